Context: an optimization exercise on an open-source flow, tuned for small area, a short achievable clock period and few clock cycles per item. The choices shown serve that exercise and are no tape-out recipe. Function was checked by simulation only, so behaviour that the tests miss may differ from the original. The runs stand in the order in which they began. Some may have run side by side, so a run need not build on the results above it, and the first need not be the original design. Not every run is shown, and edits may drop behaviour that the tests do not exercise. Power figures rest on the tool's default switching activity, not on a simulated workload.

==> config.mk <==
export PLATFORM = sky130hd
export DESIGN_NAME = spidrv_core
export DESIGN_NICKNAME = spidrv_core
export VERILOG_FILES = /design/flow/design.v
export SDC_FILE = /design/flow/constraint.sdc
export NUM_CORES = 4
export LEC_CHECK = 0
export CAP_MARGIN = 20
export CORE_MARGIN = 2
export CORE_UTILIZATION = 40
export SLEW_MARGIN = 20
==> constraint.sdc <==
create_clock -name core_clock -period 32.0 [get_ports {clk}]
set_input_delay 6.4000 -clock core_clock [delete_from_list [all_inputs] [get_ports {clk}]]
set_output_delay 6.4000 -clock core_clock [all_outputs]
set_load 0.01 [all_outputs]
==> design.v <==
module spidrv_int2f (
    input  wire        sign,
    input  wire [31:0] mag,
    output reg  [31:0] f
);
    reg [5:0]  lz;
    reg [31:0] norm;
    reg [23:0] mant;
    reg        guard, sticky, round_up;
    reg [24:0] mant_r;
    reg [7:0]  exp_r;
    integer    k;
    always @* begin
        lz = 6'd32;
        for (k = 0; k < 32; k = k + 1)
            if (mag[k]) lz = 6'd31 - k[5:0];
        norm     = mag << lz[4:0];
        mant     = norm[31:8];
        guard    = norm[7];
        sticky   = |norm[6:0];
        round_up = guard & (sticky | mant[0]);
        mant_r   = {1'b0, mant} + {24'd0, round_up};
        exp_r    = 8'd158 - {2'b00, lz};           
        if (mant_r[24]) begin
            exp_r  = exp_r + 8'd1;
            mant_r = mant_r >> 1;
        end
        if (mag == 32'd0)
            f = 32'd0;
        else
            f = {sign, exp_r, mant_r[22:0]};
    end
endmodule
module spidrv_fmul (
    input  wire [31:0] a,
    input  wire [31:0] b,
    output reg  [31:0] p
);
    reg        sign;
    reg [23:0] ma, mb;
    reg [47:0] prod;
    reg [23:0] mant;
    reg        guard, sticky, round_up;
    reg [24:0] mant_r;
    reg [9:0]  exp_r;
    always @* begin
        sign = a[31] ^ b[31];
        ma   = {1'b1, a[22:0]};
        mb   = {1'b1, b[22:0]};
        prod = ma * mb;
        exp_r = {2'b00, a[30:23]} + {2'b00, b[30:23]} - 10'd127;
        if (prod[47]) begin
            mant   = prod[47:24];
            guard  = prod[23];
            sticky = |prod[22:0];
            exp_r  = exp_r + 10'd1;
        end else begin
            mant   = prod[46:23];
            guard  = prod[22];
            sticky = |prod[21:0];
        end
        round_up = guard & (sticky | mant[0]);
        mant_r   = {1'b0, mant} + {24'd0, round_up};
        if (mant_r[24]) begin
            exp_r  = exp_r + 10'd1;
            mant_r = mant_r >> 1;
        end
        if (a[30:23] == 8'd0 || b[30:23] == 8'd0)
            p = {sign, 31'd0};
        else
            p = {sign, exp_r[7:0], mant_r[22:0]};
    end
endmodule
module spidrv_f2i (
    input  wire [31:0] f,
    output reg  [31:0] q
);
    reg        sign;
    reg [7:0]  e;
    reg [54:0] shifted;
    reg [31:0] mag;
    always @* begin
        sign    = f[31];
        e       = f[30:23];
        shifted = {31'd0, 1'b1, f[22:0]} << (e - 8'd127);
        mag     = shifted[54:23];
        if (e < 8'd127)
            q = 32'd0;                       
        else if (e > 8'd157)
            q = 32'h8000_0000;               
        else
            q = sign ? (32'd0 - mag) : mag;
    end
endmodule
module spidrv_newmapper (
    input  wire        clk,
    input  wire        rst,
    input  wire        start,           
    input  wire [31:0] in_min,
    input  wire [31:0] in_max,
    input  wire [31:0] out_min,
    input  wire [31:0] out_max,
    output wire        busy,
    output reg         done,            
    output reg  [2:0]  err,             
    output reg  [31:0] scale
);
    localparam S_IDLE = 2'd0, S_DIV = 2'd1, S_ROUND = 2'd2;
    reg [1:0]  state;
    reg [4:0]  count;
    reg [25:0] rem;
    reg [23:0] divisor;
    reg [25:0] quo;
    reg [8:0]  exp_q;                   
    reg        num_zero;
    wire [31:0] u_out = out_max - out_min;
    wire [31:0] u_in  = in_max - in_min;
    wire [31:0] f_num, f_den;
    spidrv_int2f u_cvt_num (.sign(1'b0), .mag(u_out), .f(f_num));
    spidrv_int2f u_cvt_den (.sign(1'b0), .mag(u_in),  .f(f_den));
    wire [2:0] chk_err = out_max[31]       ? 3'd3 :
                         in_max[31]        ? 3'd4 :
                         (in_max == in_min) ? 3'd5 : 3'd0;
    assign busy = (state != S_IDLE);
    wire [25:0] diff   = rem - {2'b00, divisor};
    wire        q_bit  = ~diff[25];
    reg  [23:0] q_mant;
    reg         q_guard, q_sticky;
    reg  [24:0] q_mant_r;
    reg  [8:0]  q_exp;
    always @* begin
        if (quo[25]) begin
            q_mant   = quo[25:2];
            q_guard  = quo[1];
            q_sticky = quo[0] | (rem != 26'd0);
            q_exp    = exp_q;
        end else begin
            q_mant   = quo[24:1];
            q_guard  = quo[0];
            q_sticky = (rem != 26'd0);
            q_exp    = exp_q - 9'd1;
        end
        q_mant_r = {1'b0, q_mant} + {24'd0, q_guard & (q_sticky | q_mant[0])};
        if (q_mant_r[24]) begin
            q_mant_r = q_mant_r >> 1;
            q_exp    = q_exp + 9'd1;
        end
    end
    always @(posedge clk) begin
        if (rst) begin
            state <= S_IDLE;
            done  <= 1'b0;
            err   <= 3'd0;
            scale <= 32'd0;
            count <= 5'd0;
        end else begin
            done <= 1'b0;
            case (state)
                S_IDLE: begin
                    if (start) begin
                        if (chk_err != 3'd0) begin
                            err  <= chk_err;
                            done <= 1'b1;
                        end else begin
                            err      <= 3'd0;
                            num_zero <= (u_out == 32'd0);
                            rem      <= {2'b00, 1'b1, f_num[22:0]};
                            divisor  <= {1'b1, f_den[22:0]};
                            exp_q    <= {1'b0, f_num[30:23]} - {1'b0, f_den[30:23]} + 9'd127;
                            quo      <= 26'd0;
                            count    <= 5'd0;
                            state    <= S_DIV;
                        end
                    end
                end
                S_DIV: begin
                    quo <= {quo[24:0], q_bit};
                    rem <= (q_bit ? diff : rem) << 1;
                    count <= count + 5'd1;
                    if (count == 5'd25)
                        state <= S_ROUND;
                end
                S_ROUND: begin
                    if (num_zero)
                        scale <= 32'd0;
                    else
                        scale <= {1'b0, q_exp[7:0], q_mant_r[22:0]};
                    done  <= 1'b1;
                    state <= S_IDLE;
                end
                default: state <= S_IDLE;
            endcase
        end
    end
endmodule
module spidrv_remap (
    input  wire [23:0] raw,             
    input  wire        little_endian,
    input  wire [31:0] in_min,
    input  wire [31:0] out_min,
    input  wire [31:0] scale,
    output wire [31:0] y
);
    wire [23:0] u = little_endian ? {raw[23:16], raw[15:8], raw[7:0]}
                                  : {raw[7:0],   raw[15:8], raw[23:16]};
    wire [31:0] s = {{8{u[23]}}, u};
    wire [31:0] t   = s - in_min;
    wire [31:0] mag = t[31] ? (32'd0 - t) : t;
    wire [31:0] x, p, q;
    spidrv_int2f u_i2f (.sign(t[31]), .mag(mag), .f(x));
    spidrv_fmul  u_mul (.a(x), .b(scale), .p(p));
    spidrv_f2i   u_f2i (.f(p), .q(q));
    assign y = q + out_min;
endmodule
module spidrv_core (
    input  wire        clk,
    input  wire        rst,
    input  wire        cfg_valid,
    output wire        cfg_ready,
    input  wire [31:0] cfg_in_min,
    input  wire [31:0] cfg_in_max,
    input  wire [31:0] cfg_out_min,
    input  wire [31:0] cfg_out_max,
    input  wire        cfg_little_endian,
    output wire        cfg_done,
    output wire [2:0]  cfg_err,
    output wire [31:0] cfg_scale,
    input  wire        s_valid,
    output wire        s_ready,
    input  wire [23:0] s_data,
    output reg         m_valid,
    input  wire        m_ready,
    output reg  [31:0] m_data
);
    reg        mapper_ok;
    reg        little_endian;
    reg [31:0] in_min, out_min;
    wire cfg_busy;
    wire cfg_fire = cfg_valid & cfg_ready;
    assign cfg_ready = ~cfg_busy;
    spidrv_newmapper u_newmapper (
        .clk     (clk),
        .rst     (rst),
        .start   (cfg_fire),
        .in_min  (cfg_in_min),
        .in_max  (cfg_in_max),
        .out_min (cfg_out_min),
        .out_max (cfg_out_max),
        .busy    (cfg_busy),
        .done    (cfg_done),
        .err     (cfg_err),
        .scale   (cfg_scale)
    );
    always @(posedge clk) begin
        if (rst) begin
            mapper_ok     <= 1'b0;
            little_endian <= 1'b0;
            in_min        <= 32'd0;
            out_min       <= 32'd0;
        end else if (cfg_fire) begin
            mapper_ok     <= 1'b0;
            little_endian <= cfg_little_endian;
            in_min        <= cfg_in_min;
            out_min       <= cfg_out_min;
        end else if (cfg_done) begin
            mapper_ok     <= (cfg_err == 3'd0);
        end
    end
    wire [31:0] y;
    spidrv_remap u_remap (
        .raw           (s_data),
        .little_endian (little_endian),
        .in_min        (in_min),
        .out_min       (out_min),
        .scale         (cfg_scale),
        .y             (y)
    );
    assign s_ready = mapper_ok & ~cfg_busy & ~cfg_valid & (~m_valid | m_ready);
    wire   s_fire  = s_valid & s_ready;
    always @(posedge clk) begin
        if (rst) begin
            m_valid <= 1'b0;
            m_data  <= 32'd0;
        end else begin
            if (m_ready)
                m_valid <= 1'b0;
            if (s_fire) begin
                m_valid <= 1'b1;
                m_data  <= y;
            end
        end
    end
endmodule
==> run.sh <==
#!/bin/bash
# synth_recipe.tcl (not shown) runs the flow's synth.tcl, then flattens the netlist and writes it again
# the make line also repeats each setting of config.mk as NAME=value (left out here)
make -C /OpenROAD-flow-scripts/flow DESIGN_CONFIG=/design/flow/config.mk WORK_HOME=/design/flow/orfs CLKGATE_MAP_FILE= SYNTH_SCRIPT=/design/flow/synth_recipe.tcl finish
==> results of run 1 <==
[metal layers]
metal	global-route usage	wire [µm]	up-vias	part of all wire
met5	0	0	-	0
met4	0.0997	8090	0	0.040
met3	0.0271	11300	390	0.056
met2	0.482	96300	1969	0.48
met1	0.361	84900	26700	0.42
li1	-	-	26000	-
[power groups by stage]
stage | Sequential [mW] | Clock, mW | Combinational (mW)
after CTS | 0.332 | 0.304 | 3.74
after detailed placement | 0.338 | 0 | 3.71
after global routing | 0.334 | 0.313 | 4.14
after floorplan | 0.335 | 0 | 2.32
final | 0.333 | 0.296 | 3.83
after global placement | 0.338 | 0 | 3.70
[state kept, by name (all words and copies together), names as in the netlist]
register              count
in_min                   32
little_endian             1
m_data                   32
m_valid                   1
mapper_ok                 1
out_min                  32
u_newmapper.count         5
u_newmapper.divisor      23
u_newmapper.done          1
u_newmapper.err           3
u_newmapper.exp_q         8
u_newmapper.num_zero      1
u_newmapper.quo          26
u_newmapper.rem          26
u_newmapper.scale        31
u_newmapper.state         2
[Yosys cell counts (46+ instances only)]
library cell / number
nor2_1: 664
nand2_1: 880
fa_1: 489
a21o_1: 106
dfxtp_1: 141
nor4_1: 61
o22ai_1: 46
mux2_2: 57
nor3_1: 209
o21ai_0: 284
mux2i_1: 161
clkbuf_1: 289
a211oi_1: 98
a31oi_1: 71
xor2_1: 129
o211ai_1: 107
edfxtp_1: 84
inv_1: 837
nand2b_1: 65
a22oi_1: 51
nor2b_1: 62
ha_1: 371
nand4_1: 75
and2_1: 236
a21oi_1: 406
nand3_1: 157
and3_1: 73
or3_1: 50
xnor2_1: 211
[stage by stage]
stage           util  power, mW  setup TNS, ps  hold slack, ps
2_1_floorplan      -       2.66              0             436
3_3_place_gp   0.447       4.04           -394             444
3_5_place_dp   0.447       4.04          -1210             447
4_1_cts        0.453       4.37              0             455
5_1_grt        0.456       4.78              0             470
6_report       0.456       4.45              0             454
[area by class of cell]
| class | instances | share of cell area |
|---|---|---|
| sequential | 225 | 0.0864 |
| tap | 1781 | 0.0360 |
| clock inverter | 17 | 0.00198 |
| timing repair buffer | 596 | 0.0826 |
| inverter | 845 | 0.0512 |
| multi-input combinational | 5877 | 0.731 |
| clock buffer | 33 | 0.0113 |
[worst max-delay path: cells and delay by family]
kind	cells	cell delay [ps]
buffers and inverters	16	2440
xor gates and xnor gates	2	310
AOI/OAI and AO/OA	42	9190
and+or+nand+nor	30	6890
adders and majority gates	14	5480
muxes	2	330
[layout by cell type (no fill, tap or decap), types with 57 or more instances in the layout]
cell type / synthesis / final
a211oi_1: 98 / 96
a21o_1: 106 / 106
a21oi_1: 406 / 397
a31oi_1: 71 / 69
and2_1: 236 / 235
and3_1: 73 / 72
buf_4: 6 / 362
clkdlybuf4s50_1: 0 / 226
dfxtp_1: 141 / 140
edfxtp_1: 84 / 84
fa_1: 489 / 488
ha_1: 371 / 369
inv_1: 837 / 837
mux2_2: 57 / 57
mux2i_1: 161 / 160
nand2_1: 880 / 877
nand2b_1: 65 / 64
nand3_1: 157 / 155
nand4_1: 75 / 75
nor2_1: 664 / 661
nor2b_1: 62 / 61
nor3_1: 209 / 203
nor4_1: 61 / 59
o211ai_1: 107 / 107
o21ai_0: 284 / 277
xnor2_1: 211 / 206
xor2_1: 129 / 127
[path summary, 6_finish.rpt]
check / startpoint / end / slack (ps) / cells after the start
setup / recovery: s_data[0] / m_data[31]$_SDFFE_PP0P_ / 1400 / 106
hold / removal: in_min[10]$_SDFFE_PP0P_ / in_min[10]$_SDFFE_PP0P_ / 450 / 2
setup reg to reg: little_endian$_SDFFE_PP0P_ / m_data[31]$_SDFFE_PP0P_ / 6660 / 105
hold reg to reg: in_min[10]$_SDFFE_PP0P_ / in_min[10]$_SDFFE_PP0P_ / 450 / 2
[cell families (layout without fill, tap and decap cells)]
kind of cell               Yosys count  after routing  synth area share
buffers and inverters             1200           1491            0.0835
adders and majority gates          860            860             0.264
xor gates and xnor gates           343            343            0.0553
DFF                                225            225            0.0977
other                                1              1         0.0000685
and+or+nand+nor                   2712           2712             0.238
AOI/OAI and AO/OA                 1734           1735             0.218
muxes                              226            226            0.0439
[what timing repair did]
action | CTS | global route
hold buffers | 0 | 0
pin swaps | 0 | 14
setup buffers | 0 | 15
cloned | 0 | 1
hold endpoints to repair | 0 | 0
resized for setup | 1 | 69
endpoints found under the setup margin | 2 | 16
==> results.toml, run 1 <==
[critical_path]
startpoint_type = "input pin"
cp_max_fo = 31
worstPathArrival_ps = 31090
worst_path_most_repeated_cell = "a21oi_1"
cp-end-kind = "flop"
cp_slowest_stage_delay_ps = 600
path_class = "input pin to flop"
slowest_stage = "or4_4"
required_ps = 32480

[sta]
setup_violations = 0
hold_viol_final = 0
max_slew_margin = 0.287
clock-skew-final_ps = 33.0
period_needed_ps = 30600
fin_ws_ps = 1400
fmax_mhz = 32.7
finalCritPeriodShare = 0.956
grt_setup_unrepaired = "false"
worst_slew_pin_slew_ps = 1060
drv_slew = 0

[power_and_ir_drop]
internal_power_mw = 1.83
irDropWorstVdd_uv = 60.5
power_frac_seq = 0.075
power.leakage_nw = 26.8
p_clk_frac = 0.066
combPwrFrac = 0.859
switching_share = 0.589
p_per_area_nw_per_um2 = 71.9
switchingPower_mw = 2.62

[drt]
wl_per_cell_um = 21.4
drt_wl_total_um = 201000
drtPass1Iterations = 5
vias_per_cell = 5.87
final_antenna_net_count = 0
num_vias = 55000
first_iter_violations = 4735
drc = 0

[die]
fp.dieH_um = 374
rows = 135
core_um2 = 136000
dieArea_um2 = 140000
initial_utilization = 0.403
io_pins = 229
die_w_um = 374

[cts]
cts.path.max_buffers = 3
h-tree-depth = 1
cts_root_buf = "clkbuf_16"
clkTransAtPathRegs_ps = 60
clock_sinks = 225
cts_tree = "done"
cts_buffers = 27
clk_latency_ps = 590

[placed_design]
placed_cell_area_um2 = 60600
gp_congestion = 1.01
numPortBuffers = 227
post-place-ws_ps = -514
hpwl_um = 165000
dp.cells = 9307

[job]
maxCapViolCount = 0

[logic_synthesis]
synthArstFlopShare = 0
yosys_warnings = 5
synthesis.area_um2 = 54700
syn_inst = 7301
synth_cell_types = 128
ys_seq_area_frac = 0.0977
syn_nets = 8319
synth_area_leaders = "fa_1 18%, ha_1 8.5%, nand2_1 6.0%, inv_1 5.7%, dfxtp_1 5.2%"
synthFlopType = "dfxtp_1"
synth.top_cell.area_share = 0.179
synth_seq_cells = 225
synth-edff-count = 84
avgSynthCellArea_um2 = 7.50
synth_area_leader_cell = "fa_1"

[global_route]
grt_max_degree = 77
overflow = 0
grt_pass1_wl_um = 313000
grt_pass1_vias = 54000
antenna_found_initial = 1
grtUsageTotal = 0.279

[finish]
multi_input_area_um2 = 45200
drive_gt1_frac = 0.0876
num-nets-final = 8590
seq_area_um2 = 5350
area_delta_synth_final_pct = 13.1
stdcell_area_um2 = 61900
filler_cell_count = 13800
antennaDiodeCount = 0
layoutNonFillerInstCount = 9374

[status]
status = "complete, no violations"

[hold_path]
holdCritPathClass = "flop to flop"
Testbench counts, summed over its fixed seeds: cycles 22,080, items 19,200.
==> inputs of run 2 (changes only) <==
==> design.v (replaced) <==
module spidrv_int2f (
    input  wire [31:0] a,
    input  wire [31:0] b,
    input  wire        uns,
    output wire        zero,
    output wire        neg,
    output wire [7:0]  e,
    output wire [22:0] m
);
    wire [31:0] t  = a - b;
    wire [31:0] tn = b - a;
    assign neg = ~uns & t[31];
    wire [31:0] mag = neg ? tn : t;
    reg [31:0] n;
    reg [4:0]  lz;
    always @* begin
        n  = mag;
        lz = 5'd0;
        if (n[31:16] == 16'd0) begin n = n << 16; lz[4] = 1'b1; end
        if (n[31:24] ==  8'd0) begin n = n << 8;  lz[3] = 1'b1; end
        if (n[31:28] ==  4'd0) begin n = n << 4;  lz[2] = 1'b1; end
        if (n[31:30] ==  2'd0) begin n = n << 2;  lz[1] = 1'b1; end
        if (n[31]    ==  1'b0) begin n = n << 1;  lz[0] = 1'b1; end
    end
    assign zero = ~n[31];
    wire        rnd = n[7] & ((|n[6:0]) | n[8]);
    wire [24:0] mr  = {1'b0, n[31:8]} + {24'd0, rnd};
    assign e = 8'd158 - {3'd0, lz} + {7'd0, mr[24]};
    assign m = mr[22:0];
endmodule
module spidrv_fmul (
    input  wire        zx,           
    input  wire [7:0]  ex,
    input  wire [22:0] mx,
    input  wire [31:0] scale,
    output wire [25:0] ph,           
    output wire        pl,           
    output wire        zp,           
    output wire        ovf,          
    output wire        big,          
    output wire [5:0]  sh            
);
    wire [47:0] P = {1'b1, mx} * {1'b1, scale[22:0]};
    assign ph = P[47:22];
    assign pl = |P[21:0];
    wire [7:0] es = scale[30:23];
    assign zp = zx | (es == 8'd0);
    wire [9:0] s = 10'd284 - {2'd0, ex} - {2'd0, es};
    assign ovf = s[9];
    assign big = ~s[9] & (s[8:0] > 9'd32);
    assign sh  = s[5:0];
endmodule
module spidrv_f2i (
    input  wire [25:0] ph,
    input  wire        pl,
    input  wire        zp,
    input  wire        ovf,
    input  wire        big,
    input  wire [5:0]  sh,
    input  wire        neg,
    input  wire [31:0] out_min,
    output wire [31:0] y
);
    wire        p47  = ph[25];
    wire [23:0] mant = p47 ? ph[25:2] : ph[24:1];
    wire        g    = p47 ? ph[1] : ph[0];
    wire        st   = p47 ? (ph[0] | pl) : pl;
    wire [24:0] r    = {1'b0, mant} + {24'd0, g & (st | mant[0])};
    wire [6:0]  s    = {1'b0, sh} - {6'd0, p47};      
    wire [31:0] v    = {r, 7'd0} >> s[4:0];
    wire        oor  = ovf | s[6] | (~s[5] & v[31]);
    wire        zr   = big | s[5];
    wire [31:0] qq   = zp ? 32'd0 : oor ? 32'h8000_0000 : zr ? 32'd0 : v;
    wire [31:0] q    = neg ? (32'd0 - qq) : qq;
    assign y = q + out_min;
endmodule
module spidrv_newmapper (
    input  wire [24:0] rem,         
    input  wire [23:0] den,         
    output wire [1:0]  qb,          
    output wire [24:0] rem_n
);
    wire [25:0] d1 = {1'b0, rem} - {2'b00, den};
    assign qb[1]   = ~d1[25];
    wire [23:0] r1 = qb[1] ? d1[23:0] : rem[23:0];
    wire [25:0] d2 = {1'b0, r1, 1'b0} - {2'b00, den};
    assign qb[0]   = ~d2[25];
    wire [23:0] r2 = qb[0] ? d2[23:0] : {r1[22:0], 1'b0};
    assign rem_n   = {r2, 1'b0};
endmodule
module spidrv_qround (
    input  wire [25:0] quo,
    input  wire        rem_nz,
    input  wire [7:0]  e_num,
    input  wire [7:0]  e_den,
    input  wire        num_zero,
    output wire [31:0] scale
);
    wire [23:0] mant = quo[25] ? quo[25:2] : quo[24:1];
    wire        g    = quo[25] ? quo[1] : quo[0];
    wire        st   = quo[25] ? (quo[0] | rem_nz) : rem_nz;
    wire [24:0] mr   = {1'b0, mant} + {24'd0, g & (st | mant[0])};
    wire [7:0]  ex   = e_num - e_den + 8'd126 + {7'd0, quo[25]} + {7'd0, mr[24]};
    assign scale = num_zero ? 32'd0 : {1'b0, ex, mr[22:0]};
endmodule
module spidrv_remap (
    input  wire [31:0] e0,
    input  wire        le,
    input  wire        cfgm,
    output wire [31:0] a
);
    assign a[23:0]  = (le | cfgm) ? e0[23:0] : {e0[7:0], e0[15:8], e0[23:16]};
    assign a[31:24] = cfgm ? e0[31:24] : {8{a[23]}};
endmodule
module spidrv_core (
    input  wire        clk,
    input  wire        rst,
    input  wire        cfg_valid,
    output reg         cfg_ready,
    input  wire [31:0] cfg_in_min,
    input  wire [31:0] cfg_in_max,
    input  wire [31:0] cfg_out_min,
    input  wire [31:0] cfg_out_max,
    input  wire        cfg_little_endian,
    output reg         cfg_done,
    output reg  [2:0]  cfg_err,
    output reg  [31:0] cfg_scale,
    input  wire        s_valid,
    output reg         s_ready,
    input  wire [23:0] s_data,
    output reg         m_valid,
    input  wire        m_ready,
    output reg  [31:0] m_data
);
    localparam S_IDLE = 3'd0, S_C1 = 3'd1, S_C2 = 3'd2, S_DIV = 3'd3, S_RND = 3'd4;
    reg [2:0]  state;
    reg [3:0]  dcnt;
    reg        mapper_ok;
    reg        little_endian;
    reg [31:0] bsub;                
    reg [31:0] out_min;
    reg [31:0] e0;
    reg [23:0] e1;
    reg [1:0]  fcnt;
    reg        v1, z1, n1;
    reg [7:0]  ex1;
    reg [22:0] m1;
    reg        v2, zp2, ovf2, big2, n2, pl2;
    reg [25:0] ph2;
    reg [5:0]  sh2;
    reg [24:0] rem;
    reg [7:0]  e_num;
    reg        num_zero, err3, err4;
    wire idle  = (state == S_IDLE);
    wire cfgm  = (state == S_C1) | (state == S_C2);
    wire cstart = idle & cfg_valid;
    wire [31:0] opa;
    spidrv_remap u_dec (.e0(e0), .le(little_endian), .cfgm(cfgm), .a(opa));
    wire        z1_d, n1_d;
    wire [7:0]  ex1_d;
    wire [22:0] m1_d;
    spidrv_int2f u_i2f (.a(opa), .b(bsub), .uns(cfgm),
                        .zero(z1_d), .neg(n1_d), .e(ex1_d), .m(m1_d));
    wire [25:0] ph2_d;
    wire        pl2_d, zp2_d, ovf2_d, big2_d;
    wire [5:0]  sh2_d;
    spidrv_fmul u_mul (.zx(z1), .ex(ex1), .mx(m1), .scale(cfg_scale),
                       .ph(ph2_d), .pl(pl2_d), .zp(zp2_d), .ovf(ovf2_d),
                       .big(big2_d), .sh(sh2_d));
    wire [31:0] y;
    spidrv_f2i u_f2i (.ph(ph2), .pl(pl2), .zp(zp2), .ovf(ovf2), .big(big2),
                      .sh(sh2), .neg(n2), .out_min(out_min), .y(y));
    wire [1:0]  qb;
    wire [24:0] rem_n;
    spidrv_newmapper u_div (.rem(rem), .den({1'b1, m1}), .qb(qb), .rem_n(rem_n));
    wire [31:0] scale_r;
    spidrv_qround u_qr (.quo(cfg_scale[25:0]), .rem_nz(rem != 25'd0),
                        .e_num(e_num), .e_den(ex1), .num_zero(num_zero),
                        .scale(scale_r));
    wire en   = ~m_valid | m_ready;
    wire push = s_valid & s_ready;
    wire pop  = en & (fcnt != 2'd0);
    wire [1:0] fcnt_n = fcnt + {1'b0, push} - {1'b0, pop};
    wire cerr = err3 | err4 | z1;
    always @(posedge clk) begin
        if (cstart) begin
            e0   <= cfg_out_max;
            bsub <= cfg_out_min;
        end else if (state == S_C1) begin
            e0            <= cfg_in_max;
            bsub          <= cfg_in_min;
            out_min       <= cfg_out_min;
            little_endian <= cfg_little_endian;
            err3          <= e0[31];
        end else if ((fcnt == 2'd0) | pop) begin
            e0[23:0] <= (fcnt == 2'd2) ? e1 : s_data;
        end
        if (s_ready)
            e1 <= s_data;
        if (idle ? en : cfgm) begin
            z1  <= z1_d;
            n1  <= n1_d;
            ex1 <= ex1_d;
            m1  <= m1_d;
        end
        if (en) begin
            ph2  <= ph2_d;
            pl2  <= pl2_d;
            zp2  <= zp2_d;
            ovf2 <= ovf2_d;
            big2 <= big2_d;
            sh2  <= sh2_d;
            n2   <= n1;
            m_data <= y;
        end
        if (state == S_C2) begin
            rem      <= {1'b1, m1};
            e_num    <= ex1;
            num_zero <= z1;
            err4     <= e0[31];
        end else if (state == S_DIV) begin
            rem       <= rem_n;
            cfg_scale <= {cfg_scale[29:0], qb};
        end else if (state == S_RND) begin
            cfg_scale <= scale_r;
        end
        if (rst) begin
            state     <= S_IDLE;
            dcnt      <= 4'd0;
            mapper_ok <= 1'b0;
            fcnt      <= 2'd0;
            v1        <= 1'b0;
            v2        <= 1'b0;
            m_valid   <= 1'b0;
            s_ready   <= 1'b0;
            cfg_ready <= 1'b0;
            cfg_done  <= 1'b0;
            cfg_err   <= 3'd0;
        end else begin
            cfg_done <= 1'b0;
            if (en) begin
                v1      <= fcnt != 2'd0;
                v2      <= v1;
                m_valid <= v2;
            end
            fcnt    <= fcnt_n;
            s_ready <= mapper_ok & idle & ~cfg_valid & (fcnt_n != 2'd2);
            case (state)
                S_IDLE: begin
                    dcnt <= 4'd0;
                    if (cfg_valid) begin
                        state     <= S_C1;
                        mapper_ok <= 1'b0;
                    end
                end
                S_C1: begin
                    state     <= S_C2;
                    cfg_ready <= 1'b1;
                end
                S_C2: begin
                    state     <= S_DIV;
                    cfg_ready <= 1'b0;
                end
                S_DIV: begin
                    dcnt <= dcnt + 4'd1;
                    if (dcnt == 4'd0 && cerr) begin
                        state    <= S_IDLE;
                        cfg_done <= 1'b1;
                        cfg_err  <= err3 ? 3'd3 : err4 ? 3'd4 : 3'd5;
                    end else if (dcnt == 4'd12) begin
                        state <= S_RND;
                    end
                end
                S_RND: begin
                    state     <= S_IDLE;
                    cfg_done  <= 1'b1;
                    cfg_err   <= 3'd0;
                    mapper_ok <= 1'b1;
                    s_ready   <= 1'b1;
                end
                default: state <= S_IDLE;
            endcase
        end
    end
endmodule
==> results.toml, run 2 <==
[hold_path]
min_from = "v2$_SDFFE_PP0P_"
hold-path-cell-count = 2
holdCritPathClass = "flop to flop"
min_to = "v2$_SDFFE_PP0P_"

[critical_path]
required_ps = 32310
cpLargestDelayFamily = "simple AND/OR/NAND/NOR gates"
cp-end-kind = "flop"
cp_num_buf_inv = 3
r2r_cells = 33
worstPathArrival_ps = 12110
worst_path_most_repeated_cell = "ha_1"
cp_slowest_stage_delay_ps = 860
slowest_stage = "o311a_1"
cp_max_fo = 35
rr_startpoint = "state[1]$_SDFFE_PP0P_"
r2r_setup_slack_ps = 20200
startpoint_type = "flop"
path_class = "flop to flop"
r2r-end = "ex1[4]$_DFFE_PP_"

[sta]
fin_setup_tns_ps = 0
grt_setup_unrepaired = "false"
finalCritPeriodShare = 0.369
drv_slew = 0
setup_violations = 0
hold_viol_final = 0
worst_slew_pin_slew_ps = 1090
fmax_mhz = 84.7
clock-skew-final_ps = 26.2
max_slew_margin = 0.272
period_needed_ps = 11800

[logic_synthesis]
syn_nets = 6065
yosys_warnings = 2
synthTopCellsByCount = "720 x inv_1, 555 x nand2_1, 491 x fa_1"
synth_seq_cells = 310
synthArstFlopShare = 0
ys_seq_area_frac = 0.200
synth_cell_types = 125
synth-edff-count = 289
yosysMostFrequentCell = "inv_1"
syn_inst = 5065
synthFlopType = "edfxtp_1"
synth_area_leader_cell = "fa_1"
synth_area_leaders = "fa_1 22%, edfxtp_1 19%, ha_1 9.7%, inv_1 6.0%, nand2_1 4.6%"
synth.top_cell.area_share = 0.216
synthesis.area_um2 = 45400
avgSynthCellArea_um2 = 8.96

[finish]
final_common_cell = "inv_1"
drive_gt1_frac = 0.0642
final_cell_mix = "719 x inv_1, 554 x nand2_1, 491 x fa_1"
num-nets-final = 6169
area_delta_synth_final_pct = 11.3

[die]
initial_utilization = 0.404
dieArea_um2 = 116000
rows = 123
core_um2 = 112000
die_w_um = 341
io_pins = 229
fp.dieH_um = 341

[global_route]
antenna_found_initial = 2
grt_pass1_vias = 37000
overflow = 0
grt_pass1_wl_um = 222000
grtUsageTotal = 0.246
grt_max_degree = 74

[drt]
vias_per_cell = 5.59
first_iter_violations = 3146
drtPass1Iterations = 6
final_antenna_net_count = 0
drc = 0
num_vias = 37400
wl_per_cell_um = 21.4
drt_wl_total_um = 143000

[placed_design]
numPortBuffers = 228
hpwl_um = 113000
gp_congestion = 0.926

[job]
maxCapViolCount = 0

[cts]
clock_sinks = 310
cts_repair_resize_count = 0
h-tree-depth = 2
cts.path.max_buffers = 3
cts_buffers = 40
cts_setup_buffers = 0
clk_latency_ps = 590
clkTransAtPathRegs_ps = 60
cts_tree = "done"
cts_root_buf = "clkbuf_16"
holdBufCountCts = 0

[status]
status = "complete, no violations"
-- run 2: changes by cell type in the layout (fill, tap and decap cells not counted), moves of 120 or more --
cell	previous run	this run
buf_4	362	81
nor2_1	661	325
nor3_1	203	83
edfxtp_1	84	289
a21oi_1	397	207
nand2_1	877	554
-- run 2: how the worst max path moves through the flow --
stage	start	endpoint	cells past startpoint
finish	state[1]$_SDFFE_PP0P_	ex1[4]$_DFFE_PP_	33
global route	state[1]$_SDFFE_PP0P_	ex1[4]$_DFFE_PP_	33
CTS	state[1]$_SDFFE_PP0P_	ex1[4]$_DFFE_PP_	33
detailed placement	state[1]$_SDFFE_PP0P_	ex1[4]$_DFFE_PP_	33
floorplan	m_ready	e0[0]$_DFFE_PP_	3
global placement	state[1]$_SDFFE_PP0P_	ex1[4]$_DFFE_PP_	33
-- run 2: final cells by class --
cell class	count	area (µm²)
Fill cell	11000	62000
Multi-Input combinational cell	3781	32600
Sequential cell	310	9100
Clock inverter	18	216
Clock buffer	54	1090
Inverter	727	2730
Tap cell	1500	1880
Antenna cell	2	5.00
Timing Repair Buffer	309	2890
-- run 2: worst min-delay path: stages, from the launching register on --
cell	delay [ps]
dfxtp_1	310
nand2_1	50
a21oi_1	50
-- run 2: logic make-up (layout without fill, tap and decap cells) --
group                      count (synthesis)  after routing  synth area share
AOI/OAI and AO/OA                        974            974             0.146
adders and majority gates                842            842             0.313
muxes                                    196            196            0.0495
xor gates and xnor gates                 238            238            0.0461
and+or+nand+nor                         1531           1531             0.162
other                                      0              2                 0
DFF                                      310            310             0.200
buffers and inverters                    974           1108            0.0827
-- run 2: metrics by stage --
stage,instance area (µm²),std cells,worst slack (ps),hold slack [ps],util
final,50500,6701,20200,467,0.449
after global routing,50500,6699,19200,491,0.449
after CTS,50500,6699,20370,473,0.449
after detailed placement,49200,6627,20460,465,0.437
after global placement,49200,6627,20480,443,0.437
after floorplan,45400,5065,22980,400,-
-- run 2: routing by layer --
| metal | vias to the layer above | share of wire | track usage |
|---|---|---|---|
| met4 | 2 | 0.026 | 0.0625 |
| met1 | 18800 | 0.44 | 0.341 |
| met3 | 177 | 0.061 | 0.0302 |
| met5 | - | 0.000084 | 0 |
| met2 | 1116 | 0.47 | 0.408 |
| li1 | 17300 | - | - |
Testbench counts for the RTL of run 2, summed over its fixed seeds: cycles 21,312, items 19,200.
Power of run 2 is left out: the tool's default activity adds up to more than one toggle a clock period on the data nets, which glitch-free logic cannot reach.
==> inputs of run 3 (changes only) <==
==> flow/run.sh (new file) <==
#!/bin/bash
# Standard layout, with repair_timing asked to keep extra setup margin so that
# the critical paths are sized for speed (the clock and constraints are unchanged).
set -euo pipefail
bash standard.sh SETUP_SLACK_MARGIN=24 finish > standard_flow.log 2>&1
==> standard.sh (new file) <==
#!/bin/bash
# synth_recipe.tcl (not shown) runs the flow's synth.tcl, then flattens the netlist and writes it again
# the make line also repeats each setting of config.mk as NAME=value (left out here)
make -C /OpenROAD-flow-scripts/flow DESIGN_CONFIG=/design/flow/config.mk WORK_HOME=/design/flow/orfs CLKGATE_MAP_FILE= SYNTH_SCRIPT=/design/flow/synth_recipe.tcl "${@:-finish}"
removed: run.sh
==> results.toml, run 3 <==
[cts]
clk_latency_ps = 600
clock_sinks = 310
h-tree-depth = 2
cts_root_buf = "clkbuf_16"
holdBufCountCts = 0
cts_tree = "done"
cts.path.max_buffers = 3
clkTransAtPathRegs_ps = 60
cts_buffers = 40

[critical_path]
r2r-end = "ex1[4]$_DFFE_PP_"
path_class = "input pin to flop"
cp-end-kind = "flop"
cp_slowest_stage_delay_ps = 550
cp_cell_sequence = "clkdlybuf4s50_1 -> and3_4 -> buf_16 -> or2_4 -> or3_4"
startpoint_type = "input pin"
required_ps = 32310
r2r_setup_slack_ps = 24050
worstPathArrival_ps = 8320
rr_startpoint = "state[1]$_SDFFE_PP0P_"
slowest_stage = "clkdlybuf4s50_1"
r2r_cells = 37
cp_max_fo = 34

[finish]
stdcell_area_um2 = 55800
final_util = 0.496
filler_cell_count = 10500
final_common_cell = "inv_1"
final_cell_mix = "696 x inv_1, 548 x nand2_1, 486 x fa_1"
num-nets-final = 6477
drive_gt1_frac = 0.164
area_delta_synth_final_pct = 22.9

[drt]
drc = 0
dr_wl_met2_um = 71600
m1WireLength_um = 64100
num_vias = 39500
first_iter_violations = 3329
top_layer = "met5"
vias_per_cell = 5.63
wl_per_cell_um = 21.9
drt_wl_total_um = 154000
drtPass1Iterations = 6
final_antenna_net_count = 0
wl_met3_um = 12300

[sta]
finalCritPeriodShare = 0.250
setup_violations = 0
period_needed_ps = 8000
clock-skew-final_ps = 21.8
whs_ps = 460
drv_slew = 0
grt_setup_unrepaired = "true"
worst_slew_pin_slew_ps = 1080
max_slew_margin = 0.278
fmax_mhz = 125
hold_viol_final = 0
fin_setup_tns_ps = 0

[hold_path]
min_from = "v2$_SDFFE_PP0P_"
hold-path-cell-count = 2
holdCritPathClass = "flop to flop"
min_to = "v2$_SDFFE_PP0P_"

[die]
fp.dieH_um = 341
initial_utilization = 0.404
io_pins = 229
dieArea_um2 = 116000
die_w_um = 341
core_um2 = 112000
rows = 123

[logic_synthesis]
synth_cell_types = 125
syn_nets = 6065
synth-edff-count = 289
syn_inst = 5065
synthArstFlopShare = 0
synthTopCellsByCount = "720 x inv_1, 555 x nand2_1, 491 x fa_1"
ys_seq_area_frac = 0.200
yosysMostFrequentCell = "inv_1"
synthFlopType = "edfxtp_1"
synth_seq_cells = 310
synth_area_leaders = "fa_1 22%, edfxtp_1 19%, ha_1 9.7%, inv_1 6.0%, nand2_1 4.6%"
synthesis.area_um2 = 45400
yosys_warnings = 2
avgSynthCellArea_um2 = 8.96
synth_area_leader_cell = "fa_1"
synth.top_cell.area_share = 0.216

[global_route]
grt_pass1_vias = 38900
antenna_found_initial = 9
grtUsageTotal = 0.256
grt_max_degree = 73
overflow = 0
grt_pass1_wl_um = 230000

[placed_design]
numPortBuffers = 228
gp_congestion = 0.941
hpwl_um = 111000
placed_cell_area_um2 = 49200

[job]
maxCapViolCount = 0

[status]
status = "complete, no violations"
[run 3: cell counts after synthesis]
No cell type changed its count.
[run 3: worst max-delay path by stage]
stage / start / endpoint / slack [ps] / depth (start not counted)
6_report: cfg_valid / e0[10]$_DFFE_PP_ / 24000 / 5
5_1_grt: state[1]$_SDFFE_PP0P_ / ex1[4]$_DFFE_PP_ / 23790 / 36
4_1_cts: state[0]$_SDFFE_PP0P_ / ex1[4]$_DFFE_PP_ / 23870 / 36
3_5_place_dp: state[1]$_SDFFE_PP0P_ / ex1[4]$_DFFE_PP_ / 20820 / 33
3_3_place_gp: state[1]$_SDFFE_PP0P_ / ex1[4]$_DFFE_PP_ / 20910 / 33
2_1_floorplan: m_ready / e0[0]$_DFFE_PP_ / 23440 / 3
[run 3: through the flow]
step,instances,worst slack [ps]
floorplan,5065,23440
global placement,6620,20910
detailed placement,6621,20820
CTS,6881,23870
global route,7010,23790
finish,7010,24000
[run 3: cell type report]
cell class                 instances  area, µm²  share of cell area
multi-input combinational       3788      34400               0.617
sequential                       310       9110               0.163
timing repair buffer             607       6110               0.109
inverter                         727       2850              0.0511
tap                             1500       1880              0.0336
clock buffer                      45       1040              0.0187
clock inverter                    29        340             0.00610
timing repair inverter             3       25.0            0.000449
antenna                            1       2.50           0.0000449
[run 3: metal layers]
layer / track usage / vias up
met3: 0.0489 / 300
met4: 0.0836 / 4
met2: 0.419 / 1567
li1: - / 18000
met5: 0 / -
met1: 0.340 / 19700
[run 3: logic make-up (layout without fill, tap and decap cells)]
logic type      Yosys count  in the layout  synth area share
mux                     196            196            0.0495
simple gates           1531           1537             0.162
other cells               0              1                 0
buf+inv                 974           1411            0.0827
xor+xnor                238            238            0.0461
compound gates          974            975             0.146
fa+ha+maj               842            842             0.313
flops                   310            310             0.200
[run 3: timing repair]
action | in CTS | in global routing
hold endpoints to repair | 0 | 0
gates cloned | 19 | 10
pin swaps | 60 | 105
setup buffers | 167 | 118
endpoints found under the setup margin | 220 | 72
resized for setup | 322 | 243
[run 3: worst max-delay path: cells and delay by family]
kind | cells | cell delay, ps
and+or+nand+nor | 3 | 1150
buffers and inverters | 2 | 740
Power of run 3 is left out for the same reason.
==> inputs of run 4 (changes only) <==
==> design.v (replaced) <==
module spidrv_absdiff (
    input  wire [31:0] a,
    input  wire [31:0] b,
    input  wire        uns,
    output wire [31:0] mag,
    output wire        neg
);
    wire [31:0] t  = a - b;
    wire [31:0] tn = b - a;
    assign neg = ~uns & t[31];
    assign mag = neg ? tn : t;
endmodule
module spidrv_int2f (
    input  wire [31:0] mag,
    output wire        zero,
    output wire [7:0]  e,
    output wire [22:0] m
);
    wire [15:0] z1;                      
    wire [15:0] p1;                      
    genvar g;
    generate for (g = 0; g < 16; g = g + 1) begin : l1
        assign z1[g] = ~(mag[2*g+1] | mag[2*g]);
        assign p1[g] = ~mag[2*g+1];
    end endgenerate
    wire [7:0] z2; wire [15:0] p2;       
    generate for (g = 0; g < 8; g = g + 1) begin : l2
        assign z2[g] = z1[2*g+1] & z1[2*g];
        assign p2[2*g+1:2*g] = z1[2*g+1] ? {1'b1, p1[2*g]} : {1'b0, p1[2*g+1]};
    end endgenerate
    wire [3:0] z3; wire [11:0] p3;       
    generate for (g = 0; g < 4; g = g + 1) begin : l3
        assign z3[g] = z2[2*g+1] & z2[2*g];
        assign p3[3*g+2:3*g] = z2[2*g+1] ? {1'b1, p2[4*g+1:4*g]} : {1'b0, p2[4*g+3:4*g+2]};
    end endgenerate
    wire [1:0] z4; wire [7:0] p4;        
    generate for (g = 0; g < 2; g = g + 1) begin : l4
        assign z4[g] = z3[2*g+1] & z3[2*g];
        assign p4[4*g+3:4*g] = z3[2*g+1] ? {1'b1, p3[6*g+2:6*g]} : {1'b0, p3[6*g+5:6*g+3]};
    end endgenerate
    wire [4:0] lz = z4[1] ? {1'b1, p4[3:0]} : {1'b0, p4[7:4]};
    assign zero = z4[1] & z4[0];
    wire [31:0] n   = mag << lz;
    wire        rnd = n[7] & ((|n[6:0]) | n[8]);
    wire [24:0] mr  = {1'b0, n[31:8]} + {24'd0, rnd};
    assign e = 8'd158 - {3'd0, lz} + {7'd0, mr[24]};
    assign m = mr[22:0];
endmodule
module spidrv_fmul (
    input  wire [23:0] mx,
    input  wire [23:0] ms,
    input  wire [25:0] m3,           
    output wire [47:0] p
);
    wire [11:0] s1, s2, s3;
    genvar g;
    generate for (g = 0; g < 12; g = g + 1) begin : dig
        assign s1[g] =  mx[2*g] & ~mx[2*g+1];
        assign s2[g] = ~mx[2*g] &  mx[2*g+1];
        assign s3[g] =  mx[2*g] &  mx[2*g+1];
    end endgenerate
    wire pp1;
    wire pp2;
    wire pp3;
    wire pp4;
    wire pp5;
    wire pp6;
    wire pp7;
    wire pp8;
    wire pp9;
    wire pp10;
    wire pp11;
    wire pp12;
    wire pp13;
    wire pp14;
    wire pp15;
    wire pp16;
    wire pp17;
    wire pp18;
    wire pp19;
    wire pp20;
    wire pp21;
    wire pp22;
    wire pp23;
    wire pp24;
    wire pp25;
    wire pp26;
    wire pp27;
    wire pp28;
    wire pp29;
    wire pp30;
    wire pp31;
    wire pp32;
    wire pp33;
    wire pp34;
    wire pp35;
    wire pp36;
    wire pp37;
    wire pp38;
    wire pp39;
    wire pp40;
    wire pp41;
    wire pp42;
    wire pp43;
    wire pp44;
    wire pp45;
    wire pp46;
    wire pp47;
    wire pp48;
    wire pp49;
    wire pp50;
    wire pp51;
    wire pp52;
    wire pp53;
    wire pp54;
    wire pp55;
    wire pp56;
    wire pp57;
    wire pp58;
    wire pp59;
    wire pp60;
    wire pp61;
    wire pp62;
    wire pp63;
    wire pp64;
    wire pp65;
    wire pp66;
    wire pp67;
    wire pp68;
    wire pp69;
    wire pp70;
    wire pp71;
    wire pp72;
    wire pp73;
    wire pp74;
    wire pp75;
    wire pp76;
    wire pp77;
    wire pp78;
    wire pp79;
    wire pp80;
    wire pp81;
    wire pp82;
    wire pp83;
    wire pp84;
    wire pp85;
    wire pp86;
    wire pp87;
    wire pp88;
    wire pp89;
    wire pp90;
    wire pp91;
    wire pp92;
    wire pp93;
    wire pp94;
    wire pp95;
    wire pp96;
    wire pp97;
    wire pp98;
    wire pp99;
    wire pp100;
    wire pp101;
    wire pp102;
    wire pp103;
    wire pp104;
    wire pp105;
    wire pp106;
    wire pp107;
    wire pp108;
    wire pp109;
    wire pp110;
    wire pp111;
    wire pp112;
    wire pp113;
    wire pp114;
    wire pp115;
    wire pp116;
    wire pp117;
    wire pp118;
    wire pp119;
    wire pp120;
    wire pp121;
    wire pp122;
    wire pp123;
    wire pp124;
    wire pp125;
    wire pp126;
    wire pp127;
    wire pp128;
    wire pp129;
    wire pp130;
    wire pp131;
    wire pp132;
    wire pp133;
    wire pp134;
    wire pp135;
    wire pp136;
    wire pp137;
    wire pp138;
    wire pp139;
    wire pp140;
    wire pp141;
    wire pp142;
    wire pp143;
    wire pp144;
    wire pp145;
    wire pp146;
    wire pp147;
    wire pp148;
    wire pp149;
    wire pp150;
    wire pp151;
    wire pp152;
    wire pp153;
    wire pp154;
    wire pp155;
    wire pp156;
    wire pp157;
    wire pp158;
    wire pp159;
    wire pp160;
    wire pp161;
    wire pp162;
    wire pp163;
    wire pp164;
    wire pp165;
    wire pp166;
    wire pp167;
    wire pp168;
    wire pp169;
    wire pp170;
    wire pp171;
    wire pp172;
    wire pp173;
    wire pp174;
    wire pp175;
    wire pp176;
    wire pp177;
    wire pp178;
    wire pp179;
    wire pp180;
    wire pp181;
    wire pp182;
    wire pp183;
    wire pp184;
    wire pp185;
    wire pp186;
    wire pp187;
    wire pp188;
    wire pp189;
    wire pp190;
    wire pp191;
    wire pp192;
    wire pp193;
    wire pp194;
    wire pp195;
    wire pp196;
    wire pp197;
    wire pp198;
    wire pp199;
    wire pp200;
    wire pp201;
    wire pp202;
    wire pp203;
    wire pp204;
    wire pp205;
    wire pp206;
    wire pp207;
    wire pp208;
    wire pp209;
    wire pp210;
    wire pp211;
    wire pp212;
    wire pp213;
    wire pp214;
    wire pp215;
    wire pp216;
    wire pp217;
    wire pp218;
    wire pp219;
    wire pp220;
    wire pp221;
    wire pp222;
    wire pp223;
    wire pp224;
    wire pp225;
    wire pp226;
    wire pp227;
    wire pp228;
    wire pp229;
    wire pp230;
    wire pp231;
    wire pp232;
    wire pp233;
    wire pp234;
    wire pp235;
    wire pp236;
    wire pp237;
    wire pp238;
    wire pp239;
    wire pp240;
    wire pp241;
    wire pp242;
    wire pp243;
    wire pp244;
    wire pp245;
    wire pp246;
    wire pp247;
    wire pp248;
    wire pp249;
    wire pp250;
    wire pp251;
    wire pp252;
    wire pp253;
    wire pp254;
    wire pp255;
    wire pp256;
    wire pp257;
    wire pp258;
    wire pp259;
    wire pp260;
    wire pp261;
    wire pp262;
    wire pp263;
    wire pp264;
    wire pp265;
    wire pp266;
    wire pp267;
    wire pp268;
    wire pp269;
    wire pp270;
    wire pp271;
    wire pp272;
    wire pp273;
    wire pp274;
    wire pp275;
    wire pp276;
    wire pp277;
    wire pp278;
    wire pp279;
    wire pp280;
    wire pp281;
    wire pp282;
    wire pp283;
    wire pp284;
    wire pp285;
    wire pp286;
    wire pp287;
    wire pp288;
    wire pp289;
    wire pp290;
    wire pp291;
    wire pp292;
    wire pp293;
    wire pp294;
    wire pp295;
    wire pp296;
    wire pp297;
    wire pp298;
    wire pp299;
    wire pp300;
    wire pp301;
    wire pp302;
    wire pp303;
    wire pp304;
    wire pp305;
    wire pp306;
    wire pp307;
    wire pp308;
    wire pp309;
    wire pp310;
    wire pp311;
    wire pp312;
    wire hs313;
    wire hc314;
    wire fs315;
    wire fc316;
    wire fs317;
    wire fc318;
    wire hs319;
    wire hc320;
    wire fs321;
    wire fc322;
    wire fs323;
    wire fc324;
    wire fs325;
    wire fc326;
    wire fs327;
    wire fc328;
    wire hs329;
    wire hc330;
    wire fs331;
    wire fc332;
    wire fs333;
    wire fc334;
    wire fs335;
    wire fc336;
    wire fs337;
    wire fc338;
    wire fs339;
    wire fc340;
    wire fs341;
    wire fc342;
    wire fs343;
    wire fc344;
    wire fs345;
    wire fc346;
    wire fs347;
    wire fc348;
    wire fs349;
    wire fc350;
    wire fs351;
    wire fc352;
    wire hs353;
    wire hc354;
    wire fs355;
    wire fc356;
    wire fs357;
    wire fc358;
    wire hs359;
    wire hc360;
    wire fs361;
    wire fc362;
    wire fs363;
    wire fc364;
    wire fs365;
    wire fc366;
    wire hs367;
    wire hc368;
    wire fs369;
    wire fc370;
    wire hs371;
    wire hc372;
    wire hs373;
    wire hc374;
    wire fs375;
    wire fc376;
    wire fs377;
    wire fc378;
    wire hs379;
    wire hc380;
    wire fs381;
    wire fc382;
    wire fs383;
    wire fc384;
    wire fs385;
    wire fc386;
    wire fs387;
    wire fc388;
    wire hs389;
    wire hc390;
    wire fs391;
    wire fc392;
    wire fs393;
    wire fc394;
    wire fs395;
    wire fc396;
    wire fs397;
    wire fc398;
    wire fs399;
    wire fc400;
    wire fs401;
    wire fc402;
    wire fs403;
    wire fc404;
    wire fs405;
    wire fc406;
    wire fs407;
    wire fc408;
    wire fs409;
    wire fc410;
    wire fs411;
    wire fc412;
    wire fs413;
    wire fc414;
    wire fs415;
    wire fc416;
    wire fs417;
    wire fc418;
    wire fs419;
    wire fc420;
    wire fs421;
    wire fc422;
    wire fs423;
    wire fc424;
    wire fs425;
    wire fc426;
    wire fs427;
    wire fc428;
    wire fs429;
    wire fc430;
    wire fs431;
    wire fc432;
    wire fs433;
    wire fc434;
    wire fs435;
    wire fc436;
    wire fs437;
    wire fc438;
    wire fs439;
    wire fc440;
    wire fs441;
    wire fc442;
    wire fs443;
    wire fc444;
    wire fs445;
    wire fc446;
    wire fs447;
    wire fc448;
    wire fs449;
    wire fc450;
    wire fs451;
    wire fc452;
    wire fs453;
    wire fc454;
    wire fs455;
    wire fc456;
    wire fs457;
    wire fc458;
    wire fs459;
    wire fc460;
    wire fs461;
    wire fc462;
    wire fs463;
    wire fc464;
    wire fs465;
    wire fc466;
    wire fs467;
    wire fc468;
    wire fs469;
    wire fc470;
    wire fs471;
    wire fc472;
    wire fs473;
    wire fc474;
    wire fs475;
    wire fc476;
    wire fs477;
    wire fc478;
    wire fs479;
    wire fc480;
    wire fs481;
    wire fc482;
    wire fs483;
    wire fc484;
    wire fs485;
    wire fc486;
    wire fs487;
    wire fc488;
    wire fs489;
    wire fc490;
    wire hs491;
    wire hc492;
    wire fs493;
    wire fc494;
    wire fs495;
    wire fc496;
    wire fs497;
    wire fc498;
    wire hs499;
    wire hc500;
    wire fs501;
    wire fc502;
    wire hs503;
    wire hc504;
    wire hs505;
    wire hc506;
    wire fs507;
    wire fc508;
    wire fs509;
    wire fc510;
    wire hs511;
    wire hc512;
    wire fs513;
    wire fc514;
    wire fs515;
    wire fc516;
    wire fs517;
    wire fc518;
    wire fs519;
    wire fc520;
    wire fs521;
    wire fc522;
    wire fs523;
    wire fc524;
    wire fs525;
    wire fc526;
    wire fs527;
    wire fc528;
    wire fs529;
    wire fc530;
    wire fs531;
    wire fc532;
    wire fs533;
    wire fc534;
    wire fs535;
    wire fc536;
    wire fs537;
    wire fc538;
    wire fs539;
    wire fc540;
    wire fs541;
    wire fc542;
    wire fs543;
    wire fc544;
    wire fs545;
    wire fc546;
    wire fs547;
    wire fc548;
    wire fs549;
    wire fc550;
    wire fs551;
    wire fc552;
    wire fs553;
    wire fc554;
    wire fs555;
    wire fc556;
    wire fs557;
    wire fc558;
    wire fs559;
    wire fc560;
    wire fs561;
    wire fc562;
    wire fs563;
    wire fc564;
    wire fs565;
    wire fc566;
    wire fs567;
    wire fc568;
    wire fs569;
    wire fc570;
    wire fs571;
    wire fc572;
    wire fs573;
    wire fc574;
    wire fs575;
    wire fc576;
    wire fs577;
    wire fc578;
    wire fs579;
    wire fc580;
    wire fs581;
    wire fc582;
    wire fs583;
    wire fc584;
    wire fs585;
    wire fc586;
    wire fs587;
    wire fc588;
    wire fs589;
    wire fc590;
    wire fs591;
    wire fc592;
    wire fs593;
    wire fc594;
    wire fs595;
    wire fc596;
    wire fs597;
    wire fc598;
    wire fs599;
    wire fc600;
    wire fs601;
    wire fc602;
    wire fs603;
    wire fc604;
    wire fs605;
    wire fc606;
    wire fs607;
    wire fc608;
    wire fs609;
    wire fc610;
    wire fs611;
    wire fc612;
    wire fs613;
    wire fc614;
    wire fs615;
    wire fc616;
    wire fs617;
    wire fc618;
    wire fs619;
    wire fc620;
    wire fs621;
    wire fc622;
    wire fs623;
    wire fc624;
    wire fs625;
    wire fc626;
    wire hs627;
    wire hc628;
    wire fs629;
    wire fc630;
    wire hs631;
    wire hc632;
    wire hs633;
    wire hc634;
    wire fs635;
    wire fc636;
    wire fs637;
    wire fc638;
    wire fs639;
    wire fc640;
    wire fs641;
    wire fc642;
    wire fs643;
    wire fc644;
    wire fs645;
    wire fc646;
    wire fs647;
    wire fc648;
    wire fs649;
    wire fc650;
    wire fs651;
    wire fc652;
    wire fs653;
    wire fc654;
    wire fs655;
    wire fc656;
    wire fs657;
    wire fc658;
    wire fs659;
    wire fc660;
    wire fs661;
    wire fc662;
    wire fs663;
    wire fc664;
    wire fs665;
    wire fc666;
    wire fs667;
    wire fc668;
    wire fs669;
    wire fc670;
    wire fs671;
    wire fc672;
    wire fs673;
    wire fc674;
    wire fs675;
    wire fc676;
    wire fs677;
    wire fc678;
    wire fs679;
    wire fc680;
    wire fs681;
    wire fc682;
    wire fs683;
    wire fc684;
    wire fs685;
    wire fc686;
    wire fs687;
    wire fc688;
    wire fs689;
    wire fc690;
    wire fs691;
    wire fc692;
    wire fs693;
    wire fc694;
    wire fs695;
    wire fc696;
    wire fs697;
    wire fc698;
    wire fs699;
    wire fc700;
    wire fs701;
    wire fc702;
    wire fs703;
    wire fc704;
    wire fs705;
    wire fc706;
    wire hs707;
    wire hc708;
    wire hs709;
    wire hc710;
    wire fs711;
    wire fc712;
    wire fs713;
    wire fc714;
    wire fs715;
    wire fc716;
    wire fs717;
    wire fc718;
    wire fs719;
    wire fc720;
    wire fs721;
    wire fc722;
    wire fs723;
    wire fc724;
    wire fs725;
    wire fc726;
    wire fs727;
    wire fc728;
    wire fs729;
    wire fc730;
    wire fs731;
    wire fc732;
    wire fs733;
    wire fc734;
    wire fs735;
    wire fc736;
    wire fs737;
    wire fc738;
    wire fs739;
    wire fc740;
    wire fs741;
    wire fc742;
    wire fs743;
    wire fc744;
    wire fs745;
    wire fc746;
    wire fs747;
    wire fc748;
    wire fs749;
    wire fc750;
    wire fs751;
    wire fc752;
    wire fs753;
    wire fc754;
    wire fs755;
    wire fc756;
    wire fs757;
    wire fc758;
    wire fs759;
    wire fc760;
    wire fs761;
    wire fc762;
    wire fs763;
    wire fc764;
    wire fs765;
    wire fc766;
    wire fs767;
    wire fc768;
    wire fs769;
    wire fc770;
    wire fs771;
    wire fc772;
    wire fs773;
    wire fc774;
    wire fs775;
    wire fc776;
    wire fs777;
    wire fc778;
    wire fs779;
    wire fc780;
    wire fs781;
    wire fc782;
    wire fs783;
    wire fc784;
    wire fs785;
    wire fc786;
    wire fs787;
    wire fc788;
    wire fs789;
    wire fc790;
    wire hs791;
    wire hc792;
    assign pp1 = (s1[0] & ms[0]) | (s3[0] & m3[0]);
    assign pp2 = (s1[0] & ms[1]) | (s2[0] & ms[0]) | (s3[0] & m3[1]);
    assign pp3 = (s1[0] & ms[2]) | (s2[0] & ms[1]) | (s3[0] & m3[2]);
    assign pp4 = (s1[0] & ms[3]) | (s2[0] & ms[2]) | (s3[0] & m3[3]);
    assign pp5 = (s1[0] & ms[4]) | (s2[0] & ms[3]) | (s3[0] & m3[4]);
    assign pp6 = (s1[0] & ms[5]) | (s2[0] & ms[4]) | (s3[0] & m3[5]);
    assign pp7 = (s1[0] & ms[6]) | (s2[0] & ms[5]) | (s3[0] & m3[6]);
    assign pp8 = (s1[0] & ms[7]) | (s2[0] & ms[6]) | (s3[0] & m3[7]);
    assign pp9 = (s1[0] & ms[8]) | (s2[0] & ms[7]) | (s3[0] & m3[8]);
    assign pp10 = (s1[0] & ms[9]) | (s2[0] & ms[8]) | (s3[0] & m3[9]);
    assign pp11 = (s1[0] & ms[10]) | (s2[0] & ms[9]) | (s3[0] & m3[10]);
    assign pp12 = (s1[0] & ms[11]) | (s2[0] & ms[10]) | (s3[0] & m3[11]);
    assign pp13 = (s1[0] & ms[12]) | (s2[0] & ms[11]) | (s3[0] & m3[12]);
    assign pp14 = (s1[0] & ms[13]) | (s2[0] & ms[12]) | (s3[0] & m3[13]);
    assign pp15 = (s1[0] & ms[14]) | (s2[0] & ms[13]) | (s3[0] & m3[14]);
    assign pp16 = (s1[0] & ms[15]) | (s2[0] & ms[14]) | (s3[0] & m3[15]);
    assign pp17 = (s1[0] & ms[16]) | (s2[0] & ms[15]) | (s3[0] & m3[16]);
    assign pp18 = (s1[0] & ms[17]) | (s2[0] & ms[16]) | (s3[0] & m3[17]);
    assign pp19 = (s1[0] & ms[18]) | (s2[0] & ms[17]) | (s3[0] & m3[18]);
    assign pp20 = (s1[0] & ms[19]) | (s2[0] & ms[18]) | (s3[0] & m3[19]);
    assign pp21 = (s1[0] & ms[20]) | (s2[0] & ms[19]) | (s3[0] & m3[20]);
    assign pp22 = (s1[0] & ms[21]) | (s2[0] & ms[20]) | (s3[0] & m3[21]);
    assign pp23 = (s1[0] & ms[22]) | (s2[0] & ms[21]) | (s3[0] & m3[22]);
    assign pp24 = (s1[0] & ms[23]) | (s2[0] & ms[22]) | (s3[0] & m3[23]);
    assign pp25 = (s2[0] & ms[23]) | (s3[0] & m3[24]);
    assign pp26 = (s3[0] & m3[25]);
    assign pp27 = (s1[1] & ms[0]) | (s3[1] & m3[0]);
    assign pp28 = (s1[1] & ms[1]) | (s2[1] & ms[0]) | (s3[1] & m3[1]);
    assign pp29 = (s1[1] & ms[2]) | (s2[1] & ms[1]) | (s3[1] & m3[2]);
    assign pp30 = (s1[1] & ms[3]) | (s2[1] & ms[2]) | (s3[1] & m3[3]);
    assign pp31 = (s1[1] & ms[4]) | (s2[1] & ms[3]) | (s3[1] & m3[4]);
    assign pp32 = (s1[1] & ms[5]) | (s2[1] & ms[4]) | (s3[1] & m3[5]);
    assign pp33 = (s1[1] & ms[6]) | (s2[1] & ms[5]) | (s3[1] & m3[6]);
    assign pp34 = (s1[1] & ms[7]) | (s2[1] & ms[6]) | (s3[1] & m3[7]);
    assign pp35 = (s1[1] & ms[8]) | (s2[1] & ms[7]) | (s3[1] & m3[8]);
    assign pp36 = (s1[1] & ms[9]) | (s2[1] & ms[8]) | (s3[1] & m3[9]);
    assign pp37 = (s1[1] & ms[10]) | (s2[1] & ms[9]) | (s3[1] & m3[10]);
    assign pp38 = (s1[1] & ms[11]) | (s2[1] & ms[10]) | (s3[1] & m3[11]);
    assign pp39 = (s1[1] & ms[12]) | (s2[1] & ms[11]) | (s3[1] & m3[12]);
    assign pp40 = (s1[1] & ms[13]) | (s2[1] & ms[12]) | (s3[1] & m3[13]);
    assign pp41 = (s1[1] & ms[14]) | (s2[1] & ms[13]) | (s3[1] & m3[14]);
    assign pp42 = (s1[1] & ms[15]) | (s2[1] & ms[14]) | (s3[1] & m3[15]);
    assign pp43 = (s1[1] & ms[16]) | (s2[1] & ms[15]) | (s3[1] & m3[16]);
    assign pp44 = (s1[1] & ms[17]) | (s2[1] & ms[16]) | (s3[1] & m3[17]);
    assign pp45 = (s1[1] & ms[18]) | (s2[1] & ms[17]) | (s3[1] & m3[18]);
    assign pp46 = (s1[1] & ms[19]) | (s2[1] & ms[18]) | (s3[1] & m3[19]);
    assign pp47 = (s1[1] & ms[20]) | (s2[1] & ms[19]) | (s3[1] & m3[20]);
    assign pp48 = (s1[1] & ms[21]) | (s2[1] & ms[20]) | (s3[1] & m3[21]);
    assign pp49 = (s1[1] & ms[22]) | (s2[1] & ms[21]) | (s3[1] & m3[22]);
    assign pp50 = (s1[1] & ms[23]) | (s2[1] & ms[22]) | (s3[1] & m3[23]);
    assign pp51 = (s2[1] & ms[23]) | (s3[1] & m3[24]);
    assign pp52 = (s3[1] & m3[25]);
    assign pp53 = (s1[2] & ms[0]) | (s3[2] & m3[0]);
    assign pp54 = (s1[2] & ms[1]) | (s2[2] & ms[0]) | (s3[2] & m3[1]);
    assign pp55 = (s1[2] & ms[2]) | (s2[2] & ms[1]) | (s3[2] & m3[2]);
    assign pp56 = (s1[2] & ms[3]) | (s2[2] & ms[2]) | (s3[2] & m3[3]);
    assign pp57 = (s1[2] & ms[4]) | (s2[2] & ms[3]) | (s3[2] & m3[4]);
    assign pp58 = (s1[2] & ms[5]) | (s2[2] & ms[4]) | (s3[2] & m3[5]);
    assign pp59 = (s1[2] & ms[6]) | (s2[2] & ms[5]) | (s3[2] & m3[6]);
    assign pp60 = (s1[2] & ms[7]) | (s2[2] & ms[6]) | (s3[2] & m3[7]);
    assign pp61 = (s1[2] & ms[8]) | (s2[2] & ms[7]) | (s3[2] & m3[8]);
    assign pp62 = (s1[2] & ms[9]) | (s2[2] & ms[8]) | (s3[2] & m3[9]);
    assign pp63 = (s1[2] & ms[10]) | (s2[2] & ms[9]) | (s3[2] & m3[10]);
    assign pp64 = (s1[2] & ms[11]) | (s2[2] & ms[10]) | (s3[2] & m3[11]);
    assign pp65 = (s1[2] & ms[12]) | (s2[2] & ms[11]) | (s3[2] & m3[12]);
    assign pp66 = (s1[2] & ms[13]) | (s2[2] & ms[12]) | (s3[2] & m3[13]);
    assign pp67 = (s1[2] & ms[14]) | (s2[2] & ms[13]) | (s3[2] & m3[14]);
    assign pp68 = (s1[2] & ms[15]) | (s2[2] & ms[14]) | (s3[2] & m3[15]);
    assign pp69 = (s1[2] & ms[16]) | (s2[2] & ms[15]) | (s3[2] & m3[16]);
    assign pp70 = (s1[2] & ms[17]) | (s2[2] & ms[16]) | (s3[2] & m3[17]);
    assign pp71 = (s1[2] & ms[18]) | (s2[2] & ms[17]) | (s3[2] & m3[18]);
    assign pp72 = (s1[2] & ms[19]) | (s2[2] & ms[18]) | (s3[2] & m3[19]);
    assign pp73 = (s1[2] & ms[20]) | (s2[2] & ms[19]) | (s3[2] & m3[20]);
    assign pp74 = (s1[2] & ms[21]) | (s2[2] & ms[20]) | (s3[2] & m3[21]);
    assign pp75 = (s1[2] & ms[22]) | (s2[2] & ms[21]) | (s3[2] & m3[22]);
    assign pp76 = (s1[2] & ms[23]) | (s2[2] & ms[22]) | (s3[2] & m3[23]);
    assign pp77 = (s2[2] & ms[23]) | (s3[2] & m3[24]);
    assign pp78 = (s3[2] & m3[25]);
    assign pp79 = (s1[3] & ms[0]) | (s3[3] & m3[0]);
    assign pp80 = (s1[3] & ms[1]) | (s2[3] & ms[0]) | (s3[3] & m3[1]);
    assign pp81 = (s1[3] & ms[2]) | (s2[3] & ms[1]) | (s3[3] & m3[2]);
    assign pp82 = (s1[3] & ms[3]) | (s2[3] & ms[2]) | (s3[3] & m3[3]);
    assign pp83 = (s1[3] & ms[4]) | (s2[3] & ms[3]) | (s3[3] & m3[4]);
    assign pp84 = (s1[3] & ms[5]) | (s2[3] & ms[4]) | (s3[3] & m3[5]);
    assign pp85 = (s1[3] & ms[6]) | (s2[3] & ms[5]) | (s3[3] & m3[6]);
    assign pp86 = (s1[3] & ms[7]) | (s2[3] & ms[6]) | (s3[3] & m3[7]);
    assign pp87 = (s1[3] & ms[8]) | (s2[3] & ms[7]) | (s3[3] & m3[8]);
    assign pp88 = (s1[3] & ms[9]) | (s2[3] & ms[8]) | (s3[3] & m3[9]);
    assign pp89 = (s1[3] & ms[10]) | (s2[3] & ms[9]) | (s3[3] & m3[10]);
    assign pp90 = (s1[3] & ms[11]) | (s2[3] & ms[10]) | (s3[3] & m3[11]);
    assign pp91 = (s1[3] & ms[12]) | (s2[3] & ms[11]) | (s3[3] & m3[12]);
    assign pp92 = (s1[3] & ms[13]) | (s2[3] & ms[12]) | (s3[3] & m3[13]);
    assign pp93 = (s1[3] & ms[14]) | (s2[3] & ms[13]) | (s3[3] & m3[14]);
    assign pp94 = (s1[3] & ms[15]) | (s2[3] & ms[14]) | (s3[3] & m3[15]);
    assign pp95 = (s1[3] & ms[16]) | (s2[3] & ms[15]) | (s3[3] & m3[16]);
    assign pp96 = (s1[3] & ms[17]) | (s2[3] & ms[16]) | (s3[3] & m3[17]);
    assign pp97 = (s1[3] & ms[18]) | (s2[3] & ms[17]) | (s3[3] & m3[18]);
    assign pp98 = (s1[3] & ms[19]) | (s2[3] & ms[18]) | (s3[3] & m3[19]);
    assign pp99 = (s1[3] & ms[20]) | (s2[3] & ms[19]) | (s3[3] & m3[20]);
    assign pp100 = (s1[3] & ms[21]) | (s2[3] & ms[20]) | (s3[3] & m3[21]);
    assign pp101 = (s1[3] & ms[22]) | (s2[3] & ms[21]) | (s3[3] & m3[22]);
    assign pp102 = (s1[3] & ms[23]) | (s2[3] & ms[22]) | (s3[3] & m3[23]);
    assign pp103 = (s2[3] & ms[23]) | (s3[3] & m3[24]);
    assign pp104 = (s3[3] & m3[25]);
    assign pp105 = (s1[4] & ms[0]) | (s3[4] & m3[0]);
    assign pp106 = (s1[4] & ms[1]) | (s2[4] & ms[0]) | (s3[4] & m3[1]);
    assign pp107 = (s1[4] & ms[2]) | (s2[4] & ms[1]) | (s3[4] & m3[2]);
    assign pp108 = (s1[4] & ms[3]) | (s2[4] & ms[2]) | (s3[4] & m3[3]);
    assign pp109 = (s1[4] & ms[4]) | (s2[4] & ms[3]) | (s3[4] & m3[4]);
    assign pp110 = (s1[4] & ms[5]) | (s2[4] & ms[4]) | (s3[4] & m3[5]);
    assign pp111 = (s1[4] & ms[6]) | (s2[4] & ms[5]) | (s3[4] & m3[6]);
    assign pp112 = (s1[4] & ms[7]) | (s2[4] & ms[6]) | (s3[4] & m3[7]);
    assign pp113 = (s1[4] & ms[8]) | (s2[4] & ms[7]) | (s3[4] & m3[8]);
    assign pp114 = (s1[4] & ms[9]) | (s2[4] & ms[8]) | (s3[4] & m3[9]);
    assign pp115 = (s1[4] & ms[10]) | (s2[4] & ms[9]) | (s3[4] & m3[10]);
    assign pp116 = (s1[4] & ms[11]) | (s2[4] & ms[10]) | (s3[4] & m3[11]);
    assign pp117 = (s1[4] & ms[12]) | (s2[4] & ms[11]) | (s3[4] & m3[12]);
    assign pp118 = (s1[4] & ms[13]) | (s2[4] & ms[12]) | (s3[4] & m3[13]);
    assign pp119 = (s1[4] & ms[14]) | (s2[4] & ms[13]) | (s3[4] & m3[14]);
    assign pp120 = (s1[4] & ms[15]) | (s2[4] & ms[14]) | (s3[4] & m3[15]);
    assign pp121 = (s1[4] & ms[16]) | (s2[4] & ms[15]) | (s3[4] & m3[16]);
    assign pp122 = (s1[4] & ms[17]) | (s2[4] & ms[16]) | (s3[4] & m3[17]);
    assign pp123 = (s1[4] & ms[18]) | (s2[4] & ms[17]) | (s3[4] & m3[18]);
    assign pp124 = (s1[4] & ms[19]) | (s2[4] & ms[18]) | (s3[4] & m3[19]);
    assign pp125 = (s1[4] & ms[20]) | (s2[4] & ms[19]) | (s3[4] & m3[20]);
    assign pp126 = (s1[4] & ms[21]) | (s2[4] & ms[20]) | (s3[4] & m3[21]);
    assign pp127 = (s1[4] & ms[22]) | (s2[4] & ms[21]) | (s3[4] & m3[22]);
    assign pp128 = (s1[4] & ms[23]) | (s2[4] & ms[22]) | (s3[4] & m3[23]);
    assign pp129 = (s2[4] & ms[23]) | (s3[4] & m3[24]);
    assign pp130 = (s3[4] & m3[25]);
    assign pp131 = (s1[5] & ms[0]) | (s3[5] & m3[0]);
    assign pp132 = (s1[5] & ms[1]) | (s2[5] & ms[0]) | (s3[5] & m3[1]);
    assign pp133 = (s1[5] & ms[2]) | (s2[5] & ms[1]) | (s3[5] & m3[2]);
    assign pp134 = (s1[5] & ms[3]) | (s2[5] & ms[2]) | (s3[5] & m3[3]);
    assign pp135 = (s1[5] & ms[4]) | (s2[5] & ms[3]) | (s3[5] & m3[4]);
    assign pp136 = (s1[5] & ms[5]) | (s2[5] & ms[4]) | (s3[5] & m3[5]);
    assign pp137 = (s1[5] & ms[6]) | (s2[5] & ms[5]) | (s3[5] & m3[6]);
    assign pp138 = (s1[5] & ms[7]) | (s2[5] & ms[6]) | (s3[5] & m3[7]);
    assign pp139 = (s1[5] & ms[8]) | (s2[5] & ms[7]) | (s3[5] & m3[8]);
    assign pp140 = (s1[5] & ms[9]) | (s2[5] & ms[8]) | (s3[5] & m3[9]);
    assign pp141 = (s1[5] & ms[10]) | (s2[5] & ms[9]) | (s3[5] & m3[10]);
    assign pp142 = (s1[5] & ms[11]) | (s2[5] & ms[10]) | (s3[5] & m3[11]);
    assign pp143 = (s1[5] & ms[12]) | (s2[5] & ms[11]) | (s3[5] & m3[12]);
    assign pp144 = (s1[5] & ms[13]) | (s2[5] & ms[12]) | (s3[5] & m3[13]);
    assign pp145 = (s1[5] & ms[14]) | (s2[5] & ms[13]) | (s3[5] & m3[14]);
    assign pp146 = (s1[5] & ms[15]) | (s2[5] & ms[14]) | (s3[5] & m3[15]);
    assign pp147 = (s1[5] & ms[16]) | (s2[5] & ms[15]) | (s3[5] & m3[16]);
    assign pp148 = (s1[5] & ms[17]) | (s2[5] & ms[16]) | (s3[5] & m3[17]);
    assign pp149 = (s1[5] & ms[18]) | (s2[5] & ms[17]) | (s3[5] & m3[18]);
    assign pp150 = (s1[5] & ms[19]) | (s2[5] & ms[18]) | (s3[5] & m3[19]);
    assign pp151 = (s1[5] & ms[20]) | (s2[5] & ms[19]) | (s3[5] & m3[20]);
    assign pp152 = (s1[5] & ms[21]) | (s2[5] & ms[20]) | (s3[5] & m3[21]);
    assign pp153 = (s1[5] & ms[22]) | (s2[5] & ms[21]) | (s3[5] & m3[22]);
    assign pp154 = (s1[5] & ms[23]) | (s2[5] & ms[22]) | (s3[5] & m3[23]);
    assign pp155 = (s2[5] & ms[23]) | (s3[5] & m3[24]);
    assign pp156 = (s3[5] & m3[25]);
    assign pp157 = (s1[6] & ms[0]) | (s3[6] & m3[0]);
    assign pp158 = (s1[6] & ms[1]) | (s2[6] & ms[0]) | (s3[6] & m3[1]);
    assign pp159 = (s1[6] & ms[2]) | (s2[6] & ms[1]) | (s3[6] & m3[2]);
    assign pp160 = (s1[6] & ms[3]) | (s2[6] & ms[2]) | (s3[6] & m3[3]);
    assign pp161 = (s1[6] & ms[4]) | (s2[6] & ms[3]) | (s3[6] & m3[4]);
    assign pp162 = (s1[6] & ms[5]) | (s2[6] & ms[4]) | (s3[6] & m3[5]);
    assign pp163 = (s1[6] & ms[6]) | (s2[6] & ms[5]) | (s3[6] & m3[6]);
    assign pp164 = (s1[6] & ms[7]) | (s2[6] & ms[6]) | (s3[6] & m3[7]);
    assign pp165 = (s1[6] & ms[8]) | (s2[6] & ms[7]) | (s3[6] & m3[8]);
    assign pp166 = (s1[6] & ms[9]) | (s2[6] & ms[8]) | (s3[6] & m3[9]);
    assign pp167 = (s1[6] & ms[10]) | (s2[6] & ms[9]) | (s3[6] & m3[10]);
    assign pp168 = (s1[6] & ms[11]) | (s2[6] & ms[10]) | (s3[6] & m3[11]);
    assign pp169 = (s1[6] & ms[12]) | (s2[6] & ms[11]) | (s3[6] & m3[12]);
    assign pp170 = (s1[6] & ms[13]) | (s2[6] & ms[12]) | (s3[6] & m3[13]);
    assign pp171 = (s1[6] & ms[14]) | (s2[6] & ms[13]) | (s3[6] & m3[14]);
    assign pp172 = (s1[6] & ms[15]) | (s2[6] & ms[14]) | (s3[6] & m3[15]);
    assign pp173 = (s1[6] & ms[16]) | (s2[6] & ms[15]) | (s3[6] & m3[16]);
    assign pp174 = (s1[6] & ms[17]) | (s2[6] & ms[16]) | (s3[6] & m3[17]);
    assign pp175 = (s1[6] & ms[18]) | (s2[6] & ms[17]) | (s3[6] & m3[18]);
    assign pp176 = (s1[6] & ms[19]) | (s2[6] & ms[18]) | (s3[6] & m3[19]);
    assign pp177 = (s1[6] & ms[20]) | (s2[6] & ms[19]) | (s3[6] & m3[20]);
    assign pp178 = (s1[6] & ms[21]) | (s2[6] & ms[20]) | (s3[6] & m3[21]);
    assign pp179 = (s1[6] & ms[22]) | (s2[6] & ms[21]) | (s3[6] & m3[22]);
    assign pp180 = (s1[6] & ms[23]) | (s2[6] & ms[22]) | (s3[6] & m3[23]);
    assign pp181 = (s2[6] & ms[23]) | (s3[6] & m3[24]);
    assign pp182 = (s3[6] & m3[25]);
    assign pp183 = (s1[7] & ms[0]) | (s3[7] & m3[0]);
    assign pp184 = (s1[7] & ms[1]) | (s2[7] & ms[0]) | (s3[7] & m3[1]);
    assign pp185 = (s1[7] & ms[2]) | (s2[7] & ms[1]) | (s3[7] & m3[2]);
    assign pp186 = (s1[7] & ms[3]) | (s2[7] & ms[2]) | (s3[7] & m3[3]);
    assign pp187 = (s1[7] & ms[4]) | (s2[7] & ms[3]) | (s3[7] & m3[4]);
    assign pp188 = (s1[7] & ms[5]) | (s2[7] & ms[4]) | (s3[7] & m3[5]);
    assign pp189 = (s1[7] & ms[6]) | (s2[7] & ms[5]) | (s3[7] & m3[6]);
    assign pp190 = (s1[7] & ms[7]) | (s2[7] & ms[6]) | (s3[7] & m3[7]);
    assign pp191 = (s1[7] & ms[8]) | (s2[7] & ms[7]) | (s3[7] & m3[8]);
    assign pp192 = (s1[7] & ms[9]) | (s2[7] & ms[8]) | (s3[7] & m3[9]);
    assign pp193 = (s1[7] & ms[10]) | (s2[7] & ms[9]) | (s3[7] & m3[10]);
    assign pp194 = (s1[7] & ms[11]) | (s2[7] & ms[10]) | (s3[7] & m3[11]);
    assign pp195 = (s1[7] & ms[12]) | (s2[7] & ms[11]) | (s3[7] & m3[12]);
    assign pp196 = (s1[7] & ms[13]) | (s2[7] & ms[12]) | (s3[7] & m3[13]);
    assign pp197 = (s1[7] & ms[14]) | (s2[7] & ms[13]) | (s3[7] & m3[14]);
    assign pp198 = (s1[7] & ms[15]) | (s2[7] & ms[14]) | (s3[7] & m3[15]);
    assign pp199 = (s1[7] & ms[16]) | (s2[7] & ms[15]) | (s3[7] & m3[16]);
    assign pp200 = (s1[7] & ms[17]) | (s2[7] & ms[16]) | (s3[7] & m3[17]);
    assign pp201 = (s1[7] & ms[18]) | (s2[7] & ms[17]) | (s3[7] & m3[18]);
    assign pp202 = (s1[7] & ms[19]) | (s2[7] & ms[18]) | (s3[7] & m3[19]);
    assign pp203 = (s1[7] & ms[20]) | (s2[7] & ms[19]) | (s3[7] & m3[20]);
    assign pp204 = (s1[7] & ms[21]) | (s2[7] & ms[20]) | (s3[7] & m3[21]);
    assign pp205 = (s1[7] & ms[22]) | (s2[7] & ms[21]) | (s3[7] & m3[22]);
    assign pp206 = (s1[7] & ms[23]) | (s2[7] & ms[22]) | (s3[7] & m3[23]);
    assign pp207 = (s2[7] & ms[23]) | (s3[7] & m3[24]);
    assign pp208 = (s3[7] & m3[25]);
    assign pp209 = (s1[8] & ms[0]) | (s3[8] & m3[0]);
    assign pp210 = (s1[8] & ms[1]) | (s2[8] & ms[0]) | (s3[8] & m3[1]);
    assign pp211 = (s1[8] & ms[2]) | (s2[8] & ms[1]) | (s3[8] & m3[2]);
    assign pp212 = (s1[8] & ms[3]) | (s2[8] & ms[2]) | (s3[8] & m3[3]);
    assign pp213 = (s1[8] & ms[4]) | (s2[8] & ms[3]) | (s3[8] & m3[4]);
    assign pp214 = (s1[8] & ms[5]) | (s2[8] & ms[4]) | (s3[8] & m3[5]);
    assign pp215 = (s1[8] & ms[6]) | (s2[8] & ms[5]) | (s3[8] & m3[6]);
    assign pp216 = (s1[8] & ms[7]) | (s2[8] & ms[6]) | (s3[8] & m3[7]);
    assign pp217 = (s1[8] & ms[8]) | (s2[8] & ms[7]) | (s3[8] & m3[8]);
    assign pp218 = (s1[8] & ms[9]) | (s2[8] & ms[8]) | (s3[8] & m3[9]);
    assign pp219 = (s1[8] & ms[10]) | (s2[8] & ms[9]) | (s3[8] & m3[10]);
    assign pp220 = (s1[8] & ms[11]) | (s2[8] & ms[10]) | (s3[8] & m3[11]);
    assign pp221 = (s1[8] & ms[12]) | (s2[8] & ms[11]) | (s3[8] & m3[12]);
    assign pp222 = (s1[8] & ms[13]) | (s2[8] & ms[12]) | (s3[8] & m3[13]);
    assign pp223 = (s1[8] & ms[14]) | (s2[8] & ms[13]) | (s3[8] & m3[14]);
    assign pp224 = (s1[8] & ms[15]) | (s2[8] & ms[14]) | (s3[8] & m3[15]);
    assign pp225 = (s1[8] & ms[16]) | (s2[8] & ms[15]) | (s3[8] & m3[16]);
    assign pp226 = (s1[8] & ms[17]) | (s2[8] & ms[16]) | (s3[8] & m3[17]);
    assign pp227 = (s1[8] & ms[18]) | (s2[8] & ms[17]) | (s3[8] & m3[18]);
    assign pp228 = (s1[8] & ms[19]) | (s2[8] & ms[18]) | (s3[8] & m3[19]);
    assign pp229 = (s1[8] & ms[20]) | (s2[8] & ms[19]) | (s3[8] & m3[20]);
    assign pp230 = (s1[8] & ms[21]) | (s2[8] & ms[20]) | (s3[8] & m3[21]);
    assign pp231 = (s1[8] & ms[22]) | (s2[8] & ms[21]) | (s3[8] & m3[22]);
    assign pp232 = (s1[8] & ms[23]) | (s2[8] & ms[22]) | (s3[8] & m3[23]);
    assign pp233 = (s2[8] & ms[23]) | (s3[8] & m3[24]);
    assign pp234 = (s3[8] & m3[25]);
    assign pp235 = (s1[9] & ms[0]) | (s3[9] & m3[0]);
    assign pp236 = (s1[9] & ms[1]) | (s2[9] & ms[0]) | (s3[9] & m3[1]);
    assign pp237 = (s1[9] & ms[2]) | (s2[9] & ms[1]) | (s3[9] & m3[2]);
    assign pp238 = (s1[9] & ms[3]) | (s2[9] & ms[2]) | (s3[9] & m3[3]);
    assign pp239 = (s1[9] & ms[4]) | (s2[9] & ms[3]) | (s3[9] & m3[4]);
    assign pp240 = (s1[9] & ms[5]) | (s2[9] & ms[4]) | (s3[9] & m3[5]);
    assign pp241 = (s1[9] & ms[6]) | (s2[9] & ms[5]) | (s3[9] & m3[6]);
    assign pp242 = (s1[9] & ms[7]) | (s2[9] & ms[6]) | (s3[9] & m3[7]);
    assign pp243 = (s1[9] & ms[8]) | (s2[9] & ms[7]) | (s3[9] & m3[8]);
    assign pp244 = (s1[9] & ms[9]) | (s2[9] & ms[8]) | (s3[9] & m3[9]);
    assign pp245 = (s1[9] & ms[10]) | (s2[9] & ms[9]) | (s3[9] & m3[10]);
    assign pp246 = (s1[9] & ms[11]) | (s2[9] & ms[10]) | (s3[9] & m3[11]);
    assign pp247 = (s1[9] & ms[12]) | (s2[9] & ms[11]) | (s3[9] & m3[12]);
    assign pp248 = (s1[9] & ms[13]) | (s2[9] & ms[12]) | (s3[9] & m3[13]);
    assign pp249 = (s1[9] & ms[14]) | (s2[9] & ms[13]) | (s3[9] & m3[14]);
    assign pp250 = (s1[9] & ms[15]) | (s2[9] & ms[14]) | (s3[9] & m3[15]);
    assign pp251 = (s1[9] & ms[16]) | (s2[9] & ms[15]) | (s3[9] & m3[16]);
    assign pp252 = (s1[9] & ms[17]) | (s2[9] & ms[16]) | (s3[9] & m3[17]);
    assign pp253 = (s1[9] & ms[18]) | (s2[9] & ms[17]) | (s3[9] & m3[18]);
    assign pp254 = (s1[9] & ms[19]) | (s2[9] & ms[18]) | (s3[9] & m3[19]);
    assign pp255 = (s1[9] & ms[20]) | (s2[9] & ms[19]) | (s3[9] & m3[20]);
    assign pp256 = (s1[9] & ms[21]) | (s2[9] & ms[20]) | (s3[9] & m3[21]);
    assign pp257 = (s1[9] & ms[22]) | (s2[9] & ms[21]) | (s3[9] & m3[22]);
    assign pp258 = (s1[9] & ms[23]) | (s2[9] & ms[22]) | (s3[9] & m3[23]);
    assign pp259 = (s2[9] & ms[23]) | (s3[9] & m3[24]);
    assign pp260 = (s3[9] & m3[25]);
    assign pp261 = (s1[10] & ms[0]) | (s3[10] & m3[0]);
    assign pp262 = (s1[10] & ms[1]) | (s2[10] & ms[0]) | (s3[10] & m3[1]);
    assign pp263 = (s1[10] & ms[2]) | (s2[10] & ms[1]) | (s3[10] & m3[2]);
    assign pp264 = (s1[10] & ms[3]) | (s2[10] & ms[2]) | (s3[10] & m3[3]);
    assign pp265 = (s1[10] & ms[4]) | (s2[10] & ms[3]) | (s3[10] & m3[4]);
    assign pp266 = (s1[10] & ms[5]) | (s2[10] & ms[4]) | (s3[10] & m3[5]);
    assign pp267 = (s1[10] & ms[6]) | (s2[10] & ms[5]) | (s3[10] & m3[6]);
    assign pp268 = (s1[10] & ms[7]) | (s2[10] & ms[6]) | (s3[10] & m3[7]);
    assign pp269 = (s1[10] & ms[8]) | (s2[10] & ms[7]) | (s3[10] & m3[8]);
    assign pp270 = (s1[10] & ms[9]) | (s2[10] & ms[8]) | (s3[10] & m3[9]);
    assign pp271 = (s1[10] & ms[10]) | (s2[10] & ms[9]) | (s3[10] & m3[10]);
    assign pp272 = (s1[10] & ms[11]) | (s2[10] & ms[10]) | (s3[10] & m3[11]);
    assign pp273 = (s1[10] & ms[12]) | (s2[10] & ms[11]) | (s3[10] & m3[12]);
    assign pp274 = (s1[10] & ms[13]) | (s2[10] & ms[12]) | (s3[10] & m3[13]);
    assign pp275 = (s1[10] & ms[14]) | (s2[10] & ms[13]) | (s3[10] & m3[14]);
    assign pp276 = (s1[10] & ms[15]) | (s2[10] & ms[14]) | (s3[10] & m3[15]);
    assign pp277 = (s1[10] & ms[16]) | (s2[10] & ms[15]) | (s3[10] & m3[16]);
    assign pp278 = (s1[10] & ms[17]) | (s2[10] & ms[16]) | (s3[10] & m3[17]);
    assign pp279 = (s1[10] & ms[18]) | (s2[10] & ms[17]) | (s3[10] & m3[18]);
    assign pp280 = (s1[10] & ms[19]) | (s2[10] & ms[18]) | (s3[10] & m3[19]);
    assign pp281 = (s1[10] & ms[20]) | (s2[10] & ms[19]) | (s3[10] & m3[20]);
    assign pp282 = (s1[10] & ms[21]) | (s2[10] & ms[20]) | (s3[10] & m3[21]);
    assign pp283 = (s1[10] & ms[22]) | (s2[10] & ms[21]) | (s3[10] & m3[22]);
    assign pp284 = (s1[10] & ms[23]) | (s2[10] & ms[22]) | (s3[10] & m3[23]);
    assign pp285 = (s2[10] & ms[23]) | (s3[10] & m3[24]);
    assign pp286 = (s3[10] & m3[25]);
    assign pp287 = (s1[11] & ms[0]) | (s3[11] & m3[0]);
    assign pp288 = (s1[11] & ms[1]) | (s2[11] & ms[0]) | (s3[11] & m3[1]);
    assign pp289 = (s1[11] & ms[2]) | (s2[11] & ms[1]) | (s3[11] & m3[2]);
    assign pp290 = (s1[11] & ms[3]) | (s2[11] & ms[2]) | (s3[11] & m3[3]);
    assign pp291 = (s1[11] & ms[4]) | (s2[11] & ms[3]) | (s3[11] & m3[4]);
    assign pp292 = (s1[11] & ms[5]) | (s2[11] & ms[4]) | (s3[11] & m3[5]);
    assign pp293 = (s1[11] & ms[6]) | (s2[11] & ms[5]) | (s3[11] & m3[6]);
    assign pp294 = (s1[11] & ms[7]) | (s2[11] & ms[6]) | (s3[11] & m3[7]);
    assign pp295 = (s1[11] & ms[8]) | (s2[11] & ms[7]) | (s3[11] & m3[8]);
    assign pp296 = (s1[11] & ms[9]) | (s2[11] & ms[8]) | (s3[11] & m3[9]);
    assign pp297 = (s1[11] & ms[10]) | (s2[11] & ms[9]) | (s3[11] & m3[10]);
    assign pp298 = (s1[11] & ms[11]) | (s2[11] & ms[10]) | (s3[11] & m3[11]);
    assign pp299 = (s1[11] & ms[12]) | (s2[11] & ms[11]) | (s3[11] & m3[12]);
    assign pp300 = (s1[11] & ms[13]) | (s2[11] & ms[12]) | (s3[11] & m3[13]);
    assign pp301 = (s1[11] & ms[14]) | (s2[11] & ms[13]) | (s3[11] & m3[14]);
    assign pp302 = (s1[11] & ms[15]) | (s2[11] & ms[14]) | (s3[11] & m3[15]);
    assign pp303 = (s1[11] & ms[16]) | (s2[11] & ms[15]) | (s3[11] & m3[16]);
    assign pp304 = (s1[11] & ms[17]) | (s2[11] & ms[16]) | (s3[11] & m3[17]);
    assign pp305 = (s1[11] & ms[18]) | (s2[11] & ms[17]) | (s3[11] & m3[18]);
    assign pp306 = (s1[11] & ms[19]) | (s2[11] & ms[18]) | (s3[11] & m3[19]);
    assign pp307 = (s1[11] & ms[20]) | (s2[11] & ms[19]) | (s3[11] & m3[20]);
    assign pp308 = (s1[11] & ms[21]) | (s2[11] & ms[20]) | (s3[11] & m3[21]);
    assign pp309 = (s1[11] & ms[22]) | (s2[11] & ms[21]) | (s3[11] & m3[22]);
    assign pp310 = (s1[11] & ms[23]) | (s2[11] & ms[22]) | (s3[11] & m3[23]);
    assign pp311 = (s2[11] & ms[23]) | (s3[11] & m3[24]);
    assign pp312 = (s3[11] & m3[25]);
    assign hs313 = pp19 ^ pp43;
    assign hc314 = pp19 & pp43;
    assign fs315 = pp20 ^ pp44 ^ pp68;
    assign fc316 = (pp20 & pp44) | (pp68 & (pp20 ^ pp44));
    assign fs317 = pp21 ^ pp45 ^ pp69;
    assign fc318 = (pp21 & pp45) | (pp69 & (pp21 ^ pp45));
    assign hs319 = pp93 ^ pp117;
    assign hc320 = pp93 & pp117;
    assign fs321 = pp22 ^ pp46 ^ pp70;
    assign fc322 = (pp22 & pp46) | (pp70 & (pp22 ^ pp46));
    assign fs323 = pp94 ^ pp118 ^ pp142;
    assign fc324 = (pp94 & pp118) | (pp142 & (pp94 ^ pp118));
    assign fs325 = pp23 ^ pp47 ^ pp71;
    assign fc326 = (pp23 & pp47) | (pp71 & (pp23 ^ pp47));
    assign fs327 = pp95 ^ pp119 ^ pp143;
    assign fc328 = (pp95 & pp119) | (pp143 & (pp95 ^ pp119));
    assign hs329 = pp167 ^ pp191;
    assign hc330 = pp167 & pp191;
    assign fs331 = pp24 ^ pp48 ^ pp72;
    assign fc332 = (pp24 & pp48) | (pp72 & (pp24 ^ pp48));
    assign fs333 = pp96 ^ pp120 ^ pp144;
    assign fc334 = (pp96 & pp120) | (pp144 & (pp96 ^ pp120));
    assign fs335 = pp168 ^ pp192 ^ pp216;
    assign fc336 = (pp168 & pp192) | (pp216 & (pp168 ^ pp192));
    assign fs337 = pp25 ^ pp49 ^ pp73;
    assign fc338 = (pp25 & pp49) | (pp73 & (pp25 ^ pp49));
    assign fs339 = pp97 ^ pp121 ^ pp145;
    assign fc340 = (pp97 & pp121) | (pp145 & (pp97 ^ pp121));
    assign fs341 = pp169 ^ pp193 ^ pp217;
    assign fc342 = (pp169 & pp193) | (pp217 & (pp169 ^ pp193));
    assign fs343 = pp26 ^ pp50 ^ pp74;
    assign fc344 = (pp26 & pp50) | (pp74 & (pp26 ^ pp50));
    assign fs345 = pp98 ^ pp122 ^ pp146;
    assign fc346 = (pp98 & pp122) | (pp146 & (pp98 ^ pp122));
    assign fs347 = pp170 ^ pp194 ^ pp218;
    assign fc348 = (pp170 & pp194) | (pp218 & (pp170 ^ pp194));
    assign fs349 = pp51 ^ pp75 ^ pp99;
    assign fc350 = (pp51 & pp75) | (pp99 & (pp51 ^ pp75));
    assign fs351 = pp123 ^ pp147 ^ pp171;
    assign fc352 = (pp123 & pp147) | (pp171 & (pp123 ^ pp147));
    assign hs353 = pp195 ^ pp219;
    assign hc354 = pp195 & pp219;
    assign fs355 = pp52 ^ pp76 ^ pp100;
    assign fc356 = (pp52 & pp76) | (pp100 & (pp52 ^ pp76));
    assign fs357 = pp124 ^ pp148 ^ pp172;
    assign fc358 = (pp124 & pp148) | (pp172 & (pp124 ^ pp148));
    assign hs359 = pp196 ^ pp220;
    assign hc360 = pp196 & pp220;
    assign fs361 = pp77 ^ pp101 ^ pp125;
    assign fc362 = (pp77 & pp101) | (pp125 & (pp77 ^ pp101));
    assign fs363 = pp149 ^ pp173 ^ pp197;
    assign fc364 = (pp149 & pp173) | (pp197 & (pp149 ^ pp173));
    assign fs365 = pp78 ^ pp102 ^ pp126;
    assign fc366 = (pp78 & pp102) | (pp126 & (pp78 ^ pp102));
    assign hs367 = pp150 ^ pp174;
    assign hc368 = pp150 & pp174;
    assign fs369 = pp103 ^ pp127 ^ pp151;
    assign fc370 = (pp103 & pp127) | (pp151 & (pp103 ^ pp127));
    assign hs371 = pp104 ^ pp128;
    assign hc372 = pp104 & pp128;
    assign hs373 = pp13 ^ pp37;
    assign hc374 = pp13 & pp37;
    assign fs375 = pp14 ^ pp38 ^ pp62;
    assign fc376 = (pp14 & pp38) | (pp62 & (pp14 ^ pp38));
    assign fs377 = pp15 ^ pp39 ^ pp63;
    assign fc378 = (pp15 & pp39) | (pp63 & (pp15 ^ pp39));
    assign hs379 = pp87 ^ pp111;
    assign hc380 = pp87 & pp111;
    assign fs381 = pp16 ^ pp40 ^ pp64;
    assign fc382 = (pp16 & pp40) | (pp64 & (pp16 ^ pp40));
    assign fs383 = pp88 ^ pp112 ^ pp136;
    assign fc384 = (pp88 & pp112) | (pp136 & (pp88 ^ pp112));
    assign fs385 = pp17 ^ pp41 ^ pp65;
    assign fc386 = (pp17 & pp41) | (pp65 & (pp17 ^ pp41));
    assign fs387 = pp89 ^ pp113 ^ pp137;
    assign fc388 = (pp89 & pp113) | (pp137 & (pp89 ^ pp113));
    assign hs389 = pp161 ^ pp185;
    assign hc390 = pp161 & pp185;
    assign fs391 = pp18 ^ pp42 ^ pp66;
    assign fc392 = (pp18 & pp42) | (pp66 & (pp18 ^ pp42));
    assign fs393 = pp90 ^ pp114 ^ pp138;
    assign fc394 = (pp90 & pp114) | (pp138 & (pp90 ^ pp114));
    assign fs395 = pp162 ^ pp186 ^ pp210;
    assign fc396 = (pp162 & pp186) | (pp210 & (pp162 ^ pp186));
    assign fs397 = hs313 ^ pp67 ^ pp91;
    assign fc398 = (hs313 & pp67) | (pp91 & (hs313 ^ pp67));
    assign fs399 = pp115 ^ pp139 ^ pp163;
    assign fc400 = (pp115 & pp139) | (pp163 & (pp115 ^ pp139));
    assign fs401 = pp187 ^ pp211 ^ pp235;
    assign fc402 = (pp187 & pp211) | (pp235 & (pp187 ^ pp211));
    assign fs403 = fs315 ^ pp92 ^ pp116;
    assign fc404 = (fs315 & pp92) | (pp116 & (fs315 ^ pp92));
    assign fs405 = pp140 ^ pp164 ^ pp188;
    assign fc406 = (pp140 & pp164) | (pp188 & (pp140 ^ pp164));
    assign fs407 = pp212 ^ pp236 ^ hc314;
    assign fc408 = (pp212 & pp236) | (hc314 & (pp212 ^ pp236));
    assign fs409 = fs317 ^ hs319 ^ pp141;
    assign fc410 = (fs317 & hs319) | (pp141 & (fs317 ^ hs319));
    assign fs411 = pp165 ^ pp189 ^ pp213;
    assign fc412 = (pp165 & pp189) | (pp213 & (pp165 ^ pp189));
    assign fs413 = pp237 ^ pp261 ^ fc316;
    assign fc414 = (pp237 & pp261) | (fc316 & (pp237 ^ pp261));
    assign fs415 = fs321 ^ fs323 ^ pp166;
    assign fc416 = (fs321 & fs323) | (pp166 & (fs321 ^ fs323));
    assign fs417 = pp190 ^ pp214 ^ pp238;
    assign fc418 = (pp190 & pp214) | (pp238 & (pp190 ^ pp214));
    assign fs419 = pp262 ^ fc318 ^ hc320;
    assign fc420 = (pp262 & fc318) | (hc320 & (pp262 ^ fc318));
    assign fs421 = fs325 ^ fs327 ^ hs329;
    assign fc422 = (fs325 & fs327) | (hs329 & (fs325 ^ fs327));
    assign fs423 = pp215 ^ pp239 ^ pp263;
    assign fc424 = (pp215 & pp239) | (pp263 & (pp215 ^ pp239));
    assign fs425 = pp287 ^ fc322 ^ fc324;
    assign fc426 = (pp287 & fc322) | (fc324 & (pp287 ^ fc322));
    assign fs427 = fs331 ^ fs333 ^ fs335;
    assign fc428 = (fs331 & fs333) | (fs335 & (fs331 ^ fs333));
    assign fs429 = pp240 ^ pp264 ^ pp288;
    assign fc430 = (pp240 & pp264) | (pp288 & (pp240 ^ pp264));
    assign fs431 = fc326 ^ fc328 ^ hc330;
    assign fc432 = (fc326 & fc328) | (hc330 & (fc326 ^ fc328));
    assign fs433 = fs337 ^ fs339 ^ fs341;
    assign fc434 = (fs337 & fs339) | (fs341 & (fs337 ^ fs339));
    assign fs435 = pp241 ^ pp265 ^ pp289;
    assign fc436 = (pp241 & pp265) | (pp289 & (pp241 ^ pp265));
    assign fs437 = fc332 ^ fc334 ^ fc336;
    assign fc438 = (fc332 & fc334) | (fc336 & (fc332 ^ fc334));
    assign fs439 = fs343 ^ fs345 ^ fs347;
    assign fc440 = (fs343 & fs345) | (fs347 & (fs343 ^ fs345));
    assign fs441 = pp242 ^ pp266 ^ pp290;
    assign fc442 = (pp242 & pp266) | (pp290 & (pp242 ^ pp266));
    assign fs443 = fc338 ^ fc340 ^ fc342;
    assign fc444 = (fc338 & fc340) | (fc342 & (fc338 ^ fc340));
    assign fs445 = fs349 ^ fs351 ^ hs353;
    assign fc446 = (fs349 & fs351) | (hs353 & (fs349 ^ fs351));
    assign fs447 = pp243 ^ pp267 ^ pp291;
    assign fc448 = (pp243 & pp267) | (pp291 & (pp243 ^ pp267));
    assign fs449 = fc344 ^ fc346 ^ fc348;
    assign fc450 = (fc344 & fc346) | (fc348 & (fc344 ^ fc346));
    assign fs451 = fs355 ^ fs357 ^ hs359;
    assign fc452 = (fs355 & fs357) | (hs359 & (fs355 ^ fs357));
    assign fs453 = pp244 ^ pp268 ^ pp292;
    assign fc454 = (pp244 & pp268) | (pp292 & (pp244 ^ pp268));
    assign fs455 = fc350 ^ fc352 ^ hc354;
    assign fc456 = (fc350 & fc352) | (hc354 & (fc350 ^ fc352));
    assign fs457 = fs361 ^ fs363 ^ pp221;
    assign fc458 = (fs361 & fs363) | (pp221 & (fs361 ^ fs363));
    assign fs459 = pp245 ^ pp269 ^ pp293;
    assign fc460 = (pp245 & pp269) | (pp293 & (pp245 ^ pp269));
    assign fs461 = fc356 ^ fc358 ^ hc360;
    assign fc462 = (fc356 & fc358) | (hc360 & (fc356 ^ fc358));
    assign fs463 = fs365 ^ hs367 ^ pp198;
    assign fc464 = (fs365 & hs367) | (pp198 & (fs365 ^ hs367));
    assign fs465 = pp222 ^ pp246 ^ pp270;
    assign fc466 = (pp222 & pp246) | (pp270 & (pp222 ^ pp246));
    assign fs467 = pp294 ^ fc362 ^ fc364;
    assign fc468 = (pp294 & fc362) | (fc364 & (pp294 ^ fc362));
    assign fs469 = fs369 ^ pp175 ^ pp199;
    assign fc470 = (fs369 & pp175) | (pp199 & (fs369 ^ pp175));
    assign fs471 = pp223 ^ pp247 ^ pp271;
    assign fc472 = (pp223 & pp247) | (pp271 & (pp223 ^ pp247));
    assign fs473 = pp295 ^ fc366 ^ hc368;
    assign fc474 = (pp295 & fc366) | (hc368 & (pp295 ^ fc366));
    assign fs475 = hs371 ^ pp152 ^ pp176;
    assign fc476 = (hs371 & pp152) | (pp176 & (hs371 ^ pp152));
    assign fs477 = pp200 ^ pp224 ^ pp248;
    assign fc478 = (pp200 & pp224) | (pp248 & (pp200 ^ pp224));
    assign fs479 = pp272 ^ pp296 ^ fc370;
    assign fc480 = (pp272 & pp296) | (fc370 & (pp272 ^ pp296));
    assign fs481 = pp129 ^ pp153 ^ pp177;
    assign fc482 = (pp129 & pp153) | (pp177 & (pp129 ^ pp153));
    assign fs483 = pp201 ^ pp225 ^ pp249;
    assign fc484 = (pp201 & pp225) | (pp249 & (pp201 ^ pp225));
    assign fs485 = pp273 ^ pp297 ^ hc372;
    assign fc486 = (pp273 & pp297) | (hc372 & (pp273 ^ pp297));
    assign fs487 = pp130 ^ pp154 ^ pp178;
    assign fc488 = (pp130 & pp154) | (pp178 & (pp130 ^ pp154));
    assign fs489 = pp202 ^ pp226 ^ pp250;
    assign fc490 = (pp202 & pp226) | (pp250 & (pp202 ^ pp226));
    assign hs491 = pp274 ^ pp298;
    assign hc492 = pp274 & pp298;
    assign fs493 = pp155 ^ pp179 ^ pp203;
    assign fc494 = (pp155 & pp179) | (pp203 & (pp155 ^ pp179));
    assign fs495 = pp227 ^ pp251 ^ pp275;
    assign fc496 = (pp227 & pp251) | (pp275 & (pp227 ^ pp251));
    assign fs497 = pp156 ^ pp180 ^ pp204;
    assign fc498 = (pp156 & pp180) | (pp204 & (pp156 ^ pp180));
    assign hs499 = pp228 ^ pp252;
    assign hc500 = pp228 & pp252;
    assign fs501 = pp181 ^ pp205 ^ pp229;
    assign fc502 = (pp181 & pp205) | (pp229 & (pp181 ^ pp205));
    assign hs503 = pp182 ^ pp206;
    assign hc504 = pp182 & pp206;
    assign hs505 = pp9 ^ pp33;
    assign hc506 = pp9 & pp33;
    assign fs507 = pp10 ^ pp34 ^ pp58;
    assign fc508 = (pp10 & pp34) | (pp58 & (pp10 ^ pp34));
    assign fs509 = pp11 ^ pp35 ^ pp59;
    assign fc510 = (pp11 & pp35) | (pp59 & (pp11 ^ pp35));
    assign hs511 = pp83 ^ pp107;
    assign hc512 = pp83 & pp107;
    assign fs513 = pp12 ^ pp36 ^ pp60;
    assign fc514 = (pp12 & pp36) | (pp60 & (pp12 ^ pp36));
    assign fs515 = pp84 ^ pp108 ^ pp132;
    assign fc516 = (pp84 & pp108) | (pp132 & (pp84 ^ pp108));
    assign fs517 = hs373 ^ pp61 ^ pp85;
    assign fc518 = (hs373 & pp61) | (pp85 & (hs373 ^ pp61));
    assign fs519 = pp109 ^ pp133 ^ pp157;
    assign fc520 = (pp109 & pp133) | (pp157 & (pp109 ^ pp133));
    assign fs521 = fs375 ^ pp86 ^ pp110;
    assign fc522 = (fs375 & pp86) | (pp110 & (fs375 ^ pp86));
    assign fs523 = pp134 ^ pp158 ^ hc374;
    assign fc524 = (pp134 & pp158) | (hc374 & (pp134 ^ pp158));
    assign fs525 = fs377 ^ hs379 ^ pp135;
    assign fc526 = (fs377 & hs379) | (pp135 & (fs377 ^ hs379));
    assign fs527 = pp159 ^ pp183 ^ fc376;
    assign fc528 = (pp159 & pp183) | (fc376 & (pp159 ^ pp183));
    assign fs529 = fs381 ^ fs383 ^ pp160;
    assign fc530 = (fs381 & fs383) | (pp160 & (fs381 ^ fs383));
    assign fs531 = pp184 ^ fc378 ^ hc380;
    assign fc532 = (pp184 & fc378) | (hc380 & (pp184 ^ fc378));
    assign fs533 = fs385 ^ fs387 ^ hs389;
    assign fc534 = (fs385 & fs387) | (hs389 & (fs385 ^ fs387));
    assign fs535 = pp209 ^ fc382 ^ fc384;
    assign fc536 = (pp209 & fc382) | (fc384 & (pp209 ^ fc382));
    assign fs537 = fs391 ^ fs393 ^ fs395;
    assign fc538 = (fs391 & fs393) | (fs395 & (fs391 ^ fs393));
    assign fs539 = fc386 ^ fc388 ^ hc390;
    assign fc540 = (fc386 & fc388) | (hc390 & (fc386 ^ fc388));
    assign fs541 = fs397 ^ fs399 ^ fs401;
    assign fc542 = (fs397 & fs399) | (fs401 & (fs397 ^ fs399));
    assign fs543 = fc392 ^ fc394 ^ fc396;
    assign fc544 = (fc392 & fc394) | (fc396 & (fc392 ^ fc394));
    assign fs545 = fs403 ^ fs405 ^ fs407;
    assign fc546 = (fs403 & fs405) | (fs407 & (fs403 ^ fs405));
    assign fs547 = fc398 ^ fc400 ^ fc402;
    assign fc548 = (fc398 & fc400) | (fc402 & (fc398 ^ fc400));
    assign fs549 = fs409 ^ fs411 ^ fs413;
    assign fc550 = (fs409 & fs411) | (fs413 & (fs409 ^ fs411));
    assign fs551 = fc404 ^ fc406 ^ fc408;
    assign fc552 = (fc404 & fc406) | (fc408 & (fc404 ^ fc406));
    assign fs553 = fs415 ^ fs417 ^ fs419;
    assign fc554 = (fs415 & fs417) | (fs419 & (fs415 ^ fs417));
    assign fs555 = fc410 ^ fc412 ^ fc414;
    assign fc556 = (fc410 & fc412) | (fc414 & (fc410 ^ fc412));
    assign fs557 = fs421 ^ fs423 ^ fs425;
    assign fc558 = (fs421 & fs423) | (fs425 & (fs421 ^ fs423));
    assign fs559 = fc416 ^ fc418 ^ fc420;
    assign fc560 = (fc416 & fc418) | (fc420 & (fc416 ^ fc418));
    assign fs561 = fs427 ^ fs429 ^ fs431;
    assign fc562 = (fs427 & fs429) | (fs431 & (fs427 ^ fs429));
    assign fs563 = fc422 ^ fc424 ^ fc426;
    assign fc564 = (fc422 & fc424) | (fc426 & (fc422 ^ fc424));
    assign fs565 = fs433 ^ fs435 ^ fs437;
    assign fc566 = (fs433 & fs435) | (fs437 & (fs433 ^ fs435));
    assign fs567 = fc428 ^ fc430 ^ fc432;
    assign fc568 = (fc428 & fc430) | (fc432 & (fc428 ^ fc430));
    assign fs569 = fs439 ^ fs441 ^ fs443;
    assign fc570 = (fs439 & fs441) | (fs443 & (fs439 ^ fs441));
    assign fs571 = fc434 ^ fc436 ^ fc438;
    assign fc572 = (fc434 & fc436) | (fc438 & (fc434 ^ fc436));
    assign fs573 = fs445 ^ fs447 ^ fs449;
    assign fc574 = (fs445 & fs447) | (fs449 & (fs445 ^ fs447));
    assign fs575 = fc440 ^ fc442 ^ fc444;
    assign fc576 = (fc440 & fc442) | (fc444 & (fc440 ^ fc442));
    assign fs577 = fs451 ^ fs453 ^ fs455;
    assign fc578 = (fs451 & fs453) | (fs455 & (fs451 ^ fs453));
    assign fs579 = fc446 ^ fc448 ^ fc450;
    assign fc580 = (fc446 & fc448) | (fc450 & (fc446 ^ fc448));
    assign fs581 = fs457 ^ fs459 ^ fs461;
    assign fc582 = (fs457 & fs459) | (fs461 & (fs457 ^ fs459));
    assign fs583 = fc452 ^ fc454 ^ fc456;
    assign fc584 = (fc452 & fc454) | (fc456 & (fc452 ^ fc454));
    assign fs585 = fs463 ^ fs465 ^ fs467;
    assign fc586 = (fs463 & fs465) | (fs467 & (fs463 ^ fs465));
    assign fs587 = fc458 ^ fc460 ^ fc462;
    assign fc588 = (fc458 & fc460) | (fc462 & (fc458 ^ fc460));
    assign fs589 = fs469 ^ fs471 ^ fs473;
    assign fc590 = (fs469 & fs471) | (fs473 & (fs469 ^ fs471));
    assign fs591 = fc464 ^ fc466 ^ fc468;
    assign fc592 = (fc464 & fc466) | (fc468 & (fc464 ^ fc466));
    assign fs593 = fs475 ^ fs477 ^ fs479;
    assign fc594 = (fs475 & fs477) | (fs479 & (fs475 ^ fs477));
    assign fs595 = fc470 ^ fc472 ^ fc474;
    assign fc596 = (fc470 & fc472) | (fc474 & (fc470 ^ fc472));
    assign fs597 = fs481 ^ fs483 ^ fs485;
    assign fc598 = (fs481 & fs483) | (fs485 & (fs481 ^ fs483));
    assign fs599 = fc476 ^ fc478 ^ fc480;
    assign fc600 = (fc476 & fc478) | (fc480 & (fc476 ^ fc478));
    assign fs601 = fs487 ^ fs489 ^ hs491;
    assign fc602 = (fs487 & fs489) | (hs491 & (fs487 ^ fs489));
    assign fs603 = fc482 ^ fc484 ^ fc486;
    assign fc604 = (fc482 & fc484) | (fc486 & (fc482 ^ fc484));
    assign fs605 = fs493 ^ fs495 ^ pp299;
    assign fc606 = (fs493 & fs495) | (pp299 & (fs493 ^ fs495));
    assign fs607 = fc488 ^ fc490 ^ hc492;
    assign fc608 = (fc488 & fc490) | (hc492 & (fc488 ^ fc490));
    assign fs609 = fs497 ^ hs499 ^ pp276;
    assign fc610 = (fs497 & hs499) | (pp276 & (fs497 ^ hs499));
    assign fs611 = pp300 ^ fc494 ^ fc496;
    assign fc612 = (pp300 & fc494) | (fc496 & (pp300 ^ fc494));
    assign fs613 = fs501 ^ pp253 ^ pp277;
    assign fc614 = (fs501 & pp253) | (pp277 & (fs501 ^ pp253));
    assign fs615 = pp301 ^ fc498 ^ hc500;
    assign fc616 = (pp301 & fc498) | (hc500 & (pp301 ^ fc498));
    assign fs617 = hs503 ^ pp230 ^ pp254;
    assign fc618 = (hs503 & pp230) | (pp254 & (hs503 ^ pp230));
    assign fs619 = pp278 ^ pp302 ^ fc502;
    assign fc620 = (pp278 & pp302) | (fc502 & (pp278 ^ pp302));
    assign fs621 = pp207 ^ pp231 ^ pp255;
    assign fc622 = (pp207 & pp231) | (pp255 & (pp207 ^ pp231));
    assign fs623 = pp279 ^ pp303 ^ hc504;
    assign fc624 = (pp279 & pp303) | (hc504 & (pp279 ^ pp303));
    assign fs625 = pp208 ^ pp232 ^ pp256;
    assign fc626 = (pp208 & pp232) | (pp256 & (pp208 ^ pp232));
    assign hs627 = pp280 ^ pp304;
    assign hc628 = pp280 & pp304;
    assign fs629 = pp233 ^ pp257 ^ pp281;
    assign fc630 = (pp233 & pp257) | (pp281 & (pp233 ^ pp257));
    assign hs631 = pp234 ^ pp258;
    assign hc632 = pp234 & pp258;
    assign hs633 = pp7 ^ pp31;
    assign hc634 = pp7 & pp31;
    assign fs635 = pp8 ^ pp32 ^ pp56;
    assign fc636 = (pp8 & pp32) | (pp56 & (pp8 ^ pp32));
    assign fs637 = hs505 ^ pp57 ^ pp81;
    assign fc638 = (hs505 & pp57) | (pp81 & (hs505 ^ pp57));
    assign fs639 = fs507 ^ pp82 ^ pp106;
    assign fc640 = (fs507 & pp82) | (pp106 & (fs507 ^ pp82));
    assign fs641 = fs509 ^ hs511 ^ pp131;
    assign fc642 = (fs509 & hs511) | (pp131 & (fs509 ^ hs511));
    assign fs643 = fs513 ^ fs515 ^ fc510;
    assign fc644 = (fs513 & fs515) | (fc510 & (fs513 ^ fs515));
    assign fs645 = fs517 ^ fs519 ^ fc514;
    assign fc646 = (fs517 & fs519) | (fc514 & (fs517 ^ fs519));
    assign fs647 = fs521 ^ fs523 ^ fc518;
    assign fc648 = (fs521 & fs523) | (fc518 & (fs521 ^ fs523));
    assign fs649 = fs525 ^ fs527 ^ fc522;
    assign fc650 = (fs525 & fs527) | (fc522 & (fs525 ^ fs527));
    assign fs651 = fs529 ^ fs531 ^ fc526;
    assign fc652 = (fs529 & fs531) | (fc526 & (fs529 ^ fs531));
    assign fs653 = fs533 ^ fs535 ^ fc530;
    assign fc654 = (fs533 & fs535) | (fc530 & (fs533 ^ fs535));
    assign fs655 = fs537 ^ fs539 ^ fc534;
    assign fc656 = (fs537 & fs539) | (fc534 & (fs537 ^ fs539));
    assign fs657 = fs541 ^ fs543 ^ fc538;
    assign fc658 = (fs541 & fs543) | (fc538 & (fs541 ^ fs543));
    assign fs659 = fs545 ^ fs547 ^ fc542;
    assign fc660 = (fs545 & fs547) | (fc542 & (fs545 ^ fs547));
    assign fs661 = fs549 ^ fs551 ^ fc546;
    assign fc662 = (fs549 & fs551) | (fc546 & (fs549 ^ fs551));
    assign fs663 = fs553 ^ fs555 ^ fc550;
    assign fc664 = (fs553 & fs555) | (fc550 & (fs553 ^ fs555));
    assign fs665 = fs557 ^ fs559 ^ fc554;
    assign fc666 = (fs557 & fs559) | (fc554 & (fs557 ^ fs559));
    assign fs667 = fs561 ^ fs563 ^ fc558;
    assign fc668 = (fs561 & fs563) | (fc558 & (fs561 ^ fs563));
    assign fs669 = fs565 ^ fs567 ^ fc562;
    assign fc670 = (fs565 & fs567) | (fc562 & (fs565 ^ fs567));
    assign fs671 = fs569 ^ fs571 ^ fc566;
    assign fc672 = (fs569 & fs571) | (fc566 & (fs569 ^ fs571));
    assign fs673 = fs573 ^ fs575 ^ fc570;
    assign fc674 = (fs573 & fs575) | (fc570 & (fs573 ^ fs575));
    assign fs675 = fs577 ^ fs579 ^ fc574;
    assign fc676 = (fs577 & fs579) | (fc574 & (fs577 ^ fs579));
    assign fs677 = fs581 ^ fs583 ^ fc578;
    assign fc678 = (fs581 & fs583) | (fc578 & (fs581 ^ fs583));
    assign fs679 = fs585 ^ fs587 ^ fc582;
    assign fc680 = (fs585 & fs587) | (fc582 & (fs585 ^ fs587));
    assign fs681 = fs589 ^ fs591 ^ fc586;
    assign fc682 = (fs589 & fs591) | (fc586 & (fs589 ^ fs591));
    assign fs683 = fs593 ^ fs595 ^ fc590;
    assign fc684 = (fs593 & fs595) | (fc590 & (fs593 ^ fs595));
    assign fs685 = fs597 ^ fs599 ^ fc594;
    assign fc686 = (fs597 & fs599) | (fc594 & (fs597 ^ fs599));
    assign fs687 = fs601 ^ fs603 ^ fc598;
    assign fc688 = (fs601 & fs603) | (fc598 & (fs601 ^ fs603));
    assign fs689 = fs605 ^ fs607 ^ fc602;
    assign fc690 = (fs605 & fs607) | (fc602 & (fs605 ^ fs607));
    assign fs691 = fs609 ^ fs611 ^ fc606;
    assign fc692 = (fs609 & fs611) | (fc606 & (fs609 ^ fs611));
    assign fs693 = fs613 ^ fs615 ^ fc610;
    assign fc694 = (fs613 & fs615) | (fc610 & (fs613 ^ fs615));
    assign fs695 = fs617 ^ fs619 ^ fc614;
    assign fc696 = (fs617 & fs619) | (fc614 & (fs617 ^ fs619));
    assign fs697 = fs621 ^ fs623 ^ fc618;
    assign fc698 = (fs621 & fs623) | (fc618 & (fs621 ^ fs623));
    assign fs699 = fs625 ^ hs627 ^ fc622;
    assign fc700 = (fs625 & hs627) | (fc622 & (fs625 ^ hs627));
    assign fs701 = fs629 ^ pp305 ^ fc626;
    assign fc702 = (fs629 & pp305) | (fc626 & (fs629 ^ pp305));
    assign fs703 = hs631 ^ pp282 ^ pp306;
    assign fc704 = (hs631 & pp282) | (pp306 & (hs631 ^ pp282));
    assign fs705 = pp259 ^ pp283 ^ pp307;
    assign fc706 = (pp259 & pp283) | (pp307 & (pp259 ^ pp283));
    assign hs707 = pp260 ^ pp284;
    assign hc708 = pp260 & pp284;
    assign hs709 = pp5 ^ pp29;
    assign hc710 = pp5 & pp29;
    assign fs711 = pp6 ^ pp30 ^ pp54;
    assign fc712 = (pp6 & pp30) | (pp54 & (pp6 ^ pp30));
    assign fs713 = hs633 ^ pp55 ^ pp79;
    assign fc714 = (hs633 & pp55) | (pp79 & (hs633 ^ pp55));
    assign fs715 = fs635 ^ pp80 ^ hc634;
    assign fc716 = (fs635 & pp80) | (hc634 & (fs635 ^ pp80));
    assign fs717 = fs637 ^ pp105 ^ fc636;
    assign fc718 = (fs637 & pp105) | (fc636 & (fs637 ^ pp105));
    assign fs719 = fs639 ^ hc506 ^ fc638;
    assign fc720 = (fs639 & hc506) | (fc638 & (fs639 ^ hc506));
    assign fs721 = fs641 ^ fc508 ^ fc640;
    assign fc722 = (fs641 & fc508) | (fc640 & (fs641 ^ fc508));
    assign fs723 = fs643 ^ hc512 ^ fc642;
    assign fc724 = (fs643 & hc512) | (fc642 & (fs643 ^ hc512));
    assign fs725 = fs645 ^ fc516 ^ fc644;
    assign fc726 = (fs645 & fc516) | (fc644 & (fs645 ^ fc516));
    assign fs727 = fs647 ^ fc520 ^ fc646;
    assign fc728 = (fs647 & fc520) | (fc646 & (fs647 ^ fc520));
    assign fs729 = fs649 ^ fc524 ^ fc648;
    assign fc730 = (fs649 & fc524) | (fc648 & (fs649 ^ fc524));
    assign fs731 = fs651 ^ fc528 ^ fc650;
    assign fc732 = (fs651 & fc528) | (fc650 & (fs651 ^ fc528));
    assign fs733 = fs653 ^ fc532 ^ fc652;
    assign fc734 = (fs653 & fc532) | (fc652 & (fs653 ^ fc532));
    assign fs735 = fs655 ^ fc536 ^ fc654;
    assign fc736 = (fs655 & fc536) | (fc654 & (fs655 ^ fc536));
    assign fs737 = fs657 ^ fc540 ^ fc656;
    assign fc738 = (fs657 & fc540) | (fc656 & (fs657 ^ fc540));
    assign fs739 = fs659 ^ fc544 ^ fc658;
    assign fc740 = (fs659 & fc544) | (fc658 & (fs659 ^ fc544));
    assign fs741 = fs661 ^ fc548 ^ fc660;
    assign fc742 = (fs661 & fc548) | (fc660 & (fs661 ^ fc548));
    assign fs743 = fs663 ^ fc552 ^ fc662;
    assign fc744 = (fs663 & fc552) | (fc662 & (fs663 ^ fc552));
    assign fs745 = fs665 ^ fc556 ^ fc664;
    assign fc746 = (fs665 & fc556) | (fc664 & (fs665 ^ fc556));
    assign fs747 = fs667 ^ fc560 ^ fc666;
    assign fc748 = (fs667 & fc560) | (fc666 & (fs667 ^ fc560));
    assign fs749 = fs669 ^ fc564 ^ fc668;
    assign fc750 = (fs669 & fc564) | (fc668 & (fs669 ^ fc564));
    assign fs751 = fs671 ^ fc568 ^ fc670;
    assign fc752 = (fs671 & fc568) | (fc670 & (fs671 ^ fc568));
    assign fs753 = fs673 ^ fc572 ^ fc672;
    assign fc754 = (fs673 & fc572) | (fc672 & (fs673 ^ fc572));
    assign fs755 = fs675 ^ fc576 ^ fc674;
    assign fc756 = (fs675 & fc576) | (fc674 & (fs675 ^ fc576));
    assign fs757 = fs677 ^ fc580 ^ fc676;
    assign fc758 = (fs677 & fc580) | (fc676 & (fs677 ^ fc580));
    assign fs759 = fs679 ^ fc584 ^ fc678;
    assign fc760 = (fs679 & fc584) | (fc678 & (fs679 ^ fc584));
    assign fs761 = fs681 ^ fc588 ^ fc680;
    assign fc762 = (fs681 & fc588) | (fc680 & (fs681 ^ fc588));
    assign fs763 = fs683 ^ fc592 ^ fc682;
    assign fc764 = (fs683 & fc592) | (fc682 & (fs683 ^ fc592));
    assign fs765 = fs685 ^ fc596 ^ fc684;
    assign fc766 = (fs685 & fc596) | (fc684 & (fs685 ^ fc596));
    assign fs767 = fs687 ^ fc600 ^ fc686;
    assign fc768 = (fs687 & fc600) | (fc686 & (fs687 ^ fc600));
    assign fs769 = fs689 ^ fc604 ^ fc688;
    assign fc770 = (fs689 & fc604) | (fc688 & (fs689 ^ fc604));
    assign fs771 = fs691 ^ fc608 ^ fc690;
    assign fc772 = (fs691 & fc608) | (fc690 & (fs691 ^ fc608));
    assign fs773 = fs693 ^ fc612 ^ fc692;
    assign fc774 = (fs693 & fc612) | (fc692 & (fs693 ^ fc612));
    assign fs775 = fs695 ^ fc616 ^ fc694;
    assign fc776 = (fs695 & fc616) | (fc694 & (fs695 ^ fc616));
    assign fs777 = fs697 ^ fc620 ^ fc696;
    assign fc778 = (fs697 & fc620) | (fc696 & (fs697 ^ fc620));
    assign fs779 = fs699 ^ fc624 ^ fc698;
    assign fc780 = (fs699 & fc624) | (fc698 & (fs699 ^ fc624));
    assign fs781 = fs701 ^ hc628 ^ fc700;
    assign fc782 = (fs701 & hc628) | (fc700 & (fs701 ^ hc628));
    assign fs783 = fs703 ^ fc630 ^ fc702;
    assign fc784 = (fs703 & fc630) | (fc702 & (fs703 ^ fc630));
    assign fs785 = fs705 ^ hc632 ^ fc704;
    assign fc786 = (fs705 & hc632) | (fc704 & (fs705 ^ hc632));
    assign fs787 = hs707 ^ pp308 ^ fc706;
    assign fc788 = (hs707 & pp308) | (fc706 & (hs707 ^ pp308));
    assign fs789 = pp285 ^ pp309 ^ hc708;
    assign fc790 = (pp285 & pp309) | (hc708 & (pp285 ^ pp309));
    assign hs791 = pp286 ^ pp310;
    assign hc792 = pp286 & pp310;
    wire [47:0] ra = {pp312, pp311, hs791, fs789, fs787, fs785, fs783, fs781, fs779, fs777, fs775, fs773, fs771, fs769, fs767, fs765, fs763, fs761, fs759, fs757, fs755, fs753, fs751, fs749, fs747, fs745, fs743, fs741, fs739, fs737, fs735, fs733, fs731, fs729, fs727, fs725, fs723, fs721, fs719, fs717, fs715, fs713, fs711, hs709, pp4, pp3, pp2, pp1};
    wire [47:0] rb = {1'b0, hc792, fc790, fc788, fc786, fc784, fc782, fc780, fc778, fc776, fc774, fc772, fc770, fc768, fc766, fc764, fc762, fc760, fc758, fc756, fc754, fc752, fc750, fc748, fc746, fc744, fc742, fc740, fc738, fc736, fc734, fc732, fc730, fc728, fc726, fc724, fc722, fc720, fc718, fc716, fc714, fc712, hc710, pp53, pp28, pp27, 1'b0, 1'b0};
    assign p = ra + rb;
endmodule
module spidrv_f2i (
    input  wire [25:0] ph,           
    input  wire        pl,           
    input  wire        zp,
    input  wire        ovf,
    input  wire        big,
    input  wire [5:0]  sh,
    input  wire        neg,
    input  wire [31:0] out_min,
    output wire [31:0] y
);
    wire        p47  = ph[25];
    wire [23:0] mant = p47 ? ph[25:2] : ph[24:1];
    wire        g    = p47 ? ph[1] : ph[0];
    wire        st   = p47 ? (ph[0] | pl) : pl;
    wire [24:0] r    = {1'b0, mant} + {24'd0, g & (st | mant[0])};
    wire [6:0]  s    = {1'b0, sh} - {6'd0, p47};      
    wire [31:0] v    = {r, 7'd0} >> s[4:0];
    wire        oor  = ovf | s[6] | (~s[5] & v[31]);
    wire        zr   = big | s[5];
    wire [31:0] qq   = zp ? 32'd0 : oor ? 32'h8000_0000 : zr ? 32'd0 : v;
    wire [32:0] sum  = {out_min, 1'b1} + {qq ^ {32{neg}}, neg};
    assign y = sum[32:1];
endmodule
module spidrv_newmapper (
    input  wire [24:0] rem,         
    input  wire [23:0] den,         
    output wire [1:0]  qb,          
    output wire [24:0] rem_n
);
    wire [25:0] d1 = {1'b0, rem} - {2'b00, den};
    assign qb[1]   = ~d1[25];
    wire [23:0] r1 = qb[1] ? d1[23:0] : rem[23:0];
    wire [25:0] d2 = {1'b0, r1, 1'b0} - {2'b00, den};
    assign qb[0]   = ~d2[25];
    wire [23:0] r2 = qb[0] ? d2[23:0] : {r1[22:0], 1'b0};
    assign rem_n   = {r2, 1'b0};
endmodule
module spidrv_qround (
    input  wire [25:0] quo,
    input  wire        rem_nz,
    input  wire [7:0]  e_num,
    input  wire [7:0]  e_den,
    input  wire        num_zero,
    output wire [31:0] scale
);
    wire [23:0] mant = quo[25] ? quo[25:2] : quo[24:1];
    wire        g    = quo[25] ? quo[1] : quo[0];
    wire        st   = quo[25] ? (quo[0] | rem_nz) : rem_nz;
    wire [24:0] mr   = {1'b0, mant} + {24'd0, g & (st | mant[0])};
    wire [7:0]  ex   = e_num - e_den + 8'd126 + {7'd0, quo[25]} + {7'd0, mr[24]};
    assign scale = num_zero ? 32'd0 : {1'b0, ex, mr[22:0]};
endmodule
module spidrv_remap (
    input  wire [23:0] f,
    input  wire [7:0]  fh,
    input  wire        le,
    input  wire        cfgm,
    output wire [31:0] a
);
    assign a[23:0]  = (le | cfgm) ? f : {f[7:0], f[15:8], f[23:16]};
    assign a[31:24] = cfgm ? fh : {8{a[23]}};
endmodule
module spidrv_core (
    input  wire        clk,
    input  wire        rst,
    input  wire        cfg_valid,
    output reg         cfg_ready,
    input  wire [31:0] cfg_in_min,
    input  wire [31:0] cfg_in_max,
    input  wire [31:0] cfg_out_min,
    input  wire [31:0] cfg_out_max,
    input  wire        cfg_little_endian,
    output reg         cfg_done,
    output reg  [2:0]  cfg_err,
    output reg  [31:0] cfg_scale,
    input  wire        s_valid,
    output reg         s_ready,
    input  wire [23:0] s_data,
    output reg         m_valid,
    input  wire        m_ready,
    output reg  [31:0] m_data
);
    localparam S_IDLE = 3'd0, S_C1 = 3'd1, S_C2 = 3'd2, S_C3 = 3'd3,
               S_DIV = 3'd4, S_RND = 3'd5, S_M3 = 3'd6;
    reg [2:0]  state;
    reg [3:0]  dcnt;
    reg        mapper_ok;
    reg        little_endian;
    reg [31:0] bsub;                
    reg [31:0] out_min;
    reg [25:0] m3;                  
    reg [23:0] f0, f1;
    reg [7:0]  f0h;
    reg        wp, rp;
    reg [1:0]  fcnt;
    reg        va, na;
    reg [31:0] maga;
    reg        v1, z1, n1;
    reg [7:0]  ex1;
    reg [22:0] m1;
    reg        v2, zp2, ovf2, big2, n2, pl2;
    reg [25:0] ph2;
    reg [5:0]  sh2;
    reg [24:0] rem;
    reg [7:0]  e_num;
    reg        num_zero, err3, err4;
    wire idle   = (state == S_IDLE);
    wire cfga   = (state == S_C1) | (state == S_C2);     
    wire cfgb   = (state == S_C2) | (state == S_C3);     
    wire cstart = idle & cfg_valid;
    wire [23:0] head = rp ? f1 : f0;
    wire [31:0] opa;
    spidrv_remap u_dec (.f(head), .fh(f0h), .le(little_endian), .cfgm(cfga), .a(opa));
    wire [31:0] maga_d;
    wire        na_d;
    spidrv_absdiff u_abs (.a(opa), .b(bsub), .uns(cfga), .mag(maga_d), .neg(na_d));
    wire        z1_d;
    wire [7:0]  ex1_d;
    wire [22:0] m1_d;
    spidrv_int2f u_i2f (.mag(maga), .zero(z1_d), .e(ex1_d), .m(m1_d));
    wire        m3cyc = (state == S_M3);
    wire [23:0] mx = m3cyc ? 24'h60_0000 : {1'b1, m1};
    wire [47:0] P;
    spidrv_fmul u_mul (.mx(mx), .ms({1'b1, cfg_scale[22:0]}), .m3(m3), .p(P));
    wire [7:0]  es   = cfg_scale[30:23];
    wire [9:0]  shs  = 10'd284 - {2'd0, ex1} - {2'd0, es};
    wire [31:0] y;
    spidrv_f2i u_f2i (.ph(ph2), .pl(pl2), .zp(zp2), .ovf(ovf2), .big(big2),
                      .sh(sh2), .neg(n2), .out_min(out_min), .y(y));
    wire [1:0]  qb;
    wire [24:0] rem_n;
    spidrv_newmapper u_div (.rem(rem), .den({1'b1, m1}), .qb(qb), .rem_n(rem_n));
    wire [31:0] scale_r;
    spidrv_qround u_qr (.quo(cfg_scale[25:0]), .rem_nz(rem != 25'd0),
                        .e_num(e_num), .e_den(ex1), .num_zero(num_zero),
                        .scale(scale_r));
    wire en   = ~m_valid | m_ready;
    wire push = s_valid & s_ready;
    wire pop  = en & (fcnt != 2'd0);
    wire [1:0] fcnt_n = fcnt + {1'b0, push} - {1'b0, pop};
    wire cerr = err3 | err4 | z1;
    always @(posedge clk) begin
        if (cstart | (state == S_C1)) begin
            f0  <= (state == S_C1) ? cfg_in_max[23:0]  : cfg_out_max[23:0];
            f0h <= (state == S_C1) ? cfg_in_max[31:24] : cfg_out_max[31:24];
        end else if (s_ready & ~wp) begin
            f0 <= s_data;
        end
        if (s_ready & wp)
            f1 <= s_data;
        if (cstart)
            bsub <= cfg_out_min;
        if (state == S_C1) begin
            bsub          <= cfg_in_min;
            out_min       <= cfg_out_min;
            little_endian <= cfg_little_endian;
            err3          <= f0h[7];
        end
        if (state == S_C2)
            err4 <= f0h[7];
        if (en) begin
            maga <= maga_d;
            na   <= na_d;
        end
        if (idle ? en : cfgb) begin
            z1  <= z1_d;
            n1  <= na;
            ex1 <= ex1_d;
            m1  <= m1_d;
        end
        if (en) begin
            ph2  <= P[47:22];
            pl2  <= |P[21:0];
            zp2  <= z1 | (es == 8'd0);
            ovf2 <= shs[9];
            big2 <= ~shs[9] & (shs[8:0] > 9'd32);
            sh2  <= shs[5:0];
            n2   <= n1;
            m_data <= y;
        end
        if (m3cyc)
            m3 <= P[46:21];
        if (state == S_C3) begin
            rem      <= {1'b1, m1};
            e_num    <= ex1;
            num_zero <= z1;
        end else if (state == S_DIV) begin
            rem       <= rem_n;
            cfg_scale <= {cfg_scale[29:0], qb};
        end else if (state == S_RND) begin
            cfg_scale <= scale_r;
        end
        if (rst) begin
            state     <= S_IDLE;
            dcnt      <= 4'd0;
            mapper_ok <= 1'b0;
            fcnt      <= 2'd0;
            wp        <= 1'b0;
            rp        <= 1'b0;
            va        <= 1'b0;
            v1        <= 1'b0;
            v2        <= 1'b0;
            m_valid   <= 1'b0;
            s_ready   <= 1'b0;
            cfg_ready <= 1'b0;
            cfg_done  <= 1'b0;
            cfg_err   <= 3'd0;
        end else begin
            cfg_done <= 1'b0;
            if (en) begin
                va      <= fcnt != 2'd0;
                v1      <= va;
                v2      <= v1;
                m_valid <= v2;
            end
            fcnt <= fcnt_n;
            if (push) wp <= ~wp;
            if (pop)  rp <= ~rp;
            s_ready <= mapper_ok & idle & ~cfg_valid & (fcnt_n != 2'd2);
            case (state)
                S_IDLE: begin
                    dcnt <= 4'd0;
                    if (cfg_valid) begin
                        state     <= S_C1;
                        mapper_ok <= 1'b0;
                        wp        <= 1'b0;
                        rp        <= 1'b0;
                    end
                end
                S_C1: begin
                    state     <= S_C2;
                    cfg_ready <= 1'b1;
                end
                S_C2: begin
                    state     <= S_C3;
                    cfg_ready <= 1'b0;
                end
                S_C3: state <= S_DIV;
                S_DIV: begin
                    dcnt <= dcnt + 4'd1;
                    if (dcnt == 4'd0 && cerr) begin
                        state    <= S_IDLE;
                        cfg_done <= 1'b1;
                        cfg_err  <= err3 ? 3'd3 : err4 ? 3'd4 : 3'd5;
                    end else if (dcnt == 4'd12) begin
                        state <= S_RND;
                    end
                end
                S_RND: state <= S_M3;
                S_M3: begin
                    state     <= S_IDLE;
                    cfg_done  <= 1'b1;
                    cfg_err   <= 3'd0;
                    mapper_ok <= 1'b1;
                    s_ready   <= 1'b1;
                end
                default: state <= S_IDLE;
            endcase
        end
    end
endmodule
==> results.toml, run 4 <==
[status]
status = "complete, no violations"

[cts]
cts_buffers = 45
holdBufCountCts = 0
cts.path.max_buffers = 3
clk_latency_ps = 620
cts_root_buf = "clkbuf_16"
clkTransAtPathRegs_ps = 60
cts_tree = "done"
h-tree-depth = 2
clock_sinks = 372

[drt]
num_vias = 38900
wl_per_cell_um = 22.8
drc = 0
drt_wl_total_um = 152000
drtPass1Iterations = 6
vias_per_cell = 5.84
first_iter_violations = 3477
final_antenna_net_count = 0

[die]
core_um2 = 109000
die_w_um = 335
initial_utilization = 0.403
dieArea_um2 = 112000
io_pins = 229
rows = 121
fp.dieH_um = 335

[logic_synthesis]
yosys_warnings = 1
ys_seq_area_frac = 0.249
synth_area_leaders = "edfxtp_1 24%, fa_1 10%, mux2i_1 10%, ha_1 6.9%, nand2_1 4.9%"
synthesis.area_um2 = 43800
synthTopCellsByCount = "573 x nand2_1, 498 x nor2_1, 456 x inv_1"
synthFlopType = "edfxtp_1"
syn_inst = 5141
synth.top_cell.area_share = 0.238
yosysMostFrequentCell = "nand2_1"
synthArstFlopShare = 0
synth_seq_cells = 372
syn_nets = 5770
avgSynthCellArea_um2 = 8.53
synth_cell_types = 102
synth_area_leader_cell = "edfxtp_1"
synth-edff-count = 348

[sta]
max_slew_margin = 0.282
clock-skew-final_ps = 32.9
hold_viol_final = 0
grt_setup_unrepaired = "true"
setup_violations = 0
period_needed_ps = 7970
drv_slew = 0
fmax_mhz = 125
worst_slew_pin_slew_ps = 1070
fin_setup_tns_ps = 0
finalCritPeriodShare = 0.249

[critical_path]
required_ps = 25600
worstPathArrival_ps = 1570
worstSetupStartpoint = "cfg_scale[27]$_DFFE_PP_"
cp_num_buf_inv = 1
cp_slowest_stage_delay_ps = 480
cpLargestDelayFamily = "buffers and inverters"
cp_max_fo = 4
cp_cell_sequence = "dlygate4sd2_1"
startpoint_type = "flop"
rr_startpoint = "m1[6]$_DFFE_PP_"
path_class = "flop to primary output"
slowest_stage = "dlygate4sd2_1"
cp-end-kind = "primary output"

[global_route]
grt_pass1_wl_um = 229000
grt_pass1_vias = 37300
grtUsageTotal = 0.262
antenna_found_initial = 5
overflow = 0
grt_max_degree = 75

[placed_design]
hpwl_um = 110000
numPortBuffers = 228
gp_congestion = 0.928

[job]
maxCapViolCount = 0

[finish]
num-nets-final = 5843
final_common_cell = "nand2_1"
seq_area_um2 = 10900
drive_gt1_frac = 0.0794
antennaDiodeCount = 0
area_delta_synth_final_pct = 13.6
multi_input_area_um2 = 30000
final_cell_mix = "573 x nand2_1, 494 x nor2_1, 450 x inv_1"
filler_cell_count = 10600

[hold_path]
holdCritPathClass = "flop to flop"
min_from = "na$_DFFE_PP_"
==> run 4: cell count changes after synthesis, moves of 80 or more <==
cell	delta
nor2_1	+170
o21ai_0	+114
and2_1	-161
ha_1	-108
fa_1	-263
inv_1	-264
clkbuf_1	+80
a21oi_1	+217
mux2i_1	+336
==> run 4: area by class of cell <==
class	count	share of cell area
timing repair buffer	367	0.0746
tap	1414	0.0355
clock buffer	52	0.0237
multi-input combinational	3961	0.603
inverter	465	0.0355
sequential	372	0.220
clock inverter	31	0.00804
timing repair inverter	2	0.000201
==> run 4: what timing repair did <==
item,CTS,global route
pin swaps,1,8
setup buffers,10,12
gates resized for setup,66,48
endpoints found under the setup margin,161,120
cloned,8,4
==> run 4: stage by stage <==
step | cells | area (µm²) | hold slack (ps) | util | setup WS (ps)
after floorplan | 5141 | 43900 | 400 | - | 22240
after global placement | 6546 | 47400 | 404 | 0.436 | 22160
after detailed placement | 6546 | 47400 | 412 | 0.436 | 22150
after CTS | 6647 | 49400 | 426 | 0.454 | 23730
after global routing | 6664 | 49800 | 438 | 0.457 | 23840
final | 6664 | 49800 | 424 | 0.457 | 24030
==> run 4: cell families after synthesis <==
kind of cell	share of synthesized area
xor gates and xnor gates	0.0497
muxes	0.139
DFF	0.249
adders and majority gates	0.173
and+or+nand+nor	0.152
buffers and inverters	0.0709
AOI/OAI and AO/OA	0.166
==> run 4: final timing paths <==
path / end / slack [ps] / cells after the start
worst max-delay path: cfg_scale[27] / 24030 / 1
worst min-delay path: n1$_DFFE_PP_ / 420 / 0
worst max register to register: ph2[23]$_DFFE_PP_ / 24320 / 28
worst min register to register: n1$_DFFE_PP_ / 420 / 0
==> run 4: routing by layer <==
| metal | GRT usage | share of wire | vias up |
|---|---|---|---|
| met5 | 0 | 0.000086 | - |
| met4 | 0.120 | 0.053 | 2 |
| met3 | 0.0411 | 0.079 | 400 |
| met2 | 0.428 | 0.46 | 1850 |
| met1 | 0.342 | 0.41 | 18600 |
| li1 | - | - | 18100 |
Testbench counts for the RTL of run 4, summed over its fixed seeds: cycles 21,600, items 19,200.
Power of run 4 is left out for the same reason.
==> inputs of run 5 (changes only) <==
--- a/design.v
+++ b/design.v
@@ -1732,3 +1732,3 @@
 );
-    localparam S_IDLE = 3'd0, S_C1 = 3'd1, S_C2 = 3'd2, S_C3 = 3'd3,
+    localparam S_IDLE = 3'd0, S_C1 = 3'd1, S_C2 = 3'd2,
                S_DIV = 3'd4, S_RND = 3'd5, S_M3 = 3'd6;
@@ -1745,4 +1745,2 @@
     reg [1:0]  fcnt;
-    reg        va, na;
-    reg [31:0] maga;
     reg        v1, z1, n1;
@@ -1757,4 +1755,3 @@
     wire idle   = (state == S_IDLE);
-    wire cfga   = (state == S_C1) | (state == S_C2);     
-    wire cfgb   = (state == S_C2) | (state == S_C3);     
+    wire cfgm   = (state == S_C1) | (state == S_C2);     
     wire cstart = idle & cfg_valid;
@@ -1762,6 +1759,6 @@
     wire [31:0] opa;
-    spidrv_remap u_dec (.f(head), .fh(f0h), .le(little_endian), .cfgm(cfga), .a(opa));
-    wire [31:0] maga_d;
-    wire        na_d;
-    spidrv_absdiff u_abs (.a(opa), .b(bsub), .uns(cfga), .mag(maga_d), .neg(na_d));
+    spidrv_remap u_dec (.f(head), .fh(f0h), .le(little_endian), .cfgm(cfgm), .a(opa));
+    wire [31:0] mag;
+    wire        n1_d;
+    spidrv_absdiff u_abs (.a(opa), .b(bsub), .uns(cfgm), .mag(mag), .neg(n1_d));
     wire        z1_d;
@@ -1769,3 +1766,3 @@
     wire [22:0] m1_d;
-    spidrv_int2f u_i2f (.mag(maga), .zero(z1_d), .e(ex1_d), .m(m1_d));
+    spidrv_int2f u_i2f (.mag(mag), .zero(z1_d), .e(ex1_d), .m(m1_d));
     wire        m3cyc = (state == S_M3);
@@ -1810,9 +1807,5 @@
             err4 <= f0h[7];
-        if (en) begin
-            maga <= maga_d;
-            na   <= na_d;
-        end
-        if (idle ? en : cfgb) begin
+        if (idle ? en : cfgm) begin
             z1  <= z1_d;
-            n1  <= na;
+            n1  <= n1_d;
             ex1 <= ex1_d;
@@ -1832,3 +1825,3 @@
             m3 <= P[46:21];
-        if (state == S_C3) begin
+        if (state == S_C2) begin
             rem      <= {1'b1, m1};
@@ -1849,3 +1842,2 @@
             rp        <= 1'b0;
-            va        <= 1'b0;
             v1        <= 1'b0;
@@ -1860,4 +1852,3 @@
             if (en) begin
-                va      <= fcnt != 2'd0;
-                v1      <= va;
+                v1      <= fcnt != 2'd0;
                 v2      <= v1;
@@ -1884,6 +1875,5 @@
                 S_C2: begin
-                    state     <= S_C3;
+                    state     <= S_DIV;
                     cfg_ready <= 1'b0;
                 end
-                S_C3: state <= S_DIV;
                 S_DIV: begin
==> results.toml, run 5 <==
[logic_synthesis]
synthArstFlopShare = 0
synthTopCellsByCount = "613 x nor2_1, 438 x nand2_1, 394 x a21oi_1"
syn_inst = 4973
syn_nets = 5601
yosys_warnings = 1
ys_seq_area_frac = 0.233
synth.top_cell.area_share = 0.222
synth_cell_types = 125
synthesis.area_um2 = 42600
yosysMostFrequentCell = "nor2_1"
avgSynthCellArea_um2 = 8.56
synth-edff-count = 315
synth_area_leader_cell = "edfxtp_1"
synthFlopType = "edfxtp_1"
synth_area_leaders = "edfxtp_1 22%, fa_1 11%, mux2i_1 9.0%, ha_1 7.1%, nor2_1 5.4%"
synth_seq_cells = 338

[sta]
grt_setup_unrepaired = "true"
finalCritPeriodShare = 0.249
drv_slew = 0
setup_violations = 0
worst_slew_pin_slew_ps = 949
max_slew_margin = 0.367
clock-skew-final_ps = 57.1
fin_setup_tns_ps = 0
fmax_mhz = 126
period_needed_ps = 7960
hold_viol_final = 0

[drt]
drt_wl_total_um = 153000
drc = 0
first_iter_violations = 4139
final_antenna_net_count = 0
drtPass1Iterations = 17
vias_per_cell = 6.00
num_vias = 39500
wl_per_cell_um = 23.2

[critical_path]
cp_slowest_stage_delay_ps = 430
worstPathArrival_ps = 1560
cpLargestDelayFamily = "buffers and inverters"
startpoint_type = "flop"
slowest_stage = "edfxtp_1"
cp_max_fo = 14
cp_num_buf_inv = 2
required_ps = 25600
cp-end-kind = "primary output"
cp_cell_sequence = "buf_12 -> dlygate4sd2_1"
path_class = "flop to primary output"

[cts]
clock_sinks = 338
cts_root_buf = "clkbuf_16"
cts_tree = "done"
cts_buffers = 43
clkTransAtPathRegs_ps = 60
clk_latency_ps = 650
h-tree-depth = 2
cts.path.max_buffers = 3

[die]
rows = 119
io_pins = 229
dieArea_um2 = 109000
core_um2 = 105000
fp.dieH_um = 330
die_w_um = 330
initial_utilization = 0.404

[hold_path]
holdCritPathClass = "flop to flop"

[global_route]
overflow = 0
grtUsageTotal = 0.273
antenna_found_initial = 9
grt_max_degree = 73
grt_pass1_wl_um = 230000
grt_pass1_vias = 37600

[job]
maxCapViolCount = 0

[finish]
final_cell_mix = "604 x nor2_1, 434 x nand2_1, 376 x mux2i_1"
num-nets-final = 5795
drive_gt1_frac = 0.137
area_delta_synth_final_pct = 18.4
final_common_cell = "nor2_1"

[placed_design]
hpwl_um = 110000
gp_congestion = 0.939
numPortBuffers = 228

[status]
status = "complete, no violations"
## run 5: changes by cell type in the layout (fill, tap and decap cells not counted), moves of 38 or more
| cell | previous run | this run |
|---|---|---|
| a21oi_1 | 424 | 374 |
| buf_4 | 113 | 244 |
| inv_1 | 450 | 271 |
| mux2i_1 | 439 | 376 |
| nand2_1 | 573 | 434 |
| nand3_1 | 71 | 136 |
| nor2_1 | 494 | 604 |
| o21ai_0 | 325 | 253 |
| o21ai_1 | 4 | 42 |
## run 5: stage by stage
stage               setup WS, ps  utilization  std cells  area [µm²]  hold slack [ps]
global route               23920        0.478       6592       50400              499
CTS                        23960        0.465       6517       49100              459
floorplan                  23580            -       4973       42600              400
global placement           21510        0.436       6324       45900              443
finish                     24040        0.478       6592       50400              459
detailed placement         21350        0.436       6324       45900              448
## run 5: what timing repair did
| item | in CTS | in global routing |
|---|---|---|
| pin swaps | 41 | 75 |
| gates cloned | 14 | 6 |
| hold buffers | 0 | 0 |
| setup buffers | 102 | 66 |
| endpoints found under the setup margin | 155 | 97 |
| gates resized for setup | 207 | 157 |
## run 5: cell type report
class                   count  area, µm²
diodes                      2       5.00
clock buffers              54       1130
clock inverters            23        244
fillers                 10200      55000
inverters                 288       1130
multi-input cells        3983      31300
flip-flops and latches    338       9940
well taps                1391       1740
repair buffers            512       4920
repair inverters            1       8.76
## run 5: routing by layer
layer / track usage / vias up / share of wire
met5: 0 / - / 0.00038
met4: 0.0973 / 10 / 0.040
met3: 0.0436 / 393 / 0.076
met2: 0.454 / 1850 / 0.47
met1: 0.358 / 19200 / 0.41
li1: - / 18100 / -
## run 5: kinds of logic after synthesis
| family | count (synthesis) | share of synthesized area |
|---|---|---|
| buffers and inverters | 658 | 0.0627 |
| and+or+nand+nor | 1513 | 0.159 |
| muxes | 480 | 0.125 |
| AOI/OAI and AO/OA | 1249 | 0.186 |
| DFF | 338 | 0.233 |
| adders and majority gates | 470 | 0.178 |
| xor gates and xnor gates | 265 | 0.0558 |
## run 5: worst reg2reg max path: cells and delay by family (launching register included)
kind                     cells  cell delay [ps]
AO/OA/AOI/OAI               14             3190
AND/OR/NAND/NOR              8             1720
buffers and inverters        8             1030
adder cells (fa/ha/maj)      3              770
flip-flops                   1              370
multiplexers                 1              300
XOR/XNOR                     1              120
## run 5: final timing paths
kind                            slack, ps              startpoint                    to  cells past startpoint
worst min-delay path                  460         v2$_SDFFE_PP0P_  m_valid$_SDFFE_PP0P_                      2
worst max register to register      24200   state[1]$_SDFFE_PP0P_      ex1[2]$_DFFE_PP_                     35
worst min register to register        460         v2$_SDFFE_PP0P_  m_valid$_SDFFE_PP0P_                      2
worst max-delay path                24040  cfg_scale[0]$_DFFE_PP_          cfg_scale[0]                      2
Testbench counts for the RTL of run 5, summed over its fixed seeds: cycles 21,408, items 19,200.
Power of run 5 is left out for the same reason.
==> inputs of run 6 (changes only) <==
--- a/design.v
+++ b/design.v
@@ -1732,3 +1732,3 @@
 );
-    localparam S_IDLE = 3'd0, S_C1 = 3'd1, S_C2 = 3'd2,
+    localparam S_IDLE = 3'd0, S_C1 = 3'd1, S_C2 = 3'd2, S_C3 = 3'd3,
                S_DIV = 3'd4, S_RND = 3'd5, S_M3 = 3'd6;
@@ -1745,2 +1745,4 @@
     reg [1:0]  fcnt;
+    reg        va, na;
+    reg [31:0] maga;
     reg        v1, z1, n1;
@@ -1755,3 +1757,4 @@
     wire idle   = (state == S_IDLE);
-    wire cfgm   = (state == S_C1) | (state == S_C2);     
+    wire cfga   = (state == S_C1) | (state == S_C2);     
+    wire cfgb   = (state == S_C2) | (state == S_C3);     
     wire cstart = idle & cfg_valid;
@@ -1759,6 +1762,6 @@
     wire [31:0] opa;
-    spidrv_remap u_dec (.f(head), .fh(f0h), .le(little_endian), .cfgm(cfgm), .a(opa));
-    wire [31:0] mag;
-    wire        n1_d;
-    spidrv_absdiff u_abs (.a(opa), .b(bsub), .uns(cfgm), .mag(mag), .neg(n1_d));
+    spidrv_remap u_dec (.f(head), .fh(f0h), .le(little_endian), .cfgm(cfga), .a(opa));
+    wire [31:0] maga_d;
+    wire        na_d;
+    spidrv_absdiff u_abs (.a(opa), .b(bsub), .uns(cfga), .mag(maga_d), .neg(na_d));
     wire        z1_d;
@@ -1766,3 +1769,3 @@
     wire [22:0] m1_d;
-    spidrv_int2f u_i2f (.mag(mag), .zero(z1_d), .e(ex1_d), .m(m1_d));
+    spidrv_int2f u_i2f (.mag(maga), .zero(z1_d), .e(ex1_d), .m(m1_d));
     wire        m3cyc = (state == S_M3);
@@ -1807,5 +1810,9 @@
             err4 <= f0h[7];
-        if (idle ? en : cfgm) begin
+        if (en) begin
+            maga <= maga_d;
+            na   <= na_d;
+        end
+        if (idle ? en : cfgb) begin
             z1  <= z1_d;
-            n1  <= n1_d;
+            n1  <= na;
             ex1 <= ex1_d;
@@ -1825,3 +1832,3 @@
             m3 <= P[46:21];
-        if (state == S_C2) begin
+        if (state == S_C3) begin
             rem      <= {1'b1, m1};
@@ -1842,2 +1849,3 @@
             rp        <= 1'b0;
+            va        <= 1'b0;
             v1        <= 1'b0;
@@ -1852,3 +1860,4 @@
             if (en) begin
-                v1      <= fcnt != 2'd0;
+                va      <= fcnt != 2'd0;
+                v1      <= va;
                 v2      <= v1;
@@ -1875,5 +1884,6 @@
                 S_C2: begin
-                    state     <= S_DIV;
+                    state     <= S_C3;
                     cfg_ready <= 1'b0;
                 end
+                S_C3: state <= S_DIV;
                 S_DIV: begin
--- a/flow/run.sh
+++ b/flow/run.sh
@@ -4,2 +4,2 @@
 set -euo pipefail
-bash standard.sh SETUP_SLACK_MARGIN=24 finish > standard_flow.log 2>&1
+bash standard.sh SETUP_SLACK_MARGIN=26 finish > standard_flow.log 2>&1
==> results.toml, run 6 <==
[sta]
hold_viol_final = 0
worst_slew_pin_slew_ps = 1080
clock-skew-final_ps = 22.7
drv_slew = 0
whs_ps = 420
grt_setup_unrepaired = "true"
fin_ws_ps = 24160
fmax_mhz = 128
finalCritPeriodShare = 0.245
period_needed_ps = 7840
max_slew_margin = 0.278
setup_violations = 0
fin_setup_tns_ps = 0

[logic_synthesis]
synth_cell_types = 102
synth-compound-area-share = 0.166
synthArstFlopShare = 0
synthesis.area_um2 = 43800
synthMuxAreaShare = 0.139
synth_fa_ha_area_frac = 0.173
yosysMostFrequentCell = "nand2_1"
synth_area_leaders = "edfxtp_1 24%, fa_1 10%, mux2i_1 10%, ha_1 6.9%, nand2_1 4.9%"
syn_inst = 5141
yosys.area_share.xor_xnor = 0.0497
synth_comb_area_leader = "adder cells"
synth_area_leader_cell = "edfxtp_1"
synth.top_cell.area_share = 0.238
avgSynthCellArea_um2 = 8.53
synthSimpleGateAreaFrac = 0.152
syn_nets = 5770
ys_seq_area_frac = 0.249
yosys_warnings = 1
synth_seq_cells = 372
synthFlopType = "edfxtp_1"
synth-edff-count = 348
synthTopCellsByCount = "573 x nand2_1, 498 x nor2_1, 456 x inv_1"

[global_route]
antenna_found_initial = 7
overflow = 0
grt_pass1_wl_um = 256000
grt_max_degree = 68
grt_pass1_vias = 41200
grtUsageTotal = 0.298

[critical_path]
rr_startpoint = "cfg_scale[20]$_DFFE_PP_"
r2r_setup_slack_ps = 25120
cp_max_fo = 2
path_class = "input pin to flop"
startpoint_type = "input pin"
cp-end-kind = "flop"
worstSetupStartpoint = "m_ready"
worstPathArrival_ps = 8340
required_ps = 32500

[finish]
area_delta_synth_final_pct = 31.8
final_cell_mix = "556 x nand2_1, 449 x nor2_1, 421 x mux2i_1"
final_util = 0.531
filler_cell_count = 9746
final_common_cell = "nand2_1"
num-nets-final = 6281
drive_gt1_frac = 0.246

[drt]
num_vias = 42400
drtPass1Iterations = 6
wl_per_cell_um = 24.9
drt_wl_total_um = 177000
vias_per_cell = 5.97
drc = 0
final_antenna_net_count = 0
first_iter_violations = 4835

[cts]
clk_latency_ps = 600
clock_sinks = 372
h-tree-depth = 2
cts.path.max_buffers = 3
cts_tree = "done"
cts_root_buf = "clkbuf_16"
cts_buffers = 43
clkTransAtPathRegs_ps = 60

[job]
maxCapViolCount = 0

[die]
rows = 121
fp.dieH_um = 335
io_pins = 229
die_w_um = 335
dieArea_um2 = 112000
initial_utilization = 0.403
core_um2 = 109000

[placed_design]
numPortBuffers = 228
post-place-ws_ps = 22380
gp_congestion = 0.950
hpwl_um = 109000

[status]
status = "complete, no violations"

[hold_path]
holdCritPathClass = "flop to flop"
min_from = "na$_DFFE_PP_"
[run 6: cell count changes after synthesis, sizes merged, moves of 20 or more]
| cell | previous run | this run |
|---|---|---|
| nand2 | 438 | 574 |
| nor2 | 619 | 501 |
| nand3 | 136 | 71 |
| inv | 281 | 461 |
| edfxtp | 315 | 348 |
| a31oi | 74 | 28 |
| a21oi | 396 | 426 |
| o21ai | 313 | 333 |
| mux2 | 64 | 88 |
| o211ai | 57 | 22 |
| mux2i | 387 | 440 |
[run 6: final cells by class]
cell class | count | area, µm² | area share
Antenna cell | 3 | 7.51 | 0.000130
Clock buffer | 46 | 1110 | 0.0192
Clock inverter | 33 | 358 | 0.00619
Inverter | 465 | 1830 | 0.0316
Multi-Input combinational cell | 3972 | 32600 | 0.565
Sequential cell | 372 | 11000 | 0.190
Tap cell | 1414 | 1770 | 0.0306
Timing Repair Buffer | 789 | 9040 | 0.156
Timing Repair inverter | 9 | 70.1 | 0.00121
[run 6: routing by layer]
metal  track usage  routed length, µm  part of all wire  up-vias
met4         0.177              13400             0.076        4
met5             0                 28           0.00016        -
met3        0.0669              17200             0.098      734
met2         0.487              80400              0.45     2378
met1         0.360              65600              0.37    20300
li1              -                  -                 -    19000
[run 6: what timing repair did]
| item | CTS | global route |
|---|---|---|
| endpoints found under the setup margin | 553 | 520 |
| gates resized for setup | 1324 | 361 |
| setup buffers | 249 | 154 |
| hold endpoints to repair | 0 | 0 |
| pin swaps | 122 | 190 |
| gates cloned | 72 | 13 |
| hold buffers | 0 | 0 |
[run 6: worst max-delay path, cell delays in order]
cell and delay (ps):
buf_6 90, nor2b_4 130, clkinvlp_4 120, o21ai_2 80, inv_2 70, ha_4 260
inv_2 40, ha_4 160, xor2_4 150, xnor2_2 170, nor2_2 70, nor4b_2 280
a21oi_1 100, nor3_2 210
[run 6: stage by stage]
step	instances	cell area [µm²]
after global placement	6532	47600
after detailed placement	6532	47600
final	7103	57800
after global routing	7101	57800
after floorplan	5141	44600
after CTS	6932	54700
[run 6: kinds of logic (layout without fill, tap and decap cells)]
logic type	Yosys count	in the layout
AOI/OAI and AO/OA	1198	1203
xor gates and xnor gates	247	247
adders and majority gates	471	471
buffers and inverters	809	1342
DFF	372	372
muxes	559	559
other	0	3
and+or+nand+nor	1485	1492
[run 6: worst paths after layout]
path	end	depth (start not counted)
max reg2reg	m3[24]$_DFFE_PP_	27
max	s_ready$_SDFF_PP0_	14
min	n1$_DFFE_PP_	0
min reg2reg	n1$_DFFE_PP_	0
Testbench counts for the RTL of run 6, summed over its fixed seeds: cycles 21,600, items 19,200.
Power of run 6 is left out for the same reason.
==> inputs of run 7 (changes only) <==
--- a/design.v
+++ b/design.v
@@ -1658,3 +1658,4 @@
     input  wire [31:0] out_min,
-    output wire [31:0] y
+    output wire [31:0] y,
+    output wire [24:0] r             
 );
@@ -1664,3 +1665,3 @@
     wire        st   = p47 ? (ph[0] | pl) : pl;
-    wire [24:0] r    = {1'b0, mant} + {24'd0, g & (st | mant[0])};
+    assign      r    = {1'b0, mant} + {24'd0, g & (st | mant[0])};
     wire [6:0]  s    = {1'b0, sh} - {6'd0, p47};      
@@ -1687,17 +1688,2 @@
 endmodule
-module spidrv_qround (
-    input  wire [25:0] quo,
-    input  wire        rem_nz,
-    input  wire [7:0]  e_num,
-    input  wire [7:0]  e_den,
-    input  wire        num_zero,
-    output wire [31:0] scale
-);
-    wire [23:0] mant = quo[25] ? quo[25:2] : quo[24:1];
-    wire        g    = quo[25] ? quo[1] : quo[0];
-    wire        st   = quo[25] ? (quo[0] | rem_nz) : rem_nz;
-    wire [24:0] mr   = {1'b0, mant} + {24'd0, g & (st | mant[0])};
-    wire [7:0]  ex   = e_num - e_den + 8'd126 + {7'd0, quo[25]} + {7'd0, mr[24]};
-    assign scale = num_zero ? 32'd0 : {1'b0, ex, mr[22:0]};
-endmodule
 module spidrv_remap (
@@ -1777,4 +1763,5 @@
     wire [31:0] y;
+    wire [24:0] r3;
     spidrv_f2i u_f2i (.ph(ph2), .pl(pl2), .zp(zp2), .ovf(ovf2), .big(big2),
-                      .sh(sh2), .neg(n2), .out_min(out_min), .y(y));
+                      .sh(sh2), .neg(n2), .out_min(out_min), .y(y), .r(r3));
     wire [1:0]  qb;
@@ -1782,6 +1769,4 @@
     spidrv_newmapper u_div (.rem(rem), .den({1'b1, m1}), .qb(qb), .rem_n(rem_n));
-    wire [31:0] scale_r;
-    spidrv_qround u_qr (.quo(cfg_scale[25:0]), .rem_nz(rem != 25'd0),
-                        .e_num(e_num), .e_den(ex1), .num_zero(num_zero),
-                        .scale(scale_r));
+    wire [7:0]  es_q    = e_num - ex1 + 8'd126 + {7'd0, ph2[25]} + {7'd0, r3[24]};
+    wire [31:0] scale_r = num_zero ? 32'd0 : {1'b0, es_q, r3[22:0]};
     wire en   = ~m_valid | m_ready;
@@ -1820,5 +1805,10 @@
         end
-        if (en) begin
+        if (state == S_DIV) begin
+            ph2  <= {ph2[23:0], qb};
+            pl2  <= rem_n != 25'd0;
+        end else if (en) begin
             ph2  <= P[47:22];
             pl2  <= |P[21:0];
+        end
+        if (en) begin
             zp2  <= z1 | (es == 8'd0);
@@ -1838,4 +1828,4 @@
             rem       <= rem_n;
-            cfg_scale <= {cfg_scale[29:0], qb};
-        end else if (state == S_RND) begin
+        end
+        if (state == S_RND) begin
             cfg_scale <= scale_r;
@@ -1868,3 +1858,3 @@
             if (pop)  rp <= ~rp;
-            s_ready <= mapper_ok & idle & ~cfg_valid & (fcnt_n != 2'd2);
+            s_ready <= mapper_ok & (idle | m3cyc) & ~cfg_valid & (fcnt_n != 2'd2);
             case (state)
@@ -1898,5 +1888,4 @@
                 end
-                S_RND: state <= S_M3;
-                S_M3: begin
-                    state     <= S_IDLE;
+                S_RND: begin
+                    state     <= S_M3;
                     cfg_done  <= 1'b1;
@@ -1906,2 +1895,3 @@
                 end
+                S_M3: state <= S_IDLE;
                 default: state <= S_IDLE;
==> flow/run.sh (replaced) <==
#!/bin/bash
# Standard layout, with repair_timing asked to keep extra setup margin so that
# the critical paths are sized for speed, and the port buffers made with
# buf_1 cells (the clock and constraints are unchanged; every port is still
# buffered).
set -euo pipefail
bash standard.sh SETUP_SLACK_MARGIN=24.4 "BUFFER_PORTS_ARGS=-buffer_cell sky130_fd_sc_hd__buf_1" finish > standard_flow.log 2>&1
==> results.toml, run 7 <==
[status]
status = "complete, no violations"

[global_route]
grt_max_degree = 73
grt_pass1_wl_um = 240000
grtUsageTotal = 0.278
grt_pass1_vias = 38900
overflow = 0
antenna_found_initial = 1

[die]
rows = 121
initial_utilization = 0.403
io_pins = 229
fp.dieH_um = 335
core_um2 = 109000
die_w_um = 335
dieArea_um2 = 112000

[finish]
final_util = 0.462
num-nets-final = 5910
filler_cell_count = 10500
area_delta_synth_final_pct = 14.7
final_common_cell = "nand2_1"
drive_gt1_frac = 0.110
final_cell_mix = "523 x nand2_1, 496 x nor2_1, 450 x inv_1"

[cts]
clock_sinks = 371
clk_latency_ps = 620
holdBufCountCts = 0
cts_buffers = 43
cts_tree = "done"
h-tree-depth = 2
cts.path.max_buffers = 3
cts_root_buf = "clkbuf_16"
clkTransAtPathRegs_ps = 70

[logic_synthesis]
avgSynthCellArea_um2 = 8.58
synth_cell_types = 99
synthArstFlopShare = 0
syn_inst = 5094
yosysMostFrequentCell = "nand2_1"
synthesis.area_um2 = 43700
synth_area_leader_cell = "edfxtp_1"
synth-edff-count = 347
synth_area_leaders = "edfxtp_1 24%, fa_1 10%, mux2i_1 9.8%, ha_1 7.0%, nand2_1 4.5%"
synth_seq_cells = 371
synthTopCellsByCount = "526 x nand2_1, 506 x nor2_1, 461 x inv_1"
synth.top_cell.area_share = 0.238
yosys_warnings = 1
synthFlopType = "edfxtp_1"
ys_seq_area_frac = 0.249
syn_nets = 5723

[drt]
drc = 0
first_iter_violations = 4222
drt_wl_total_um = 161000
drtPass1Iterations = 6
final_antenna_net_count = 0
num_vias = 40100
wl_per_cell_um = 23.9
vias_per_cell = 5.96

[critical_path]
path_class = "flop to primary output"
cp_cell_sequence = "buf_12 -> buf_6"
startpoint_type = "flop"
cp-end-kind = "primary output"
worstPathArrival_ps = 1360
slowest_stage = "edfxtp_1"
worstSetupStartpoint = "cfg_scale[11]$_SDFFCE_PP0P_"
cp_slowest_stage_delay_ps = 470
cp_max_fo = 2
required_ps = 25600
rr_startpoint = "m1[16]$_DFFE_PP_"

[placed_design]
numPortBuffers = 227
gp_congestion = 0.966
post-place-ws_ps = 23070
hpwl_um = 109000

[sta]
drv_slew = 0
setup_violations = 0
worst_slew_pin_slew_ps = 1040
fin_setup_tns_ps = 0
clock-skew-final_ps = 53.6
finalCritPeriodShare = 0.243
whs_ps = 440
fmax_mhz = 129
fin_ws_ps = 24240
hold_viol_final = 0
max_slew_margin = 0.303
grt_setup_unrepaired = "true"
period_needed_ps = 7760

[hold_path]
min_from = "na$_DFFE_PP_"
holdCritPathClass = "flop to flop"

[job]
maxCapViolCount = 0
## run 7: cell types whose count changed after synthesis, moves of 9 or more
cell | before | now
a211oi_1 | 29 | 40
a21oi_1 | 425 | 357
a22o_1 | 21 | 1
a31oi_1 | 28 | 57
buf_1 | 51 | 38
mux2i_1 | 439 | 429
mux4_1 | 0 | 9
nand2_1 | 573 | 526
nand3_1 | 71 | 118
nor4_1 | 18 | 27
o21ai_0 | 328 | 357
o21bai_1 | 41 | 55
o31ai_1 | 25 | 15
xnor2_1 | 169 | 144
## run 7: timing repair
action	4_1_cts	5_1_grt
endpoints found under the setup margin	209	199
hold endpoints to repair	0	0
pin swaps	2	11
cloned	28	13
setup buffers	60	47
resized for setup	192	79
## run 7: worst max-delay path, delay by kind of cell, from the launching register on
kind | cells | cell delay, ps
DFF | 1 | 470
buffers and inverters | 2 | 290
## run 7: final timing paths
| kind | to | slack [ps] | cells past startpoint |
|---|---|---|---|
| setup / recovery | cfg_scale[11] | 24240 | 2 |
| hold / removal | n1$_DFFE_PP_ | 440 | 0 |
| setup reg to reg | ph2[22]$_DFFE_PP_ | 24610 | 23 |
| hold reg to reg | n1$_DFFE_PP_ | 440 | 0 |
## run 7: kinds of logic (layout without fill, tap and decap cells)
kind of cell,count (synthesis),after routing,share of synthesized area
buf+inv,804,1023,0.0722
other cells,1,3,0.0000858
compound gates,1192,1192,0.167
xor+xnor,226,226,0.0453
flops,371,371,0.249
fa+ha+maj,471,471,0.174
simple gates,1466,1467,0.148
mux,563,563,0.144
## run 7: cell type report
cell class	instances	area [µm²]	area share
diodes	2	5.00	0.0000998
repair buffers	466	4060	0.0810
repair inverters	7	55.1	0.00110
clock inverters	31	439	0.00876
well taps	1414	1770	0.0353
inverters	472	1840	0.0366
clock buffers	47	1110	0.0222
flip-flops and latches	371	10900	0.218
multi-input cells	3920	29900	0.597
## run 7: per-layer routing
layer	vias up	routed length, µm	track usage
met3	512	15700	0.0549
met4	4	8910	0.123
li1	18300	-	-
met1	19200	63800	0.359
met2	2102	72600	0.450
met5	-	91	0.00521
## run 7: per-stage QoR
step	std cells	instance area, µm²
2_1_floorplan	5094	43800
3_3_place_gp	6502	45800
3_5_place_dp	6502	45800
4_1_cts	6668	49300
5_1_grt	6728	50100
6_report	6730	50100
Testbench counts for the RTL of run 7, summed over its fixed seeds: cycles 21,504, items 19,200.
Power of run 7 is left out for the same reason.
==> inputs of run 8 (changes only) <==
--- a/design.v
+++ b/design.v
@@ -7,4 +7,6 @@
 );
-    wire [31:0] t  = a - b;
-    wire [31:0] tn = b - a;
+    wire [31:0] t, tn;
+    wire        c0, c1;
+    spidrv_add #(32, 5) u_t  (.a(a), .b(~b), .ci(1'b1), .s(t),  .co(c0));
+    spidrv_add #(32, 5) u_tn (.a(b), .b(~a), .ci(1'b1), .s(tn), .co(c1));
     assign neg = ~uns & t[31];
@@ -1647,3 +1649,4 @@
     wire [47:0] rb = {1'b0, hc792, fc790, fc788, fc786, fc784, fc782, fc780, fc778, fc776, fc774, fc772, fc770, fc768, fc766, fc764, fc762, fc760, fc758, fc756, fc754, fc752, fc750, fc748, fc746, fc744, fc742, fc740, fc738, fc736, fc734, fc732, fc730, fc728, fc726, fc724, fc722, fc720, fc718, fc716, fc714, fc712, hc710, pp53, pp28, pp27, 1'b0, 1'b0};
-    assign p = ra + rb;
+    wire co;
+    spidrv_add #(48, 6) u_cpa (.a(ra), .b(rb), .ci(1'b0), .s(p), .co(co));
 endmodule
@@ -1671,4 +1674,4 @@
     wire [31:0] qq   = zp ? 32'd0 : oor ? 32'h8000_0000 : zr ? 32'd0 : v;
-    wire [32:0] sum  = {out_min, 1'b1} + {qq ^ {32{neg}}, neg};
-    assign y = sum[32:1];
+    wire        co;
+    spidrv_add #(32, 5) u_add (.a(out_min), .b(qq ^ {32{neg}}), .ci(neg), .s(y), .co(co));
 endmodule
@@ -1680,6 +1683,9 @@
 );
-    wire [25:0] d1 = {1'b0, rem} - {2'b00, den};
+    wire [25:0] d1;
+    wire        c1, c2;
+    spidrv_add #(26, 5) u_d1 (.a({1'b0, rem}), .b(~{2'b00, den}), .ci(1'b1), .s(d1), .co(c1));
     assign qb[1]   = ~d1[25];
     wire [23:0] r1 = qb[1] ? d1[23:0] : rem[23:0];
-    wire [25:0] d2 = {1'b0, r1, 1'b0} - {2'b00, den};
+    wire [25:0] d2;
+    spidrv_add #(26, 5) u_d2 (.a({1'b0, r1, 1'b0}), .b(~{2'b00, den}), .ci(1'b1), .s(d2), .co(c2));
     assign qb[0]   = ~d2[25];
@@ -1698,2 +1704,43 @@
 endmodule
+module spidrv_add #(parameter W = 32, parameter L = 5) (    
+    input  wire [W-1:0] a,
+    input  wire [W-1:0] b,
+    input  wire         ci,
+    output wire [W-1:0] s,
+    output wire         co
+);
+    localparam NS = 2 * L;
+    wire [W-1:0] hp = a ^ b;
+    wire [(NS+1)*W-1:0] G, P;
+    assign G[W-1:0] = {a[W-1:1] & b[W-1:1], (a[0] & b[0]) | (hp[0] & ci)};
+    assign P[W-1:0] = hp;
+    genvar l, i;
+    generate
+        for (l = 0; l < L; l = l + 1) begin : up
+            for (i = 0; i < W; i = i + 1) begin : b
+                if ((i % (2 << l)) == (2 << l) - 1) begin : op
+                    assign G[(l+1)*W+i] = G[l*W+i] | (P[l*W+i] & G[l*W+i-(1<<l)]);
+                    assign P[(l+1)*W+i] = P[l*W+i] & P[l*W+i-(1<<l)];
+                end else begin : pass
+                    assign G[(l+1)*W+i] = G[l*W+i];
+                    assign P[(l+1)*W+i] = P[l*W+i];
+                end
+            end
+        end
+        for (l = L - 2; l >= 0; l = l - 1) begin : dn
+            for (i = 0; i < W; i = i + 1) begin : b
+                if (i >= (3 << l) - 1 && ((i + 1 - (3 << l)) % (2 << l)) == 0) begin : op
+                    assign G[(2*L-1-l)*W+i] = G[(2*L-2-l)*W+i] | (P[(2*L-2-l)*W+i] & G[(2*L-2-l)*W+i-(1<<l)]);
+                    assign P[(2*L-1-l)*W+i] = P[(2*L-2-l)*W+i] & P[(2*L-2-l)*W+i-(1<<l)];
+                end else begin : pass
+                    assign G[(2*L-1-l)*W+i] = G[(2*L-2-l)*W+i];
+                    assign P[(2*L-1-l)*W+i] = P[(2*L-2-l)*W+i];
+                end
+            end
+        end
+    endgenerate
+    wire [W-1:0] c = G[(NS-1)*W +: W];           
+    assign s  = hp ^ {c[W-2:0], ci};
+    assign co = c[W-1];
+endmodule
 module spidrv_core (
==> results.toml, run 8 <==
[cts]
clkTransAtPathRegs_ps = 70
cts_buffers = 43
cts.path.max_buffers = 3
cts_tree = "done"
clock_sinks = 371
h-tree-depth = 2
cts_root_buf = "clkbuf_16"
holdBufCountCts = 0
clk_latency_ps = 630

[sta]
setup_violations = 0
worst_slew_pin_slew_ps = 1040
grt_setup_unrepaired = "true"
drv_slew = 0
fmax_mhz = 129
fin_setup_tns_ps = 0
period_needed_ps = 7770
whs_ps = 423
max_slew_margin = 0.306
hold_viol_final = 0
clock-skew-final_ps = 48.4
finalCritPeriodShare = 0.243

[hold_path]
holdCritPathClass = "flop to flop"

[logic_synthesis]
synth_area_leader_cell = "edfxtp_1"
yosys_warnings = 1
synth_comb_area_leader = "adder cells"
synth_fa_ha_area_frac = 0.221
syn_nets = 5338
synth_seq_cells = 371
synthMuxAreaShare = 0.132
synthArstFlopShare = 0
synth_area_leaders = "edfxtp_1 25%, fa_1 15%, mux2i_1 8.9%, ha_1 6.9%, nor2_1 4.1%"
ys_seq_area_frac = 0.260
synth_cell_types = 98
yosys.area_share.xor_xnor = 0.0354
syn_inst = 4630
synthTopCellsByCount = "457 x nor2_1, 442 x inv_1, 440 x nand2_1"
synth-edff-count = 347
avgSynthCellArea_um2 = 9.04
synth.top_cell.area_share = 0.249
synthFlopType = "edfxtp_1"
synthesis.area_um2 = 41900
yosysMostFrequentCell = "nor2_1"
synth-compound-area-share = 0.142
synthSimpleGateAreaFrac = 0.137

[critical_path]
required_ps = 25600
worstPathArrival_ps = 1370
cp-end-kind = "primary output"
r2r_setup_slack_ps = 24370
startpoint_type = "flop"
cp_max_fo = 2
path_class = "flop to primary output"

[finish]
filler_cell_count = 9781
drive_gt1_frac = 0.149
antennaDiodeCount = 0
area_delta_synth_final_pct = 18.4
final_util = 0.478
num-nets-final = 5630
final_cell_mix = "447 x nor2_1, 437 x nand2_1, 427 x inv_1"
final_common_cell = "nor2_1"

[drt]
drc = 0
vias_per_cell = 5.95
wl_per_cell_um = 25.2
num_vias = 37700
final_antenna_net_count = 0
drtPass1Iterations = 8
first_iter_violations = 4137
drt_wl_total_um = 160000

[status]
status = "complete, no violations"

[die]
rows = 118
core_um2 = 104000
dieArea_um2 = 107000
fp.dieH_um = 328
io_pins = 229
initial_utilization = 0.404
die_w_um = 328

[global_route]
grtUsageTotal = 0.285
grt_max_degree = 77
grt_pass1_wl_um = 232000
antenna_found_initial = 9
grt_pass1_vias = 36300
overflow = 0

[placed_design]
hpwl_um = 100000
gp_congestion = 0.964
numPortBuffers = 227

[job]
maxCapViolCount = 0
run 8: per-layer routing:
layer	global-route usage	wire length, µm
met5	0	214
met4	0.144	10000
met3	0.0712	17600
met2	0.443	69900
met1	0.369	61800
run 8: stage by stage:
step                cells  area [µm²]  worst slack [ps]
floorplan            4630       42000             22960
global placement     6018       44100             22580
detailed placement   6018       44100             22520
CTS                  6244       48300             24230
global route         6336       49600             24080
finish               6336       49600             24230
run 8: cell families (layout without fill, tap and decap cells):
group	Yosys count	count (layout)
multiplexers	508	508
AND/OR/NAND/NOR	1289	1292
flip-flops	371	371
AO/OA/AOI/OAI	968	969
other	1	1
adder cells (fa/ha/maj)	550	550
buffers and inverters	774	1096
XOR/XNOR	169	169
run 8: layout make-up:
class                      instances  area [µm²]  share of cell area
tap                             1380        1730              0.0348
timing repair inverter             6        47.5            0.000959
sequential                       371       10900               0.220
clock buffer                      51        1110              0.0223
multi-input combinational       3489       28700               0.579
clock inverter                    28         264             0.00532
inverter                         447        1750              0.0353
timing repair buffer             564        5060               0.102
run 8: worst max-delay path, stage by stage (launching register included):
cell and delay, ps:
edfxtp_1 440, buf_12 180, buf_6 120
run 8: final timing paths:
path,from,endpoint,cells after the start
max,cfg_scale[3]$_SDFFCE_PP0P_,cfg_scale[3],2
min,na$_DFFE_PP_,n1$_DFFE_PP_,0
max reg2reg,ph2[25]$_DFFE_PP_,m_data[31]$_DFFE_PP_,41
min reg2reg,na$_DFFE_PP_,n1$_DFFE_PP_,0
run 8: repair_timing:
item	CTS	global route
pin swaps	32	49
resized for setup	271	87
setup buffers	112	79
gates cloned	35	12
setup endpoints to repair	269	158
Testbench counts for the RTL of run 8, summed over its fixed seeds: cycles 21,504, items 19,200.
Power of run 8 is left out for the same reason.
==> inputs of run 9 (changes only) <==
--- a/design.v
+++ b/design.v
@@ -7,8 +7,7 @@
 );
-    wire [31:0] t, tn;
-    wire        c0, c1;
-    spidrv_add #(32, 5) u_t  (.a(a), .b(~b), .ci(1'b1), .s(t),  .co(c0));
-    spidrv_add #(32, 5) u_tn (.a(b), .b(~a), .ci(1'b1), .s(tn), .co(c1));
+    wire [31:0] t;
+    wire        c0;
+    spidrv_add #(32, 5) u_t (.a(a), .b(~b), .ci(1'b1), .s(t), .co(c0));
     assign neg = ~uns & t[31];
-    assign mag = neg ? tn : t;
+    assign mag = (t ^ {32{neg}}) + {31'd0, neg};
 endmodule
@@ -1786,5 +1785,6 @@
     reg [5:0]  sh2;
-    reg [24:0] rem;
-    reg [7:0]  e_num;
-    reg        num_zero, err3, err4;
+    wire [24:0] rem      = m3[24:0];
+    wire [7:0]  e_num    = f1[7:0];
+    wire        num_zero = f1[8];
+    reg         err3, err4;
     wire idle   = (state == S_IDLE);
@@ -1830,3 +1830,5 @@
         end
-        if (s_ready & wp)
+        if (state == S_C3)
+            f1[8:0] <= {z1, ex1};
+        else if (s_ready & wp)
             f1 <= s_data;
@@ -1869,9 +1871,6 @@
             m3 <= P[46:21];
-        if (state == S_C3) begin
-            rem      <= {1'b1, m1};
-            e_num    <= ex1;
-            num_zero <= z1;
-        end else if (state == S_DIV) begin
-            rem       <= rem_n;
-        end
+        else if (state == S_C3)
+            m3[24:0] <= {1'b1, m1};
+        else if (state == S_DIV)
+            m3[24:0] <= rem_n;
         if (state == S_RND) begin
==> results.toml, run 9 <==
[die]
initial_utilization = 0.404
fp.dieH_um = 322
rows = 116
core_um2 = 100000
dieArea_um2 = 104000
die_w_um = 322
io_pins = 229

[critical_path]
cpLargestDelayFamily = "flip-flops"
worstSetupPathDepth = 2
startpoint_type = "flop"
worstPathArrival_ps = 1350
required_ps = 25600
path_class = "flop to primary output"
cp_slowest_stage_delay_ps = 460
cp_num_buf_inv = 2
cp_max_fo = 2
slowest_stage = "edfxtp_1"
r2r_cells = 29
cp_cell_sequence = "buf_12 -> buf_6"
cp-end-kind = "primary output"

[hold_path]
holdCritPathClass = "flop to flop"
hold-path-cell-count = 0

[logic_synthesis]
avgSynthCellArea_um2 = 8.87
synthArstFlopShare = 0
syn_nets = 5237
synth_seq_cells = 337
synthSimpleGateAreaFrac = 0.139
synthMuxAreaShare = 0.134
synth-compound-area-share = 0.150
yosys_warnings = 1
synth_fa_ha_area_frac = 0.212
synth_area_leaders = "edfxtp_1 23%, fa_1 15%, mux2i_1 9.5%, ha_1 6.3%, nor2_1 4.6%"
synth_comb_area_leader = "adder cells"
ys_seq_area_frac = 0.244
synthFlopType = "edfxtp_1"
synth-edff-count = 315
synth.top_cell.area_share = 0.233
synth_area_leader_cell = "edfxtp_1"
yosysMostFrequentCell = "nor2_1"
syn_inst = 4574
yosys.area_share.xor_xnor = 0.0499
synth_cell_types = 101
synthTopCellsByCount = "494 x nor2_1, 418 x inv_1, 408 x nand2_1"
synthesis.area_um2 = 40600

[sta]
fmax_mhz = 129
hold_viol_final = 0
max_slew_margin = 0.326
grt_setup_unrepaired = "true"
drv_slew = 0
worst_slew_pin_slew_ps = 1000
fin_setup_tns_ps = 0
setup_violations = 0
clock-skew-final_ps = 28.8
period_needed_ps = 7750
finalCritPeriodShare = 0.242

[cts]
clock_sinks = 337
clkTransAtPathRegs_ps = 60
cts.path.max_buffers = 3
clk_latency_ps = 580
cts_buffers = 40
cts_tree = "done"
cts_root_buf = "clkbuf_16"
h-tree-depth = 2

[finish]
final_common_cell = "nor2_1"
area_delta_synth_final_pct = 19.7
final_cell_mix = "480 x nor2_1, 406 x nand2_1, 404 x inv_1"
num-nets-final = 5552
drive_gt1_frac = 0.153

[placed_design]
hpwl_um = 100000
numPortBuffers = 227
gp_congestion = 0.971

[global_route]
grt_pass1_wl_um = 230000
grt_pass1_vias = 35600
antenna_found_initial = 1
grtUsageTotal = 0.294
grt_max_degree = 72
overflow = 0

[drt]
num_vias = 37300
drc = 0
vias_per_cell = 5.94
wl_per_cell_um = 25.0
final_antenna_net_count = 0
drt_wl_total_um = 157000
first_iter_violations = 4340
drtPass1Iterations = 6

[job]
maxCapViolCount = 0

[status]
status = "complete, no violations"
run 9: final timing paths:
| check | start | to | slack [ps] |
|---|---|---|---|
| setup / recovery | cfg_scale[9]$_SDFFCE_PP0P_ | cfg_scale[9] | 24250 |
| hold / removal | na$_DFFE_PP_ | n1$_DFFE_PP_ | 420 |
| setup reg to reg | cfg_scale[22]$_SDFFCE_PP0P_ | ph2[23]$_DFFE_PP_ | 24540 |
| hold reg to reg | na$_DFFE_PP_ | n1$_DFFE_PP_ | 420 |
run 9: metrics by stage:
step / hold slack (ps) / setup WS [ps] / area [µm²] / utilization / cells
floorplan: 400 / 22970 / 40700 / - / 4574
global placement: 408 / 22750 / 42800 / 0.426 / 5934
detailed placement: 407 / 22710 / 42800 / 0.426 / 5934
CTS: 422 / 24210 / 46900 / 0.467 / 6146
global route: 441 / 24220 / 48600 / 0.484 / 6276
finish: 421 / 24250 / 48600 / 0.484 / 6277
run 9: area by class of cell:
cell class | instances | area (µm²)
Sequential cell | 337 | 9910
Timing Repair inverter | 4 | 31.3
Multi-Input combinational cell | 3482 | 28400
Clock buffer | 45 | 1060
Antenna cell | 1 | 2.50
Clock inverter | 27 | 287
Timing Repair Buffer | 598 | 5510
Inverter | 426 | 1680
Tap cell | 1357 | 1700
Fill cell | 9362 | 51700
run 9: metal layers:
metal	track usage	part of all wire
met1	0.374	0.38
met2	0.458	0.44
met3	0.0779	0.11
met4	0.151	0.066
met5	0	0.000089
run 9: logic make-up (layout without fill, tap and decap cells):
kind of cell	count (synthesis)	in the layout
other cells	1	2
mux	497	497
fa+ha+maj	505	505
flops	337	337
compound gates	974	974
xor+xnor	231	231
buf+inv	757	1100
simple gates	1272	1274
run 9: timing repair:
item / 4_1_cts / 5_1_grt
setup endpoints to repair: 183 / 141
pin swaps: 11 / 78
resized for setup: 235 / 143
setup buffers: 104 / 121
gates cloned: 36 / 9
hold buffers: 0 / 0
Testbench counts for the RTL of run 9, summed over its fixed seeds: cycles 21,504, items 19,200.
Power of run 9 is left out for the same reason.
==> inputs of run 10 (changes only) <==
--- a/flow/run.sh
+++ b/flow/run.sh
@@ -6,2 +6,2 @@
 set -euo pipefail
-bash standard.sh SETUP_SLACK_MARGIN=24.4 "BUFFER_PORTS_ARGS=-buffer_cell sky130_fd_sc_hd__buf_1" finish > standard_flow.log 2>&1
+bash standard.sh SETUP_SLACK_MARGIN=24.2 "BUFFER_PORTS_ARGS=-buffer_cell sky130_fd_sc_hd__buf_1" finish > standard_flow.log 2>&1
--- a/config.mk
+++ b/config.mk
@@ -9,3 +9,3 @@
 export CORE_MARGIN = 2
-export CORE_UTILIZATION = 40
+export CORE_UTILIZATION = 55
 export SLEW_MARGIN = 20
==> results.toml, run 10 <==
[status]
status = "complete, no violations"

[logic_synthesis]
yosysMostFrequentCell = "nor2_1"
synthArstFlopShare = 0
synthesis.area_um2 = 40600
avgSynthCellArea_um2 = 8.87
synth-edff-count = 315
synth_area_leaders = "edfxtp_1 23%, fa_1 15%, mux2i_1 9.5%, ha_1 6.3%, nor2_1 4.6%"
synth_cell_types = 101
ys_seq_area_frac = 0.244
synth_seq_cells = 337
yosys_warnings = 1
syn_nets = 5237
synth_area_leader_cell = "edfxtp_1"
syn_inst = 4574
synthTopCellsByCount = "494 x nor2_1, 418 x inv_1, 408 x nand2_1"
synth.top_cell.area_share = 0.233
synthFlopType = "edfxtp_1"

[critical_path]
cp_max_fo = 25
rr_startpoint = "m1[4]$_DFFE_PP_"
r2r_cells = 27
cp_cell_sequence = "buf_8 -> buf_1"
cp-end-kind = "primary output"
worstSetupEndpoint = "cfg_scale[2]"
worstSetupStartpoint = "cfg_scale[2]$_SDFFCE_PP0P_"
worstSetupPathDepth = 2
worstPathArrival_ps = 1360
required_ps = 25600
cp_slowest_stage_delay_ps = 370
cpLargestDelayFamily = "buffers and inverters"
slowest_stage = "edfxtp_1"
r2r-end = "ph2[25]$_DFFE_PP_"
startpoint_type = "flop"
path_class = "flop to primary output"
cp_num_buf_inv = 2
r2r_setup_slack_ps = 24350

[hold_path]
hold-path-cell-count = 0
holdCritPathClass = "flop to flop"

[finish]
final_common_cell = "nor2_1"
filler_cell_count = 6354
num-nets-final = 5456
drive_gt1_frac = 0.123
final_util = 0.636
area_delta_synth_final_pct = 14.4
final_cell_mix = "487 x nor2_1, 406 x inv_1, 405 x nand2_1"

[sta]
drv_slew = 0
setup_violations = 0
hold_viol_final = 0
worst_slew_pin_slew_ps = 1020
grt_setup_unrepaired = "true"
max_slew_margin = 0.315
fin_setup_tns_ps = 0
clock-skew-final_ps = 34.5
fmax_mhz = 129
period_needed_ps = 7760
finalCritPeriodShare = 0.243

[drt]
final_antenna_net_count = 0
drc = 0
wl_per_cell_um = 26.3
num_vias = 36600
first_iter_violations = 3584
drtPass1Iterations = 6
drt_wl_total_um = 152000
vias_per_cell = 6.32

[die]
initial_utilization = 0.556
rows = 99
core_um2 = 73000
fp.dieH_um = 276
die_w_um = 276
io_pins = 229
dieArea_um2 = 75900

[cts]
clkTransAtPathRegs_ps = 60
h-tree-depth = 2
clock_sinks = 337
cts.path.max_buffers = 3
cts_root_buf = "clkbuf_16"
cts_buffers = 37
cts_tree = "done"
clk_latency_ps = 590
holdBufCountCts = 0

[global_route]
grt_pass1_vias = 35400
overflow = 0
grt_pass1_wl_um = 221000
antenna_found_initial = 3
grt_max_degree = 75
grtUsageTotal = 0.389

[placed_design]
hpwl_um = 102000
numPortBuffers = 227
gp_congestion = 0.957

[job]
maxCapViolCount = 0
==> run 10: cell types whose count changed in the layout (fill, tap and decap cells not counted), sizes merged <==
cell / before / now
buf: 557 / 476
bufbuf: 32 / 8
bufinv: 3 / 4
clkbuf: 53 / 70
clkinv: 14 / 13
clkinvlp: 22 / 15
diode: 1 / 4
dlymetal6s2s: 1 / 0
nand3: 113 / 112
nor2: 496 / 495
or2: 7 / 8
==> run 10: worst register-to-register path: cells and delay by family (launching register included) <==
family                     cells  cell delay, ps
xor gates and xnor gates       1             160
and+or+nand+nor                3             710
adders and majority gates      7            3460
DFF                            1             410
buffers and inverters          6             730
AOI/OAI and AO/OA             10            1930
==> run 10: stage by stage <==
| step | setup slack [ps] | instance area [µm²] | hold WS [ps] | std cells |
|---|---|---|---|---|
| CTS | 24180 | 44900 | 446 | 5674 |
| finish | 24240 | 46400 | 440 | 5785 |
| global route | 24150 | 46400 | 456 | 5781 |
| detailed placement | 22340 | 42300 | 422 | 5544 |
| floorplan | 22970 | 40700 | 400 | 4574 |
| global placement | 22490 | 42300 | 408 | 5544 |
==> run 10: cell type report <==
class / count / area (µm²) / area share
Sequential cell: 337 / 9910 / 0.214
Timing Repair inverter: 4 / 26.3 / 0.000566
Tap cell: 959 / 1200 / 0.0259
Timing Repair Buffer: 506 / 4150 / 0.0894
Clock buffer: 48 / 998 / 0.0215
Antenna cell: 4 / 10.0 / 0.000216
Inverter: 426 / 1670 / 0.0360
Clock inverter: 20 / 269 / 0.00580
Multi-Input combinational cell: 3481 / 28200 / 0.607
==> run 10: worst min-delay path by stage <==
stage,endpoint,slack (ps),startpoint
after global routing,n1$_DFFE_PP_,460,na$_DFFE_PP_
after detailed placement,n2$_DFFE_PP_,420,n1$_DFFE_PP_
after floorplan,n1$_DFFE_PP_,400,na$_DFFE_PP_
final,n1$_DFFE_PP_,440,na$_DFFE_PP_
after CTS,n1$_DFFE_PP_,450,na$_DFFE_PP_
after global placement,n1$_DFFE_PP_,410,na$_DFFE_PP_
==> run 10: timing repair <==
item | CTS | global route
setup endpoints to repair | 181 | 48
gates resized for setup | 149 | 83
setup buffers | 47 | 89
pin swaps | 6 | 31
gates cloned | 15 | 18
==> run 10: cell families after synthesis <==
logic type                 share of synthesized area
and+or+nand+nor                                0.139
AOI/OAI and AO/OA                              0.150
buffers and inverters                         0.0718
adders and majority gates                      0.212
muxes                                          0.134
DFF                                            0.244
xor gates and xnor gates                      0.0499
other                                      0.0000925
==> run 10: layer usage <==
| layer | GRT usage | part of all wire |
|---|---|---|
| met1 | 0.477 | 0.37 |
| met5 | 0 | 0.00014 |
| met3 | 0.0845 | 0.098 |
| met2 | 0.640 | 0.46 |
| met4 | 0.214 | 0.073 |
Power of run 10 is left out for the same reason.
==> inputs of run 11 (changes only) <==
--- a/design.v
+++ b/design.v
@@ -1657,3 +1657,3 @@
     input  wire        big,
-    input  wire [5:0]  sh,
+    input  wire [5:0]  sh,           
     input  wire        neg,
@@ -1661,14 +1661,17 @@
     output wire [31:0] y,
-    output wire [24:0] r             
+    output wire [22:0] rm,           
+    output wire        rc            
 );
-    wire        p47  = ph[25];
-    wire [23:0] mant = p47 ? ph[25:2] : ph[24:1];
-    wire        g    = p47 ? ph[1] : ph[0];
-    wire        st   = p47 ? (ph[0] | pl) : pl;
-    assign      r    = {1'b0, mant} + {24'd0, g & (st | mant[0])};
-    wire [6:0]  s    = {1'b0, sh} - {6'd0, p47};      
-    wire [31:0] v    = {r, 7'd0} >> s[4:0];
-    wire        oor  = ovf | s[6] | (~s[5] & v[31]);
-    wire        zr   = big | s[5];
-    wire [31:0] qq   = zp ? 32'd0 : oor ? 32'h8000_0000 : zr ? 32'd0 : v;
+    wire        p47 = ph[25];
+    wire        lsb = p47 ? ph[2] : ph[1];
+    wire        g   = p47 ? ph[1] : ph[0];
+    wire        st  = p47 ? (ph[0] | pl) : pl;
+    wire        rnd = g & (st | lsb);
+    wire [24:0] x   = {ph[25:2], ph[1] & ~p47};                      
+    wire [25:0] tt  = {1'b0, x} + {24'd0, rnd & p47, rnd & ~p47};    
+    assign rm = p47 ? tt[23:1] : tt[22:0];
+    assign rc = p47 ? tt[25] : tt[24];
+    wire [32:0] v   = {tt, 7'd0} >> sh;
+    wire        oor = ovf | v[32] | v[31];
+    wire [31:0] qq  = zp ? 32'd0 : oor ? 32'h8000_0000 : big ? 32'd0 : v[31:0];
     wire        co;
@@ -1810,5 +1813,6 @@
     wire [31:0] y;
-    wire [24:0] r3;
+    wire [22:0] rm3;
+    wire        rc3;
     spidrv_f2i u_f2i (.ph(ph2), .pl(pl2), .zp(zp2), .ovf(ovf2), .big(big2),
-                      .sh(sh2), .neg(n2), .out_min(out_min), .y(y), .r(r3));
+                      .sh(sh2), .neg(n2), .out_min(out_min), .y(y), .rm(rm3), .rc(rc3));
     wire [1:0]  qb;
@@ -1816,4 +1820,4 @@
     spidrv_newmapper u_div (.rem(rem), .den({1'b1, m1}), .qb(qb), .rem_n(rem_n));
-    wire [7:0]  es_q    = e_num - ex1 + 8'd126 + {7'd0, ph2[25]} + {7'd0, r3[24]};
-    wire [31:0] scale_r = num_zero ? 32'd0 : {1'b0, es_q, r3[22:0]};
+    wire [7:0]  es_q    = e_num - ex1 + 8'd126 + {7'd0, ph2[25]} + {7'd0, rc3};
+    wire [31:0] scale_r = num_zero ? 32'd0 : {1'b0, es_q, rm3};
     wire en   = ~m_valid | m_ready;
@@ -1939,3 +1943,2 @@
                     mapper_ok <= 1'b1;
-                    s_ready   <= 1'b1;
                 end
--- a/flow/run.sh
+++ b/flow/run.sh
@@ -6,2 +6,2 @@
 set -euo pipefail
-bash standard.sh SETUP_SLACK_MARGIN=24.2 "BUFFER_PORTS_ARGS=-buffer_cell sky130_fd_sc_hd__buf_1" finish > standard_flow.log 2>&1
+bash standard.sh SETUP_SLACK_MARGIN=24.4 "BUFFER_PORTS_ARGS=-buffer_cell sky130_fd_sc_hd__buf_1" finish > standard_flow.log 2>&1
--- a/config.mk
+++ b/config.mk
@@ -9,3 +9,3 @@
 export CORE_MARGIN = 2
-export CORE_UTILIZATION = 55
+export CORE_UTILIZATION = 40
 export SLEW_MARGIN = 20
==> results.toml, run 11 <==
[drt]
first_iter_violations = 4280
vias_per_cell = 6.07
drt_wl_total_um = 162000
drc = 0
drtPass1Iterations = 9
final_antenna_net_count = 0
num_vias = 37000
wl_per_cell_um = 26.5

[die]
io_pins = 229
rows = 115
die_w_um = 320
dieArea_um2 = 102000
initial_utilization = 0.405
core_um2 = 98700
fp.dieH_um = 320

[global_route]
antenna_found_initial = 9
grt_pass1_vias = 35400
grt_max_degree = 82
grt_pass1_wl_um = 234000
grtUsageTotal = 0.304
overflow = 0

[finish]
num-nets-final = 5449
final_cell_mix = "518 x nor2_1, 407 x nand2_1, 390 x mux2i_1"
area_delta_synth_final_pct = 19.5
drive_gt1_frac = 0.154
filler_cell_count = 9327
final_common_cell = "nor2_1"

[sta]
hold_viol_final = 0
period_needed_ps = 7710
clock-skew-final_ps = 22.5
finalCritPeriodShare = 0.241
drv_slew = 0
max_slew_margin = 0.246
worst_slew_pin_slew_ps = 1130
fin_setup_tns_ps = 0
fmax_mhz = 130
setup_violations = 0
grt_setup_unrepaired = "true"

[logic_synthesis]
syn_nets = 5130
synth_cell_types = 99
synth-compound-area-share = 0.144
synthesis.area_um2 = 39900
synth_comb_area_leader = "adder cells"
synthTopCellsByCount = "536 x nor2_1, 408 x nand2_1, 392 x mux2i_1"
syn_inst = 4467
synthArstFlopShare = 0
synthSimpleGateAreaFrac = 0.146
synthMuxAreaShare = 0.135
synth_area_leaders = "edfxtp_1 24%, fa_1 15%, mux2i_1 9.8%, ha_1 6.3%, nor2_1 5.0%"
ys_seq_area_frac = 0.248
synth_fa_ha_area_frac = 0.215
yosysMostFrequentCell = "nor2_1"
synthFlopType = "edfxtp_1"
synth_seq_cells = 337
yosys.area_share.xor_xnor = 0.0482
yosys_warnings = 1
synth.top_cell.area_share = 0.237
synth-edff-count = 315
synth_area_leader_cell = "edfxtp_1"
avgSynthCellArea_um2 = 8.94

[critical_path]
cp_cell_sequence = "buf_12 -> buf_6"
cp_max_fo = 3
cp_num_buf_inv = 2
startpoint_type = "flop"
slowest_stage = "edfxtp_1"
cp_slowest_stage_delay_ps = 450
cp-end-kind = "primary output"
cpLargestDelayFamily = "flip-flops"
worstPathArrival_ps = 1310
required_ps = 25600
path_class = "flop to primary output"

[placed_design]
gp_congestion = 0.954
hpwl_um = 101000
numPortBuffers = 227

[cts]
clk_latency_ps = 570
cts_buffers = 35
clkTransAtPathRegs_ps = 80
cts.path.max_buffers = 3
h-tree-depth = 2
cts_root_buf = "clkbuf_16"
clock_sinks = 337
cts_tree = "done"

[job]
maxCapViolCount = 0

[hold_path]
holdCritPathClass = "flop to flop"

[status]
status = "complete, no violations"
[run 11: changes by cell type in the layout (fill, tap and decap cells not counted), moves of 29 or more]
cell     delta
inv_1      -96
buf_4      +75
nand3_1    -37
buf_6      +33
nor2_1     +31
buf_1      -29
[run 11: stage by stage]
stage          utilization  hold slack [ps]  instances  instance area (µm²)  worst slack [ps]
2_1_floorplan            -              400       4467                40100             22950
3_3_place_gp         0.427              404       5768                42100             22020
3_5_place_dp         0.427              415       5768                42100             21880
4_1_cts              0.469              429       6000                46300             24260
5_1_grt              0.484              437       6100                47700             24250
6_report             0.484              426       6103                47700             24290
[run 11: path summary, 6_finish.rpt]
check / from / end / slack, ps / depth (start not counted)
max: cfg_scale[4]$_SDFFCE_PP0P_ / cfg_scale[4] / 24290 / 2
min: n1$_DFFE_PP_ / n2$_DFFE_PP_ / 430 / 0
max reg2reg: state[0]$_SDFFE_PP0P_ / ph2[24]$_DFFE_PP_ / 24500 / 26
min reg2reg: n1$_DFFE_PP_ / n2$_DFFE_PP_ / 430 / 0
[run 11: cells by family (layout without fill, tap and decap cells)]
group	Yosys count	in the layout
xor+xnor	220	220
fa+ha+maj	505	505
simple gates	1308	1312
flops	337	337
compound gates	933	934
mux	504	504
other cells	1	4
buf+inv	659	1000
[run 11: per-layer routing]
layer | track usage | share of wire | up-vias
met1 | 0.380 | 0.37 | 17700
met4 | 0.166 | 0.070 | 10
met3 | 0.0909 | 0.12 | 680
met2 | 0.471 | 0.44 | 2372
li1 | - | - | 16300
met5 | 0 | 0.00039 | -
[run 11: layout make-up]
class                           count  area [µm²]  area share
Timing Repair inverter              6        47.5    0.000996
Multi-Input combinational cell   3476       28200       0.590
Clock inverter                     25         243     0.00509
Tap cell                         1287        1610      0.0337
Clock buffer                       39         912      0.0191
Inverter                          334        1340      0.0280
Antenna cell                        3        7.51    0.000157
Timing Repair Buffer              596        5480       0.115
Sequential cell                   337        9910       0.208
[run 11: timing repair]
item                                    in CTS  in global routing
setup buffers                              125                 90
cloned                                      43                 10
resized for setup                          251                122
pin swaps                                   25                 63
hold buffers                                 0                  0
endpoints found under the setup margin     196                150
Testbench counts for the RTL of run 11, summed over its fixed seeds: cycles 21,504, items 19,200.
Power of run 11 is left out for the same reason.
==> inputs of run 12 (changes only) <==
--- a/flow/run.sh
+++ b/flow/run.sh
@@ -6,2 +6,2 @@
 set -euo pipefail
-bash standard.sh SETUP_SLACK_MARGIN=24.4 "BUFFER_PORTS_ARGS=-buffer_cell sky130_fd_sc_hd__buf_1" finish > standard_flow.log 2>&1
+bash standard.sh SETUP_SLACK_MARGIN=24.2 "BUFFER_PORTS_ARGS=-buffer_cell sky130_fd_sc_hd__buf_1" finish > standard_flow.log 2>&1
--- a/config.mk
+++ b/config.mk
@@ -9,3 +9,3 @@
 export CORE_MARGIN = 2
-export CORE_UTILIZATION = 40
+export CORE_UTILIZATION = 65
 export SLEW_MARGIN = 20
==> results.toml, run 12 <==
[die]
dieArea_um2 = 63500
core_um2 = 60600
die_w_um = 252
fp.dieH_um = 252
io_pins = 229
initial_utilization = 0.659
rows = 90

[critical_path]
cp_cell_sequence = "buf_12 -> buf_1"
r2r_cells = 26
path_class = "flop to primary output"
worstPathArrival_ps = 1400
cp_slowest_stage_delay_ps = 390
cpLargestDelayFamily = "buffers and inverters"
r2r-end = "ph2[24]$_DFFE_PP_"
cp_max_fo = 25
r2r_setup_slack_ps = 24280
rr_startpoint = "state[0]$_SDFFE_PP0P_"
required_ps = 25600
slowest_stage = "edfxtp_1"
cp_num_buf_inv = 2
cp-end-kind = "primary output"
startpoint_type = "flop"

[cts]
cts_buffers = 37
cts_root_buf = "clkbuf_16"
clk_latency_ps = 580
h-tree-depth = 2
cts_tree = "done"
clkTransAtPathRegs_ps = 60
clock_sinks = 337
cts.path.max_buffers = 3

[logic_synthesis]
synth_comb_area_leader = "adder cells"
synthesis.area_um2 = 39900
avgSynthCellArea_um2 = 8.94
synthTopCellsByCount = "536 x nor2_1, 408 x nand2_1, 392 x mux2i_1"
synthMuxAreaShare = 0.135
synth_area_leader_cell = "edfxtp_1"
synthArstFlopShare = 0
syn_nets = 5130
yosysMostFrequentCell = "nor2_1"
yosys.area_share.xor_xnor = 0.0482
ys_seq_area_frac = 0.248
synth_fa_ha_area_frac = 0.215
synth_area_leaders = "edfxtp_1 24%, fa_1 15%, mux2i_1 9.8%, ha_1 6.3%, nor2_1 5.0%"
synthSimpleGateAreaFrac = 0.146
synth_cell_types = 99
synth.top_cell.area_share = 0.237
synth_seq_cells = 337
yosys_warnings = 1
synth-compound-area-share = 0.144
synth-edff-count = 315
syn_inst = 4467
synthFlopType = "edfxtp_1"

[job]
maxCapViolCount = 0

[status]
status = "complete, no violations"

[drt]
drc = 0
num_vias = 38000
wl_per_cell_um = 28.2
drt_wl_total_um = 156000
final_antenna_net_count = 0
drtPass1Iterations = 9
first_iter_violations = 5519
vias_per_cell = 6.86

[finish]
final_cell_mix = "525 x nor2_1, 407 x nand2_1, 390 x mux2i_1"
multi_input_area_um2 = 28000
drive_gt1_frac = 0.128
final_common_cell = "nor2_1"
filler_cell_count = 4355
seq_area_um2 = 9910
area_delta_synth_final_pct = 14.8
num-nets-final = 5380

[global_route]
grt_max_degree = 81
grt_pass1_wl_um = 218000
antenna_found_initial = 9
grtUsageTotal = 0.455
grt_pass1_vias = 35900
overflow = 0

[placed_design]
numPortBuffers = 227
gp_congestion = 1.03
hpwl_um = 98400

[sta]
setup_violations = 0
period_needed_ps = 7800
finalCritPeriodShare = 0.244
drv_slew = 0
worst_slew_pin_slew_ps = 1160
fin_setup_tns_ps = 0
clock-skew-final_ps = 24.0
hold_viol_final = 0
max_slew_margin = 0.229
grt_setup_unrepaired = "true"
fmax_mhz = 128

[hold_path]
holdCritPathClass = "flop to flop"
min_from = "n1$_DFFE_PP_"
hold-path-cell-count = 0
min_to = "n2$_DFFE_PP_"
==> run 12: layer usage <==
layer | GRT usage | part of all wire
met5 | 0.000772 | 0.00079
met4 | 0.313 | 0.11
met3 | 0.131 | 0.14
met2 | 0.717 | 0.43
met1 | 0.541 | 0.33
==> run 12: layout make-up <==
cell class | instances | share of cell area
clock inverter | 27 | 0.00578
multi-input combinational | 3473 | 0.612
clock buffer | 41 | 0.0205
tap | 782 | 0.0213
timing repair buffer | 532 | 0.0950
inverter | 334 | 0.0290
timing repair inverter | 2 | 0.000382
antenna | 6 | 0.000327
sequential | 337 | 0.216
==> run 12: logic make-up after synthesis <==
logic type / Yosys count
other: 1
adders and majority gates: 505
AOI/OAI and AO/OA: 933
xor gates and xnor gates: 220
muxes: 504
and+or+nand+nor: 1308
buffers and inverters: 659
DFF: 337
==> run 12: worst max-delay path by stage <==
stage	slack, ps	to	startpoint	cells after the start
after global routing	24120	pl2$_DFFE_PP_	m1[6]$_DFFE_PP_	28
after global placement	21180	ph2[25]$_DFFE_PP_	state[2]$_SDFFE_PP0P_	27
after CTS	24150	ph2[25]$_DFFE_PP_	m1[14]$_DFFE_PP_	31
final	24200	cfg_scale[15]	cfg_scale[15]$_SDFFCE_PP0P_	2
after floorplan	22950	s_ready$_SDFF_PP0_	m_ready	12
after detailed placement	21010	ph2[25]$_DFFE_PP_	state[2]$_SDFFE_PP0P_	27
==> run 12: per-stage QoR <==
step	utilization	hold slack, ps	instances	instance area (µm²)	worst slack (ps)
3_3_place_gp	0.685	404	5265	41500	21180
5_1_grt	0.757	431	5529	45900	24120
2_1_floorplan	-	400	4467	40000	22950
6_report	0.757	421	5534	45900	24200
3_5_place_dp	0.685	405	5265	41500	21010
4_1_cts	0.724	420	5390	43900	24150
==> run 12: timing repair <==
action	4_1_cts	5_1_grt
endpoints found under the setup margin	131	76
hold buffers	0	0
cloned	12	26
setup buffers	45	112
pin swaps	21	37
gates resized for setup	139	129
==> run 12: worst register-to-register path, delay by kind of cell (launching register included) <==
kind	cells	cell delay, ps
adder cells (fa/ha/maj)	7	3610
AND/OR/NAND/NOR	5	910
buffers and inverters	6	760
flip-flops	1	390
AO/OA/AOI/OAI	8	1820
Power of run 12 is left out for the same reason.
==> inputs of run 13 (changes only) <==
--- a/design.v
+++ b/design.v
@@ -1775,2 +1775,3 @@
     reg [31:0] out_min;
+    reg [30:0] scale_n;             
     reg [25:0] m3;                  
@@ -1809,4 +1810,4 @@
     wire [47:0] P;
-    spidrv_fmul u_mul (.mx(mx), .ms({1'b1, cfg_scale[22:0]}), .m3(m3), .p(P));
-    wire [7:0]  es   = cfg_scale[30:23];
+    spidrv_fmul u_mul (.mx(mx), .ms({1'b1, ~scale_n[22:0]}), .m3(m3), .p(P));
+    wire [7:0]  es   = ~scale_n[30:23];
     wire [9:0]  shs  = 10'd284 - {2'd0, ex1} - {2'd0, es};
@@ -1881,2 +1882,3 @@
             cfg_scale <= scale_r;
+            scale_n   <= ~scale_r[30:0];
         end
--- a/config.mk
+++ b/config.mk
@@ -9,3 +9,3 @@
 export CORE_MARGIN = 2
-export CORE_UTILIZATION = 65
+export CORE_UTILIZATION = 55
 export SLEW_MARGIN = 20
==> results.toml, run 13 <==
[status]
status = "complete, no violations"

[die]
rows = 100
io_pins = 229
core_um2 = 74100
dieArea_um2 = 76600
die_w_um = 277
fp.dieH_um = 277
initial_utilization = 0.552

[logic_synthesis]
synth_fa_ha_area_frac = 0.210
ys_seq_area_frac = 0.265
synthFlopType = "edfxtp_1"
synthTopCellsByCount = "657 x nor2_1, 463 x nand2_1, 417 x a21oi_1"
synth_seq_cells = 368
synth_area_leaders = "edfxtp_1 25%, fa_1 15%, ha_1 6.2%, nor2_1 6.0%, a21oi_1 5.1%"
synth-compound-area-share = 0.183
syn_nets = 5427
synth_area_leader_cell = "edfxtp_1"
synth.top_cell.area_share = 0.254
synth-edff-count = 346
synthSimpleGateAreaFrac = 0.166
synth_comb_area_leader = "adder cells"
synthMuxAreaShare = 0.0613
yosys.area_share.xor_xnor = 0.0475
synthArstFlopShare = 0
yosysMostFrequentCell = "nor2_1"
syn_inst = 4764
synth_cell_types = 108
synthesis.area_um2 = 40900
avgSynthCellArea_um2 = 8.59
yosys_warnings = 1

[critical_path]
cp_cell_sequence = "buf_1"
cp_slowest_stage_delay_ps = 460
slowest_stage = "edfxtp_1"
worstPathArrival_ps = 1240
cpLargestDelayFamily = "flip-flops"
cp_max_fo = 1
cp-end-kind = "primary output"
required_ps = 25600
startpoint_type = "flop"
path_class = "flop to primary output"
cp_num_buf_inv = 1

[global_route]
grt_pass1_wl_um = 224000
grt_pass1_vias = 35500
antenna_found_initial = 8
overflow = 0
grt_max_degree = 67
grtUsageTotal = 0.383

[cts]
holdBufCountCts = 0
clk_latency_ps = 620
h-tree-depth = 2
cts_buffers = 45
clkTransAtPathRegs_ps = 60
clock_sinks = 368
cts_root_buf = "clkbuf_16"
cts.path.max_buffers = 3
cts_tree = "done"

[hold_path]
holdCritPathClass = "flop to flop"

[finish]
final_util = 0.610
final_cell_mix = "652 x nor2_1, 455 x nand2_1, 410 x a21oi_1"
drive_gt1_frac = 0.0993
filler_cell_count = 6685
multi_input_area_um2 = 27800
area_delta_synth_final_pct = 10.5
final_common_cell = "nor2_1"
layoutNonFillerInstCount = 5865
num-nets-final = 5522
seq_area_um2 = 10800

[drt]
drtPass1Iterations = 7
num_vias = 37300
final_antenna_net_count = 0
wl_per_cell_um = 25.5
first_iter_violations = 4094
drc = 0
vias_per_cell = 6.35
drt_wl_total_um = 150000

[placed_design]
numPortBuffers = 227
dp.cells = 5721
gp_congestion = 0.993
hpwl_um = 107000

[sta]
fin_setup_tns_ps = 0
grt_setup_unrepaired = "true"
hold_viol_final = 0
fmax_mhz = 131
drv_slew = 0
worst_slew_pin_slew_ps = 1170
setup_violations = 0
period_needed_ps = 7640
clock-skew-final_ps = 64.9
finalCritPeriodShare = 0.239
max_slew_margin = 0.216

[job]
maxCapViolCount = 0
run 13: cell count changes in the layout (fill, tap and decap cells not counted), sizes merged, moves of 21 or more:
cell / before / now
xnor2: 136 / 114
nor2: 536 / 660
o22ai: 17 / 98
edfxtp: 315 / 346
a21oi: 263 / 421
nand2: 408 / 465
xor2: 84 / 108
a211o: 4 / 25
buf: 502 / 388
mux2i: 395 / 101
o21ai: 279 / 323
nand3: 74 / 95
a31oi: 62 / 14
run 13: repair_timing:
item	4_1_cts	5_1_grt
cloned	4	4
endpoints found under the hold margin	0	0
setup endpoints to repair	105	54
pin swaps	4	13
resized for setup	63	84
setup buffers	13	39
run 13: cells by family after synthesis:
kind of cell | Yosys count
compound gates | 1218
xor+xnor | 222
fa+ha+maj | 505
buf+inv | 712
flops | 368
mux | 206
other cells | 1
simple gates | 1532
run 13: area by class of cell:
| cell class | count | share of cell area |
|---|---|---|
| Timing Repair inverter | 1 | 0.000111 |
| Tap cell | 969 | 0.0268 |
| Multi-Input combinational cell | 3685 | 0.614 |
| Clock inverter | 30 | 0.00797 |
| Inverter | 363 | 0.0320 |
| Clock buffer | 50 | 0.0253 |
| Antenna cell | 4 | 0.000221 |
| Sequential cell | 368 | 0.240 |
| Timing Repair Buffer | 395 | 0.0538 |
run 13: metrics by stage:
stage	hold slack [ps]	setup WS (ps)	cell area, µm²
after floorplan	400	22900	41000
after global placement	404	22910	42500
after detailed placement	411	22620	42500
after CTS	425	24120	44400
after global routing	427	24140	45200
final	426	24360	45200
run 13: worst paths after layout:
path / from / endpoint / slack [ps] / cells past startpoint
max reg2reg: m1[14]$_DFFE_PP_ / m3[17]$_DFFE_PP_ / 24400 / 30
max: cfg_scale[26]$_DFFE_PP_ / cfg_scale[26] / 24360 / 1
min reg2reg: na$_DFFE_PP_ / n1$_DFFE_PP_ / 430 / 0
min: na$_DFFE_PP_ / n1$_DFFE_PP_ / 430 / 0
run 13: per-layer routing:
layer / global-route usage / up-vias / share of wire
li1: - / 16800 / -
met1: 0.488 / 17700 / 0.38
met5: 0 / - / 0.000054
met3: 0.0688 / 541 / 0.098
met4: 0.211 / 2 / 0.065
met2: 0.620 / 2162 / 0.46
run 13: worst register-to-register path, delay by kind of cell (launching register included):
kind	cells	cell delay, ps
adders and majority gates	7	3350
AOI/OAI and AO/OA	11	1700
buffers and inverters	6	1260
and+or+nand+nor	6	700
DFF	1	310
Testbench counts for the RTL of run 13, summed over its fixed seeds: cycles 21,504, items 19,200.
Power of run 13 is left out for the same reason.
==> inputs of run 14 (changes only) <==
--- a/config.mk
+++ b/config.mk
@@ -9,3 +9,3 @@
 export CORE_MARGIN = 2
-export CORE_UTILIZATION = 55
+export CORE_UTILIZATION = 60
 export SLEW_MARGIN = 20
==> results.toml, run 14 <==
[hold_path]
min_from = "na$_DFFE_PP_"
holdCritPathClass = "flop to flop"

[logic_synthesis]
synthSimpleGateAreaFrac = 0.166
syn_nets = 5427
synth_cell_types = 108
ys_seq_area_frac = 0.265
yosys.area_share.xor_xnor = 0.0475
avgSynthCellArea_um2 = 8.59
synthFlopType = "edfxtp_1"
syn_inst = 4764
yosysMostFrequentCell = "nor2_1"
synthMuxAreaShare = 0.0613
synth.top_cell.area_share = 0.254
synthTopCellsByCount = "657 x nor2_1, 463 x nand2_1, 417 x a21oi_1"
yosys_warnings = 1
synth_seq_cells = 368
synthesis.area_um2 = 40900
synthArstFlopShare = 0
synth-edff-count = 346
synth-compound-area-share = 0.183
synth_fa_ha_area_frac = 0.210
synth_area_leaders = "edfxtp_1 25%, fa_1 15%, ha_1 6.2%, nor2_1 6.0%, a21oi_1 5.1%"
synth_comb_area_leader = "adder cells"
synth_area_leader_cell = "edfxtp_1"

[placed_design]
hpwl_um = 104000
gp_congestion = 0.979
dp.cells = 5624
numPortBuffers = 227

[sta]
fmax_mhz = 130
fin_setup_tns_ps = 0
setup_violations = 0
worst_slew_pin_slew_ps = 1070
clock-skew-final_ps = 61.5
max_slew_margin = 0.282
period_needed_ps = 7670
hold_viol_final = 0
drv_slew = 0
finalCritPeriodShare = 0.240
grt_setup_unrepaired = "true"

[drt]
drtPass1Iterations = 10
drc = 0
wl_per_cell_um = 25.5
num_vias = 37500
final_antenna_net_count = 0
first_iter_violations = 5076
vias_per_cell = 6.53
drt_wl_total_um = 147000

[critical_path]
required_ps = 32490
cp_cell_sequence = "buf_1 -> nor2b_4 -> clkinvlp_4 -> o21ai_2 -> inv_1 -> ha_1 -> inv_1 -> ha_1 -> xor2_1 -> xnor2_1 -> nor2_1 -> nor4_1"
cp_slowest_stage_delay_ps = 280
worstPathArrival_ps = 8170
slowest_stage = "ha_1"
cpLargestDelayFamily = "simple AND/OR/NAND/NOR gates"
rr_startpoint = "state[0]$_SDFFE_PP0P_"
cp_num_buf_inv = 4
cp_max_fo = 5
path_class = "input pin to flop"
cp-end-kind = "flop"
worstSetupStartpoint = "m_ready"
startpoint_type = "input pin"

[finish]
final_common_cell = "nor2_1"
final_cell_mix = "651 x nor2_1, 459 x nand2_1, 411 x a21oi_1"
num-nets-final = 5509
drive_gt1_frac = 0.0958
layoutNonFillerInstCount = 5752
area_delta_synth_final_pct = 9.34

[cts]
h-tree-depth = 2
clock_sinks = 368
cts_buffers = 42
cts_root_buf = "clkbuf_16"
cts_tree = "done"
clk_latency_ps = 610
clkTransAtPathRegs_ps = 60
cts.path.max_buffers = 3

[die]
io_pins = 229
rows = 95
initial_utilization = 0.607
die_w_um = 265
core_um2 = 67400
dieArea_um2 = 70300
fp.dieH_um = 265

[global_route]
grt_pass1_wl_um = 220000
overflow = 0
grtUsageTotal = 0.414
grt_max_degree = 76
antenna_found_initial = 3
grt_pass1_vias = 35700

[status]
status = "complete, no violations"

[job]
maxCapViolCount = 0
==> run 14: cell counts after synthesis <==
Identical to the previous run, type by type.
==> run 14: through the flow <==
step	hold slack, ps	cell area, µm²	util	setup slack (ps)
finish	415	44700	0.664	24330
global route	428	44700	0.664	24100
CTS	418	44100	0.654	24190
detailed placement	407	42400	0.629	22420
global placement	403	42400	0.629	22570
floorplan	400	41000	-	22900
==> run 14: cell type report <==
class / count / area [µm²]
Inverter: 363 / 1430
Fill cell: 5623 / 22700
Tap cell: 873 / 1090
Multi-Input combinational cell: 3687 / 27800
Clock inverter: 21 / 163
Timing Repair inverter: 1 / 8.76
Clock buffer: 54 / 1140
Sequential cell: 368 / 10800
Timing Repair Buffer: 383 / 2230
Antenna cell: 2 / 5.00
==> run 14: per-layer routing <==
metal,track usage,wire [µm],vias up
met5,0,42,-
met4,0.218,9790,6
met3,0.114,17800,671
met2,0.654,65700,2563
met1,0.521,53600,17500
li1,-,-,16800
==> run 14: repair_timing <==
| item | CTS | global route |
|---|---|---|
| resized for setup | 56 | 81 |
| cloned | 5 | 2 |
| endpoints found under the setup margin | 123 | 54 |
| hold buffers | 0 | 0 |
| setup buffers | 15 | 29 |
| pin swaps | 5 | 15 |
==> run 14: path summary, 6_finish.rpt <==
check,cells past startpoint,slack [ps],endpoint
setup / recovery,12,24330,s_ready$_SDFF_PP0_
hold / removal,0,420,n1$_DFFE_PP_
hold reg to reg,0,420,n1$_DFFE_PP_
setup reg to reg,25,24360,m3[13]$_DFFE_PP_
==> run 14: kinds of logic (layout without fill, tap and decap cells) <==
group,Yosys count,after routing
muxes,206,206
adders and majority gates,505,505
and+or+nand+nor,1532,1535
DFF,368,368
buffers and inverters,712,822
other,1,3
xor gates and xnor gates,222,222
AOI/OAI and AO/OA,1218,1218
Power of run 14 is left out for the same reason.
==> inputs of run 15 (changes only) <==
--- a/design.v
+++ b/design.v
@@ -1674,4 +1674,5 @@
     wire [32:0] v   = {tt, 7'd0} >> sh;
-    wire        oor = ovf | v[32] | v[31];
-    wire [31:0] qq  = zp ? 32'd0 : oor ? 32'h8000_0000 : big ? 32'd0 : v[31:0];
+    wire        oor = ovf | ((sh == 6'd0) & (tt[25] | tt[24])) | ((sh == 6'd1) & tt[25]);
+    wire        clr = zp | oor | big;
+    wire [31:0] qq  = {(v[31] & ~clr) | (oor & ~zp), v[30:0] & {31{~clr}}};
     wire        co;
--- a/config.mk
+++ b/config.mk
@@ -9,3 +9,3 @@
 export CORE_MARGIN = 2
-export CORE_UTILIZATION = 60
+export CORE_UTILIZATION = 55
 export SLEW_MARGIN = 20
==> results.toml, run 15 <==
[logic_synthesis]
synth_cell_types = 99
synthTopCellsByCount = "590 x nor2_1, 501 x nand2_1, 390 x inv_1"
yosysMostFrequentCell = "nor2_1"
synthArstFlopShare = 0
synth-edff-count = 346
synth_area_leaders = "edfxtp_1 26%, fa_1 15%, ha_1 6.2%, nor2_1 5.4%, a21oi_1 4.8%"
synthSimpleGateAreaFrac = 0.159
synthMuxAreaShare = 0.0599
synth_area_leader_cell = "edfxtp_1"
yosys.area_share.xor_xnor = 0.0470
synthFlopType = "edfxtp_1"
avgSynthCellArea_um2 = 8.56
synthesis.area_um2 = 40700
synth_fa_ha_area_frac = 0.211
synth_seq_cells = 368
ys_seq_area_frac = 0.266
syn_nets = 5416
synth-compound-area-share = 0.185
synth_comb_area_leader = "adder cells"
syn_inst = 4753
synth.top_cell.area_share = 0.255
yosys_warnings = 1

[die]
fp.dieH_um = 276
rows = 99
initial_utilization = 0.556
die_w_um = 276
io_pins = 229
dieArea_um2 = 76100
core_um2 = 73100

[global_route]
grt_max_degree = 76
top_usage_layer = "met2"
groute.layer.met2.usage = 0.594
grtUsageTotal = 0.374
grt_pass1_vias = 34400
use_met3 = 0.0799
grtUsageMet1 = 0.486
grt_pass1_wl_um = 215000
antenna_found_initial = 1
overflow = 0

[sta]
fin_setup_tns_ps = 0
hold_viol_final = 0
setup_violations = 0
max_slew_margin = 0.319
drv_slew = 0
worst_slew_pin_slew_ps = 1020
period_needed_ps = 7670
grt_setup_unrepaired = "true"
clock-skew-final_ps = 33.8
fmax_mhz = 130
finalCritPeriodShare = 0.240

[critical_path]
worstPathArrival_ps = 1270
cp-end-kind = "primary output"
cp_slowest_stage_delay_ps = 470
cpLargestDelayFamily = "flip-flops"
slowest_stage = "dfxtp_1"
path_class = "flop to primary output"
r2r_cells = 29
cp_max_fo = 4
cp_cell_sequence = "buf_1"
required_ps = 25600
worstSetupPathDepth = 1
startpoint_type = "flop"
cp_num_buf_inv = 1

[finish]
final_cell_mix = "583 x nor2_1, 490 x nand2_1, 384 x a21oi_1"
multi_input_area_um2 = 27600
filler_cell_count = 6556
drive_gt1_frac = 0.108
antennaDiodeCount = 0
seq_area_um2 = 10800
final_common_cell = "nor2_1"
area_delta_synth_final_pct = 12.3
num-nets-final = 5547

[job]
maxCapViolCount = 0

[placed_design]
hpwl_um = 103000
gp_congestion = 0.993
numPortBuffers = 227

[cts]
cts.path.max_buffers = 3
clk_latency_ps = 600
clkTransAtPathRegs_ps = 60
h-tree-depth = 2
clock_sinks = 368
cts_root_buf = "clkbuf_16"
cts_tree = "done"
cts_buffers = 43
holdBufCountCts = 0

[drt]
num_vias = 36700
drt_wl_total_um = 147000
first_iter_violations = 4716
wl_per_cell_um = 25.0
drtPass1Iterations = 6
final_antenna_net_count = 0
drc = 0
vias_per_cell = 6.25

[hold_path]
holdCritPathClass = "flop to flop"
hold-path-cell-count = 0

[status]
status = "complete, no violations"
-- run 15: cell count changes in the layout (fill, tap and decap cells not counted), sizes merged, moves of 25 or more --
cell / delta
inv: +36
nand2: +37
nor2: -68
o21ai: +25
buf: +30
nand3: -46
a21oi: -33
-- run 15: logic make-up after synthesis --
kind of cell | Yosys count
AND/OR/NAND/NOR | 1462
flip-flops | 368
adder cells (fa/ha/maj) | 505
AO/OA/AOI/OAI | 1237
buffers and inverters | 749
multiplexers | 213
XOR/XNOR | 218
other | 1
-- run 15: metrics by stage --
| step | hold slack [ps] | worst slack (ps) | cell area (µm²) | util | std cells |
|---|---|---|---|---|---|
| 5_1_grt | 426 | 24130 | 45700 | 0.625 | 5878 |
| 2_1_floorplan | 400 | 22990 | 40700 | - | 4753 |
| 4_1_cts | 417 | 24140 | 44400 | 0.607 | 5807 |
| 3_3_place_gp | 404 | 21890 | 42200 | 0.578 | 5695 |
| 3_5_place_dp | 405 | 21670 | 42200 | 0.578 | 5695 |
| 6_report | 418 | 24330 | 45700 | 0.625 | 5878 |
-- run 15: layout make-up --
class                           instances  area share
Inverter                              400      0.0345
Timing Repair Buffer                  428      0.0667
Sequential cell                       368       0.237
Timing Repair inverter                  4    0.000685
Multi-Input combinational cell       3639       0.604
Clock inverter                         26     0.00542
Tap cell                              959      0.0263
Clock buffer                           54      0.0249
-- run 15: path summary, 6_finish.rpt --
kind | startpoint | end | slack (ps)
setup reg to reg | m1[14]$_DFFE_PP_ | ph2[23]$_DFFE_PP_ | 24450
hold reg to reg | n1$_DFFE_PP_ | n2$_DFFE_PP_ | 420
setup / recovery | s_ready$_SDFF_PP0_ | s_ready | 24330
hold / removal | n1$_DFFE_PP_ | n2$_DFFE_PP_ | 420
-- run 15: timing repair --
item | in CTS | in global routing
setup buffers | 22 | 56
hold endpoints to repair | 0 | 0
pin swaps | 7 | 22
setup endpoints to repair | 95 | 35
cloned | 10 | 14
resized for setup | 101 | 113
-- run 15: layer usage --
metal,vias up,share of wire,wire [µm]
met4,2,0.064,9350
met2,2066,0.45,65600
met1,17400,0.38,56400
met5,-,0.000095,14
met3,515,0.10,15400
li1,16800,-,-
Testbench counts for the RTL of run 15, summed over its fixed seeds: cycles 21,504, items 19,200.
Power of run 15 is left out for the same reason.
==> inputs of run 16 (changes only) <==
--- a/flow/run.sh
+++ b/flow/run.sh
@@ -6,2 +6,2 @@
 set -euo pipefail
-bash standard.sh SETUP_SLACK_MARGIN=24.2 "BUFFER_PORTS_ARGS=-buffer_cell sky130_fd_sc_hd__buf_1" finish > standard_flow.log 2>&1
+bash standard.sh SETUP_SLACK_MARGIN=24.35 "BUFFER_PORTS_ARGS=-buffer_cell sky130_fd_sc_hd__buf_1" finish > standard_flow.log 2>&1
==> results.toml, run 16 <==
[critical_path]
cp_num_buf_inv = 1
r2r-end = "pl2$_DFFE_PP_"
r2r_cells = 24
cp_cell_sequence = "buf_1"
path_class = "flop to primary output"
required_ps = 25600
rr_startpoint = "state[1]$_SDFFE_PP0P_"
slowest_stage = "dfxtp_2"
cpLargestDelayFamily = "flip-flops"
startpoint_type = "flop"
worstSetupStartpoint = "s_ready$_SDFF_PP0_"
cp_slowest_stage_delay_ps = 410
worstPathArrival_ps = 1220
cp-end-kind = "primary output"
cp_max_fo = 4
r2r_setup_slack_ps = 24500

[global_route]
grtUsageTotal = 0.377
antenna_found_initial = 3
grt_max_degree = 77
grt_pass1_vias = 35100
grt_pass1_wl_um = 215000
overflow = 0

[logic_synthesis]
synth_area_leader_cell = "edfxtp_1"
synthesis.area_um2 = 40700
yosysMostFrequentCell = "nor2_1"
synthFlopType = "edfxtp_1"
synthTopCellsByCount = "590 x nor2_1, 501 x nand2_1, 390 x inv_1"
synth_area_leaders = "edfxtp_1 26%, fa_1 15%, ha_1 6.2%, nor2_1 5.4%, a21oi_1 4.8%"
syn_nets = 5416
syn_inst = 4753
avgSynthCellArea_um2 = 8.56
synth_seq_cells = 368
synth-edff-count = 346
synth_cell_types = 99
yosys_warnings = 1
synth.top_cell.area_share = 0.255
synthArstFlopShare = 0
ys_seq_area_frac = 0.266

[sta]
grt_setup_unrepaired = "true"
hold_viol_final = 0
fin_setup_tns_ps = 0
drv_slew = 0
clock-skew-final_ps = 27.5
fmax_mhz = 131
worst_slew_pin_slew_ps = 1050
setup_violations = 0
finalCritPeriodShare = 0.238
period_needed_ps = 7620
max_slew_margin = 0.298

[drt]
drt_wl_total_um = 150000
wl_per_cell_um = 25.4
drc = 0
final_antenna_net_count = 0
drtPass1Iterations = 6
first_iter_violations = 4823
num_vias = 37300
vias_per_cell = 6.32

[hold_path]
min_from = "n1$_DFFE_PP_"
hold-path-cell-count = 0
holdCritPathClass = "flop to flop"
min_to = "n2$_DFFE_PP_"

[finish]
drive_gt1_frac = 0.123
final_common_cell = "nor2_1"
multi_input_area_um2 = 27800
filler_cell_count = 6437
seq_area_um2 = 10800
antennaDiodeCount = 0
final_cell_mix = "580 x nor2_1, 490 x nand2_1, 381 x a21oi_1"
area_delta_synth_final_pct = 14.0
num-nets-final = 5581

[placed_design]
numPortBuffers = 227
hpwl_um = 103000
gp_congestion = 0.985

[die]
rows = 99
fp.dieH_um = 276
die_w_um = 276
dieArea_um2 = 76100
io_pins = 229
core_um2 = 73100
initial_utilization = 0.556

[cts]
clkTransAtPathRegs_ps = 60
holdBufCountCts = 0
cts_buffers = 45
h-tree-depth = 2
cts.path.max_buffers = 3
clock_sinks = 368
clk_latency_ps = 590
cts_root_buf = "clkbuf_16"
cts_tree = "done"

[status]
status = "complete, no violations"

[job]
maxCapViolCount = 0
==> run 16: cell counts after synthesis <==
No cell type changed its count.
==> run 16: worst register-to-register path, delay by kind of cell, from the launching register on <==
family	cells	cell delay [ps]
AO/OA/AOI/OAI	5	1090
XOR/XNOR	1	150
buffers and inverters	4	710
adder cells (fa/ha/maj)	6	2840
flip-flops	1	420
AND/OR/NAND/NOR	8	2020
==> run 16: final cells by class <==
cell class,count,share of cell area
clock buffer,51,0.0257
clock inverter,31,0.00532
inverter,400,0.0344
multi-input combinational,3641,0.600
sequential,368,0.234
tap,959,0.0259
timing repair buffer,459,0.0740
timing repair inverter,3,0.000782
==> run 16: cell families (layout without fill, tap and decap cells) <==
family          count (synthesis)  after routing  synth area share
simple gates                 1462           1467             0.159
compound gates               1237           1237             0.185
buf+inv                       749            944            0.0709
fa+ha+maj                     505            505             0.211
flops                         368            368             0.266
xor+xnor                      218            218            0.0470
mux                           213            213            0.0599
other cells                     1              1         0.0000922
==> run 16: layer usage <==
metal | GRT usage | vias up | routed length (µm)
met3 | 0.0880 | 595 | 16700
li1 | - | 16800 | -
met4 | 0.192 | 0 | 10300
met5 | 0 | - | 0
met2 | 0.598 | 2282 | 67000
met1 | 0.482 | 17600 | 56400
==> run 16: worst max-delay path by stage <==
stage,to,slack (ps),cells past startpoint
after floorplan,s_ready$_SDFF_PP0_,22990,12
after global placement,m3[24]$_DFFE_PP_,22410,26
after detailed placement,ph2[24]$_DFFE_PP_,22310,26
after CTS,pl2$_DFFE_PP_,24210,27
after global routing,ph2[25]$_DFFE_PP_,24270,27
final,s_ready,24380,1
==> run 16: per-stage QoR <==
step | area [µm²] | hold slack [ps] | instances | worst slack, ps | utilization
2_1_floorplan | 40700 | 400 | 4753 | 22990 | -
3_3_place_gp | 42300 | 408 | 5701 | 22410 | 0.579
3_5_place_dp | 42300 | 418 | 5701 | 22310 | 0.579
4_1_cts | 44500 | 431 | 5811 | 24210 | 0.609
5_1_grt | 46400 | 437 | 5912 | 24270 | 0.635
6_report | 46400 | 428 | 5912 | 24380 | 0.635
==> run 16: timing repair <==
action / CTS / global route
pin swaps: 7 / 53
setup endpoints to repair: 139 / 73
setup buffers: 20 / 79
cloned: 8 / 21
hold endpoints to repair: 0 / 0
gates resized for setup: 108 / 172
Power of run 16 is left out for the same reason.

[afterwards: timing with drivers on the ports]
In the flow no input, the clock included, has a driving cell. The finished layouts below were timed again as built, in two steps.
Step 1 (the two cells are an assumption about what drives the block):
set clk [get_ports {clk}]
set_driving_cell -lib_cell sky130_fd_sc_hd__clkbuf_16 $clk
set_driving_cell -lib_cell sky130_fd_sc_hd__buf_2 [delete_from_list [all_inputs] $clk]
Step 2 adds t to the input delays and takes it off the output delays; t is the mean of the earliest and latest rising clock arrival at the registers after step 1. Input paths then give back, and output paths get back, about the clock's delay inside the block.
Three values: ideal, step 1, step 2; two values: the first two.
| run | t (ns) | slack for setup (ns) | hold WS [ns] | worst setup path after step 2 | cell pins on the clock port's net |
|---|---|---|---|---|---|
| run 1 | 0.647 | 1.395 / 1.440 / 0.792 | 0.454 / 0.454 / 0.454 | input to register | 1 |
| run 2 | 0.646 | 20.196 / 20.196 / 20.196 | 0.467 / 0.467 / 0.467 | register to register | 1 |
| run 3 | 0.661 | 23.996 / 23.958 / 23.351 | 0.460 / 0.460 / 0.460 | input to register | 1 |
| run 4 | 0.671 | 24.029 / 23.966 / 23.461 | 0.424 / 0.424 / 0.424 | input to register | 1 |
| run 5 | 0.692 | 24.041 / 23.975 / 23.411 | 0.459 / 0.459 / 0.459 | input to register | 1 |
| run 6 | 0.657 | 24.157 / 24.147 / 23.534 | 0.420 / 0.420 / 0.420 | input to register | 1 |
| run 7 | 0.666 | 24.235 / 24.166 / 23.843 | 0.440 / 0.440 / 0.440 | input to register | 1 |
| run 8 | 0.675 | 24.231 / 24.166 / 23.858 | 0.423 / 0.423 / 0.423 | input to register | 1 |
| run 9 | 0.631 | 24.254 / 24.192 / 23.880 | 0.421 / 0.421 / 0.421 | input to register | 1 |
| run 10 | 0.636 | 24.240 / 24.181 / 23.733 | 0.440 / 0.440 / 0.440 | input to register | 1 |
| run 11 | 0.613 | 24.285 / 24.230 / 23.862 | 0.426 / 0.426 / 0.426 | input to register | 1 |
| run 12 | 0.631 | 24.203 / 24.143 / 23.638 | 0.421 / 0.421 / 0.421 | input to register | 1 |
| run 13 | 0.656 | 24.360 / 24.292 / 23.719 | 0.426 / 0.426 / 0.426 | input to register | 1 |
| run 14 | 0.641 | 24.326 / 24.315 / 23.730 | 0.415 / 0.415 / 0.415 | input to register | 1 |
| run 15 | 0.655 | 24.333 / 24.264 / 23.732 | 0.418 / 0.418 / 0.418 | input to register | 1 |
| run 16 | 0.649 | 24.379 / 24.310 / 23.787 | 0.428 / 0.428 / 0.428 | input to register | 1 |
After both steps every run listed still meets setup and hold. The setup slack of run 3, which loses most, moves by -0.038 ns with the drivers and by -0.645 ns with both steps.
